Context: an optimization exercise on an open-source flow, tuned for small area. The choices shown serve that exercise and are no tape-out recipe.
The RTL was checked by simulation tests, not by an equivalence proof against the original design.
Runs are listed by start time; runs that overlapped did not see each other's results, and the first one shown may already differ from the original design.
The series may have gaps, and a smaller design here may also do less where the tests do not look.
Power figures rest on the tool's default switching activity, not on a simulated workload.

[design/flow/run.sh]
#!/bin/bash
# synth_recipe.tcl (not shown) runs the flow's synth.tcl, then flattens the netlist and writes it again
# the make line also repeats each setting of config.mk as NAME=value (left out here)
make -C /OpenROAD-flow-scripts/flow DESIGN_CONFIG=/design/flow/config.mk WORK_HOME=/design/flow/orfs CLKGATE_MAP_FILE= SYNTH_SCRIPT=/design/flow/synth_recipe.tcl finish
[design/flow/design.v]
module i2cbb_prim (
    input  wire        clk,
    input  wire        rst,
    input  wire        go,         
    input  wire [2:0]  ptype,
    input  wire [7:0]  pbyte,      
    input  wire        pack,       
    input  wire [15:0] delay,
    input  wire        sda_i,
    output reg         done,       
    output reg         scl_o,
    output reg         sda_o,
    output reg         sda_smp,    
    output reg  [7:0]  rx_byte     
);
    localparam P_START = 3'd0, P_STOP = 3'd1, P_WRITE = 3'd2, P_WACK = 3'd3, P_READ = 3'd4;
    localparam M_SCL0 = 3'd0, M_SCL1 = 3'd1, M_SDA0 = 3'd2, M_SDA1 = 3'd3,
               M_SDAB = 3'd4, M_SMP = 3'd5;
    reg        busy;
    reg        waiting;
    reg [4:0]  ms;         
    reg [15:0] cnt;        
    reg [2:0]  ty;
    reg [7:0]  byte_r;
    reg        ack_r;
    reg [2:0] op;
    reg       last;
    reg [4:0] k;
    reg [2:0] bitn;
    always @(*) begin
        op   = M_SCL0;
        last = 1'b0;
        k    = 5'd0;
        bitn = 3'd0;
        case (ty)
            P_START: begin
                case (ms[1:0])
                    2'd0: op = M_SDA1;
                    2'd1: op = M_SCL1;
                    2'd2: op = M_SDA0;
                    default: op = M_SCL0;
                endcase
                last = (ms == 5'd3);
            end
            P_STOP: begin
                case (ms[1:0])
                    2'd0: op = M_SDA0;
                    2'd1: op = M_SCL1;
                    default: op = M_SDA1;
                endcase
                last = (ms == 5'd2);
            end
            P_WRITE: begin
                bitn = 3'd7 - ms / 3;
                case (ms % 3)
                    5'd0: op = M_SDAB;
                    5'd1: op = M_SCL1;
                    default: op = M_SCL0;
                endcase
                last = (ms == 5'd23);
            end
            P_WACK: begin
                case (ms[1:0])
                    2'd0: op = M_SDA1;
                    2'd1: op = M_SCL1;
                    2'd2: op = M_SMP;
                    default: op = M_SCL0;
                endcase
                last = (ms == 5'd3);
            end
            default: begin  
                if (ms == 5'd0) begin
                    op = M_SDA1;
                end else if (ms <= 5'd24) begin
                    k    = ms - 5'd1;
                    bitn = 3'd7 - k / 3;
                    case (k % 3)
                        5'd0: op = M_SCL1;
                        5'd1: op = M_SMP;
                        default: op = M_SCL0;
                    endcase
                end else if (ms == 5'd25) begin
                    op = ack_r ? M_SDA0 : M_SDA1;
                end else if (ms == 5'd26) begin
                    op = M_SCL1;
                end else begin
                    op = M_SCL0;
                end
                last = (ms == 5'd27);
            end
        endcase
    end
    wire smp_bit = sda_o & sda_i;
    always @(posedge clk) begin
        if (rst) begin
            busy    <= 1'b0;
            waiting <= 1'b0;
            done    <= 1'b0;
            ms      <= 5'd0;
            cnt     <= 16'd0;
            ty      <= 3'd0;
            byte_r  <= 8'd0;
            ack_r   <= 1'b0;
            scl_o   <= 1'b1;
            sda_o   <= 1'b1;
            sda_smp <= 1'b1;
            rx_byte <= 8'd0;
        end else begin
            done <= 1'b0;
            if (!busy) begin
                if (go) begin
                    busy    <= 1'b1;
                    waiting <= 1'b0;
                    ms      <= 5'd0;
                    ty      <= ptype;
                    byte_r  <= pbyte;
                    ack_r   <= pack;
                end
            end else if (waiting) begin
                if (cnt == 16'd1) begin
                    waiting <= 1'b0;
                    if (last) begin
                        busy <= 1'b0;
                        done <= 1'b1;
                    end else begin
                        ms <= ms + 5'd1;
                    end
                end else begin
                    cnt <= cnt - 16'd1;
                end
            end else begin
                case (op)
                    M_SCL0: scl_o <= 1'b0;
                    M_SCL1: scl_o <= 1'b1;
                    M_SDA0: sda_o <= 1'b0;
                    M_SDA1: sda_o <= 1'b1;
                    M_SDAB: sda_o <= byte_r[bitn];
                    default: begin
                        sda_smp       <= smp_bit;
                        rx_byte[bitn] <= smp_bit;
                    end
                endcase
                if (op != M_SMP && delay != 16'd0) begin
                    waiting <= 1'b1;
                    cnt     <= delay;
                end else if (last) begin
                    busy <= 1'b0;
                    done <= 1'b1;
                end else begin
                    ms <= ms + 5'd1;
                end
            end
        end
    end
endmodule
module i2cbb (
    input  wire        clk,
    input  wire        rst,           
    input  wire        host_req,
    input  wire        host_we,
    input  wire [11:0] host_addr,
    input  wire [31:0] host_wdata,
    output reg         host_resp,     
    output reg         host_err,      
    output reg  [31:0] host_rdata,
    output wire        scl_o,
    output wire        sda_o,
    input  wire        sda_i
);
    localparam [15:0] DELAY_RESET       = 16'd4;
    localparam [6:0]  SENSOR_ADDR_RESET = 7'h68;
    localparam [6:0]  DISPLAY_ADDR_RESET= 7'h3C;
    localparam [7:0]  REG_PWR_MGMT      = 8'h6B;
    localparam [7:0]  REG_DATA_FIRST    = 8'h3B;
    localparam [1:0] PH_IDLE = 2'd0, PH_ADDR = 2'd1, PH_XFER = 2'd2;
    localparam [3:0] E_NONE = 4'd0, E_NACK = 4'd1, E_ILLEGAL = 4'd2, E_SEQ = 4'd3;
    localparam [7:0] OP_START = 8'h01, OP_STOP = 8'h02, OP_WRB = 8'h03, OP_WACK = 8'h04,
                     OP_RDB = 8'h05, OP_SWAKE = 8'h10, OP_SCFG = 8'h11, OP_SREAD = 8'h12,
                     OP_DINIT = 8'h20, OP_DWIN = 8'h21, OP_DPUTC = 8'h23, OP_DCUR = 8'h24;
    localparam P_START = 3'd0, P_STOP = 3'd1, P_WRITE = 3'd2, P_WACK = 3'd3, P_READ = 3'd4;
    function [7:0] init_byte(input [4:0] i);
        case (i)
            5'd0:  init_byte = 8'hAE;
            5'd1:  init_byte = 8'hD5;
            5'd2:  init_byte = 8'h80;
            5'd3:  init_byte = 8'hA8;
            5'd4:  init_byte = 8'h3F;
            5'd5:  init_byte = 8'hD3;
            5'd6:  init_byte = 8'h00;
            5'd7:  init_byte = 8'h40;
            5'd8:  init_byte = 8'h8D;
            5'd9:  init_byte = 8'h14;
            5'd10: init_byte = 8'h20;
            5'd11: init_byte = 8'h00;
            5'd12: init_byte = 8'hA1;
            5'd13: init_byte = 8'hC8;
            5'd14: init_byte = 8'hDA;
            5'd15: init_byte = 8'h12;
            5'd16: init_byte = 8'h81;
            5'd17: init_byte = 8'hCF;
            5'd18: init_byte = 8'hD9;
            5'd19: init_byte = 8'hF1;
            5'd20: init_byte = 8'hDB;
            5'd21: init_byte = 8'h40;
            5'd22: init_byte = 8'hA4;
            5'd23: init_byte = 8'hA6;
            default: init_byte = 8'hAF;
        endcase
    endfunction
    function [39:0] glyph(input [7:0] ch);
        case (ch)
            8'h25: glyph = 40'h23_13_08_64_62;
            8'h2E: glyph = 40'h00_60_60_00_00;
            8'h30: glyph = 40'h3E_51_49_45_3E;
            8'h31: glyph = 40'h00_42_7F_40_00;
            8'h32: glyph = 40'h42_61_51_49_46;
            8'h33: glyph = 40'h21_41_45_4B_31;
            8'h34: glyph = 40'h18_14_12_7F_10;
            8'h35: glyph = 40'h27_45_45_45_39;
            8'h36: glyph = 40'h3C_4A_49_49_30;
            8'h37: glyph = 40'h01_71_09_05_03;
            8'h38: glyph = 40'h36_49_49_49_36;
            8'h39: glyph = 40'h06_49_49_29_1E;
            8'h3A: glyph = 40'h00_36_36_00_00;
            8'h41: glyph = 40'h7E_11_11_11_7E;
            8'h43: glyph = 40'h3E_41_41_41_22;
            8'h45: glyph = 40'h7F_49_49_49_41;
            8'h4D: glyph = 40'h7F_02_0C_02_7F;
            8'h50: glyph = 40'h7F_09_09_09_06;
            8'h54: glyph = 40'h01_01_7F_01_01;
            8'h55: glyph = 40'h3F_40_40_40_3F;
            8'hB0: glyph = 40'h00_06_09_09_06;
            default: glyph = 40'h0;
        endcase
    endfunction
    reg         ctrl_abort;
    reg  [15:0] delay_r;
    reg         st_busy;
    reg         st_ack;
    reg  [1:0]  st_phase;
    reg  [3:0]  st_err;
    reg  [7:0]  st_nackcnt;
    reg         st_svalid;
    reg  [7:0]  rxdata;
    reg  [6:0]  sns_addr;
    reg  [6:0]  dsp_addr;
    reg  [31:0] sns_cfg;
    reg  [15:0] sample [0:6];
    reg  [31:0] cmd;         
    reg  [4:0]  it;          
    reg  [4:0]  ti;          
    reg         issued;      
    reg         aborting;    
    reg         finishing;   
    reg  [7:0]  nacks;
    reg         lastack;
    reg         had_ack;
    reg  [7:0]  buf_r [0:13];
    wire [7:0]  cop = cmd[31:24];
    wire        is_raw = (cop[7:4] == 4'h0);
    reg         p_go;
    reg  [2:0]  p_type;
    reg  [7:0]  p_byte;
    reg         p_ack;
    wire        p_done;
    wire        p_smp;
    wire [7:0]  p_rx;
    i2cbb_prim u_prim (
        .clk(clk), .rst(rst), .go(p_go), .ptype(p_type), .pbyte(p_byte), .pack(p_ack),
        .delay(delay_r), .sda_i(sda_i), .done(p_done), .scl_o(scl_o), .sda_o(sda_o),
        .sda_smp(p_smp), .rx_byte(p_rx)
    );
    reg  [4:0] n_txn;        
    reg  [3:0] n_pay;        
    reg  [7:0] pay;          
    reg  [3:0] pj;           
    reg  [6:0] dev;          
    reg        last_item;
    reg [39:0] gl;
    always @(*) begin
        pj  = it[4:1] - 4'd1;            
        dev = (cop[7:4] == 4'h1) ? sns_addr : dsp_addr;
        gl  = glyph(cmd[7:0]);
        n_txn = 5'd1;
        n_pay = 4'd2;
        pay   = 8'h00;
        case (cop)
            OP_SWAKE: pay = (pj == 4'd0) ? REG_PWR_MGMT : 8'h00;
            OP_SCFG: begin
                n_txn = 5'd4;
                if (pj == 4'd0) pay = 8'h19 + {6'd0, ti[1:0]};
                else case (ti[1:0])
                    2'd0: pay = sns_cfg[7:0];
                    2'd1: pay = sns_cfg[15:8];
                    2'd2: pay = sns_cfg[23:16];
                    default: pay = sns_cfg[31:24];
                endcase
            end
            OP_DINIT: begin
                n_txn = 5'd25;
                pay   = (pj == 4'd0) ? 8'h00 : init_byte(ti);
            end
            OP_DWIN: begin
                n_txn = 5'd6;
                if (pj == 4'd0) pay = 8'h00;
                else case (ti)
                    5'd0: pay = 8'h21;
                    5'd1: pay = {1'b0, cmd[6:0]};
                    5'd2: pay = {1'b0, cmd[14:8]};
                    5'd3: pay = 8'h22;
                    5'd4: pay = {5'd0, cmd[18:16]};
                    default: pay = {5'd0, cmd[22:20]};
                endcase
            end
            OP_DCUR: begin
                n_txn = 5'd3;
                if (pj == 4'd0) pay = 8'h00;
                else case (ti)
                    5'd0: pay = 8'hB0 | {5'd0, cmd[10:8]};
                    5'd1: pay = {4'h0, cmd[3:0]};
                    default: pay = 8'h10 | {5'd0, cmd[6:4]};
                endcase
            end
            OP_DPUTC: begin
                n_pay = 4'd7;
                case (pj)
                    4'd0: pay = 8'h40;
                    4'd1: pay = gl[39:32];
                    4'd2: pay = gl[31:24];
                    4'd3: pay = gl[23:16];
                    4'd4: pay = gl[15:8];
                    4'd5: pay = gl[7:0];
                    default: pay = 8'h00;
                endcase
            end
            default: ;
        endcase
        p_type = P_STOP;
        p_byte = 8'h00;
        p_ack  = 1'b0;
        last_item = 1'b0;
        if (aborting) begin
            p_type = P_STOP;
        end else if (is_raw) begin
            last_item = 1'b1;
            case (cop)
                OP_START: p_type = P_START;
                OP_STOP:  p_type = P_STOP;
                OP_WRB:   begin p_type = P_WRITE; p_byte = cmd[7:0]; end
                OP_WACK:  p_type = P_WACK;
                default:  begin p_type = P_READ; p_ack = cmd[0]; end
            endcase
        end else if (cop == OP_SREAD) begin
            case (it)
                5'd0, 5'd5: p_type = P_START;
                5'd1: begin p_type = P_WRITE; p_byte = {sns_addr, 1'b0}; end
                5'd2, 5'd4, 5'd7: p_type = P_WACK;
                5'd3: begin p_type = P_WRITE; p_byte = REG_DATA_FIRST; end
                5'd6: begin p_type = P_WRITE; p_byte = {sns_addr, 1'b1}; end
                5'd22: begin p_type = P_STOP; last_item = 1'b1; end
                default: begin p_type = P_READ; p_ack = (it != 5'd21); end
            endcase
        end else begin
            if (it == 5'd0) begin
                p_type = P_START;
            end else if (it == 5'd1) begin
                p_type = P_WRITE; p_byte = {dev, 1'b0};
            end else if (it == {n_pay, 1'b0} + 5'd3) begin
                p_type = P_STOP;
                last_item = (ti == n_txn - 5'd1);
            end else if (it[0]) begin
                p_type = P_WRITE; p_byte = pay;
            end else begin
                p_type = P_WACK;
            end
        end
    end
    wire [31:0] w = host_wdata;
    reg         legal;
    always @(*) begin
        case (w[31:24])
            OP_START, OP_STOP, OP_WACK, OP_SWAKE, OP_SCFG, OP_SREAD, OP_DINIT:
                legal = (w[23:0] == 24'd0);
            OP_WRB, OP_DPUTC: legal = (w[23:8] == 16'd0);
            OP_RDB:  legal = (w[23:1] == 23'd0);
            OP_DWIN: legal = (w[23] == 1'b0) && (w[19] == 1'b0) && (w[15] == 1'b0) && (w[7] == 1'b0);
            OP_DCUR: legal = (w[23:11] == 13'd0) && (w[7] == 1'b0);
            default: legal = 1'b0;
        endcase
    end
    wire w_raw   = (w[31:28] == 4'h0);
    wire w_seqerr = w_raw ? (w[31:24] != OP_START && st_phase == PH_IDLE)
                          : (st_phase != PH_IDLE);
    wire [9:0] widx = host_addr[11:2];
    wire aligned = (host_addr[1:0] == 2'b00);
    reg  mapped, ronly;
    reg  [31:0] rd_val;
    always @(*) begin
        mapped = 1'b1;
        ronly  = 1'b0;
        rd_val = 32'd0;
        case (widx)
            10'h000: rd_val = {31'd0, ctrl_abort};
            10'h001: rd_val = {16'd0, delay_r};
            10'h002: begin ronly = 1'b1;
                     rd_val = {15'd0, st_svalid, st_nackcnt, st_err, st_phase, st_ack, st_busy}; end
            10'h003: rd_val = 32'd0;
            10'h004: begin ronly = 1'b1; rd_val = {24'd0, rxdata}; end
            10'h005: begin ronly = 1'b1; rd_val = {29'd0, p_smp, sda_o, scl_o}; end
            10'h006: rd_val = {25'd0, sns_addr};
            10'h007: rd_val = {25'd0, dsp_addr};
            10'h008: rd_val = sns_cfg;
            10'h010: begin ronly = 1'b1; rd_val = {{16{sample[0][15]}}, sample[0]}; end
            10'h011: begin ronly = 1'b1; rd_val = {{16{sample[1][15]}}, sample[1]}; end
            10'h012: begin ronly = 1'b1; rd_val = {{16{sample[2][15]}}, sample[2]}; end
            10'h013: begin ronly = 1'b1; rd_val = {{16{sample[3][15]}}, sample[3]}; end
            10'h014: begin ronly = 1'b1; rd_val = {{16{sample[4][15]}}, sample[4]}; end
            10'h015: begin ronly = 1'b1; rd_val = {{16{sample[5][15]}}, sample[5]}; end
            10'h016: begin ronly = 1'b1; rd_val = {{16{sample[6][15]}}, sample[6]}; end
            default: mapped = 1'b0;
        endcase
    end
    wire acc_ok   = aligned && mapped;
    wire wr_ok    = host_req && host_we && acc_ok && !ronly && !st_busy;
    wire cmd_wr   = wr_ok && (widx == 10'h003);
    integer i;
    always @(posedge clk) begin
        if (rst) begin
            host_resp  <= 1'b0;
            host_err   <= 1'b0;
            host_rdata <= 32'd0;
            ctrl_abort <= 1'b1;
            delay_r    <= DELAY_RESET;
            st_busy    <= 1'b0;
            st_ack     <= 1'b0;
            st_phase   <= PH_IDLE;
            st_err     <= E_NONE;
            st_nackcnt <= 8'd0;
            st_svalid  <= 1'b0;
            rxdata     <= 8'd0;
            sns_addr   <= SENSOR_ADDR_RESET;
            dsp_addr   <= DISPLAY_ADDR_RESET;
            sns_cfg    <= 32'd0;
            for (i = 0; i < 7; i = i + 1) sample[i] <= 16'd0;
            cmd        <= 32'd0;
            it         <= 5'd0;
            ti         <= 5'd0;
            issued     <= 1'b0;
            aborting   <= 1'b0;
            finishing  <= 1'b0;
            nacks      <= 8'd0;
            lastack    <= 1'b0;
            had_ack    <= 1'b0;
            p_go       <= 1'b0;
        end else begin
            host_resp  <= host_req;
            host_err   <= 1'b0;
            host_rdata <= 32'd0;
            if (host_req) begin
                if (!acc_ok || (host_we && (ronly || st_busy))) begin
                    host_err <= 1'b1;
                end else if (!host_we) begin
                    host_rdata <= rd_val;
                end
            end
            if (wr_ok) begin
                case (widx)
                    10'h000: ctrl_abort <= w[0];
                    10'h001: delay_r    <= w[15:0];
                    10'h006: sns_addr   <= w[6:0];
                    10'h007: dsp_addr   <= w[6:0];
                    10'h008: sns_cfg    <= w;
                    default: ;
                endcase
            end
            if (cmd_wr) begin
                if (!legal) begin
                    st_err <= E_ILLEGAL; st_nackcnt <= 8'd0;
                end else if (w_seqerr) begin
                    st_err <= E_SEQ; st_nackcnt <= 8'd0;
                end else begin
                    st_busy   <= 1'b1;
                    cmd       <= w;
                    it        <= 5'd0;
                    ti        <= 5'd0;
                    issued    <= 1'b0;
                    aborting  <= 1'b0;
                    finishing <= 1'b0;
                    nacks     <= 8'd0;
                    had_ack   <= 1'b0;
                end
            end
            p_go <= 1'b0;
            if (st_busy) begin
                if (finishing) begin
                    st_busy    <= 1'b0;
                    finishing  <= 1'b0;
                    st_nackcnt <= nacks;
                    if (had_ack) st_ack <= lastack;
                    if (aborting) begin
                        st_err   <= E_NACK;
                        st_phase <= PH_IDLE;
                        if (cop == OP_SREAD) st_svalid <= 1'b0;
                    end else begin
                        st_err <= E_NONE;
                        case (cop)
                            OP_START: st_phase <= PH_ADDR;
                            OP_STOP:  st_phase <= PH_IDLE;
                            OP_WRB, OP_WACK: st_phase <= PH_XFER;
                            OP_RDB: begin st_phase <= PH_XFER; rxdata <= p_rx; end
                            OP_SREAD: begin
                                st_phase  <= PH_IDLE;
                                st_svalid <= 1'b1;
                                for (i = 0; i < 7; i = i + 1)
                                    sample[i] <= {buf_r[2*i], buf_r[2*i+1]};
                            end
                            default: st_phase <= PH_IDLE;
                        endcase
                    end
                end else if (!issued) begin
                    p_go   <= 1'b1;
                    issued <= 1'b1;
                end else if (p_done) begin
                    issued <= 1'b0;
                    if (aborting) begin
                        finishing <= 1'b1;
                    end else begin
                        if (p_type == P_WACK) begin
                            had_ack <= 1'b1;
                            lastack <= ~p_smp;
                            if (p_smp) begin
                                if (nacks != 8'hFF) nacks <= nacks + 8'd1;
                            end
                        end
                        if (p_type == P_READ && cop == OP_SREAD)
                            buf_r[it - 5'd8] <= p_rx;
                        if (p_type == P_WACK && p_smp && !is_raw && ctrl_abort) begin
                            aborting <= 1'b1;
                        end else if (last_item) begin
                            finishing <= 1'b1;
                        end else if (!is_raw && cop != OP_SREAD && p_type == P_STOP) begin
                            it <= 5'd0;
                            ti <= ti + 5'd1;
                        end else begin
                            it <= it + 5'd1;
                        end
                    end
                end
            end
        end
    end
endmodule
[design/flow/config.mk]
export PLATFORM = sky130hd
export DESIGN_NAME = i2cbb
export DESIGN_NICKNAME = i2cbb
export VERILOG_FILES = /design/flow/design.v
export SDC_FILE = /design/flow/constraint.sdc
export NUM_CORES = 4
export LEC_CHECK = 0
export CAP_MARGIN = 20
export CORE_MARGIN = 2
export CORE_UTILIZATION = 40
export SLEW_MARGIN = 20
[design/flow/constraint.sdc]
create_clock -name core_clock -period 8.0 [get_ports {clk}]
set_input_delay 1.6000 -clock core_clock [delete_from_list [all_inputs] [get_ports {clk}]]
set_output_delay 1.6000 -clock core_clock [all_outputs]
set_load 0.01 [all_outputs]
==> results of run 1 <==
cell type report:
class	count	share of cell area, %
multi-input combinational	2002	45.2
sequential	454	39.8
clock buffer	69	5.27
timing repair buffer	126	4.52
tap	756	3.69
clock inverter	20	0.776
inverter	50	0.732
logic make-up after synthesis:
| group | count (synthesis) | synth area share (%) |
|---|---|---|
| AO/OA/AOI/OAI | 795 | 22.6 |
| XOR/XNOR | 26 | 1.00 |
| adder cells (fa/ha/maj) | 35 | 1.91 |
| buffers and inverters | 249 | 4.36 |
| flip-flops | 454 | 44.9 |
| multiplexers | 74 | 3.46 |
| AND/OR/NAND/NOR | 1072 | 21.7 |
worst paths after layout:
check	start	to	slack [ps]	cells after the start
worst max-delay path	u_prim.ms[0]$_SDFFE_PP0P_	u_prim.rx_byte[0]$_SDFFE_PP0P_	1620	17
worst min-delay path	sample[2][4]$_SDFFE_PP0P_	sample[2][4]$_SDFFE_PP0P_	450	2
worst max register to register	u_prim.ms[0]$_SDFFE_PP0P_	u_prim.rx_byte[0]$_SDFFE_PP0P_	1620	17
worst min register to register	sample[2][4]$_SDFFE_PP0P_	sample[2][4]$_SDFFE_PP0P_	450	2
synthesized netlist by cell type, drive strengths merged (7+ instances only):
| cell | count | area share [%] |
|---|---|---|
| o211ai | 10 | 0.33 |
| a222oi | 37 | 1.6 |
| xnor2 | 18 | 0.69 |
| ha | 34 | 1.9 |
| a22o | 16 | 0.62 |
| nand3b | 7 | 0.25 |
| a32oi | 9 | 0.35 |
| o311ai | 8 | 0.34 |
| buf | 39 | 0.89 |
| nor2 | 207 | 3.4 |
| nor4 | 25 | 0.69 |
| a22oi | 44 | 1.5 |
| o2bb2ai | 8 | 0.31 |
| xor2 | 8 | 0.31 |
| nor2b | 26 | 0.72 |
| nand3 | 63 | 1.4 |
| edfxtp | 112 | 15 |
| o21a | 7 | 0.23 |
| a31oi | 38 | 1.0 |
| nor3b | 8 | 0.26 |
| a221oi | 21 | 0.81 |
| nand4 | 12 | 0.33 |
| a211oi | 18 | 0.62 |
| and3 | 21 | 0.58 |
| o22ai | 19 | 0.61 |
| o31ai | 20 | 0.66 |
| nand2b | 44 | 1.2 |
| clkbuf | 160 | 2.6 |
| a211o | 13 | 0.50 |
| dfxtp | 342 | 30 |
| a21o | 7 | 0.23 |
| inv | 46 | 0.76 |
| or4b | 7 | 0.31 |
| nor3 | 61 | 1.5 |
| and2 | 15 | 0.41 |
| o32ai | 13 | 0.50 |
| or2 | 9 | 0.25 |
| o21ai | 110 | 2.5 |
| or3 | 16 | 0.44 |
| or4 | 11 | 0.38 |
| mux2i | 66 | 3.0 |
| nand2 | 518 | 8.6 |
| a21oi | 329 | 7.2 |
registers in the layout, summed over array words and instances, names as in the netlist, 7 cells and up, named ones only:
| signal | count |
|---|---|
| buf_r | 112 |
| dsp_addr | 7 |
| st_nackcnt | 8 |
| nacks | 8 |
| sns_cfg | 32 |
| u_prim.rx_byte | 8 |
| delay_r | 16 |
| sns_addr | 7 |
| host_rdata | 32 |
| cmd | 29 |
| u_prim.cnt | 16 |
| rxdata | 8 |
| u_prim.byte_r | 8 |
| sample | 112 |
tightest hold or removal path: stages, from the launching register on:
cell and delay (ps):
dfxtp_1 310, nand2_1 50, a21oi_1 50
power by group through the flow:
stage | clock [mW] | sequential [mW] | combinational, mW
after floorplan | 0 | 2.39 | 0.0448
after global placement | 0 | 2.39 | 0.0995
final | 2.20 | 2.34 | 0.102
after detailed placement | 0 | 2.39 | 0.101
after CTS | 2.23 | 2.34 | 0.101
after global routing | 2.33 | 2.34 | 0.107
per-layer routing:
layer / vias to the layer above / global-route usage (%) / routed length (µm)
li1: 9800 / - / -
met1: 10162 / 35.0 / 33300
met2: 838 / 41.5 / 36000
met3: 156 / 3.39 / 5380
met4: 0 / 10.1 / 3080
met5: - / 0 / 0
layout by cell type, fill, tap and decap left out, types with 38 or more instances in the layout:
master / Yosys / final
nand3_1: 63 / 63
nor2_1: 207 / 206
nor3_1: 56 / 51
clkdlybuf4s50_1: 0 / 82
inv_1: 42 / 42
a22oi_1: 44 / 44
mux2i_1: 65 / 65
clkbuf_16: 0 / 49
a21oi_1: 329 / 329
dfxtp_1: 342 / 341
nand2b_1: 44 / 44
a31oi_1: 38 / 38
nand2_1: 518 / 518
buf_4: 3 / 41
edfxtp_1: 112 / 112
o21ai_0: 106 / 106
metrics by stage:
stage	instance area (µm²)	utilization (%)	hold WS, ps	power [mW]	setup slack (ps)
3_3_place_gp	24100	42.8	441	2.49	2070
6_report	25600	45.6	453	4.64	1620
4_1_cts	25600	45.5	454	4.67	1770
3_5_place_dp	24100	42.8	445	2.49	1760
5_1_grt	25600	45.6	469	4.78	1140
2_1_floorplan	22700	-	431	2.43	2500
==> flow_summary.toml, run 1 <==
[run_status]
outcome = "complete, no violations"

[finish]
area_growth_pct = 12.8
fillerInstances = 5482
drive_above_1_share_pct = 6.32
multi_input_area_um2 = 11600
regArea_um2 = 10200
nets = 2766
final_cell_count_no_fill = 3477
n_antenna_cell = 0

[route]
drc_errors = 0
drt-initial-drc-count = 2355
postRouteAntennaNets = 0
avgViaCountPerCell = 6.03
routed_wl_mm = 77.7
vias = 20956
wl_per_cell_um = 22.3
first_pass_iters = 8

[logic_synthesis]
avgSynthCellArea_um2 = 8.41
synth.net_count = 2788
syn_area_um2 = 22700
synth_edf_count = 112
ys_seq_elements = 454
synth_warnings = 3
synth_flop_cell = "dfxtp_1"
ys_types = 99
ys_async_sr_fraction_pct = 0
seq_area_frac_synth_pct = 44.9
netlist_instances = 2705

[sta]
rsz0062_at_grt = "false"
timing.final.crit_share_pct = 79.8
relSlewSlack_pct = 28.9
setup_violations = 0
hold_viol = 0
clock.fmax_mhz = 157
tns_ps = 0
min_period_ps = 6380
slew_violations = 0
finClkSkew_ps = 20.7
tightest_slew_ps = 1060

[die]
io_pins = 85
core_um2 = 56300
rows = 87
dieArea_um2 = 58800
start_util_pct = 40.4
dieHeight_um = 242
die_w_um = 242

[placement]
dp_cells = 3388
dp_hpwl_mm = 54.6
gp_congestion = 0.953
port_buffers = 84

[cts]
clk_path_buf_depth = 3
cts_sinks = 454
ctsResizeCount = 0
cts_buffers = 49
cts-root-buf = "clkbuf_16"
cts.htree.levels = 2
clk-insertion-delay-late_ps = 590
hold_buffers = 0
cts_setup_buffers = 0
cts_tree = "built"
clk_pin_slew_worst_paths_ps = 60

[power_and_ir_drop]
clock_power_share_pct = 47.4
power_switching_mw = 1.01
power_density_nw_per_um2 = 181
comb_power_share_pct = 2.2
internal_power_mw = 3.62
p_leak_nw = 8.33
switching_share_pct = 21.9
peakVddDrop_uv = 206
p_seq_share_pct = 50.4

[critical_path]
critPathLaunchType = "flip-flop"
arrival_ps = 6850
cp_top_family = "compound AO/OA/AOI/OAI gates"
crit_required_ps = 8470
crit_chain = "inv_1 > ha_1 > nor2b_1 > a221oi_1 > a31oi_1 > ha_1 > a211oi_1 > nand3_1 > or2_2 > xnor2_1 > ha_1 > a2111oi_0 > mux2i_1 > a22oi_1 > a211oi_2 > nand4_1 > mux2i_1"
criticalPathCategory = "flip-flop to flip-flop"
cp_slowest_cell = "dfxtp_1"
crit_top_cell = "ha_1"
worst-path-buf-inv = 1
cp_slowest_stage_delay_ps = 780
cp-end-kind = "flip-flop"
worst-path-max-fanout = 20

[global_route]
antenna_found_initial = 0
first_global_vias = 19727
grt_pass1_wl_mm = 119
grt-ovfl-total = 0
grt_util_all_layers_pct = 25.7
grt_max_degree = 108

[flow_run]
maxCapViolCount = 0

[hold_path]
hp-class = "flip-flop to flip-flop"
==> inputs of run 2 (changes only) <==
==> design/flow/design.v (replaced) <==
module i2cbb (
    input  wire        clk,
    input  wire        rst,           
    input  wire        host_req,
    input  wire        host_we,
    input  wire [11:0] host_addr,
    input  wire [31:0] host_wdata,
    output reg         host_resp,
    output reg         host_err,
    output reg  [31:0] host_rdata,
    output reg         scl_o,
    output reg         sda_o,
    input  wire        sda_i
);
    localparam [4:0] C_START = 5'b00001, C_STOP = 5'b00010, C_WRB = 5'b00011,
                     C_WACK = 5'b00100, C_RDB = 5'b00101, C_SWAKE = 5'b01000,
                     C_SCFG = 5'b01001, C_SREAD = 5'b01010, C_DINIT = 5'b10000,
                     C_DWIN = 5'b10001, C_DPUTC = 5'b10011, C_DCUR = 5'b10100;
    function [7:0] init_byte(input [4:0] i);
        case (i)
            5'd0:  init_byte = 8'hAE;
            5'd1:  init_byte = 8'hD5;
            5'd2:  init_byte = 8'h80;
            5'd3:  init_byte = 8'hA8;
            5'd4:  init_byte = 8'h3F;
            5'd5:  init_byte = 8'hD3;
            5'd6:  init_byte = 8'h00;
            5'd7:  init_byte = 8'h40;
            5'd8:  init_byte = 8'h8D;
            5'd9:  init_byte = 8'h14;
            5'd10: init_byte = 8'h20;
            5'd11: init_byte = 8'h00;
            5'd12: init_byte = 8'hA1;
            5'd13: init_byte = 8'hC8;
            5'd14: init_byte = 8'hDA;
            5'd15: init_byte = 8'h12;
            5'd16: init_byte = 8'h81;
            5'd17: init_byte = 8'hCF;
            5'd18: init_byte = 8'hD9;
            5'd19: init_byte = 8'hF1;
            5'd20: init_byte = 8'hDB;
            5'd21: init_byte = 8'h40;
            5'd22: init_byte = 8'hA4;
            5'd23: init_byte = 8'hA6;
            default: init_byte = 8'hAF;
        endcase
    endfunction
    function [39:0] glyph(input [7:0] ch);
        case (ch)
            8'h25: glyph = 40'h23_13_08_64_62;
            8'h2E: glyph = 40'h00_60_60_00_00;
            8'h30: glyph = 40'h3E_51_49_45_3E;
            8'h31: glyph = 40'h00_42_7F_40_00;
            8'h32: glyph = 40'h42_61_51_49_46;
            8'h33: glyph = 40'h21_41_45_4B_31;
            8'h34: glyph = 40'h18_14_12_7F_10;
            8'h35: glyph = 40'h27_45_45_45_39;
            8'h36: glyph = 40'h3C_4A_49_49_30;
            8'h37: glyph = 40'h01_71_09_05_03;
            8'h38: glyph = 40'h36_49_49_49_36;
            8'h39: glyph = 40'h06_49_49_29_1E;
            8'h3A: glyph = 40'h00_36_36_00_00;
            8'h41: glyph = 40'h7E_11_11_11_7E;
            8'h43: glyph = 40'h3E_41_41_41_22;
            8'h45: glyph = 40'h7F_49_49_49_41;
            8'h4D: glyph = 40'h7F_02_0C_02_7F;
            8'h50: glyph = 40'h7F_09_09_09_06;
            8'h54: glyph = 40'h01_01_7F_01_01;
            8'h55: glyph = 40'h3F_40_40_40_3F;
            8'hB0: glyph = 40'h00_06_09_09_06;
            default: glyph = 40'h0;
        endcase
    endfunction
    reg         ctrl_abort;
    reg  [15:0] delay_r;
    reg  [6:0]  sns_addr;
    reg  [6:0]  dsp_addr;
    reg  [31:0] sns_cfg_q;
    reg         cfg_wr;           
    reg         st_busy;
    reg         st_ack;
    reg  [1:0]  st_phase;
    reg  [1:0]  st_err;
    reg  [6:0]  st_nackcnt;       
    reg         st_svalid;
    reg  [7:0]  rxdata_q;
    reg         rx_wr;            
    reg  [111:0] samp_q;          
    reg         samp_wr;          
    reg  [111:0] ring;
    reg  [6:0]   rc;              
    reg          sda_smp;         
    wire [31:0] sns_cfg = cfg_wr ? sns_cfg_q : 32'd0;
    reg  [4:0]  op;
    reg  [22:0] cf;               
    reg  [4:0]  ti;               
    reg  [4:0]  k;                
    reg  [3:0]  b;                
    reg  [1:0]  ph;               
    reg  [15:0] tmr;
    reg         aborting;
    reg         fin;
    reg  [6:0]  nacks;
    reg         lastack;
    wire is_raw   = (op[4:3] == 2'b00);
    wire is_sread = (op == C_SREAD);
    wire is_dputc = (op == C_DPUTC);
    wire ready    = (tmr == delay_r);
    localparam T_S = 2'd0, T_P = 2'd1, T_W = 2'd2, T_R = 2'd3;
    reg  [1:0] tok;
    reg  [7:0] byte_v;
    reg  [6:0] dev;
    reg  [39:0] gl;
    reg  [3:0]  pj;
    reg         rack;
    reg         last_ti;
    always @(*) begin
        dev = op[4] ? dsp_addr : sns_addr;
        gl  = glyph(cf[7:0]);
        pj  = k[3:0] - 4'd2;
        rack = is_raw ? cf[0] : (k != 5'd13);
        case (op)
            C_SCFG:  last_ti = (ti == 5'd3);
            C_DINIT: last_ti = (ti == 5'd24);
            C_DWIN:  last_ti = (ti == 5'd5);
            C_DCUR:  last_ti = (ti == 5'd2);
            default: last_ti = 1'b1;
        endcase
        if (aborting) tok = T_P;
        else if (is_raw) begin
            case (op[2:0])
                3'd1: tok = T_S;
                3'd2: tok = T_P;
                3'd5: tok = T_R;
                default: tok = T_W;
            endcase
        end else if (is_sread) begin
            if (k == 5'd27 || k == 5'd30) tok = T_S;
            else if (k == 5'd14) tok = T_P;
            else if (k[4]) tok = T_W;
            else tok = T_R;
        end else begin
            if (k == 5'd0) tok = T_S;
            else if (k == (is_dputc ? 5'd9 : 5'd4)) tok = T_P;
            else tok = T_W;
        end
        byte_v = 8'h00;
        if (is_raw) byte_v = cf[7:0];
        else if (is_sread) begin
            if (k == 5'd29) byte_v = 8'h3B;
            else byte_v = {sns_addr, k[0]};
        end else if (k == 5'd1) byte_v = {dev, 1'b0};
        else if (pj == 4'd0) begin
            case (op)
                C_SWAKE: byte_v = 8'h6B;
                C_SCFG:  byte_v = 8'h19 + {6'd0, ti[1:0]};
                C_DPUTC: byte_v = 8'h40;
                default: byte_v = 8'h00;
            endcase
        end else begin
            case (op)
                C_SCFG: case (ti[1:0])
                    2'd0: byte_v = sns_cfg[7:0];
                    2'd1: byte_v = sns_cfg[15:8];
                    2'd2: byte_v = sns_cfg[23:16];
                    default: byte_v = sns_cfg[31:24];
                endcase
                C_DINIT: byte_v = init_byte(ti);
                C_DWIN: case (ti[2:0])
                    3'd0: byte_v = 8'h21;
                    3'd1: byte_v = {1'b0, cf[6:0]};
                    3'd2: byte_v = {1'b0, cf[14:8]};
                    3'd3: byte_v = 8'h22;
                    3'd4: byte_v = {5'd0, cf[18:16]};
                    default: byte_v = {5'd0, cf[22:20]};
                endcase
                C_DCUR: case (ti[1:0])
                    2'd0: byte_v = {5'b10110, cf[10:8]};
                    2'd1: byte_v = {4'h0, cf[3:0]};
                    default: byte_v = {5'b00010, cf[6:4]};
                endcase
                C_DPUTC: case (pj)
                    4'd1: byte_v = gl[39:32];
                    4'd2: byte_v = gl[31:24];
                    4'd3: byte_v = gl[23:16];
                    4'd4: byte_v = gl[15:8];
                    4'd5: byte_v = gl[7:0];
                    default: byte_v = 8'h00;
                endcase
                default: byte_v = 8'h00;
            endcase
        end
    end
    wire b8 = b[3];
    reg  v;
    always @(*) begin
        case (tok)
            T_S: v = 1'b1;
            T_P: v = 1'b0;
            T_W: v = b8 ? 1'b1 : byte_v[~b[2:0]];
            default: v = b8 ? ~rack : 1'b1;
        endcase
    end
    wire sp      = (tok == T_S) || (tok == T_P);
    wire smp     = (tok == T_W) ? b8 : ((tok == T_R) && !b8);
    wire b_last  = !tok[1] || b8 || (op == C_WRB && b[2:0] == 3'd7);
    wire ackslot = (tok == T_W) && b8;
    wire nack    = sda_smp;
    wire rsmp    = (tok == T_R) && !b8;       
    wire [6:0] j = {k[3:0], b[2:0]};
    wire align   = fin ? (rc == 7'd0 || !(op == C_RDB || is_sread))
                       : (ph != 2'd2 || !rsmp || rc == j);
    wire tick    = st_busy && ready && align;
    wire ins     = tick && !fin && ph == 2'd2 && rsmp;
    wire [31:0] w = host_wdata;
    reg         legal;
    always @(*) begin
        case (w[31:24])
            8'h01, 8'h02, 8'h04, 8'h10, 8'h11, 8'h12, 8'h20:
                legal = (w[23:0] == 24'd0);
            8'h03, 8'h23: legal = (w[23:8] == 16'd0);
            8'h05: legal = (w[23:1] == 23'd0);
            8'h21: legal = !w[23] && !w[19] && !w[15] && !w[7];
            8'h24: legal = (w[23:11] == 13'd0) && !w[7];
            default: legal = 1'b0;
        endcase
    end
    wire w_raw    = (w[31:28] == 4'h0);
    wire w_seqerr = w_raw ? (w[31:24] != 8'h01 && st_phase == 2'd0) : (st_phase != 2'd0);
    wire [9:0] widx = host_addr[11:2];
    wire aligned = (host_addr[1:0] == 2'b00);
    wire mapped  = (widx[9:4] == 6'd0 && widx[3:0] <= 4'd8) ||
                   (widx[9:3] == 7'b0000010 && widx[2:0] != 3'd7);
    wire ronly   = widx[4] || widx[3:0] == 4'd2 || widx[3:0] == 4'd4 || widx[3:0] == 4'd5;
    wire acc_ok  = aligned && mapped;
    wire wr_ok   = host_req && host_we && acc_ok && !ronly && !st_busy && !rst;
    wire cmd_wr  = wr_ok && (widx[3:0] == 4'd3);
    wire accept  = cmd_wr && legal && !w_seqerr;
    reg  [4:0] rsel;
    always @(*) begin
        host_rdata = 32'd0;
        case (rsel)
            5'h00: host_rdata = {31'd0, ctrl_abort};
            5'h01: host_rdata = {16'd0, delay_r};
            5'h02: host_rdata = {15'd0, st_svalid, 1'b0, st_nackcnt, 2'b00, st_err, st_phase, st_ack, st_busy};
            5'h04: host_rdata = {24'd0, rx_wr ? rxdata_q : 8'd0};
            5'h05: host_rdata = {29'd0, sda_smp, sda_o, scl_o};
            5'h06: host_rdata = {25'd0, sns_addr};
            5'h07: host_rdata = {25'd0, dsp_addr};
            5'h08: host_rdata = sns_cfg;
            5'h10: host_rdata = samp_wr ? {{16{samp_q[111]}}, samp_q[111:96]} : 32'd0;
            5'h11: host_rdata = samp_wr ? {{16{samp_q[95]}},  samp_q[95:80]}  : 32'd0;
            5'h12: host_rdata = samp_wr ? {{16{samp_q[79]}},  samp_q[79:64]}  : 32'd0;
            5'h13: host_rdata = samp_wr ? {{16{samp_q[63]}},  samp_q[63:48]}  : 32'd0;
            5'h14: host_rdata = samp_wr ? {{16{samp_q[47]}},  samp_q[47:32]}  : 32'd0;
            5'h15: host_rdata = samp_wr ? {{16{samp_q[31]}},  samp_q[31:16]}  : 32'd0;
            5'h16: host_rdata = samp_wr ? {{16{samp_q[15]}},  samp_q[15:0]}   : 32'd0;
            default: host_rdata = 32'd0;
        endcase
    end
    always @(posedge clk) begin
        host_resp <= host_req && !rst;
        host_err  <= host_req && (!acc_ok || (host_we && (ronly || st_busy)));
        rsel      <= widx[4:0];
        tmr       <= (tick || accept) ? 16'd0 : tmr + {15'd0, !ready};
        rc        <= (rc == 7'd111) ? 7'd0 : rc + 7'd1;
        ring      <= {ring[110:0], ins ? sda_i : ring[111]};
        if (rst) begin
            ctrl_abort <= 1'b1;
            delay_r    <= 16'd4;
            sns_addr   <= 7'h68;
            dsp_addr   <= 7'h3C;
            cfg_wr     <= 1'b0;
            st_busy    <= 1'b0;
            st_ack     <= 1'b0;
            st_phase   <= 2'd0;
            st_err     <= 2'd0;
            st_nackcnt <= 7'd0;
            st_svalid  <= 1'b0;
            rx_wr      <= 1'b0;
            samp_wr    <= 1'b0;
            scl_o      <= 1'b1;
            sda_o      <= 1'b1;
            sda_smp    <= 1'b1;
        end else begin
            if (wr_ok) begin
                case (widx[3:0])
                    4'h0: ctrl_abort <= w[0];
                    4'h1: delay_r    <= w[15:0];
                    4'h6: sns_addr   <= w[6:0];
                    4'h7: dsp_addr   <= w[6:0];
                    4'h8: begin sns_cfg_q <= w; cfg_wr <= 1'b1; end
                    default: ;
                endcase
            end
            if (cmd_wr && !legal) begin
                st_err <= 2'd2; st_nackcnt <= 7'd0;
            end else if (cmd_wr && w_seqerr) begin
                st_err <= 2'd3; st_nackcnt <= 7'd0;
            end
            if (accept) begin
                st_busy  <= 1'b1;
                op       <= {w[29:28], w[26:24]};
                cf       <= w[22:0];
                ti       <= 5'd0;
                k        <= (w[29:28] == 2'b01 && w[26:24] == 3'd2) ? 5'd27 : 5'd0;
                b        <= (w[26:24] == 3'd4 && w[29:28] == 2'b00) ? 4'd8 : 4'd0;
                ph       <= 2'd0;
                aborting <= 1'b0;
                fin      <= 1'b0;
                nacks    <= 7'd0;
            end
            if (tick) begin
                if (fin) begin
                    st_busy    <= 1'b0;
                    st_nackcnt <= nacks;
                    if (op == C_WACK || !is_raw) st_ack <= lastack;
                    st_err   <= aborting ? 2'd1 : 2'd0;
                    st_phase <= (op == C_START) ? 2'd1 :
                                (is_raw && op != C_STOP) ? 2'd2 : 2'd0;
                    if (op == C_RDB) begin rxdata_q <= ring[111:104]; rx_wr <= 1'b1; end
                    if (is_sread) begin
                        st_svalid <= !aborting;
                        if (!aborting) begin samp_q <= ring; samp_wr <= 1'b1; end
                    end
                end else begin
                    ph <= ph + 2'd1;
                    case (ph)
                        2'd0: sda_o <= v;
                        2'd1: scl_o <= 1'b1;
                        2'd2: begin
                            if (sp) sda_o <= ~v;
                            if (smp) sda_smp <= sda_i;
                        end
                        default: if (tok != T_P) scl_o <= 1'b0;
                    endcase
                    if (ph == 2'd3) begin
                        if (!b_last) b <= b + 4'd1;
                        else begin
                            b <= 4'd0;
                            if (ackslot) begin
                                lastack <= !nack;
                                nacks   <= nacks + {6'd0, nack};
                            end
                            if (ackslot && nack && !is_raw && ctrl_abort) aborting <= 1'b1;
                            else if (aborting || is_raw) fin <= 1'b1;
                            else if (tok == T_P) begin
                                if (is_sread || last_ti) fin <= 1'b1;
                                else begin ti <= ti + 5'd1; k <= 5'd0; end
                            end else k <= k + 5'd1;
                        end
                    end
                end
            end
        end
    end
endmodule
==> flow_summary.toml, run 2 <==
[logic_synthesis]
yosysTopAreaCell = "edfxtp_1"
synth_edf_count = 204
synth.top_cell.area_share_pct = 34.3
synth_flop_cell = "edfxtp_1"
synthTopCellsByCount = "204 x edfxtp_1, 201 x dfxtp_1, 201 x nand2_1"
syn_area_um2 = 17900
ys_async_sr_fraction_pct = 0
avgSynthCellArea_um2 = 10.5
synth.net_count = 1780
synth_warnings = 1
netlist_instances = 1700
ys_seq_elements = 405
ys_types = 88
synth_area_leaders = "edfxtp_1 34%, dfxtp_1 23%, nand2_1 4.2%"
synth.most_common_cell = "edfxtp_1"
seq_area_frac_synth_pct = 56.8

[placement]
gp_congestion = 0.955
dp_hpwl_mm = 39.0
port_buffers = 84

[finish]
layout_common_cells = "204 x edfxtp_1, 201 x nand2_1, 201 x dfxtp_1"
nets = 1834
area_growth_pct = 16.2
fillerInstances = 4110
reg.largest.list = "ring (112), samp_q (112), sns_cfg_q (32)"
layout_commonest_cell = "edfxtp_1"
drive_above_1_share_pct = 7.28

[hold_path]
holdCritStartpoint = "ring[40]$_DFF_P_"
hp-class = "flip-flop to flip-flop"
worstHoldPathCells = 0
min_to = "ring[41]$_DFF_P_"

[cts]
ctsResizeCount = 0
cts_setup_buffers = 0
cts.htree.levels = 2
cts_sinks = 405
cts-root-buf = "clkbuf_16"
cts_tree = "built"
cts_buffers = 40
hold_buffers = 0
clk_path_buf_depth = 3
clk-insertion-delay-late_ps = 580
clk_pin_slew_worst_paths_ps = 70

[global_route]
grt_max_degree = 60
grt-ovfl-total = 0
antenna_found_initial = 0
grt_pass1_wl_mm = 84.4
grt_util_all_layers_pct = 23.7
first_global_vias = 13625

[die]
die_w_um = 215
start_util_pct = 40.5
io_pins = 85
core_um2 = 44100
rows = 77
dieHeight_um = 215
dieArea_um2 = 46300

[sta]
setup_violations = 0
relSlewSlack_pct = 28.2
tightest_slew_ps = 1070
rsz0062_at_grt = "false"
timing.final.crit_share_pct = 66.4
tns_ps = 0
clock.fmax_mhz = 188
min_period_ps = 5310
finClkSkew_ps = 20.1
slew_violations = 0
hold_viol = 0

[flow_run]
maxCapViolCount = 0

[power_and_ir_drop]
peakVddDrop_uv = 192
power_mw = 4.57
p_leak_nw = 7.18
power_density_nw_per_um2 = 220

[route]
vias = 14068
first_pass_iters = 6
avgViaCountPerCell = 5.92
drc_errors = 0
drt-initial-drc-count = 1919
routed_wl_mm = 55.4
postRouteAntennaNets = 0
wl_per_cell_um = 23.3

[critical_path]
criticalPathCategory = "primary input to flip-flop"
critPathLaunchType = "primary input"
r2r-start = "op[4]$_DFFE_PP_"
arrival_ps = 5770
worst-path-max-fanout = 19
crit_required_ps = 8460
reg2reg_depth = 13
cp-end-kind = "flip-flop"
rrSetupSlack_ps = 3360

[run_status]
outcome = "complete, no violations"
## run 2: how the worst max path moves through the flow
| stage | startpoint | end | slack (ps) | cells after the start |
|---|---|---|---|---|
| after detailed placement | host_wdata[14] | flip-flop | 2250 | 13 |
| after global routing | host_addr[4] | flip-flop | 2490 | 14 |
| after global placement | host_addr[4] | flip-flop | 2270 | 14 |
| after CTS | rsel[1]$_DFF_P_ | host_rdata[0] | 2780 | 6 |
| final | host_wdata[14] | flip-flop | 2690 | 13 |
| after floorplan | rst | samp_q[0]$_DFFE_PP_ | 1070 | 4 |
## run 2: power by group
part	internal [mW]	total (mW)	switching, mW
clock network	1.23	2.06	0.830
logic	0.115	0.262	0.148
registers	2.20	2.25	0.0489
total	3.55	4.57	1.03
## run 2: layout make-up
type,instances,area [µm²],area share [%]
Antenna cell,1,2.50,0.0121
Clock buffer,51,1110,5.37
Clock inverter,22,349,1.68
Inverter,37,139,0.669
Multi-Input combinational cell,1157,7190,34.6
Sequential cell,405,10100,48.9
Tap cell,592,741,3.57
Timing Repair Buffer,113,1070,5.14
## run 2: kinds of logic after synthesis
family	share of synthesized area [%]
compound gates	16.4
xor+xnor	2.26
fa+ha+maj	2.17
buf+inv	3.03
flops	56.8
mux	2.12
simple gates	17.2
## run 2: routing by layer
layer	vias to the layer above	share of wire, %	GRT usage (%)	routed length [µm]
met5	-	0	0	0
li1	6511	-	-	-
met1	6889	44	33.2	24600
met2	566	46	37.8	25700
met4	0	2.5	7.40	1410
met3	102	6.7	3.65	3700
## run 2: per-stage QoR
step | hold WS [ps] | utilization, % | instances | instance area, µm² | setup WS (ps)
2_1_floorplan | 327 | - | 1700 | 17900 | 1070
6_report | 346 | 47.0 | 2378 | 20700 | 2690
3_5_place_dp | 333 | 43.7 | 2303 | 19300 | 2250
3_3_place_gp | 332 | 43.7 | 2303 | 19300 | 2270
5_1_grt | 351 | 47.0 | 2377 | 20700 | 2490
4_1_cts | 344 | 47.0 | 2376 | 20700 | 2780
## run 2: worst max-delay path: stages
cell,delay [ps]
clkdlybuf4s50_1,470
nor4_1,930
nand4_1,180
o21ai_0,200
a31oi_1,130
a211o_1,690
and2_1,450
a21oi_4,300
inv_1,190
ha_1,220
nor2_1,90
o21ai_0,80
a21o_1,220
==> inputs of run 3 (changes only) <==
--- a/design/flow/config.mk
+++ b/design/flow/config.mk
@@ -10,2 +10,5 @@
 export CORE_UTILIZATION = 40
+export CTS_BUF_LIST = sky130_fd_sc_hd__clkbuf_4
+export CTS_CLUSTER_DIAMETER = 60
+export CTS_CLUSTER_SIZE = 10
 export SLEW_MARGIN = 20
==> flow_summary.toml, run 3 <==
[die]
start_util_pct = 40.5
core_um2 = 44100
io_pins = 85
rows = 77
dieArea_um2 = 46300
die_w_um = 215
dieHeight_um = 215

[finish]
nets = 1841
drive_above_1_share_pct = 8.23
layout_commonest_cell = "edfxtp_1"
layout_common_cells = "204 x edfxtp_1, 201 x nand2_1, 201 x dfxtp_1"
final_cell_count_no_fill = 2391
stdcell_area_um2 = 19900
area_growth_pct = 11.6
fillerInstances = 4237
reg.largest.list = "ring (112), samp_q (112), sns_cfg_q (32)"

[cts]
cts.htree.levels = 2
clk_path_buf_depth = 3
cts_buffers = 47
cts-root-buf = "clkbuf_4"
clk-insertion-delay-late_ps = 810
clk_pin_slew_worst_paths_ps = 120
hold_buffers = 0
cts_tree = "built"
cts_sinks = 405
cts_setup_buffers = 0
ctsResizeCount = 0

[logic_synthesis]
ys_async_sr_fraction_pct = 0
synth_area_leaders = "edfxtp_1 34%, dfxtp_1 23%, nand2_1 4.2%"
netlist_instances = 1700
synth_flop_cell = "edfxtp_1"
synth.net_count = 1780
ys_seq_elements = 405
synth.most_common_cell = "edfxtp_1"
synthTopCellsByCount = "204 x edfxtp_1, 201 x dfxtp_1, 201 x nand2_1"
synth_warnings = 1
seq_area_frac_synth_pct = 56.8
yosysTopAreaCell = "edfxtp_1"
synth_edf_count = 204
syn_area_um2 = 17900
ys_types = 88
avgSynthCellArea_um2 = 10.5
synth.top_cell.area_share_pct = 34.3

[route]
vias = 14183
drt-initial-drc-count = 1768
postRouteAntennaNets = 0
routed_wl_mm = 55.2
first_pass_iters = 6
avgViaCountPerCell = 5.93
drc_errors = 0
wl_per_cell_um = 23.1

[sta]
hold_viol = 0
setup_slack_ps = 2600
slew_violations = 0
finClkSkew_ps = 74.0
rsz0062_at_grt = "false"
clock.fmax_mhz = 185
tns_ps = 0
setup_violations = 0
timing.final.crit_share_pct = 67.5
min_period_ps = 5400
relSlewSlack_pct = 33.1
tightest_slew_ps = 994

[global_route]
grt-ovfl-total = 0
antenna_found_initial = 1
grt_max_degree = 60
grt_pass1_wl_mm = 84.2
first_global_vias = 13642
grt_util_all_layers_pct = 23.6

[critical_path]
cp_slowest_stage_delay_ps = 590
criticalPathCategory = "flip-flop to output port"
arrival_ps = 3800
crit_chain = "nor2_1 > nand2_1 > nor2_1 > buf_4 > a222oi_1 > nand3_1 > nand2_1 > nand2_1 > clkdlybuf4s50_1"
cp_slowest_cell = "nand2_1"
worst-path-max-fanout = 17
crit_required_ps = 6400
crit_top_cell = "nand2_1"
cp-end-kind = "output port"
critPathLaunchType = "flip-flop"

[placement]
pre_cts_slack_ps = 2250
port_buffers = 84
dp_hpwl_mm = 39.0
gp_congestion = 0.955
placed_area_um2 = 19300
dp_cells = 2303

[power_and_ir_drop]
peakVddDrop_uv = 198
p_leak_nw = 6.86
power_mw = 3.65
power_density_nw_per_um2 = 183

[hold_path]
hp-class = "flip-flop to flip-flop"

[flow_run]
maxCapViolCount = 0

[run_status]
outcome = "complete, no violations"
[run 3: where the power goes]
group          switching [mW]  leakage [nW]  total [mW]  internal (mW)
Clock                   0.691         0.386        1.14          0.451
Combinational           0.149          3.13       0.263          0.115
Sequential             0.0491          3.34        2.25           2.20
Total                   0.889          6.86        3.65           2.77
[run 3: cell type report]
class | instances | area (µm²) | area share [%]
diodes | 1 | 2.50 | 0.0126
clock buffers | 79 | 593 | 2.98
clock inverters | 7 | 46.3 | 0.232
inverters | 37 | 139 | 0.697
multi-input cells | 1157 | 7190 | 36.1
flip-flops and latches | 405 | 10100 | 50.9
well taps | 592 | 741 | 3.72
repair buffers | 113 | 1070 | 5.35
[run 3: path summary, 6_finish.rpt]
path	start	end	slack, ps	cells past startpoint
setup reg to reg	op[4]$_DFFE_PP_	flip-flop	3330	13
setup / recovery	rsel[1]$_DFF_P_	host_rdata[15]	2600	9
hold reg to reg	ring[49]$_DFF_P_	ring[50]$_DFF_P_	330	0
hold / removal	ring[49]$_DFF_P_	ring[50]$_DFF_P_	330	0
[run 3: worst max-delay path, delay by kind of cell (launching register included)]
family	cells	cell delay [ps]
AO/OA/AOI/OAI	1	390
buffers and inverters	2	790
flip-flops	1	550
AND/OR/NAND/NOR	6	1250
[run 3: cell families after synthesis]
logic type	after synthesis	synth area share, %
buf+inv	138	3.03
xor+xnor	46	2.26
compound gates	420	16.4
fa+ha+maj	31	2.17
mux	37	2.12
simple gates	623	17.2
flops	405	56.8
[run 3: through the flow]
stage / util (%) / hold slack, ps
6_report: 45.2 / 328
3_3_place_gp: 43.7 / 332
5_1_grt: 45.2 / 310
2_1_floorplan: - / 327
4_1_cts: 45.1 / 322
3_5_place_dp: 43.7 / 333
[run 3: metal layers]
layer | vias to the layer above | global-route usage, % | share of wire [%]
li1 | 6539 | - | -
met1 | 6912 | 33.0 | 44
met2 | 631 | 37.3 | 46
met3 | 101 | 3.26 | 7.3
met4 | 0 | 8.71 | 3.1
met5 | - | 0 | 0
==> inputs of run 4 (changes only) <==
==> design/flow/flow/run.sh (new file) <==
#!/bin/bash
# Own layout flow: the standard synthesis, then the combinational logic
# between the registers is re-mapped by ABC for area (registers, their names
# and cell types are kept), then the standard layout from floorplan on.
set -euo pipefail
W=$(pwd)
F=$W/flow
R=$W/orfs/results/$FLOW_PLATFORM/i2cbb/base
LIB=$FLOW_HOME/platforms/$FLOW_PLATFORM/lib/sky130_fd_sc_hd__tt_025C_1v80.lib

bash standard.sh synth > $W/std_synth.log 2>&1

cp $R/1_2_yosys.v $W/std_synth.v
# sequential cells stay black boxes; everything else is flattened to logic
SEQ=$(awk '/^ *cell *\(/ {gsub(/[()";]/," "); c=$2} /^ *(ff|latch|statetable) *\(/ {print c}' $LIB | sort -u | tr '\n' ' ')
DU=""
for c in $(cat $F/dont_use.txt); do DU="$DU -dont_use $c"; done
cat > $W/remap.ys <<EOS
read_liberty -ignore_miss_func $LIB
blackbox $SEQ
read_verilog $W/std_synth.v
hierarchy -top $FLOW_TOP
flatten
delete t:\$scopeinfo
opt -purge
abc -script $F/remap.abc -liberty $LIB $DU
setundef -zero
splitnets
opt_clean -purge
hilomap -singleton -hicell sky130_fd_sc_hd__conb_1 HI -locell sky130_fd_sc_hd__conb_1 LO
insbuf -buf sky130_fd_sc_hd__buf_4 A X
opt_clean -purge
read_liberty -lib $LIB
stat -liberty $LIB
write_verilog -noattr -nohex -nodec $W/remap.v
EOS
yosys -s $W/remap.ys > $W/remap.log 2>&1
cp $W/remap.v $R/1_2_yosys.v
rm -f $R/1_synth.odb $R/1_synth.sdc

bash standard.sh > $W/std_layout.log 2>&1
==> design/flow/flow/dont_use.txt (new file) <==
sky130_fd_sc_hd__lpflow_bleeder_1
sky130_fd_sc_hd__lpflow_clkbufkapwr_1
sky130_fd_sc_hd__lpflow_clkbufkapwr_16
sky130_fd_sc_hd__lpflow_clkbufkapwr_2
sky130_fd_sc_hd__lpflow_clkbufkapwr_4
sky130_fd_sc_hd__lpflow_clkbufkapwr_8
sky130_fd_sc_hd__lpflow_clkinvkapwr_1
sky130_fd_sc_hd__lpflow_clkinvkapwr_16
sky130_fd_sc_hd__lpflow_clkinvkapwr_2
sky130_fd_sc_hd__lpflow_clkinvkapwr_4
sky130_fd_sc_hd__lpflow_clkinvkapwr_8
sky130_fd_sc_hd__lpflow_decapkapwr_12
sky130_fd_sc_hd__lpflow_decapkapwr_3
sky130_fd_sc_hd__lpflow_decapkapwr_4
sky130_fd_sc_hd__lpflow_decapkapwr_6
sky130_fd_sc_hd__lpflow_decapkapwr_8
sky130_fd_sc_hd__lpflow_inputiso0n_1
sky130_fd_sc_hd__lpflow_inputiso0p_1
sky130_fd_sc_hd__lpflow_inputiso1n_1
sky130_fd_sc_hd__lpflow_inputiso1p_1
sky130_fd_sc_hd__lpflow_inputisolatch_1
sky130_fd_sc_hd__lpflow_isobufsrc_1
sky130_fd_sc_hd__lpflow_isobufsrc_16
sky130_fd_sc_hd__lpflow_isobufsrc_2
sky130_fd_sc_hd__lpflow_isobufsrc_4
sky130_fd_sc_hd__lpflow_isobufsrc_8
sky130_fd_sc_hd__lpflow_isobufsrckapwr_16
sky130_fd_sc_hd__lpflow_lsbuf_lh_hl_isowell_tap_1
sky130_fd_sc_hd__lpflow_lsbuf_lh_hl_isowell_tap_2
sky130_fd_sc_hd__lpflow_lsbuf_lh_hl_isowell_tap_4
sky130_fd_sc_hd__lpflow_lsbuf_lh_isowell_4
sky130_fd_sc_hd__lpflow_lsbuf_lh_isowell_tap_1
sky130_fd_sc_hd__lpflow_lsbuf_lh_isowell_tap_2
sky130_fd_sc_hd__lpflow_lsbuf_lh_isowell_tap_4
sky130_fd_sc_hd__probe_p_8
sky130_fd_sc_hd__probec_p_8
==> design/flow/flow/remap.abc (new file) <==
strash
&get -n
&deepsyn -T 30
&put
dch -f
amap
mfs2
strash
dch -f
amap
==> design/flow/standard.sh (new file) <==
#!/bin/bash
# synth_recipe.tcl (not shown) runs the flow's synth.tcl, then flattens the netlist and writes it again
# the make line also repeats each setting of config.mk as NAME=value (left out here)
make -C /OpenROAD-flow-scripts/flow DESIGN_CONFIG=/design/flow/config.mk WORK_HOME=/design/flow/orfs CLKGATE_MAP_FILE= SYNTH_SCRIPT=/design/flow/synth_recipe.tcl "${@:-finish}"
--- a/design/flow/config.mk
+++ b/design/flow/config.mk
@@ -10,5 +10,2 @@
 export CORE_UTILIZATION = 40
-export CTS_BUF_LIST = sky130_fd_sc_hd__clkbuf_4
-export CTS_CLUSTER_DIAMETER = 60
-export CTS_CLUSTER_SIZE = 10
 export SLEW_MARGIN = 20
removed: design/flow/run.sh
==> flow_summary.toml, run 4 <==
[global_route]
grt_util_all_layers_pct = 25.6
gr-usage-met1_pct = 32.1
grt_pass1_wl_mm = 78.8
antenna_found_initial = 0
grt_max_degree = 115
top_usage_layer = "met2"
first_global_vias = 12514
met2_usage_pct = 44.0
use_met3_pct = 4.05
grt-ovfl-total = 0

[cts]
cts_setup_buffers = 0
clk_path_buf_depth = 3
clk-insertion-delay-late_ps = 580
cts-root-buf = "clkbuf_16"
cts_tree = "built"
cts_sinks = 405
cts.htree.levels = 2
ctsResizeCount = 0
cts_buffers = 42
clk_pin_slew_worst_paths_ps = 60
hold_buffers = 0

[hold_path]
hp-class = "flip-flop to flip-flop"
holdCritStartpoint = "ring[72]$_DFF_P_"
worstHoldPathCells = 0
min_to = "ring[73]$_DFF_P_"

[finish]
final_cell_count_no_fill = 2179
reg.largest.list = "ring (112), samp_q (112), sns_cfg_q (32)"
n_antenna_cell = 0
drive_above_1_share_pct = 5.84
nets = 1676
stdcell_area_um2 = 18900
area_growth_pct = 20.2
layout_commonest_cell = "nor2_1"
post-route-util_pct = 48.8
layout_common_cells = "224 x nor2_1, 220 x clkinv_1, 204 x edfxtp_1"

[route]
postRouteAntennaNets = 0
drt-initial-drc-count = 1411
routed_wl_mm = 53.0
first_pass_iters = 6
avgViaCountPerCell = 5.78
drc_errors = 0
vias = 12590
wl_per_cell_um = 24.3

[power_and_ir_drop]
power_density_nw_per_um2 = 233
p_leak_nw = 6.29
internal_power_mw = 3.43
switching_share_pct = 22.1
power_switching_uw = 973
clock_power_share_pct = 46.3
peakVddDrop_uv = 222
p_seq_share_pct = 50.0
comb_power_share_pct = 3.7
power_mw = 4.40

[critical_path]
arrival_ps = 7400
r2r-start = "tmr[2]$_SDFF_PP0_"
reg2reg_depth = 29
rrSetupSlack_ps = 1080
crit_top_cell = "nor2_1"
critPathLaunchType = "flip-flop"
worst-path-buf-inv = 6
cp_slowest_cell = "o21ai_0"
cp_slowest_stage_delay_ps = 500
crit_required_ps = 8480
worst-path-max-fanout = 7
cp_top_family = "simple AND/OR/NAND/NOR gates"
criticalPathCategory = "flip-flop to flip-flop"
cp-end-kind = "flip-flop"

[sta]
setup_violations = 0
min_period_ps = 6920
tightest_slew_ps = 1090
tns_ps = 0
rsz0062_at_grt = "false"
relSlewSlack_pct = 27.5
clock.fmax_mhz = 145
finClkSkew_ps = 45.6
setup_slack_ps = 1080
timing.final.crit_share_pct = 86.5
hold_viol = 0
whs_ps = 348
slew_violations = 0

[placement]
gp_congestion = 1.00
dp_cells = 2100
placed_area_um2 = 17400
port_buffers = 84
dp_hpwl_mm = 39.2
pre_cts_slack_ps = 569

[die]
start_util_pct = 40.6
dieHeight_um = 202
die_w_um = 202
dieArea_um2 = 40900
rows = 72
io_pins = 85
core_um2 = 38700

[run_status]
outcome = "complete, no violations"

[logic_synthesis]
synth.net_count = 1531
synth_warnings = 1
avgSynthCellArea_um2 = 10.6
netlist_instances = 1482
syn_area_um2 = 15700

[flow_run]
maxCapViolCount = 0
==> run 4: cell count changes in the layout (fill, tap and decap cells not counted), sizes merged, moves of 45 or more <==
cell,delta
nand3,-47
o22ai,+59
nor2,+92
clkinv,+227
nand2,-111
a21oi,-45
==> run 4: worst max-delay path by stage <==
stage | from | endpoint | depth (start not counted)
2_1_floorplan | host_addr[4] | flip-flop | 21
3_3_place_gp | host_wdata[7] | flip-flop | 21
3_5_place_dp | host_wdata[7] | flip-flop | 21
4_1_cts | host_wdata[7] | flip-flop | 21
5_1_grt | tmr[2]$_SDFF_PP0_ | flip-flop | 29
6_report | tmr[2]$_SDFF_PP0_ | flip-flop | 29
==> run 4: worst register-to-register path, delay by kind of cell (launching register included) <==
family                 cells  cell delay [ps]
AOI/OAI and AO/OA         10             2590
buffers and inverters      6             1110
DFF                        1              350
and+or+nand+nor           13             2810
==> run 4: per-layer routing <==
layer	vias up	share of wire, %
met5	-	0
met1	6079	40
met2	562	49
met4	0	4.4
li1	5817	-
met3	132	7.2
==> run 4: final cells by class <==
| cell class | instances | area (µm²) |
|---|---|---|
| clock buffer | 52 | 1170 |
| clock inverter | 26 | 307 |
| fill | 3610 | 19800 |
| inverter | 216 | 811 |
| multi-input combinational | 861 | 4830 |
| sequential | 405 | 10100 |
| tap | 518 | 648 |
| timing repair buffer | 101 | 985 |
==> run 4: power by group through the flow <==
stage	registers [mW]	logic, mW	clock network (mW)
after detailed placement	2.25	0.159	0
after global routing	2.20	0.176	2.15
after CTS	2.20	0.160	2.07
final	2.20	0.164	2.04
after floorplan	2.24	0.0785	0
after global placement	2.25	0.161	0
==> inputs of run 5 (changes only) <==
--- a/design/flow/flow/run.sh
+++ b/design/flow/flow/run.sh
@@ -40,2 +40,4 @@
 
-bash standard.sh > $W/std_layout.log 2>&1
+# clock tree without dummy loads; ports buffered with the smallest buffer
+bash standard.sh finish "CTS_ARGS=-sink_clustering_enable -repair_clock_nets -dont_use_dummy_load" \
+  "BUFFER_PORTS_ARGS=-buffer_cell sky130_fd_sc_hd__buf_1" > $W/std_layout.log 2>&1
==> flow_summary.toml, run 5 <==
[run_status]
outcome = "complete, no violations"

[sta]
rsz0062_at_grt = "false"
setup_slack_ps = 1340
min_period_ps = 6660
tightest_slew_ps = 1070
hold_viol = 0
relSlewSlack_pct = 28.5
clock.fmax_mhz = 150
slew_violations = 0
finClkSkew_ps = 59.8
setup_violations = 0
timing.final.crit_share_pct = 83.2
tns_ps = 0

[cts]
cts_setup_buffers = 0
ctsResizeCount = 0
cts-root-buf = "clkbuf_16"
hold_buffers = 0
cts_tree = "built"
cts_sinks = 405
clk_path_buf_depth = 3
clk_pin_slew_worst_paths_ps = 60
cts.htree.levels = 2
cts_buffers = 41
clk-insertion-delay-late_ps = 550

[placement]
pre_cts_slack_ps = 1030
gp_congestion = 0.955
port_buffers = 84
dp_hpwl_mm = 37.6
placed_area_um2 = 16900

[power_and_ir_drop]
power_density_nw_per_um2 = 221
peakVddDrop_uv = 206
power_mw = 3.96
p_leak_nw = 5.86

[finish]
drive_above_1_share_pct = 4.13
layout_commonest_cell = "nor2_1"
area_growth_pct = 13.9
layout_common_cells = "224 x nor2_1, 216 x clkinv_1, 204 x edfxtp_1"
stdcell_area_um2 = 17900
n_antenna_cell = 0
reg.largest.list = "ring (112), samp_q (112), sns_cfg_q (32)"
nets = 1675
fillerInstances = 3690

[critical_path]
criticalPathCategory = "flip-flop to flip-flop"
worst-path-max-fanout = 7
cp-end-kind = "flip-flop"
crit_top_cell = "nor2_1"
cp_slowest_cell = "o21ai_0"
critPathLaunchType = "flip-flop"
arrival_ps = 7100
crit_required_ps = 8450
cp_slowest_stage_delay_ps = 550

[die]
start_util_pct = 40.6
dieHeight_um = 202
io_pins = 85
dieArea_um2 = 40900
die_w_um = 202
rows = 72
core_um2 = 38700

[logic_synthesis]
netlist_instances = 1482
syn_area_um2 = 15700
avgSynthCellArea_um2 = 10.6
synth_warnings = 1
synth.net_count = 1531

[global_route]
grt_util_all_layers_pct = 24.5
first_global_vias = 11883
grt_pass1_wl_mm = 75.2
grt-ovfl-total = 0
grt_max_degree = 76
antenna_found_initial = 0

[route]
drc_errors = 0
drt-initial-drc-count = 1341
avgViaCountPerCell = 5.83
wl_per_cell_um = 23.7
vias = 12483
postRouteAntennaNets = 0
first_pass_iters = 7
routed_wl_mm = 50.7

[flow_run]
maxCapViolCount = 0

[hold_path]
hp-class = "flip-flop to flip-flop"
run 5: cell count changes in the layout (fill, tap and decap cells not counted), moves of 4 or more:
cell	before	now
clkinv_1	220	216
bufinv_16	4	0
clkdlybuf4s50_1	84	0
clkbuf_1	4	0
clkbuf_8	4	0
buf_1	0	84
clkinv_2	8	0
run 5: through the flow:
| stage | instances | hold WS, ps | util (%) |
|---|---|---|---|
| floorplan | 1482 | 327 | - |
| global placement | 2101 | 331 | 43.6 |
| detailed placement | 2101 | 334 | 43.6 |
| CTS | 2142 | 347 | 46.2 |
| global route | 2142 | 352 | 46.2 |
| finish | 2142 | 346 | 46.2 |
run 5: power by group:
group / internal, mW / total [mW] / switching [mW]
registers: 2.19 / 2.20 / 0.0190
clock network: 0.898 / 1.61 / 0.716
logic: 0.0402 / 0.144 / 0.104
total: 3.12 / 3.96 / 0.838
run 5: cell type report:
type | instances | area, µm² | share of cell area (%)
clock buffer | 41 | 1030 | 5.73
tap | 518 | 648 | 3.62
multi-input combinational | 861 | 4830 | 27.0
timing repair buffer | 101 | 443 | 2.47
inverter | 216 | 811 | 4.53
sequential | 405 | 10100 | 56.7
run 5: worst max-delay path: cells and delay by family, from the launching register on:
kind | cells | cell delay (ps)
AND/OR/NAND/NOR | 13 | 2610
AO/OA/AOI/OAI | 10 | 2350
buffers and inverters | 7 | 1260
flip-flops | 1 | 330
run 5: worst paths after layout:
path	slack (ps)	cells after the start	to	startpoint
worst max-delay path	1340	30	flip-flop	tmr[2]$_SDFF_PP0_
worst min-delay path	350	0	ring[26]$_DFF_P_	ring[25]$_DFF_P_
worst max register to register	1340	30	flip-flop	tmr[2]$_SDFF_PP0_
worst min register to register	350	0	ring[26]$_DFF_P_	ring[25]$_DFF_P_
run 5: routing by layer:
| layer | global-route usage, % | wire length, µm | vias up |
|---|---|---|---|
| met5 | 0 | 0 | - |
| met4 | 12.6 | 2720 | 0 |
| met3 | 3.42 | 3570 | 126 |
| met2 | 40.2 | 24000 | 548 |
| met1 | 31.6 | 20400 | 6043 |
| li1 | - | - | 5766 |
==> inputs of run 6 (changes only) <==
--- a/design/flow/flow/run.sh
+++ b/design/flow/flow/run.sh
@@ -41,3 +41,3 @@
 # clock tree without dummy loads; ports buffered with the smallest buffer
-bash standard.sh finish "CTS_ARGS=-sink_clustering_enable -repair_clock_nets -dont_use_dummy_load" \
+bash standard.sh finish "CTS_ARGS=-sink_clustering_enable -repair_clock_nets -dont_use_dummy_load -buf_list sky130_fd_sc_hd__clkbuf_8 -sink_clustering_size 12 -sink_clustering_max_diameter 60" \
   "BUFFER_PORTS_ARGS=-buffer_cell sky130_fd_sc_hd__buf_1" > $W/std_layout.log 2>&1
==> flow_summary.toml, run 6 <==
[run_status]
outcome = "complete, no violations"

[logic_synthesis]
avgSynthCellArea_um2 = 10.6
synth.net_count = 1531
netlist_instances = 1482
synth_warnings = 1
syn_area_um2 = 15700

[route]
avgViaCountPerCell = 5.82
drt-initial-drc-count = 1447
drc_errors = 0
vias = 12472
wl_per_cell_um = 23.6
first_pass_iters = 8
postRouteAntennaNets = 0
routed_wl_mm = 50.6

[critical_path]
crit_top_cell = "nor2_1"
cp_slowest_cell = "o21ai_0"
rrSetupSlack_ps = 1310
criticalPathCategory = "flip-flop to flip-flop"
worst-path-max-fanout = 7
r2r-start = "delay_r[12]$_SDFFE_PP0P_"
cp_slowest_stage_delay_ps = 550
critPathLaunchType = "flip-flop"
arrival_ps = 7190
cp-end-kind = "flip-flop"
crit_required_ps = 8500
reg2reg_depth = 31

[cts]
cts_sinks = 405
ctsResizeCount = 0
hold_buffers = 0
cts-root-buf = "clkbuf_8"
cts_buffers = 42
cts_tree = "built"
clk-insertion-delay-late_ps = 600
clk_pin_slew_worst_paths_ps = 80
cts_setup_buffers = 0
clk_path_buf_depth = 3
cts.htree.levels = 2

[placement]
dp_hpwl_mm = 37.6
port_buffers = 84
dp_cells = 2101
gp_congestion = 0.955
pre_cts_slack_ps = 1030

[finish]
n_antenna_cell = 0
final_cell_count_no_fill = 2143
drive_above_1_share_pct = 4.18
layout_common_cells = "224 x nor2_1, 216 x clkinv_1, 204 x edfxtp_1"
area_growth_pct = 11.0
post-route-util_pct = 45.1
reg.largest.list = "ring (112), samp_q (112), sns_cfg_q (32)"
nets = 1676
layout_commonest_cell = "nor2_1"

[flow_run]
maxCapViolCount = 0

[die]
rows = 72
start_util_pct = 40.6
io_pins = 85
dieArea_um2 = 40900
dieHeight_um = 202
core_um2 = 38700
die_w_um = 202

[sta]
setup_slack_ps = 1310
slew_violations = 0
timing.final.crit_share_pct = 83.6
tns_ps = 0
clock.fmax_mhz = 149
hold_viol = 0
setup_violations = 0
relSlewSlack_pct = 27.4
tightest_slew_ps = 1090
finClkSkew_ps = 70.5
min_period_ps = 6690
rsz0062_at_grt = "false"

[hold_path]
worstHoldPathCells = 0
hp-class = "flip-flop to flip-flop"
holdCritStartpoint = "ring[25]$_DFF_P_"
min_to = "ring[26]$_DFF_P_"

[global_route]
first_global_vias = 11856
antenna_found_initial = 0
grt-ovfl-total = 0
grt_util_all_layers_pct = 24.4
grt_max_degree = 76
grt_pass1_wl_mm = 74.7

[power_and_ir_drop]
peakVddDrop_uv = 216
p_leak_nw = 5.66
power_density_nw_per_um2 = 198
run 6: worst max path at each step:
stage	startpoint	end	slack (ps)	cells past startpoint
4_1_cts	delay_r[12]$_SDFFE_PP0P_	flip-flop	1520	31
3_3_place_gp	host_wdata[16]	flip-flop	1140	21
5_1_grt	delay_r[12]$_SDFFE_PP0P_	flip-flop	640	31
6_report	delay_r[12]$_SDFFE_PP0P_	flip-flop	1310	31
3_5_place_dp	host_wdata[16]	flip-flop	1030	21
2_1_floorplan	host_addr[4]	flip-flop	810	21
run 6: metal layers:
metal	global-route usage, %	wire length (µm)
met1	31.3	20500
met2	40.7	24200
met3	3.72	3620
met4	11.2	2280
met5	0	0
run 6: final cells by class:
class / instances / area (µm²)
Multi-Input combinational cell: 861 / 4830
Tap cell: 518 / 648
Sequential cell: 405 / 10100
Fill cell: 3746 / 21300
Timing Repair Buffer: 101 / 443
Inverter: 216 / 811
Clock buffer: 42 / 578
run 6: power breakdown:
part / internal (mW) / switching, mW
Sequential: 2.18 / 0.0188
Clock: 0.467 / 0.653
Combinational: 0.0402 / 0.104
run 6: critical path: cells and delay by family, from the launching register on:
| kind | cells | cell delay [ps] |
|---|---|---|
| compound gates | 11 | 2370 |
| buf+inv | 7 | 1250 |
| flops | 1 | 310 |
| simple gates | 13 | 2650 |
run 6: per-stage QoR:
stage	instance area, µm²	power (mW)	hold WS (ps)
after global placement	16900	2.39	331
after global routing	17500	3.58	318
after floorplan	15700	2.32	327
after CTS	17500	3.49	329
after detailed placement	16900	2.39	334
final	17500	3.47	328
==> inputs of run 7 (changes only) <==
--- a/design/flow/design.v
+++ b/design/flow/design.v
@@ -89,4 +89,4 @@
     reg         samp_wr;          
-    reg  [111:0] ring;
-    reg  [6:0]   rc;              
+    reg  [111:0] ring;            
+    reg  [3:0]   rc;              
     reg          sda_smp;         
@@ -209,5 +209,4 @@
     wire rsmp    = (tok == T_R) && !b8;       
-    wire [6:0] j = {k[3:0], b[2:0]};
-    wire align   = fin ? (rc == 7'd0 || !(op == C_RDB || is_sread))
-                       : (ph != 2'd2 || !rsmp || rc == j);
+    wire align   = fin ? (rc == 4'd0 || !(op == C_RDB || is_sread))
+                       : (ph != 2'd2 || !rsmp || rc == k[3:0]);
     wire tick    = st_busy && ready && align;
@@ -260,2 +259,7 @@
     end
+    integer i;
+    reg [111:0] burst;
+    always @(*)
+        for (i = 0; i < 112; i = i + 1)
+            burst[i] = ring[14 * (i % 8) + 13 - (111 - i) / 8];
     always @(posedge clk) begin
@@ -265,4 +269,6 @@
         tmr       <= (tick || accept) ? 16'd0 : tmr + {15'd0, !ready};
-        rc        <= (rc == 7'd111) ? 7'd0 : rc + 7'd1;
-        ring      <= {ring[110:0], ins ? sda_i : ring[111]};
+        rc        <= (rc == 4'd13) ? 4'd0 : rc + 4'd1;
+        for (i = 0; i < 8; i = i + 1)
+            ring[14*i +: 14] <= {ring[14*i +: 13],
+                                 (ins && b[2:0] == 3'd7 - i) ? sda_i : ring[14*i + 13]};
         if (rst) begin
@@ -320,6 +326,6 @@
                                 (is_raw && op != C_STOP) ? 2'd2 : 2'd0;
-                    if (op == C_RDB) begin rxdata_q <= ring[111:104]; rx_wr <= 1'b1; end
+                    if (op == C_RDB) begin rxdata_q <= burst[111:104]; rx_wr <= 1'b1; end
                     if (is_sread) begin
                         st_svalid <= !aborting;
-                        if (!aborting) begin samp_q <= ring; samp_wr <= 1'b1; end
+                        if (!aborting) begin samp_q <= burst; samp_wr <= 1'b1; end
                     end
==> design/flow/flow/remap.abc (replaced) <==
strash
&get -n
&deepsyn -T 30
&put
dch -f
map -a
mfs2 -a
strash
dch -f
map -a
mfs2
strash
dch -f
amap
==> flow_summary.toml, run 7 <==
[run_status]
outcome = "complete, no violations"

[critical_path]
crit_required_ps = 8430
arrival_ps = 6550
crit_chain = "clkinv_1 > a22oi_1 > o221ai_1 > a2111oi_0 > o2111ai_1 > a2111oi_0 > o2111ai_1 > nand2b_1 > nor3_1 > clkinv_1 > nor4_1 > buf_4 > nand2_1 > nor2_1 > a21oi_1 > o22ai_1 > clkinv_1 > nor2_1 > or3_1 > o21ai_0 > a211oi_1 > nor2_1 > o22a_1"
reg2reg_depth = 23
cp_slowest_cell = "a2111oi_0"
critPathLaunchType = "flip-flop"
worst-path-max-fanout = 6
criticalPathCategory = "flip-flop to flip-flop"
cp-end-kind = "flip-flop"
cp_slowest_stage_delay_ps = 460

[global_route]
grt_util_all_layers_pct = 24.1
grt-ovfl-total = 0
grt_max_degree = 62
antenna_found_initial = 1
grt_pass1_wl_mm = 74.3
first_global_vias = 11968

[sta]
relSlewSlack_pct = 23.3
clock.fmax_mhz = 163
timing.final.crit_share_pct = 76.5
min_period_ps = 6120
setup_violations = 0
hold_viol = 0
finClkSkew_ps = 95.7
slew_violations = 0
tightest_slew_ps = 1150
tns_ps = 0
rsz0062_at_grt = "false"

[die]
dieHeight_um = 201
die_w_um = 201
io_pins = 85
start_util_pct = 40.4
dieArea_um2 = 40500
rows = 72
core_um2 = 38600

[power_and_ir_drop]
p_seq_share_pct = 63.0
switching_share_pct = 23.0
power_mw = 3.53
p_leak_nw = 5.78
clock_power_share_pct = 30.9
power_density_nw_per_um2 = 205
peakVddDrop_uv = 160
internal_power_mw = 2.72
power_switching_uw = 812
comb_power_share_pct = 6.1

[finish]
reg.largest.list = "ring (112), samp_q (112), sns_cfg_q (32)"
area_growth_pct = 10.9
multi_input_area_um2 = 4850
regArea_um2 = 10100
layout_commonest_cell = "nor2_1"
fillerInstances = 3676
n_antenna_cell = 0
layout_common_cells = "212 x nor2_1, 204 x edfxtp_1, 198 x dfxtp_1"
drive_above_1_share_pct = 4.04
nets = 1637

[cts]
clk_pin_slew_worst_paths_ps = 90
cts.htree.levels = 2
clk-insertion-delay-late_ps = 580
cts_tree = "built"
cts_sinks = 402
ctsResizeCount = 0
hold_buffers = 0
cts-root-buf = "clkbuf_8"
cts_buffers = 41
cts_setup_buffers = 0
clk_path_buf_depth = 3

[route]
postRouteAntennaNets = 0
routed_wl_mm = 49.5
drt-initial-drc-count = 1059
first_pass_iters = 6
vias = 12368
wl_per_cell_um = 23.5
drc_errors = 0
avgViaCountPerCell = 5.88

[hold_path]
worstHoldPathCells = 0
hp-class = "flip-flop to flip-flop"

[logic_synthesis]
avgSynthCellArea_um2 = 10.8
syn_area_um2 = 15600
synth.net_count = 1492
synth_warnings = 1
netlist_instances = 1443

[flow_run]
maxCapViolCount = 0

[placement]
dp_hpwl_mm = 37.4
port_buffers = 84
gp_congestion = 0.953
-- run 7: cell types whose count changed in the layout (fill, tap and decap cells not counted), sizes merged, moves of 7 or more --
cell,previous run,this run
o211ai,13,6
o21ai,67,79
clkinv,216,176
a21o,1,18
a221oi,17,7
o221ai,20,11
nor2,226,213
nand3,22,29
-- run 7: path summary, 6_finish.rpt --
kind                                              start                to  slack, ps
worst max-delay path            delay_r[4]$_SDFFE_PP0P_         flip-flop       1880
worst min-delay path                   ring[11]$_DFF_P_  ring[12]$_DFF_P_        310
worst max register to register  delay_r[4]$_SDFFE_PP0P_         flip-flop       1880
worst min register to register         ring[11]$_DFF_P_  ring[12]$_DFF_P_        310
-- run 7: final cells by class --
type	count	share of cell area [%]
multi-input cells	865	28.1
flip-flops and latches	402	58.5
well taps	518	3.75
repair buffers	102	2.61
inverters	176	3.83
clock buffers	41	3.27
-- run 7: stage by stage --
stage | instance area [µm²] | util (%) | hold WS, ps | worst slack [ps] | std cells
after floorplan | 15600 | - | 327 | 341 | 1443
after global placement | 16700 | 43.3 | 328 | 1720 | 2063
after detailed placement | 16700 | 43.3 | 334 | 1580 | 2063
after CTS | 17300 | 44.8 | 290 | 2040 | 2104
after global routing | 17300 | 44.8 | 306 | 1400 | 2104
final | 17300 | 44.8 | 305 | 1880 | 2104
-- run 7: power groups by stage --
stage | Sequential (mW) | Combinational (mW) | Clock, mW
2_1_floorplan | 2.26 | 0.137 | 0
3_3_place_gp | 2.27 | 0.207 | 0
3_5_place_dp | 2.27 | 0.211 | 0
4_1_cts | 2.22 | 0.212 | 1.12
5_1_grt | 2.23 | 0.237 | 1.19
6_report | 2.22 | 0.216 | 1.09
-- run 7: worst max-delay path, delay by kind of cell, from the launching register on --
| family | cells | cell delay [ps] |
|---|---|---|
| AND/OR/NAND/NOR | 8 | 1830 |
| buffers and inverters | 4 | 910 |
| AO/OA/AOI/OAI | 11 | 2890 |
| flip-flops | 1 | 330 |
-- run 7: metal layers --
layer	GRT usage (%)	up-vias	routed length, µm
li1	-	5655	-
met1	30.4	6043	19700
met2	41.4	529	24300
met3	2.56	141	2800
met4	12.1	0	2710
met5	0	-	0
==> inputs of run 8 (changes only) <==
--- a/design/flow/flow/run.sh
+++ b/design/flow/flow/run.sh
@@ -41,3 +41,3 @@
 # clock tree without dummy loads; ports buffered with the smallest buffer
-bash standard.sh finish "CTS_ARGS=-sink_clustering_enable -repair_clock_nets -dont_use_dummy_load -buf_list sky130_fd_sc_hd__clkbuf_8 -sink_clustering_size 12 -sink_clustering_max_diameter 60" \
+bash standard.sh finish "CTS_ARGS=-sink_clustering_enable -repair_clock_nets -dont_use_dummy_load -buf_list sky130_fd_sc_hd__clkbuf_4 -sink_clustering_size 8 -sink_clustering_max_diameter 50" \
   "BUFFER_PORTS_ARGS=-buffer_cell sky130_fd_sc_hd__buf_1" > $W/std_layout.log 2>&1
==> flow_summary.toml, run 8 <==
[cts]
ctsResizeCount = 0
clk_path_buf_depth = 3
cts_buffers = 58
hold_buffers = 0
clk-insertion-delay-late_ps = 800
cts-root-buf = "clkbuf_4"
cts.htree.levels = 2
cts_sinks = 402
clk_pin_slew_worst_paths_ps = 90
cts_setup_buffers = 0
cts_tree = "built"

[sta]
tightest_slew_ps = 1060
hold_viol = 0
finClkSkew_ps = 140
clock.fmax_mhz = 170
whs_ps = 314
setup_slack_ps = 2120
rsz0062_at_grt = "false"
timing.final.crit_share_pct = 73.4
slew_violations = 0
setup_violations = 0
tns_ps = 0
relSlewSlack_pct = 27.5
min_period_ps = 5880

[finish]
layout_commonest_cell = "nor2_1"
post-route-util_pct = 44.6
drive_above_1_share_pct = 5.14
nets = 1685
reg.largest.list = "ring (112), samp_q (112), sns_cfg_q (32)"
layout_common_cells = "217 x nor2_1, 204 x edfxtp_1, 201 x clkinv_1"
area_growth_pct = 10.2

[route]
postRouteAntennaNets = 0
avgViaCountPerCell = 5.76
drt-initial-drc-count = 1076
routed_wl_mm = 49.1
wl_per_cell_um = 22.8
first_pass_iters = 5
vias = 12407
drc_errors = 0

[die]
io_pins = 85
dieHeight_um = 202
die_w_um = 202
dieArea_um2 = 40600
rows = 72
core_um2 = 38600
start_util_pct = 40.5

[placement]
pre_cts_slack_ps = 1900
gp_congestion = 0.962
port_buffers = 84
dp_hpwl_mm = 36.8

[critical_path]
worst-path-max-fanout = 9
cp_slowest_stage_delay_ps = 560
rrSetupSlack_ps = 2120
crit_top_cell = "nor2_1"
crit_chain = "clkinv_1 > a22oi_1 > o221ai_1 > a2111oi_0 > nand4b_1 > nor3_1 > nand2_1 > nor3_1 > clkinv_1 > nor2_1 > nand3_1 > nor2_1 > nand2_1 > nor2_1 > o32ai_1 > o22ai_1 > clkinv_1 > nor2_1 > clkinv_1 > nor2_1 > nor3_1 > nor2_1 > o21ai_0"
criticalPathCategory = "flip-flop to flip-flop"
cp-end-kind = "flip-flop"
reg2reg_depth = 23
arrival_ps = 6550
critPathLaunchType = "flip-flop"
crit_required_ps = 8680
cp_slowest_cell = "nor3_1"

[hold_path]
worstHoldPathCells = 0
hp-class = "flip-flop to flip-flop"

[flow_run]
maxCapViolCount = 0

[global_route]
grt_util_all_layers_pct = 24.2
grt_max_degree = 71
first_global_vias = 12033
grt_pass1_wl_mm = 74.7
grt-ovfl-total = 0
antenna_found_initial = 3

[logic_synthesis]
synth.net_count = 1523
netlist_instances = 1474
synth_warnings = 1
syn_area_um2 = 15600
avgSynthCellArea_um2 = 10.6

[power_and_ir_drop]
peakVddDrop_uv = 128
power_density_nw_per_um2 = 198
p_leak_nw = 5.58

[run_status]
outcome = "complete, no violations"
-- run 8: changes by cell type in the layout (fill, tap and decap cells not counted), moves of 10 or more --
cell	before	now
clkbuf_4	0	58
clkbuf_8	41	0
clkinv_1	176	201
a21o_1	18	0
a221oi_1	7	17
nand2_1	94	104
-- run 8: stage by stage --
| step | cell area [µm²] | std cells | total power, mW |
|---|---|---|---|
| after floorplan | 15600 | 1474 | 2.39 |
| after global placement | 16700 | 2094 | 2.47 |
| after detailed placement | 16700 | 2094 | 2.47 |
| after CTS | 17200 | 2152 | 3.43 |
| after global routing | 17200 | 2154 | 3.54 |
| final | 17200 | 2154 | 3.40 |
-- run 8: worst paths after layout --
| check | start | endpoint |
|---|---|---|
| hold / removal | ring[18]$_DFF_P_ | ring[19]$_DFF_P_ |
| hold reg to reg | ring[18]$_DFF_P_ | ring[19]$_DFF_P_ |
| setup reg to reg | delay_r[1]$_SDFFE_PP0P_ | flip-flop |
| setup / recovery | delay_r[1]$_SDFFE_PP0P_ | flip-flop |
-- run 8: final cells by class --
type,count,area (µm²)
diodes,2,5.00
clock buffers,58,435
fillers,3746,21400
inverters,201,754
multi-input cells,871,4810
flip-flops and latches,402,10100
well taps,518,648
repair buffers,102,450
-- run 8: critical path, delay by kind of cell, from the launching register on --
family | cells | cell delay (ps)
AO/OA/AOI/OAI | 6 | 1550
buffers and inverters | 4 | 750
AND/OR/NAND/NOR | 13 | 3140
flip-flops | 1 | 320
-- run 8: layer usage --
metal  share of wire, %  global-route usage [%]
met5                  0                       0
met4                2.9                    7.98
met3                7.0                    4.37
met2                 47                    39.2
met1                 43                    33.0
-- run 8: report_power, final --
part | switching [mW] | total (mW) | internal, mW
Combinational | 0.140 | 0.212 | 0.0717
Clock | 0.640 | 0.971 | 0.331
Sequential | 0.0324 | 2.22 | 2.19
==> inputs of run 9 (changes only) <==
==> design/flow/flow/remap.abc (replaced) <==
strash
&get -n
&deepsyn -T 120
&put
dch -f
map -a
mfs2 -a
strash
dch -f
map -a
mfs2
strash
dch -f
amap
--- a/design/flow/config.mk
+++ b/design/flow/config.mk
@@ -9,3 +9,4 @@
 export CORE_MARGIN = 2
-export CORE_UTILIZATION = 40
+export CORE_UTILIZATION = 60
+export GPL_TIMING_DRIVEN = 0
 export SLEW_MARGIN = 20
==> flow_summary.toml, run 9 <==
[run_status]
outcome = "complete, no violations"

[hold_path]
hp-class = "flip-flop to flip-flop"

[power_and_ir_drop]
power_mw = 3.30
p_leak_nw = 5.71
peakVddDrop_uv = 160
power_density_nw_per_um2 = 194

[route]
drc_errors = 0
postRouteAntennaNets = 0
drt-initial-drc-count = 1731
first_pass_iters = 6
wl_per_cell_um = 24.8
routed_wl_mm = 48.1
avgViaCountPerCell = 6.54
vias = 12692

[cts]
clk-insertion-delay-late_ps = 720
cts_tree = "built"
clk_path_buf_depth = 3
hold_buffers = 0
cts.htree.levels = 2
ctsResizeCount = 0
cts-root-buf = "clkbuf_4"
clk_pin_slew_worst_paths_ps = 80
cts_sinks = 402
cts_setup_buffers = 0
cts_buffers = 58

[global_route]
grt_max_degree = 38
grt-ovfl-total = 0
first_global_vias = 12010
antenna_found_initial = 2
grt_pass1_wl_mm = 71.8
grt_util_all_layers_pct = 35.9

[die]
die_w_um = 165
start_util_pct = 61.3
core_um2 = 25300
io_pins = 85
dieArea_um2 = 27200
dieHeight_um = 165
rows = 58

[finish]
drive_above_1_share_pct = 5.78
reg.largest.list = "ring (112), samp_q (112), sns_cfg_q (32)"
area_growth_pct = 9.50
final_cell_count_no_fill = 1940
layout_common_cells = "204 x edfxtp_1, 198 x dfxtp_1, 191 x nor2_1"
nets = 1660
layout_commonest_cell = "edfxtp_1"

[sta]
clock.fmax_mhz = 143
hold_viol = 0
setup_violations = 0
tightest_slew_ps = 1220
timing.final.crit_share_pct = 87.2
setup_slack_ps = 1020
finClkSkew_ps = 89.6
relSlewSlack_pct = 16.4
min_period_ps = 6980
rsz0062_at_grt = "false"
slew_violations = 0
tns_ps = 0

[critical_path]
arrival_ps = 7560
rrSetupSlack_ps = 1290
criticalPathCategory = "primary input to flip-flop"
critPathLaunchType = "primary input"
cp-end-kind = "flip-flop"
worst-path-max-fanout = 14
crit_required_ps = 8590

[logic_synthesis]
synth.net_count = 1497
synth_warnings = 1
netlist_instances = 1448
avgSynthCellArea_um2 = 10.7
syn_area_um2 = 15500

[placement]
dp_cells = 1881
pre_cts_slack_ps = 480
dp_hpwl_mm = 36.3
gp_congestion = 1.00
port_buffers = 84

[flow_run]
maxCapViolCount = 0
run 9: area by class of cell:
class | count | area [µm²]
antenna | 1 | 2.50
fill | 2005 | 8310
sequential | 402 | 10100
clock buffer | 58 | 435
tap | 330 | 413
timing repair buffer | 103 | 549
multi-input combinational | 876 | 4880
inverter | 170 | 639
run 9: worst paths after layout:
| check | startpoint | end | cells after the start |
|---|---|---|---|
| max | host_wdata[3] | flip-flop | 25 |
| min | ring[1]$_DFF_P_ | ring[2]$_DFF_P_ | 0 |
| max reg2reg | k[0]$_DFFE_PN_ | flip-flop | 24 |
| min reg2reg | ring[1]$_DFF_P_ | ring[2]$_DFF_P_ | 0 |
run 9: critical path: stages:
cell,delay [ps]
buf_1,210
nor4_1,330
nand4_1,140
nor3_1,200
o2111ai_1,130
o21ai_0,100
a41oi_1,150
nor4_1,700
clkinv_1,300
nor3_2,410
clkinv_1,650
a21oi_1,340
nor2_1,80
o22ai_1,410
clkinv_1,250
nor2_1,180
nor2_1,110
a31oi_1,230
o21a_1,170
nor2_1,50
o31ai_1,240
nand2_1,110
o22ai_1,190
clkinv_1,90
o221ai_1,160
run 9: power breakdown:
| group | switching, mW | internal [mW] | leakage [nW] |
|---|---|---|---|
| Clock | 0.630 | 0.331 | 0.267 |
| Combinational | 0.112 | 0.0419 | 1.93 |
| Sequential | 0.0161 | 2.17 | 3.51 |
run 9: per-stage QoR:
stage / util, % / hold WS, ps / cell area (µm²)
2_1_floorplan: - / 327 / 15500
3_3_place_gp: 64.2 / 328 / 16300
3_5_place_dp: 65.4 / 334 / 16600
4_1_cts: 67.2 / 328 / 17000
5_1_grt: 67.2 / 320 / 17000
6_report: 67.2 / 330 / 17000
run 9: per-layer routing:
metal | global-route usage [%] | part of all wire, % | wire length, µm | up-vias
met5 | 0 | 0 | 0 | -
met4 | 17.4 | 5.4 | 2600 | 0
met3 | 8.86 | 12 | 5630 | 158
met2 | 54.3 | 44 | 21000 | 810
met1 | 48.7 | 39 | 18900 | 6007
li1 | - | - | - | 5717
==> inputs of run 10 (changes only) <==
--- a/design/flow/config.mk
+++ b/design/flow/config.mk
@@ -9,4 +9,3 @@
 export CORE_MARGIN = 2
-export CORE_UTILIZATION = 60
-export GPL_TIMING_DRIVEN = 0
+export CORE_UTILIZATION = 55
 export SLEW_MARGIN = 20
==> flow_summary.toml, run 10 <==
[finish]
layout_common_cells = "204 x edfxtp_1, 198 x dfxtp_1, 193 x nor2_1"
fillerInstances = 2408
area_growth_pct = 9.16
stdcell_area_um2 = 17000
reg.largest.list = "ring (112), samp_q (112), sns_cfg_q (32)"
layout_commonest_cell = "edfxtp_1"
final_cell_count_no_fill = 1988
nets = 1657
drive_above_1_share_pct = 5.11

[global_route]
antenna_found_initial = 2
grt_pass1_wl_mm = 71.8
first_global_vias = 11735
grt_util_all_layers_pct = 33.3
grt_max_degree = 114
grt-ovfl-total = 0

[logic_synthesis]
synth.net_count = 1497
syn_area_um2 = 15500
synth_warnings = 1
netlist_instances = 1448
avgSynthCellArea_um2 = 10.7

[sta]
slew_violations = 0
clock.fmax_mhz = 150
setup_slack_ps = 1310
tns_ps = 0
timing.final.crit_share_pct = 83.6
setup_violations = 0
whs_ps = 334
min_period_ps = 6690
tightest_slew_ps = 1030
finClkSkew_ps = 97.7
relSlewSlack_pct = 31.0
rsz0062_at_grt = "false"
hold_viol = 0

[placement]
dp_hpwl_mm = 37.1
gp_congestion = 1.09
placed_area_um2 = 16500
pre_cts_slack_ps = 1010
port_buffers = 84
dp_cells = 1927

[die]
core_um2 = 27800
start_util_pct = 55.9
rows = 61
dieHeight_um = 172
io_pins = 85
die_w_um = 172
dieArea_um2 = 29600

[critical_path]
crit_required_ps = 8630
r2r-start = "k[0]$_DFFE_PN_"
arrival_ps = 7310
worst-path-max-fanout = 11
criticalPathCategory = "flip-flop to flip-flop"
rrSetupSlack_ps = 1310
cp-end-kind = "flip-flop"
critPathLaunchType = "flip-flop"
reg2reg_depth = 24

[route]
drt-initial-drc-count = 1452
routed_wl_mm = 49.1
avgViaCountPerCell = 6.39
vias = 12702
postRouteAntennaNets = 0
first_pass_iters = 7
drc_errors = 0
wl_per_cell_um = 24.7

[power_and_ir_drop]
power_density_nw_per_um2 = 194
p_leak_nw = 5.66
p_seq_share_pct = 66.3
internal_power_mw = 2.53
power_switching_uw = 760
clock_power_share_pct = 29.1
comb_power_share_pct = 4.6
peakVddDrop_uv = 159
switching_share_pct = 23.1

[cts]
ctsResizeCount = 0
cts_sinks = 402
cts_setup_buffers = 0
clk_pin_slew_worst_paths_ps = 100
clk_path_buf_depth = 3
cts-root-buf = "clkbuf_4"
clk-insertion-delay-late_ps = 780
hold_buffers = 0
cts_buffers = 57
cts.htree.levels = 2
cts_tree = "built"

[hold_path]
hp-class = "flip-flop to flip-flop"
min_to = "ring[97]$_DFF_P_"
worstHoldPathCells = 0
holdCritStartpoint = "ring[96]$_DFF_P_"

[flow_run]
maxCapViolCount = 0

[run_status]
outcome = "complete, no violations"
run 10: layout make-up:
type / count / area, µm² / share of cell area [%]
flip-flops and latches: 402 / 10100 / 59.5
multi-input cells: 876 / 4860 / 28.7
inverters: 170 / 638 / 3.76
well taps: 378 / 473 / 2.79
repair buffers: 101 / 455 / 2.69
clock buffers: 57 / 428 / 2.52
diodes: 4 / 10.0 / 0.0590
run 10: how the worst max path moves through the flow:
stage                                  from              endpoint
floorplan           delay_r[7]$_SDFFE_PP0P_  samp_wr$_SDFFE_PP0P_
global placement               host_addr[8]             flip-flop
detailed placement             host_addr[8]             flip-flop
CTS                          k[0]$_DFFE_PN_             flip-flop
global route                 k[0]$_DFFE_PN_             flip-flop
finish                       k[0]$_DFFE_PN_             flip-flop
run 10: stage by stage:
step | util, % | total power [mW]
floorplan | - | 2.31
global placement | 59.5 | 2.38
detailed placement | 59.5 | 2.38
CTS | 61.0 | 3.30
global route | 61.0 | 3.40
finish | 61.0 | 3.29
run 10: worst max-delay path, cell delays in order (launching register included):
cell and delay (ps):
edfxtp_1 730, clkinv_1 450, nor2_1 420, clkinv_1 340, o41ai_1 390, o21ai_0 210
o21ai_0 450, nand2_1 200, or3_1 530, nor2_1 190, clkinv_1 120, nor3_1 300
o32ai_1 150, o22ai_1 570, nor2_1 120, nor2_1 240, a31oi_1 160, o21a_1 160
nor2_1 130, o31ai_1 80, nand2_1 100, clkinv_1 80, o22ai_1 210, clkinv_1 90
o221ai_1 150
run 10: power by group through the flow:
stage	combinational, mW	sequential (mW)	clock [mW]
global route	0.164	2.19	1.05
finish	0.152	2.18	0.958
CTS	0.148	2.18	0.969
global placement	0.146	2.23	0
detailed placement	0.147	2.23	0
floorplan	0.0840	2.22	0
run 10: layer usage:
metal,track usage [%],up-vias,share of wire [%]
li1,-,5724,-
met5,0,-,0.026
met1,44.0,6058,39
met3,6.23,170,9.9
met2,53.0,748,46
met4,16.4,2,5.4
==> inputs of run 11 (changes only) <==
--- a/design/flow/design.v
+++ b/design/flow/design.v
@@ -100,7 +100,7 @@
     reg  [15:0] tmr;
-    reg         aborting;
     reg         fin;
     reg  [6:0]  nacks;
-    reg         lastack;
+    reg         lastack;          
     wire is_raw   = (op[4:3] == 2'b00);
+    wire aborting = !is_raw && ctrl_abort && !lastack;
     wire is_sread = (op == C_SREAD);
@@ -314,3 +314,3 @@
                 ph       <= 2'd0;
-                aborting <= 1'b0;
+                lastack  <= 1'b1;
                 fin      <= 1'b0;
@@ -350,3 +350,4 @@
                             end
-                            if (ackslot && nack && !is_raw && ctrl_abort) aborting <= 1'b1;
+                            if (ackslot && nack && !is_raw && ctrl_abort)
+                                ;    
                             else if (aborting || is_raw) fin <= 1'b1;
--- a/design/flow/flow/run.sh
+++ b/design/flow/flow/run.sh
@@ -17,3 +17,7 @@
 for c in $(cat $F/dont_use.txt); do DU="$DU -dont_use $c"; done
-cat > $W/remap.ys <<EOS
+# four ABC runs with different random seeds; the smallest result is kept
+remap() {
+  local S=$1
+  sed "s/&deepsyn -T 120/\&deepsyn -T 120 -S $S/" $F/remap.abc > $W/remap_$S.abc
+  cat > $W/remap_$S.ys <<EOS
 read_liberty -ignore_miss_func $LIB
@@ -25,3 +29,3 @@
 opt -purge
-abc -script $F/remap.abc -liberty $LIB $DU
+abc -script $W/remap_$S.abc -liberty $LIB $DU
 setundef -zero
@@ -34,5 +38,18 @@
 stat -liberty $LIB
-write_verilog -noattr -nohex -nodec $W/remap.v
+write_verilog -noattr -nohex -nodec $W/remap_$S.v
 EOS
-yosys -s $W/remap.ys > $W/remap.log 2>&1
+  yosys -s $W/remap_$S.ys > $W/remap_$S.log 2>&1 || true
+}
+for S in 1 2 3 4; do remap $S & done
+wait
+BEST=""; BA=""
+for S in 1 2 3 4; do
+  A=$(grep "Chip area" $W/remap_$S.log 2>/dev/null | awk '{print $NF}' || true)
+  if [[ -n "$A" && -s $W/remap_$S.v ]]; then
+    if [[ -z "$BA" ]] || awk -v a="$A" -v b="$BA" 'BEGIN {exit !(a < b)}'; then BEST=$S; BA=$A; fi
+  fi
+done
+echo "remap seeds: best $BEST area $BA" > $W/remap.log
+grep -H "Chip area" $W/remap_*.log >> $W/remap.log || true
+if [[ -n "$BEST" ]]; then cp $W/remap_$BEST.v $W/remap.v; else cp $W/std_synth.v $W/remap.v; fi
 cp $W/remap.v $R/1_2_yosys.v
==> flow_summary.toml, run 11 <==
[cts]
cts-root-buf = "clkbuf_4"
cts_buffers = 57
hold_buffers = 0
clk-insertion-delay-late_ps = 720
cts_tree = "built"
clk_pin_slew_worst_paths_ps = 90
clk_path_buf_depth = 3
cts_sinks = 401
cts_setup_buffers = 0
ctsResizeCount = 0
cts.htree.levels = 2

[sta]
finClkSkew_ps = 92.3
slew_violations = 0
clock.fmax_mhz = 165
setup_violations = 0
tns_ps = 0
timing.final.crit_share_pct = 75.6
hold_viol = 0
min_period_ps = 6050
rsz0062_at_grt = "false"
relSlewSlack_pct = 28.1
tightest_slew_ps = 1080

[critical_path]
r2r-start = "tmr[13]$_SDFF_PP0_"
cp_slowest_cell = "a2111oi_0"
critPathLaunchType = "primary input"
worst-path-max-fanout = 12
arrival_ps = 6580
reg2reg_depth = 20
worst-path-buf-inv = 4
crit_cells = 17
crit_chain = "buf_1 > or4_1 > or4_1 > a2111oi_0 > nand3_1 > nor2_1 > clkinv_1 > nor3_1 > clkinv_1 > a21oi_1 > nor2_1 > o22ai_1 > clkinv_1 > nor2_1 > o21ai_0 > o21ai_0 > o311ai_0"
cp_slowest_stage_delay_ps = 860
cp-end-kind = "flip-flop"
cp-startpoint = "host_addr[0]"
crit_required_ps = 8530
criticalPathCategory = "primary input to flip-flop"
cp_top_family = "compound AO/OA/AOI/OAI gates"

[global_route]
grt_max_degree = 64
grt-ovfl-total = 0
grt_util_all_layers_pct = 31.6
antenna_found_initial = 2
grt_pass1_wl_mm = 69.1
first_global_vias = 11481

[power_and_ir_drop]
clock_power_share_pct = 29.3
comb_power_share_pct = 4.3
switching_share_pct = 22.9
internal_power_mw = 2.52
p_leak_nw = 5.52
p_seq_share_pct = 66.4
peakVddDrop_uv = 169
power_density_nw_per_um2 = 195
power_switching_uw = 752

[hold_path]
hp-class = "flip-flop to flip-flop"
holdCritStartpoint = "ring[80]$_DFF_P_"
worstHoldPathCells = 0

[logic_synthesis]
avgSynthCellArea_um2 = 10.8
synth.net_count = 1474
synth_warnings = 1
syn_area_um2 = 15400
netlist_instances = 1425

[finish]
layout_commonest_cell = "edfxtp_1"
reg.largest.list = "ring (112), samp_q (112), sns_cfg_q (32)"
layout_common_cells = "203 x edfxtp_1, 198 x dfxtp_1, 191 x clkinv_1"
stdcell_area_um2 = 16800
drive_above_1_share_pct = 5.18
nets = 1634
area_growth_pct = 8.99

[run_status]
outcome = "complete, no violations"

[route]
routed_wl_mm = 46.4
vias = 12375
postRouteAntennaNets = 0
drt-initial-drc-count = 1501
avgViaCountPerCell = 6.31
first_pass_iters = 7
wl_per_cell_um = 23.7
drc_errors = 0

[die]
dieHeight_um = 171
rows = 61
dieArea_um2 = 29400
io_pins = 85
start_util_pct = 55.7
die_w_um = 171
core_um2 = 27700

[flow_run]
maxCapViolCount = 0

[placement]
dp_hpwl_mm = 34.1
placed_area_um2 = 16400
gp_congestion = 0.961
port_buffers = 84
[run 11: power groups by stage]
stage / clock network [mW] / registers, mW / logic, mW
2_1_floorplan: 0 / 2.21 / 0.0764
3_3_place_gp: 0 / 2.22 / 0.133
3_5_place_dp: 0 / 2.22 / 0.135
4_1_cts: 0.982 / 2.17 / 0.136
5_1_grt: 1.06 / 2.18 / 0.152
6_report: 0.960 / 2.18 / 0.140
[run 11: routing by layer]
metal	global-route usage (%)	vias up	wire length, µm
met1	44.3	5875	19300
met2	48.5	740	20500
li1	-	5653	-
met4	9.99	0	1450
met3	7.71	107	5150
met5	0	-	0
[run 11: path summary, 6_finish.rpt]
check | endpoint | slack, ps
worst min-delay path | ring[81]$_DFF_P_ | 320
worst min register to register | ring[81]$_DFF_P_ | 320
worst max-delay path | flip-flop | 1950
worst max register to register | flip-flop | 2440
[run 11: final cells by class]
| class | instances | area [µm²] |
|---|---|---|
| flip-flops and latches | 401 | 10100 |
| repair buffers | 101 | 443 |
| well taps | 378 | 473 |
| fillers | 2389 | 10900 |
| diodes | 1 | 2.50 |
| inverters | 192 | 723 |
| clock buffers | 57 | 428 |
| multi-input cells | 832 | 4690 |
[run 11: through the flow]
stage          hold WS [ps]  utilization (%)  power [mW]  cells  setup slack [ps]
3_3_place_gp            327             59.1        2.36   1904              1700
3_5_place_dp            332             59.1        2.36   1904              1440
2_1_floorplan           327                -        2.29   1425              1030
5_1_grt                 343             60.7        3.39   1962              1510
4_1_cts                 337             60.7        3.29   1961              2080
6_report                324             60.7        3.28   1962              1950
[run 11: worst reg2reg max path, delay by kind of cell (launching register included)]
| kind | cells | cell delay (ps) |
|---|---|---|
| buffers and inverters | 4 | 710 |
| DFF | 1 | 360 |
| and+or+nand+nor | 7 | 1850 |
| AOI/OAI and AO/OA | 9 | 2450 |
==> inputs of run 12 (changes only) <==
--- a/design/flow/design.v
+++ b/design/flow/design.v
@@ -119,3 +119,3 @@
         gl  = glyph(cf[7:0]);
-        pj  = k[3:0] - 4'd2;
+        pj  = {1'b0, k[2:0]};
         rack = is_raw ? cf[0] : (k != 5'd13);
@@ -142,4 +142,4 @@
         end else begin
-            if (k == 5'd0) tok = T_S;
-            else if (k == (is_dputc ? 5'd9 : 5'd4)) tok = T_P;
+            if (k == 5'd30) tok = T_S;
+            else if (k == (is_dputc ? 5'd7 : 5'd2)) tok = T_P;
             else tok = T_W;
@@ -151,3 +151,3 @@
             else byte_v = {sns_addr, k[0]};
-        end else if (k == 5'd1) byte_v = {dev, 1'b0};
+        end else if (k[4]) byte_v = {dev, 1'b0};
         else if (pj == 4'd0) begin
@@ -311,3 +311,4 @@
                 ti       <= 5'd0;
-                k        <= (w[29:28] == 2'b01 && w[26:24] == 3'd2) ? 5'd27 : 5'd0;
+                k        <= (w[29:28] == 2'b01 && w[26:24] == 3'd2) ? 5'd27 :
+                            w_raw ? 5'd0 : 5'd30;
                 b        <= (w[26:24] == 3'd4 && w[29:28] == 2'b00) ? 4'd8 : 4'd0;
@@ -355,3 +356,3 @@
                                 if (is_sread || last_ti) fin <= 1'b1;
-                                else begin ti <= ti + 5'd1; k <= 5'd0; end
+                                else begin ti <= ti + 5'd1; k <= 5'd30; end
                             end else k <= k + 5'd1;
==> flow_summary.toml, run 12 <==
[sta]
hold_viol = 0
setup_violations = 0
tns_ps = 0
timing.final.crit_share_pct = 75.0
tightest_slew_ps = 923
relSlewSlack_pct = 38.2
finClkSkew_ps = 130
rsz0062_at_grt = "false"
clock.fmax_mhz = 167
min_period_ps = 6000
slew_violations = 0

[power_and_ir_drop]
peakVddDrop_uv = 180
power_density_nw_per_um2 = 199
p_leak_nw = 5.56

[finish]
layout_common_cells = "240 x nor2_1, 203 x edfxtp_1, 198 x dfxtp_1"
layout_commonest_cell = "nor2_1"
nets = 1672
area_growth_pct = 9.01
post-route-util_pct = 61.0
drive_above_1_share_pct = 4.81
reg.largest.list = "ring (112), samp_q (112), sns_cfg_q (32)"
fillerInstances = 2386

[critical_path]
cp_slowest_stage_delay_ps = 510
cp_top_family = "simple AND/OR/NAND/NOR gates"
cp-end-kind = "flip-flop"
crit_required_ps = 8620
worst-path-max-fanout = 8
criticalPathCategory = "flip-flop to flip-flop"
cp_slowest_cell = "o22ai_1"
critPathLaunchType = "flip-flop"
worst-path-buf-inv = 3
arrival_ps = 6620
crit_top_cell = "nor2_1"

[die]
dieArea_um2 = 29700
io_pins = 85
start_util_pct = 55.9
die_w_um = 172
rows = 61
dieHeight_um = 172
core_um2 = 27900

[logic_synthesis]
netlist_instances = 1464
synth.net_count = 1513
syn_area_um2 = 15600
avgSynthCellArea_um2 = 10.6
synth_warnings = 1

[cts]
clk_path_buf_depth = 3
hold_buffers = 0
clk-insertion-delay-late_ps = 760
cts_buffers = 58
cts_sinks = 401
cts_setup_buffers = 0
cts-root-buf = "clkbuf_4"
clk_pin_slew_worst_paths_ps = 100
ctsResizeCount = 0
cts_tree = "built"
cts.htree.levels = 2

[global_route]
grt_max_degree = 113
antenna_found_initial = 4
grt-ovfl-total = 0
grt_pass1_wl_mm = 74.0
grt_util_all_layers_pct = 34.1
first_global_vias = 12106

[hold_path]
hp-class = "flip-flop to flip-flop"

[placement]
port_buffers = 84
dp_hpwl_mm = 37.2
gp_congestion = 1.05

[route]
wl_per_cell_um = 24.7
vias = 12802
drt-initial-drc-count = 1517
drc_errors = 0
first_pass_iters = 6
routed_wl_mm = 49.5
avgViaCountPerCell = 6.40
postRouteAntennaNets = 0

[run_status]
outcome = "complete, no violations"

[flow_run]
maxCapViolCount = 0
==> run 12: final cells by class <==
| cell class | instances | area, µm² | share of cell area (%) |
|---|---|---|---|
| flip-flops and latches | 401 | 10100 | 59.2 |
| multi-input cells | 887 | 4900 | 28.8 |
| inverters | 176 | 661 | 3.89 |
| well taps | 378 | 473 | 2.79 |
| repair buffers | 99 | 453 | 2.67 |
| clock buffers | 58 | 435 | 2.56 |
| diodes | 1 | 2.50 | 0.0147 |
==> run 12: layer usage <==
layer  wire length, µm  GRT usage [%]
met3              4760           7.32
met1             18600           43.6
met2             23100           54.9
met4              2970           17.8
met5                40              0
==> run 12: worst paths after layout <==
check	from	depth (start not counted)	slack [ps]	endpoint
worst max-delay path	delay_r[3]$_SDFFE_PP0P_	25	2000	flip-flop
worst min-delay path	ring[66]$_DFF_P_	0	260	ring[67]$_DFF_P_
worst max register to register	delay_r[3]$_SDFFE_PP0P_	25	2000	flip-flop
worst min register to register	ring[66]$_DFF_P_	0	260	ring[67]$_DFF_P_
==> run 12: report_power, final <==
group	switching, mW	leakage [nW]	internal (mW)
Clock	0.625	0.267	0.331
Combinational	0.143	1.81	0.0701
Sequential	0.0316	3.49	2.18
==> run 12: stage by stage <==
| stage | hold WS [ps] | setup WS, ps | instances | total power [mW] | instance area, µm² |
|---|---|---|---|---|---|
| final | 258 | 2000 | 2000 | 3.38 | 17000 |
| after detailed placement | 333 | 1790 | 1939 | 2.47 | 16500 |
| after global placement | 329 | 1890 | 1939 | 2.46 | 16500 |
| after CTS | 224 | 2120 | 1997 | 3.39 | 17000 |
| after global routing | 227 | 1220 | 2000 | 3.50 | 17000 |
| after floorplan | 327 | 307 | 1464 | 2.39 | 15600 |
==> inputs of run 13 (changes only) <==
--- a/design/flow/flow/run.sh
+++ b/design/flow/flow/run.sh
@@ -20,3 +20,3 @@
   local S=$1
-  sed "s/&deepsyn -T 120/\&deepsyn -T 120 -S $S/" $F/remap.abc > $W/remap_$S.abc
+  sed "s/&deepsyn -T 240/\&deepsyn -T 240 -S $S/" $F/remap.abc > $W/remap_$S.abc
   cat > $W/remap_$S.ys <<EOS
==> design/flow/flow/remap.abc (replaced) <==
strash
&get -n
&deepsyn -T 240
&put
dch -f
map -a
mfs2 -a
strash
dch -f
map -a
mfs2
strash
dch -f
amap
==> flow_summary.toml, run 13 <==
[hold_path]
hp-class = "flip-flop to flip-flop"

[logic_synthesis]
netlist_instances = 1465
avgSynthCellArea_um2 = 10.6
synth_warnings = 1
syn_area_um2 = 15600
synth.net_count = 1514

[cts]
cts_setup_buffers = 0
ctsResizeCount = 0
clk_pin_slew_worst_paths_ps = 100
cts.htree.levels = 2
cts_sinks = 401
cts_buffers = 57
hold_buffers = 0
cts_tree = "built"
clk_path_buf_depth = 3
cts-root-buf = "clkbuf_4"
clk-insertion-delay-late_ps = 750

[route]
first_pass_iters = 7
wl_per_cell_um = 23.1
vias = 12504
postRouteAntennaNets = 0
drt-initial-drc-count = 1432
drc_errors = 0
routed_wl_mm = 46.3
avgViaCountPerCell = 6.25

[power_and_ir_drop]
power_switching_uw = 784
comb_power_share_pct = 5.4
switching_share_pct = 23.5
clock_power_share_pct = 28.6
p_leak_nw = 5.65
internal_power_mw = 2.56
p_seq_share_pct = 65.9
peakVddDrop_uv = 168
power_density_nw_per_um2 = 197
power_mw = 3.34

[finish]
reg.largest.list = "ring (112), samp_q (112), sns_cfg_q (32)"
layout_commonest_cell = "nor2_1"
area_growth_pct = 8.73
nets = 1672
final_cell_count_no_fill = 2000
layout_common_cells = "226 x nor2_1, 203 x edfxtp_1, 198 x dfxtp_1"
stdcell_area_um2 = 16900
drive_above_1_share_pct = 4.63

[sta]
finClkSkew_ps = 154
setup_violations = 0
clock.fmax_mhz = 155
tns_ps = 0
min_period_ps = 6440
rsz0062_at_grt = "false"
tightest_slew_ps = 988
hold_viol = 0
slew_violations = 0
relSlewSlack_pct = 34.0
timing.final.crit_share_pct = 80.5
setup_slack_ps = 1560

[global_route]
grt_pass1_wl_mm = 69.4
grt_max_degree = 63
grt-ovfl-total = 0
first_global_vias = 11802
antenna_found_initial = 1
grt_util_all_layers_pct = 31.5

[die]
start_util_pct = 56.0
dieArea_um2 = 29600
rows = 61
die_w_um = 172
dieHeight_um = 172
io_pins = 85
core_um2 = 27800

[placement]
pre_cts_slack_ps = 991
placed_area_um2 = 16500
dp_cells = 1942
port_buffers = 84
gp_congestion = 1.01
dp_hpwl_mm = 34.0

[critical_path]
crit_required_ps = 8680
worst-path-max-fanout = 7
cp_top_family = "simple AND/OR/NAND/NOR gates"
cp_slowest_stage_delay_ps = 480
worst-path-buf-inv = 2
crit_top_cell = "nor2_1"
criticalPathCategory = "flip-flop to flip-flop"
cp-end-kind = "flip-flop"
cp_slowest_cell = "or3_1"
arrival_ps = 7120
critPathLaunchType = "flip-flop"

[flow_run]
maxCapViolCount = 0

[run_status]
outcome = "complete, no violations"
## run 13: per-layer routing
layer	wire length [µm]	vias up	track usage [%]
met2	22200	616	53.0
met3	3540	124	4.97
li1	-	5749	-
met1	18500	6015	41.0
met4	2000	0	13.0
met5	0	-	0
## run 13: path summary, 6_finish.rpt
kind                            slack, ps          endpoint  depth (start not counted)                     from
worst max-delay path                 1560         flip-flop                         31  delay_r[7]$_SDFFE_PP0P_
worst min-delay path                  290  ring[83]$_DFF_P_                          0         ring[82]$_DFF_P_
worst max register to register       1560         flip-flop                         31  delay_r[7]$_SDFFE_PP0P_
worst min register to register        290  ring[83]$_DFF_P_                          0         ring[82]$_DFF_P_
## run 13: power groups by stage
stage | Sequential, mW | Clock, mW | Combinational [mW]
after global placement | 2.25 | 0 | 0.173
after floorplan | 2.24 | 0 | 0.110
after global routing | 2.21 | 1.06 | 0.198
final | 2.20 | 0.956 | 0.181
after CTS | 2.20 | 0.978 | 0.177
after detailed placement | 2.25 | 0 | 0.176
## run 13: area by class of cell
cell class | instances | area [µm²]
fillers | 2432 | 10900
flip-flops and latches | 401 | 10100
multi-input cells | 868 | 4790
inverters | 196 | 736
well taps | 378 | 473
clock buffers | 57 | 428
repair buffers | 99 | 428
diodes | 1 | 2.50
## run 13: through the flow
stage | hold WS, ps | util (%)
3_5_place_dp | 334 | 59.3
6_report | 292 | 60.9
5_1_grt | 316 | 60.9
2_1_floorplan | 327 | -
3_3_place_gp | 328 | 59.3
4_1_cts | 316 | 60.9
==> inputs of run 14 (changes only) <==
--- a/design/flow/design.v
+++ b/design/flow/design.v
@@ -99,3 +99,3 @@
     reg  [1:0]  ph;               
-    reg  [15:0] tmr;
+    reg  [15:0] tmr;              
     reg         fin;
@@ -107,3 +107,3 @@
     wire is_dputc = (op == C_DPUTC);
-    wire ready    = (tmr == delay_r);
+    wire ready    = (tmr == 16'd0);
     localparam T_S = 2'd0, T_P = 2'd1, T_W = 2'd2, T_R = 2'd3;
@@ -268,3 +268,3 @@
         rsel      <= widx[4:0];
-        tmr       <= (tick || accept) ? 16'd0 : tmr + {15'd0, !ready};
+        tmr       <= (tick || accept) ? delay_r : tmr - {15'd0, !ready};
         rc        <= (rc == 4'd13) ? 4'd0 : rc + 4'd1;
--- a/design/flow/flow/run.sh
+++ b/design/flow/flow/run.sh
@@ -17,6 +17,6 @@
 for c in $(cat $F/dont_use.txt); do DU="$DU -dont_use $c"; done
-# four ABC runs with different random seeds; the smallest result is kept
+# eight ABC runs with different random seeds; the smallest result is kept
 remap() {
   local S=$1
-  sed "s/&deepsyn -T 240/\&deepsyn -T 240 -S $S/" $F/remap.abc > $W/remap_$S.abc
+  sed "s/&deepsyn -T 120/\&deepsyn -T 120 -S $S/" $F/remap.abc > $W/remap_$S.abc
   cat > $W/remap_$S.ys <<EOS
@@ -44,4 +44,6 @@
 wait
+for S in 5 6 7 8; do remap $S & done
+wait
 BEST=""; BA=""
-for S in 1 2 3 4; do
+for S in 1 2 3 4 5 6 7 8; do
   A=$(grep "Chip area" $W/remap_$S.log 2>/dev/null | awk '{print $NF}' || true)
==> design/flow/flow/remap.abc (replaced) <==
strash
&get -n
&deepsyn -T 120
&put
dch -f
map -a
mfs2 -a
strash
dch -f
map -a
mfs2
strash
dch -f
amap
==> flow_summary.toml, run 14 <==
[run_status]
outcome = "complete, no violations"

[cts]
ctsResizeCount = 0
cts.htree.levels = 2
cts_setup_buffers = 0
clk_path_buf_depth = 3
cts_tree = "built"
cts_sinks = 401
hold_buffers = 0
clk-insertion-delay-late_ps = 730
cts_buffers = 58
cts-root-buf = "clkbuf_4"
clk_pin_slew_worst_paths_ps = 80

[critical_path]
cp_top_family = "simple AND/OR/NAND/NOR gates"
cp_slowest_stage_delay_ps = 630
r2r-start = "cf[5]$_DFFE_PP_"
arrival_ps = 6950
worst-path-buf-inv = 4
rrSetupSlack_ps = 2020
reg2reg_depth = 26
worst-path-max-fanout = 9
crit_top_cell = "nor4_1"
cp_slowest_cell = "nor4_1"
crit_chain = "buf_1 > nor4_1 > nand4_1 > o32ai_1 > nand2_1 > nor4_1 > a31oi_1 > nor4_1 > a41oi_1 > nor4_1 > clkinv_1 > nor4_4 > clkinv_1 > a21oi_1 > nor2_1 > o22ai_1 > clkinv_1 > nor2_1 > nand2_1 > o21ai_0 > a21oi_1 > o221ai_1"
crit_required_ps = 8620
criticalPathCategory = "primary input to flip-flop"
worstReg2RegEnd = "sda_o$_SDFFE_PP1P_"
critPathLaunchType = "primary input"
cp-end-kind = "flip-flop"

[global_route]
grt_util_all_layers_pct = 32.5
grt_pass1_wl_mm = 71.4
grt_max_degree = 59
antenna_found_initial = 1
grt-ovfl-total = 0
first_global_vias = 11897

[finish]
area_growth_pct = 8.94
drive_above_1_share_pct = 4.84
stdcell_area_um2 = 16900
nets = 1663
final_cell_count_no_fill = 1991
fillerInstances = 2409
layout_common_cells = "203 x edfxtp_1, 198 x dfxtp_1, 186 x nor2_1"
layout_commonest_cell = "edfxtp_1"
post-route-util_pct = 60.8
reg.largest.list = "ring (112), samp_q (112), sns_cfg_q (32)"

[die]
die_w_um = 172
dieArea_um2 = 29500
io_pins = 85
dieHeight_um = 172
rows = 61
start_util_pct = 55.8
core_um2 = 27700

[sta]
tightest_slew_ps = 1110
setup_violations = 0
finClkSkew_ps = 114
setup_slack_ps = 1670
timing.final.crit_share_pct = 79.2
hold_viol = 0
whs_ps = 310
relSlewSlack_pct = 25.8
tns_ps = 0
slew_violations = 0
rsz0062_at_grt = "false"
min_period_ps = 6330
clock.fmax_mhz = 158

[route]
routed_wl_mm = 47.9
vias = 12601
first_pass_iters = 8
avgViaCountPerCell = 6.33
postRouteAntennaNets = 0
wl_per_cell_um = 24.0
drc_errors = 0
drt-initial-drc-count = 1553

[logic_synthesis]
synth.net_count = 1503
avgSynthCellArea_um2 = 10.6
syn_area_um2 = 15500
netlist_instances = 1454
synth_warnings = 1

[power_and_ir_drop]
p_leak_nw = 5.56
power_density_nw_per_um2 = 195
peakVddDrop_uv = 191
power_mw = 3.28

[placement]
port_buffers = 84
pre_cts_slack_ps = 1230
dp_cells = 1932
gp_congestion = 0.993
dp_hpwl_mm = 35.2
placed_area_um2 = 16400

[flow_run]
maxCapViolCount = 0

[hold_path]
worstHoldPathCells = 0
hp-class = "flip-flop to flip-flop"
min_to = "ring[75]$_DFF_P_"
holdCritStartpoint = "ring[74]$_DFF_P_"
[run 14: worst max-delay path by stage]
stage                       start             endpoint  slack, ps  cells past startpoint
detailed placement  host_wdata[7]            flip-flop       1230                     22
global route        host_wdata[7]            flip-flop       1330                     21
floorplan                     rst  samp_q[0]$_DFFE_PP_        700                      3
finish              host_wdata[7]            flip-flop       1670                     22
CTS                 host_wdata[7]            flip-flop       1960                     22
global placement    host_wdata[7]            flip-flop       1410                     21
[run 14: cell type report]
class / instances / area [µm²] / share of cell area, %
Sequential cell: 401 / 10100 / 59.7
Multi-Input combinational cell: 869 / 4760 / 28.2
Inverter: 184 / 691 / 4.10
Tap cell: 378 / 473 / 2.81
Clock buffer: 58 / 435 / 2.58
Timing Repair Buffer: 100 / 435 / 2.58
Antenna cell: 1 / 2.50 / 0.0148
[run 14: power breakdown]
part / internal [mW] / switching, mW
clock: 0.331 / 0.633
combinational: 0.0381 / 0.102
sequential: 2.16 / 0.0164
[run 14: routing by layer]
layer  GRT usage [%]  up-vias  wire length, µm  part of all wire, %
met3            5.68      146             4080                  8.5
li1                -     5720                -                    -
met2            53.1      692            22700                   47
met1            42.3     6043            18800                   39
met4            15.5        0             2280                  4.8
met5               0        -                0                    0
==> inputs of run 15 (changes only) <==
--- a/design/flow/design.v
+++ b/design/flow/design.v
@@ -119,3 +119,3 @@
         gl  = glyph(cf[7:0]);
-        pj  = {1'b0, k[2:0]};
+        pj  = k[3:0] - 4'd2;
         rack = is_raw ? cf[0] : (k != 5'd13);
@@ -142,4 +142,4 @@
         end else begin
-            if (k == 5'd30) tok = T_S;
-            else if (k == (is_dputc ? 5'd7 : 5'd2)) tok = T_P;
+            if (k == 5'd0) tok = T_S;
+            else if (k == (is_dputc ? 5'd9 : 5'd4)) tok = T_P;
             else tok = T_W;
@@ -151,3 +151,3 @@
             else byte_v = {sns_addr, k[0]};
-        end else if (k[4]) byte_v = {dev, 1'b0};
+        end else if (k == 5'd1) byte_v = {dev, 1'b0};
         else if (pj == 4'd0) begin
@@ -311,4 +311,3 @@
                 ti       <= 5'd0;
-                k        <= (w[29:28] == 2'b01 && w[26:24] == 3'd2) ? 5'd27 :
-                            w_raw ? 5'd0 : 5'd30;
+                k        <= (w[29:28] == 2'b01 && w[26:24] == 3'd2) ? 5'd27 : 5'd0;
                 b        <= (w[26:24] == 3'd4 && w[29:28] == 2'b00) ? 4'd8 : 4'd0;
@@ -356,3 +355,3 @@
                                 if (is_sread || last_ti) fin <= 1'b1;
-                                else begin ti <= ti + 5'd1; k <= 5'd30; end
+                                else begin ti <= ti + 5'd1; k <= 5'd0; end
                             end else k <= k + 5'd1;
--- a/design/flow/flow/run.sh
+++ b/design/flow/flow/run.sh
@@ -42,8 +42,8 @@
 }
-for S in 1 2 3 4; do remap $S & done
-wait
-for S in 5 6 7 8; do remap $S & done
-wait
+for B in 0 4; do
+  for S in 1 2 3 4; do remap $((B + S)) & done
+  wait
+done
 BEST=""; BA=""
-for S in 1 2 3 4 5 6 7 8; do
+for S in $(seq 1 8); do
   A=$(grep "Chip area" $W/remap_$S.log 2>/dev/null | awk '{print $NF}' || true)
==> flow_summary.toml, run 15 <==
[cts]
cts.htree.levels = 2
clk_path_buf_depth = 3
cts_buffers = 57
ctsResizeCount = 0
clk-insertion-delay-late_ps = 720
cts_setup_buffers = 0
cts_tree = "built"
clk_pin_slew_worst_paths_ps = 90
hold_buffers = 0
cts_sinks = 401
cts-root-buf = "clkbuf_4"

[power_and_ir_drop]
switching_share_pct = 22.6
clock_power_share_pct = 29.0
peakVddDrop_uv = 180
internal_power_mw = 2.52
power_density_nw_per_um2 = 193
comb_power_share_pct = 4.3
power_switching_uw = 737
p_leak_nw = 5.58
p_seq_share_pct = 66.7

[global_route]
grt_max_degree = 59
grt_pass1_wl_mm = 68.6
grt_util_all_layers_pct = 31.2
grt-ovfl-total = 0
antenna_found_initial = 1
first_global_vias = 11539

[die]
start_util_pct = 55.8
dieHeight_um = 172
io_pins = 85
dieArea_um2 = 29500
rows = 61
die_w_um = 172
core_um2 = 27800

[finish]
layout_common_cells = "214 x nor2_1, 203 x edfxtp_1, 198 x dfxtp_1"
drive_above_1_share_pct = 5.28
fillerInstances = 2424
nets = 1662
multi_input_area_um2 = 4830
layout_commonest_cell = "nor2_1"
reg.largest.list = "ring (112), samp_q (112), sns_cfg_q (32)"
area_growth_pct = 9.16
regArea_um2 = 10100
post-route-util_pct = 60.9

[route]
drt-initial-drc-count = 1661
vias = 12547
drc_errors = 0
wl_per_cell_um = 23.3
routed_wl_mm = 46.4
postRouteAntennaNets = 0
first_pass_iters = 8
avgViaCountPerCell = 6.31

[logic_synthesis]
netlist_instances = 1448
syn_area_um2 = 15500
synth.net_count = 1497
synth_warnings = 1
avgSynthCellArea_um2 = 10.7

[placement]
gp_congestion = 1.00
dp_hpwl_mm = 33.9
port_buffers = 84

[flow_run]
maxCapViolCount = 0

[critical_path]
crit_chain = "clkinv_1 > or3_1 > o211ai_1 > a21oi_1 > a211oi_1 > clkinv_1 > o211ai_1 > clkinv_1 > nor2_1 > clkinv_1 > a311oi_1 > nor2_1 > a2111oi_0 > nor2_1 > o311a_1 > or3_1 > nand2_1 > nand2b_1 > nand2b_1 > o311a_1 > nor2_1 > a211oi_1 > nor2_1 > nand2_1"
cp-startpoint = "cf[0]$_DFFE_PP_"
cp-end-kind = "flip-flop"
crit_top_cell = "nor2_1"
cp_slowest_cell = "a211oi_1"
reg2reg_depth = 24
worst-path-buf-inv = 4
rrSetupSlack_ps = 2220
criticalPathCategory = "flip-flop to flip-flop"
arrival_ps = 6320
critPathLaunchType = "flip-flop"
crit_required_ps = 8540
worstReg2RegEnd = "sda_o$_SDFFE_PP1P_"
worst-path-max-fanout = 14
r2r-start = "cf[0]$_DFFE_PP_"
cp_top_family = "compound AO/OA/AOI/OAI gates"
cp_slowest_stage_delay_ps = 620

[hold_path]
holdCritStartpoint = "ring[22]$_DFF_P_"
worstHoldPathCells = 0
min_to = "ring[23]$_DFF_P_"
hp-class = "flip-flop to flip-flop"

[sta]
relSlewSlack_pct = 35.5
min_period_ps = 5780
whs_ps = 339
rsz0062_at_grt = "false"
clock.fmax_mhz = 173
tightest_slew_ps = 944
setup_violations = 0
slew_violations = 0
hold_viol = 0
tns_ps = 0
timing.final.crit_share_pct = 72.3
finClkSkew_ps = 77.1

[run_status]
outcome = "complete, no violations"
[run 15: area by class of cell]
class                   instances  share of cell area (%)
diodes                          1                  0.0148
clock buffers                  57                    2.53
inverters                     170                    3.77
multi-input cells             877                    28.6
flip-flops and latches        401                    59.5
well taps                     378                    2.80
repair buffers                106                    2.84
[run 15: how the worst max path moves through the flow]
stage / to / slack (ps) / cells past startpoint
4_1_cts: flip-flop / 2340 / 21
6_report: sda_o$_SDFFE_PP1P_ / 2220 / 24
3_5_place_dp: flip-flop / 1890 / 22
2_1_floorplan: samp_q[0]$_DFFE_PP_ / 1060 / 3
3_3_place_gp: flip-flop / 2040 / 22
5_1_grt: flip-flop / 1600 / 22
[run 15: power by group through the flow]
stage,logic (mW),registers [mW],clock network [mW]
3_5_place_dp,0.134,2.22,0
3_3_place_gp,0.135,2.22,0
5_1_grt,0.150,2.18,1.05
6_report,0.139,2.17,0.947
4_1_cts,0.135,2.17,0.967
2_1_floorplan,0.0778,2.21,0
[run 15: routing by layer]
layer | up-vias | global-route usage [%] | share of wire (%)
li1 | 5727 | - | -
met3 | 130 | 6.68 | 11
met4 | 0 | 12.7 | 4.4
met1 | 5950 | 42.9 | 41
met2 | 740 | 48.5 | 44
met5 | - | 0 | 0
[run 15: worst reg2reg max path: stages, from the launching register on]
cell and delay, ps:
edfxtp_1 590, clkinv_1 480, or3_1 560, o211ai_1 220, a21oi_1 120, a211oi_1 620, clkinv_1 200, o211ai_1 200
clkinv_1 130, nor2_1 150, clkinv_1 100, a311oi_1 370, nor2_1 80, a2111oi_0 370, nor2_1 90, o311a_1 380
or3_1 370, nand2_1 60, nand2b_1 100, nand2b_1 60, o311a_1 110, nor2_1 90, a211oi_1 50, nor2_1 110
nand2_1 60
[run 15: stage by stage]
| step | instance area, µm² | setup slack (ps) | power, mW | cells |
|---|---|---|---|---|
| 3_5_place_dp | 16500 | 1890 | 2.35 | 1932 |
| 4_1_cts | 16900 | 2340 | 3.28 | 1989 |
| 6_report | 16900 | 2220 | 3.26 | 1990 |
| 5_1_grt | 16900 | 1600 | 3.38 | 1990 |
| 2_1_floorplan | 15500 | 1060 | 2.29 | 1448 |
| 3_3_place_gp | 16500 | 2040 | 2.36 | 1932 |
==> inputs of run 16 (changes only) <==
--- a/design/flow/design.v
+++ b/design/flow/design.v
@@ -99,3 +99,3 @@
     reg  [1:0]  ph;               
-    reg  [15:0] tmr;              
+    reg  [15:0] tmr;
     reg         fin;
@@ -107,3 +107,3 @@
     wire is_dputc = (op == C_DPUTC);
-    wire ready    = (tmr == 16'd0);
+    wire ready    = (tmr == delay_r);
     localparam T_S = 2'd0, T_P = 2'd1, T_W = 2'd2, T_R = 2'd3;
@@ -268,3 +268,3 @@
         rsel      <= widx[4:0];
-        tmr       <= (tick || accept) ? delay_r : tmr - {15'd0, !ready};
+        tmr       <= (tick || accept) ? 16'd0 : tmr + {15'd0, !ready};
         rc        <= (rc == 4'd13) ? 4'd0 : rc + 4'd1;
--- a/design/flow/flow/run.sh
+++ b/design/flow/flow/run.sh
@@ -17,3 +17,3 @@
 for c in $(cat $F/dont_use.txt); do DU="$DU -dont_use $c"; done
-# eight ABC runs with different random seeds; the smallest result is kept
+# four ABC runs with different random seeds; the smallest result is kept
 remap() {
@@ -42,8 +42,6 @@
 }
-for B in 0 4; do
-  for S in 1 2 3 4; do remap $((B + S)) & done
-  wait
-done
+for S in 1 2 3 4; do remap $S & done
+wait
 BEST=""; BA=""
-for S in $(seq 1 8); do
+for S in 1 2 3 4; do
   A=$(grep "Chip area" $W/remap_$S.log 2>/dev/null | awk '{print $NF}' || true)
@@ -60,3 +58,3 @@
 # clock tree without dummy loads; ports buffered with the smallest buffer
-bash standard.sh finish "CTS_ARGS=-sink_clustering_enable -repair_clock_nets -dont_use_dummy_load -buf_list sky130_fd_sc_hd__clkbuf_4 -sink_clustering_size 8 -sink_clustering_max_diameter 50" \
+bash standard.sh finish "CTS_ARGS=-sink_clustering_enable -repair_clock_nets -dont_use_dummy_load -buf_list sky130_fd_sc_hd__clkbuf_4 -sink_clustering_size 10 -sink_clustering_max_diameter 40" \
   "BUFFER_PORTS_ARGS=-buffer_cell sky130_fd_sc_hd__buf_1" > $W/std_layout.log 2>&1
==> flow_summary.toml, run 16 <==
[finish]
post-route-util_pct = 60.6
nets = 1629
layout_common_cells = "203 x edfxtp_1, 198 x dfxtp_1, 191 x clkinv_1"
layout_commonest_cell = "edfxtp_1"
area_growth_pct = 8.77
final_cell_count_no_fill = 1958
drive_above_1_share_pct = 4.88
regArea_um2 = 10100
reg.largest.list = "ring (112), samp_q (112), sns_cfg_q (32)"
multi_input_area_um2 = 4690
fillerInstances = 2405

[sta]
timing.final.crit_share_pct = 75.9
slew_violations = 0
hold_viol = 0
relSlewSlack_pct = 28.0
rsz0062_at_grt = "false"
finClkSkew_ps = 118
clock.fmax_mhz = 165
tightest_slew_ps = 1080
setup_slack_ps = 1930
tns_ps = 0
min_period_ps = 6070
setup_violations = 0

[route]
wl_per_cell_um = 23.6
first_pass_iters = 7
drc_errors = 0
avgViaCountPerCell = 6.29
drt-initial-drc-count = 1597
highest_layer = "met4"
vias = 12310
routed_wl_mm = 46.2
drt-met1-wl_mm = 19.3
postRouteAntennaNets = 0
wl_met3_mm = 5.06
met2WireLength_mm = 20.2

[cts]
cts.htree.levels = 2
cts_tree = "built"
clk-insertion-delay-late_ps = 730
cts-root-buf = "clkbuf_4"
cts_buffers = 52
hold_buffers = 0
cts_setup_buffers = 0
clk_pin_slew_worst_paths_ps = 100
clk_path_buf_depth = 3
cts_sinks = 401
ctsResizeCount = 0

[critical_path]
arrival_ps = 6570
critPathLaunchType = "primary input"
cp-end-kind = "flip-flop"
criticalPathCategory = "primary input to flip-flop"
rrSetupSlack_ps = 2390
worst-path-max-fanout = 12
crit_required_ps = 8500

[global_route]
antenna_found_initial = 3
grt-ovfl-total = 0
grt_pass1_wl_mm = 68.7
first_global_vias = 11375
grt_util_all_layers_pct = 31.5
grt_max_degree = 64

[power_and_ir_drop]
p_seq_share_pct = 67.1
power_density_nw_per_um2 = 193
peakVddDrop_uv = 196
switching_share_pct = 23.0
internal_power_mw = 2.50
clock_power_share_pct = 28.6
comb_power_share_pct = 4.3
power_switching_uw = 747
power_mw = 3.24
p_leak_nw = 5.50

[placement]
pre_cts_slack_ps = 1440
port_buffers = 84
gp_congestion = 0.961
dp_cells = 1904
dp_hpwl_mm = 34.1

[hold_path]
hp-class = "flip-flop to flip-flop"

[flow_run]
maxCapViolCount = 0

[logic_synthesis]
netlist_instances = 1425
synth_warnings = 1
synth.net_count = 1474
avgSynthCellArea_um2 = 10.8
syn_area_um2 = 15400

[die]
die_w_um = 171
rows = 61
io_pins = 85
dieHeight_um = 171
start_util_pct = 55.7
core_um2 = 27700
dieArea_um2 = 29400

[run_status]
outcome = "complete, no violations"
-- run 16: cell count changes in the layout (fill, tap and decap cells not counted), sizes merged, moves of 6 or more --
| cell | change |
|---|---|
| nor2b | -6 |
| nor2 | -38 |
| o22ai | +13 |
| a211oi | +6 |
| a22oi | +9 |
| nor4 | -7 |
| clkinv | +21 |
| a221oi | -7 |
| o2111ai | +6 |
| a21oi | -12 |
-- run 16: path summary, 6_finish.rpt --
path | startpoint | to | cells past startpoint
max | host_addr[0] | flip-flop | 17
min | ring[53]$_DFF_P_ | ring[54]$_DFF_P_ | 0
max reg2reg | delay_r[2]$_SDFFE_PP1P_ | flip-flop | 20
min reg2reg | ring[53]$_DFF_P_ | ring[54]$_DFF_P_ | 0
-- run 16: area by class of cell --
cell class	instances	area share, %
Timing Repair Buffer	101	2.64
Multi-Input combinational cell	832	27.9
Clock buffer	52	2.33
Inverter	192	4.31
Tap cell	378	2.82
Antenna cell	2	0.0298
Sequential cell	401	59.9
-- run 16: per-layer routing --
layer | up-vias | GRT usage, %
met5 | - | 0
met4 | 0 | 11.1
met3 | 112 | 7.96
met2 | 731 | 47.9
met1 | 5825 | 43.9
li1 | 5642 | -
-- run 16: worst max-delay path: stages --
cell       delay (ps)
buf_1              60
or4_1             490
or4_1             460
a2111oi_0         840
nand3_1           240
nor2_1            200
clkinv_1          120
nor3_1            230
clkinv_1          550
a21oi_1           320
nor2_1            100
o22ai_1           410
clkinv_1          230
nor2_1            260
o21ai_0           140
o21ai_0           130
o311ai_0          160
-- run 16: metrics by stage --
stage               instance area (µm²)  hold WS, ps
global route                      16800          347
finish                            16800          342
detailed placement                16400          332
global placement                  16400          327
floorplan                         15400          327
CTS                               16800          344
-- run 16: power by group through the flow --
stage | Sequential (mW) | Combinational, mW | Clock [mW]
floorplan | 2.21 | 0.0764 | 0
detailed placement | 2.22 | 0.135 | 0
finish | 2.18 | 0.140 | 0.927
global placement | 2.22 | 0.133 | 0
global route | 2.18 | 0.151 | 1.02
CTS | 2.18 | 0.136 | 0.944

## static timing again, ports no longer ideal
The flow's constraints put no driver on any port. The routed layouts listed below were extracted and timed again, unchanged, in two steps.
Step 1: set_driving_cell puts a clkbuf_16 on clk and a buf_2 on each other input, an assumption about the parent block.
Step 2 also shifts input and output timing later by t, the mid clock arrival at the registers, as if the neighbouring blocks saw the same clock.
a / b / c = ideal ports / drivers / drivers and shift; a / b = the first two.
| run | shift t [ns] | setup slack, ns | worst setup path at the end | slew at the worst register clock pin (ns) | pins driven straight from the clock port |
|---|---|---|---|---|---|
| run 1 | 0.638 | 1.617 / 1.617 / 1.617 | register to register | 0.06 / 0.06 | 1 |
| run 2 | 0.627 | 2.690 / 2.726 / 2.098 | input to register | 0.07 / 0.07 | 1 |
| run 3 | 0.827 | 2.599 / 2.550 / 2.192 | input to register | 0.13 / 0.13 | 1 |
| run 4 | 0.611 | 1.082 / 1.082 / 0.551 | input to register | 0.07 / 0.07 | 1 |
| run 5 | 0.571 | 1.343 / 1.343 / 0.979 | input to register | 0.06 / 0.06 | 1 |
| run 6 | 0.616 | 1.309 / 1.309 / 0.927 | input to register | 0.09 / 0.09 | 1 |
| run 7 | 0.579 | 1.883 / 1.883 / 1.587 | input to register | 0.09 / 0.09 | 1 |
| run 8 | 0.778 | 2.125 / 2.125 / 1.903 | input to register | 0.11 / 0.11 | 1 |
| run 9 | 0.723 | 1.022 / 1.039 / 0.316 | input to register | 0.10 / 0.10 | 1 |
| run 10 | 0.770 | 1.314 / 1.314 / 0.666 | input to register | 0.11 / 0.11 | 1 |
| run 11 | 0.732 | 1.949 / 1.960 / 1.250 | input to register | 0.10 / 0.10 | 1 |
| run 12 | 0.739 | 1.998 / 1.998 / 1.728 | input to register | 0.10 / 0.10 | 1 |
| run 13 | 0.723 | 1.557 / 1.557 / 1.111 | input to register | 0.11 / 0.11 | 1 |
| run 14 | 0.716 | 1.666 / 1.688 / 0.972 | input to register | 0.11 / 0.11 | 1 |
| run 15 | 0.728 | 2.217 / 2.217 / 1.752 | input to register | 0.10 / 0.10 | 1 |
| run 16 | 0.716 | 1.931 / 1.909 / 1.240 | input to register | 0.12 / 0.12 | 1 |
After both steps every run listed still meets setup and hold. For run 9, which loses most, drivers alone change the setup slack by +0.017 ns; drivers and shift together by -0.706 ns.
